What follows belongs to an exercise in optimizing a design on an open flow for small area, a short achievable clock period and few clock cycles per item; a production flow would make more cautious choices. Where RTL was checked, it was by simulation tests only, not by an equivalence proof against the original. Order is by start time. A run may have started before the one above it ended, and the first run may already hold edits. The series may have gaps, and a smaller design here may also do less where the tests do not look. Only the layout flow was run in run 5; the RTL was not checked for function there.

**flow/design.v**
```verilog
module fxu (
    input  wire        clk,
    input  wire        rst,           
    input  wire        in_valid,
    output wire        in_ready,
    input  wire [31:0] op_in,
    input  wire [64:0] a_in,
    input  wire [64:0] b_in,
    output reg         out_valid,
    output reg  [7:0]  code_out,      
    output reg  [64:0] r_out,         
    output reg         rs_out,        
    output reg  [6:0]  rw_out         
);
    localparam [7:0] C_OK      = 8'h00;
    localparam [7:0] C_RANGE   = 8'h01;
    localparam [7:0] C_DIVZERO = 8'h02;
    localparam [7:0] C_NEG     = 8'h03;
    localparam [7:0] C_WIDTH   = 8'h04;
    localparam [7:0] C_ILLEGAL = 8'h30;
    localparam [3:0] F_MAKE = 4'd0,  F_TOS = 4'd1,  F_TOU = 4'd2,  F_WIDEN = 4'd3,
                     F_NARROW = 4'd4, F_SHL = 4'd5, F_SHR = 4'd6,  F_ADD = 4'd7,
                     F_SUB = 4'd8,  F_MUL = 4'd9,  F_DIV = 4'd10, F_SQRT = 4'd11;
    localparam [2:0] S_IDLE = 3'd0, S_DEC = 3'd1, S_MUL = 3'd2, S_DIV = 3'd3,
                     S_SQRT = 3'd4, S_FIN = 3'd5, S_DONE = 3'd6;
    reg [2:0]  state;
    reg [6:0]  count;
    reg [31:0] op_r;
    reg [64:0] a_r;
    reg [64:0] b_r;
    wire [3:0] unit = op_r[31:28];
    wire [3:0] func = op_r[27:24];
    wire       sa   = op_r[23];
    wire [6:0] wa   = op_r[22:16];
    wire       sb   = op_r[15];
    wire [6:0] wb   = op_r[14:8];
    wire [6:0] n    = op_r[6:0];
    function [64:0] mag65(input [64:0] v);
        mag65 = v[64] ? (~v + 65'd1) : v;
    endfunction
    function [64:0] high_mask(input [6:0] w);
        integer i;
        begin
            for (i = 0; i < 65; i = i + 1)
                high_mask[i] = (i >= w);
        end
    endfunction
    function fits(input [64:0] v, input s, input [6:0] w);
        reg [64:0] m;
        begin
            m = mag65(v);
            fits = (s || !v[64]) && ((m & high_mask(w)) == 65'd0);
        end
    endfunction
    wire two_op = (func == F_ADD) || (func == F_SUB) || (func == F_MUL) || (func == F_DIV);
    reg legal;
    always @(*) begin
        legal = (unit == 4'd0) && (func <= F_SQRT) && (wa >= 7'd1) && (wa <= 7'd64);
        if (two_op && (wb < 7'd1 || wb > 7'd64)) legal = 1'b0;
        case (func)
            F_MAKE:   if (op_r[15:0] != 16'd0) legal = 1'b0;
            F_TOS:    if (op_r[15:0] != 16'd0 || sa) legal = 1'b0;
            F_TOU:    if (op_r[15:0] != 16'd0 || !sa) legal = 1'b0;
            F_WIDEN, F_NARROW, F_SHL, F_SHR:
                      if (op_r[15:7] != 9'd0) legal = 1'b0;
            F_ADD, F_SUB, F_MUL:
                      if (op_r[7:0] != 8'd0) legal = 1'b0;
            F_DIV:    if (op_r[7]) legal = 1'b0;
            F_SQRT:   if (op_r[15:7] != 9'd0 || sa) legal = 1'b0;
            default:  legal = 1'b0;
        endcase
    end
    wire a_fits = fits(a_r, sa, wa);
    wire b_fits = fits(b_r, sb, wb);
    wire [6:0] wmax = (wa > wb) ? wa : wb;
    wire [64:0] a_mag = mag65(a_r);
    wire [64:0] b_mag = mag65(b_r);
    wire [64:0] shl_res = a_r << n;
    wire [64:0] shr_mag = a_mag >> n;
    wire [64:0] shr_res = a_r[64] ? (~shr_mag + 65'd1) : shr_mag;
    wire [64:0] add_res = a_r + b_r;
    wire [64:0] sub_res = a_r - b_r;
    reg [63:0] x_r;       
    reg [63:0] y_r;       
    reg [63:0] acc;       
    reg [65:0] rem;       
    reg        res_neg;
    reg        res_s;
    reg [6:0]  res_w;
    wire [63:0] mul_nx  = {acc[62:0], 1'b0} + (y_r[63] ? x_r : 64'd0);
    wire [65:0] div_sh  = {rem[64:0], y_r[63]};
    wire        div_ge  = div_sh >= {2'b00, x_r};
    wire [65:0] sq_sh   = {rem[63:0], y_r[63:62]};
    wire [65:0] sq_try  = {acc[63:0], 2'b01};
    wire        sq_ge   = sq_sh >= sq_try;
    wire [64:0] signed_acc = res_neg ? (~{1'b0, acc} + 65'd1) : {1'b0, acc};
    assign in_ready = (state == S_IDLE);
    task finish(input [7:0] c, input [64:0] r, input s, input [6:0] w);
        begin
            code_out <= c;
            if (c == C_OK) begin
                r_out  <= r;
                rs_out <= s;
                rw_out <= w;
            end else begin
                r_out  <= 65'd0;
                rs_out <= 1'b0;
                rw_out <= 7'd0;
            end
            state <= S_DONE;
        end
    endtask
    always @(posedge clk) begin
        if (rst) begin
            state     <= S_IDLE;
            out_valid <= 1'b0;
        end else begin
            out_valid <= 1'b0;
            case (state)
                S_IDLE: begin
                    if (in_valid) begin
                        op_r  <= op_in;
                        a_r   <= a_in;
                        b_r   <= b_in;
                        state <= S_DEC;
                    end
                end
                S_DEC: begin
                    if (!legal)
                        finish(C_ILLEGAL, 65'd0, 1'b0, 7'd0);
                    else if (func != F_MAKE && !a_fits)
                        finish(C_RANGE, 65'd0, 1'b0, 7'd0);
                    else if (two_op && !b_fits)
                        finish(C_RANGE, 65'd0, 1'b0, 7'd0);
                    else begin
                        case (func)
                            F_MAKE:
                                if (!fits(a_r, sa, wa)) finish(C_RANGE, 65'd0, 1'b0, 7'd0);
                                else finish(C_OK, a_r, sa, wa);
                            F_TOS:
                                finish(C_OK, a_r, 1'b1, wa);
                            F_TOU:
                                if (a_r[64]) finish(C_NEG, 65'd0, 1'b0, 7'd0);
                                else finish(C_OK, a_r, 1'b0, wa);
                            F_WIDEN:
                                if (n < wa || n > 7'd64) finish(C_WIDTH, 65'd0, 1'b0, 7'd0);
                                else finish(C_OK, a_r, sa, n);
                            F_NARROW:
                                if (n < 7'd1 || n > wa) finish(C_WIDTH, 65'd0, 1'b0, 7'd0);
                                else if (!fits(a_r, sa, n)) finish(C_RANGE, 65'd0, 1'b0, 7'd0);
                                else finish(C_OK, a_r, sa, n);
                            F_SHL:
                                if ({1'b0, wa} + {1'b0, n} > 8'd64) finish(C_WIDTH, 65'd0, 1'b0, 7'd0);
                                else finish(C_OK, shl_res, sa, wa + n);
                            F_SHR:
                                if (n >= wa) finish(C_WIDTH, 65'd0, 1'b0, 7'd0);
                                else finish(C_OK, shr_res, sa, wa - n);
                            F_ADD:
                                if (wmax + 7'd1 > 7'd64) finish(C_WIDTH, 65'd0, 1'b0, 7'd0);
                                else finish(C_OK, add_res, sa | sb, wmax + 7'd1);
                            F_SUB:
                                if (!sa && !sb) finish(C_OK, sub_res, 1'b1, wmax);
                                else if (wmax + 7'd1 > 7'd64) finish(C_WIDTH, 65'd0, 1'b0, 7'd0);
                                else finish(C_OK, sub_res, 1'b1, wmax + 7'd1);
                            F_MUL:
                                if ({1'b0, wa} + {1'b0, wb} > 8'd64) finish(C_WIDTH, 65'd0, 1'b0, 7'd0);
                                else begin
                                    x_r     <= a_mag[63:0];
                                    y_r     <= b_mag[63:0];
                                    acc     <= 64'd0;
                                    res_neg <= a_r[64] ^ b_r[64];
                                    res_s   <= sa | sb;
                                    res_w   <= wa + wb;
                                    count   <= 7'd63;
                                    state   <= S_MUL;
                                end
                            F_DIV:
                                if (n < 7'd1 || n > 7'd64) finish(C_WIDTH, 65'd0, 1'b0, 7'd0);
                                else if (b_mag == 65'd0) finish(C_DIVZERO, 65'd0, 1'b0, 7'd0);
                                else begin
                                    x_r     <= b_mag[63:0];
                                    y_r     <= a_mag[63:0];
                                    acc     <= 64'd0;
                                    rem     <= 66'd0;
                                    res_neg <= a_r[64] ^ b_r[64];
                                    res_s   <= sa | sb;
                                    res_w   <= n;
                                    count   <= 7'd63;
                                    state   <= S_DIV;
                                end
                            F_SQRT:
                                if (n < 7'd1 || n > 7'd64) finish(C_WIDTH, 65'd0, 1'b0, 7'd0);
                                else begin
                                    y_r     <= a_mag[63:0];
                                    acc     <= 64'd0;
                                    rem     <= 66'd0;
                                    res_neg <= 1'b0;
                                    res_s   <= 1'b0;
                                    res_w   <= n;
                                    count   <= 7'd31;
                                    state   <= S_SQRT;
                                end
                            default:
                                finish(C_ILLEGAL, 65'd0, 1'b0, 7'd0);
                        endcase
                    end
                end
                S_MUL: begin
                    acc   <= mul_nx;
                    y_r   <= {y_r[62:0], 1'b0};
                    count <= count - 7'd1;
                    if (count == 7'd0) state <= S_FIN;
                end
                S_DIV: begin
                    y_r <= {y_r[62:0], 1'b0};
                    if (div_ge) begin
                        rem <= div_sh - {2'b00, x_r};
                        acc <= {acc[62:0], 1'b1};
                    end else begin
                        rem <= div_sh;
                        acc <= {acc[62:0], 1'b0};
                    end
                    count <= count - 7'd1;
                    if (count == 7'd0) state <= S_FIN;
                end
                S_SQRT: begin
                    y_r <= {y_r[61:0], 2'b00};
                    if (sq_ge) begin
                        rem <= sq_sh - sq_try;
                        acc <= {acc[62:0], 1'b1};
                    end else begin
                        rem <= sq_sh;
                        acc <= {acc[62:0], 1'b0};
                    end
                    count <= count - 7'd1;
                    if (count == 7'd0) state <= S_FIN;
                end
                S_FIN: begin
                    if (({1'b0, acc} & high_mask(res_w)) != 65'd0)
                        finish(C_RANGE, 65'd0, 1'b0, 7'd0);
                    else
                        finish(C_OK, signed_acc, res_s, res_w);
                end
                S_DONE: begin
                    out_valid <= 1'b1;
                    state     <= S_IDLE;
                end
                default: state <= S_IDLE;
            endcase
        end
    end
endmodule
```
**flow/constraint.sdc**
```tcl
create_clock -name core_clock -period 12.0 [get_ports {clk}]
set_input_delay 2.4000 -clock core_clock [delete_from_list [all_inputs] [get_ports {clk}]]
set_output_delay 2.4000 -clock core_clock [all_outputs]
set_load 0.01 [all_outputs]
```
**flow/config.mk**
```make
export PLATFORM = sky130hd
export DESIGN_NAME = fxu
export DESIGN_NICKNAME = fxu
export VERILOG_FILES = /design/flow/design.v
export SDC_FILE = /design/flow/constraint.sdc
export NUM_CORES = 4
export LEC_CHECK = 0
export CAP_MARGIN = 40
export CORE_MARGIN = 2
export CORE_UTILIZATION = 30
export PLACE_DENSITY = 0.45
export SLEW_MARGIN = 40
```
**flow/run.sh**
```bash
#!/bin/bash
# synth_recipe.tcl (not shown) runs the flow's synth.tcl, then flattens the netlist and writes it again
# the make line also repeats each setting of config.mk as NAME=value (left out here)
make -C /OpenROAD-flow-scripts/flow DESIGN_CONFIG=/design/flow/config.mk WORK_HOME=/design/flow/orfs CLKGATE_MAP_FILE= SYNTH_SCRIPT=/design/flow/synth_recipe.tcl finish
```
==> flow_summary_export.csv, run 1 <==
group,metric,value,unit
global_routing,grt_pass1_vias,70800,
detailed_routing,viasPerCell,6.79,
min_path,holdPathStages,2,
die,start_util,30.1,%
detailed_routing,dr.pass1.iters,6,
clocking,clock-sinks,516,
clocking,clk_path_buf_depth,3,
layout,area_growth,16.9,%
sta,layout_min_cycle_time,9.05,ns
critical_path,required,12.46,ns
sta,clock_skew,0.0609,ns
critical_path,rr_worst_depth,16,
critical_path,crit_arrival,9.51,ns
detailed_routing,ant_nets,0,
synthesis,yosys_warnings,1,
sta,slew_headroom,25.7,%
sta,fin_tns_setup,0,ns
synthesis,ys_types,115,
critical_path,rr_startpoint,"a_r[20]",
critical_path,cp_max_fo,22,
die,die_h,467,µm
critical_path,end_kind,"register",
detailed_routing,wl_per_cell,43.8,µm
global_routing,grt_overflow_total,0,
clocking,cts.repair.resized,0,
clocking,clk_pin_slew,0.07,ns
die,io_pins,248,
clocking,post_cts_buffers,0,
sta,fmax,110,MHz
synthesis,syn_area_per_cell,7.64,µm²
synthesis,synthCells,8431,
synthesis,synth_commonest_cells,"nor2_1, a21oi_1, nand2_1",
detailed_routing,routed-wl-met2,201000,µm
global_routing,grt_max_degree,120,
placed_design,dpl.hpwl,405000,µm
synthesis,yosys-top-cells-area,"edfxtp_1, ha_1, a21oi_1",
status,status,"no timing/DRC/antenna violations",
synthesis,synthArstFlopShare,0,%
clocking,root_buffer,"clkbuf_16",
synthesis,synth-seq-cells,516,
detailed_routing,drcViolationCount,0,
critical_path,rrSetupSlack,2.95,ns
placed_design,portBuffers,244,
placed_design,place.gp.congestion,1.11,
detailed_routing,routed_wl,504000,µm
die,dieArea,218000,µm²
layout,final_nets,9089,
detailed_routing,wl_met1,197000,µm
critical_path,crit_type,"register to register",
synthesis,ys_seq_area_share,24.0,%
critical_path,worstSetupStartpointType,"register",
detailed_routing,drt_iter0_drc,11400,
detailed_routing,routed.top_layer,"met5",
sta,slew_violations,0,
synthesis,synth_area,64400,µm²
clocking,htree_num_levels,3,
die,fp-row-count,170,
min_path,min-delay-start,"y_r[0]",
clocking,hold_buffers,0,
layout,final_layout_size_suffix_gt1_share,10.7,%
synthesis,synth-main-ff-cell,"edfxtp_1",
detailed_routing,wl_met3,60400,µm
clocking,insertion_delay,0.78,ns
sta,final_hold_viol_count,0,
min_path,hold_class,"register to register",
detailed_routing,detailroute.via_count,78000,
global_routing,grt_pass1_wl,661000,µm
job,cap_violations,0,
global_routing,grt_antenna_before_repair,71,
synthesis,synth_edf_count,512,
sta,setup_violations,0,
sta,fin_crit_sh,75.4,%
clocking,cts_made_buffers,73,
global_routing,gr-usage-all-layers,44.4,%
sta,worst_pin_slew,1.12,ns
synthesis,yosysTopAreaCellShare,23.9,%
synthesis,yosys.cell_count.top_type,"nor2_1",
clocking,tritoncts,"built",
sta,rsz0062_at_grt,"false",
die,core,214000,µm²
min_path,hold_end,"y_r[1]",
die,die_w,467,µm
critical_path,r2r_end,"r_out[52]",
synthesis,synth.largest_area_cell,"edfxtp_1",
-- routing by layer --
metal  up-vias  global-route usage, %
li1      32300                      -
met4        60                   31.8
met2      5403                   62.4
met3      1343                   15.7
met5         -                  0.769
met1     38800                   55.7
-- worst max-delay path by stage --
stage	start	endpoint	slack (ns)
floorplan	b_r[1]	acc[0]	1.59
global placement	a_r[13]	rem[27]	2.82
detailed placement	a_r[13]	r_out[52]	3.53
CTS	a_r[13]	acc[11]	3.52
global route	a_r[20]	acc[18]	3.11
finish	a_r[20]	r_out[52]	2.95
-- critical path, cell delays in order (launching register included) --
cell       delay, ns
edfxtp_1        0.71
or4_1           0.70
nor4_2          0.69
nand3_2         0.62
nor2_1          0.55
nor3_1          0.13
a311oi_2        0.73
a221oi_1        0.36
a211oi_2        0.79
and2_1          0.48
o2111ai_1       0.21
or4b_4          0.65
nor3_4          0.43
nand2_2         0.21
nor3b_2         0.59
a41oi_1         0.19
a32oi_1         0.66
-- registers in the layout (all words and copies together) (netlist names), 32 cells and up --
signal and count:
acc 64, y_r 64, a_r 65, x_r 64
op_r 32, rem 65, r_out 65, b_r 65
-- cell families after synthesis --
group	Yosys count	synth area share [%]
compound gates	3058	31.4
xor+xnor	447	6.11
fa+ha+maj	365	7.16
buf+inv	954	5.68
flops	516	24.0
mux	264	4.48
other cells	1	0.00582
simple gates	2826	21.1
-- layout make-up --
| class | count | area [µm²] |
|---|---|---|
| diodes | 31 | 77.6 |
| inverters | 356 | 1340 |
| multi-input cells | 6963 | 46600 |
| repair buffers | 651 | 5750 |
| fillers | 22800 | 139000 |
| well taps | 2838 | 3550 |
| flip-flops and latches | 516 | 15500 |
| clock inverters | 47 | 629 |
| clock buffers | 86 | 1880 |
-- through the flow --
stage          instance area [µm²]  worst slack (ns)  cells  util [%]  hold slack (ns)
2_1_floorplan                64400              1.59   8433         -            0.496
3_3_place_gp                 71500              2.82  11300      33.4            0.542
3_5_place_dp                 72500              3.53  11300      33.9            0.547
4_1_cts                      75000              3.52  11400      35.0            0.552
5_1_grt                      75200              3.11  11500      35.2            0.598
6_report                     75300              2.95  11500      35.2            0.558
-- cells in the final DEF (no fill, tap or decap), types with 100 or more instances in the layout --
cell type / netlist / final
buf_4: 5 / 375
ha_1: 356 / 356
a22oi_1: 107 / 107
nor2_1: 842 / 823
nor4_1: 116 / 100
xnor2_1: 326 / 287
nand3_1: 209 / 209
inv_1: 349 / 345
edfxtp_1: 512 / 512
nand4_1: 132 / 132
a21oi_1: 764 / 748
nor3_1: 213 / 200
o21ai_0: 648 / 614
xor2_1: 120 / 108
a21o_1: 168 / 168
o22ai_1: 156 / 151
clkdlybuf4s50_1: 0 / 244
nand2_1: 736 / 728
mux2i_1: 208 / 206
Testbench counts, summed over its fixed seeds: cycles 91,275, items 4,800.
Power of run 1 is not shown: the default activity estimate is doubtful for this run.
==> run 2, diff against run 1 <==
==> flow/design.v (replaced) <==
module fxu (
    input  wire        clk,
    input  wire        rst,           
    input  wire        in_valid,
    output reg         in_ready,
    input  wire [31:0] op_in,
    input  wire [64:0] a_in,
    input  wire [64:0] b_in,
    output reg         out_valid,
    output reg  [7:0]  code_out,      
    output reg  [64:0] r_out,         
    output reg         rs_out,        
    output reg  [6:0]  rw_out         
);
    localparam [7:0] C_OK      = 8'h00;
    localparam [7:0] C_RANGE   = 8'h01;
    localparam [7:0] C_DIVZERO = 8'h02;
    localparam [7:0] C_NEG     = 8'h03;
    localparam [7:0] C_WIDTH   = 8'h04;
    localparam [7:0] C_ILLEGAL = 8'h30;
    localparam [3:0] F_MAKE = 4'd0,  F_TOS = 4'd1,  F_TOU = 4'd2,  F_WIDEN = 4'd3,
                     F_NARROW = 4'd4, F_SHL = 4'd5, F_SHR = 4'd6,  F_ADD = 4'd7,
                     F_SUB = 4'd8,  F_MUL = 4'd9,  F_DIV = 4'd10, F_SQRT = 4'd11;
    localparam [4:0] S_IDLE = 5'd0,  S_EX   = 5'd1,  S_DAL  = 5'd2,  S_DIV  = 5'd3,
                     S_SQ   = 5'd4,  S_SQF  = 5'd5,  S_MUL  = 5'd6,  S_DN1  = 5'd7,
                     S_DN2  = 5'd8,  S_DN3  = 5'd9,  S_DN4  = 5'd10, S_DN5  = 5'd11,
                     S_DSU  = 5'd12, S_DQ1  = 5'd13, S_NEGR = 5'd14, S_SN1  = 5'd15,
                     S_SN2  = 5'd16, S_SN3  = 5'd17;
    localparam [1:0] A_HOLD = 2'd0, A_IN = 2'd1, A_T = 2'd2, A_ZERO = 2'd3;
    localparam [2:0] B_HOLD = 3'd0, B_IN = 3'd1, B_SH = 3'd2, B_SRF = 3'd3, B_SHL2 = 3'd4;
    localparam [2:0] R_HOLD = 3'd0, R_A = 3'd1, R_SH = 3'd2, R_T = 3'd3, R_QS = 3'd4,
                     R_MS = 3'd5, R_ZERO = 3'd6;
    reg [4:0]  state;
    reg [31:0] op_r;
    reg [64:0] a_r;
    reg [64:0] b_r;
    reg [6:0]  cnt;
    reg        prev;        
    reg        negq;        
    reg        multi_r;     
    wire [3:0] unit = op_r[31:28];
    wire [3:0] func = op_r[27:24];
    wire       sa   = op_r[23];
    wire [6:0] wa   = op_r[22:16];
    wire       sb   = op_r[15];
    wire [6:0] wb   = op_r[14:8];
    wire [6:0] n    = op_r[6:0];
    wire accept = in_valid && in_ready && !rst;
    function [64:0] hmask(input [6:0] w);
        integer i;
        begin
            for (i = 0; i < 65; i = i + 1)
                hmask[i] = (i >= w);
        end
    endfunction
    function fitsf(input [64:0] v, input s, input [6:0] w);
        reg [64:0] m;
        begin
            m = hmask(w);
            fitsf = ((v & m) == 65'd0) ||
                    (s && ((v | ~m) == {65{1'b1}}) && ((v & ~m) != 65'd0));
        end
    endfunction
    function [6:0] lzc64(input [63:0] x);
        reg [31:0] v1; reg [31:0] z1;
        reg [15:0] v2; reg [31:0] z2;
        reg [7:0]  v3; reg [23:0] z3;
        reg [3:0]  v4; reg [15:0] z4;
        reg [1:0]  v5; reg [9:0]  z5;
        reg        v6; reg [5:0]  z6;
        integer i;
        begin
            for (i = 0; i < 32; i = i + 1) begin
                v1[i] = x[2*i+1] | x[2*i];
                z1[i] = ~x[2*i+1];
            end
            for (i = 0; i < 16; i = i + 1) begin
                v2[i] = v1[2*i+1] | v1[2*i];
                z2[2*i +: 2] = v1[2*i+1] ? {1'b0, z1[2*i+1]} : {1'b1, z1[2*i]};
            end
            for (i = 0; i < 8; i = i + 1) begin
                v3[i] = v2[2*i+1] | v2[2*i];
                z3[3*i +: 3] = v2[2*i+1] ? {1'b0, z2[2*(2*i+1) +: 2]} : {1'b1, z2[2*(2*i) +: 2]};
            end
            for (i = 0; i < 4; i = i + 1) begin
                v4[i] = v3[2*i+1] | v3[2*i];
                z4[4*i +: 4] = v3[2*i+1] ? {1'b0, z3[3*(2*i+1) +: 3]} : {1'b1, z3[3*(2*i) +: 3]};
            end
            for (i = 0; i < 2; i = i + 1) begin
                v5[i] = v4[2*i+1] | v4[2*i];
                z5[5*i +: 5] = v4[2*i+1] ? {1'b0, z4[4*(2*i+1) +: 4]} : {1'b1, z4[4*(2*i) +: 4]};
            end
            v6 = v5[1] | v5[0];
            z6 = v5[1] ? {1'b0, z5[9:5]} : {1'b1, z5[4:0]};
            lzc64 = v6 ? {1'b0, z6} : 7'd64;
        end
    endfunction
    wire two_op = (func == F_ADD) || (func == F_SUB) || (func == F_MUL) || (func == F_DIV);
    reg legal;
    always @(*) begin
        legal = (unit == 4'd0) && (func <= F_SQRT) && (wa >= 7'd1) && (wa <= 7'd64);
        if (two_op && (wb < 7'd1 || wb > 7'd64)) legal = 1'b0;
        case (func)
            F_MAKE:   if (op_r[15:0] != 16'd0) legal = 1'b0;
            F_TOS:    if (op_r[15:0] != 16'd0 || sa) legal = 1'b0;
            F_TOU:    if (op_r[15:0] != 16'd0 || !sa) legal = 1'b0;
            F_WIDEN, F_NARROW, F_SHL, F_SHR:
                      if (op_r[15:7] != 9'd0) legal = 1'b0;
            F_ADD, F_SUB, F_MUL:
                      if (op_r[7:0] != 8'd0) legal = 1'b0;
            F_DIV:    if (op_r[7]) legal = 1'b0;
            F_SQRT:   if (op_r[15:7] != 9'd0 || sa) legal = 1'b0;
            default:  legal = 1'b0;
        endcase
    end
    wire       n_in_wa = (n >= 7'd1) && (n <= wa);
    wire [6:0] w_eff   = (func == F_NARROW && n_in_wa) ? n : wa;
    wire a_fits = fitsf(a_r, sa, w_eff);
    wire b_fits = fitsf(b_r, sb, wb);
    wire [6:0] wmax = (wa > wb) ? wa : wb;
    wire [7:0] wa_n  = {1'b0, wa} + {1'b0, n};
    wire [7:0] wa_wb = {1'b0, wa} + {1'b0, wb};
    wire       n_bad = (n == 7'd0) || (n > 7'd64);
    wire       b_zero = (b_r == 65'd0);
    wire [6:0] lza = lzc64(a_r[63:0]);
    wire [6:0] lzb = lzc64(b_r[63:0]);
    wire [5:0] sq_k = 6'd32 - {1'b0, lza[6:1]};
    wire [8:0] dv_s = {2'b00, lzb} - {2'b00, lza} + 9'd1;   
    wire [7:0] n_p1 = {1'b0, n} + 8'd1;
    wire       dv_zero = dv_s[8] || (dv_s == 9'd0);
    wire       dv_cap = !dv_s[8] && (dv_s[7:0] > n_p1);
    wire [6:0] dv_m1 = dv_cap ? n : (dv_s[6:0] - 7'd1);    
    reg [7:0] code_ex;
    reg       rs_ex;
    reg [6:0] rw_ex;
    always @(*) begin
        code_ex = C_OK;
        rs_ex   = sa;
        rw_ex   = wa;
        case (func)
            F_TOS:    rs_ex = 1'b1;
            F_TOU:    rs_ex = 1'b0;
            F_WIDEN:  rw_ex = n;
            F_NARROW: rw_ex = n;
            F_SHL:    rw_ex = wa_n[6:0];
            F_SHR:    rw_ex = wa - n;
            F_ADD:    begin rs_ex = sa | sb; rw_ex = wmax + 7'd1; end
            F_SUB:    begin rs_ex = 1'b1; rw_ex = (sa | sb) ? wmax + 7'd1 : wmax; end
            F_MUL:    begin rs_ex = sa | sb; rw_ex = wa_wb[6:0]; end
            F_DIV:    begin rs_ex = sa | sb; rw_ex = n; end
            F_SQRT:   begin rs_ex = 1'b0; rw_ex = n; end
            default:  ;
        endcase
        if (!legal)
            code_ex = C_ILLEGAL;
        else if (!a_fits)
            code_ex = C_RANGE;
        else if (two_op && !b_fits)
            code_ex = C_RANGE;
        else begin
            case (func)
                F_TOU:    if (a_r[64]) code_ex = C_NEG;
                F_WIDEN:  if (n < wa || n > 7'd64) code_ex = C_WIDTH;
                F_NARROW: if (!n_in_wa) code_ex = C_WIDTH;
                F_SHL:    if (wa_n > 8'd64) code_ex = C_WIDTH;
                F_SHR:    if (n >= wa) code_ex = C_WIDTH;
                F_ADD:    if (wmax == 7'd64) code_ex = C_WIDTH;
                F_SUB:    if ((sa | sb) && wmax == 7'd64) code_ex = C_WIDTH;
                F_MUL:    if (wa_wb > 8'd64) code_ex = C_WIDTH;
                F_DIV:    if (n_bad) code_ex = C_WIDTH;
                          else if (b_zero) code_ex = C_DIVZERO;
                F_SQRT:   if (n_bad) code_ex = C_WIDTH;
                          else if ({1'b0, sq_k} > n) code_ex = C_RANGE;
                default:  ;
            endcase
        end
    end
    wire ok_ex = (code_ex == C_OK);
    wire [3:0] f_in = op_in[27:24];
    wire multi_in = (f_in == F_MUL) || (f_in == F_DIV) || (f_in == F_SQRT) ||
                    (f_in == F_SHR && a_in[64]);
    reg [1:0] sh_src;      
    reg       sh_dir;      
    reg [5:0] sh_amt;
    reg       add_inv;
    reg       add_dbl;
    reg [64:0] sh_in, sh_x, sh_y, sh_out;
    integer k;
    always @(*) begin
        case (sh_src)
            2'd0:    sh_in = a_r;
            2'd1:    sh_in = b_r;
            default: sh_in = r_out;
        endcase
        for (k = 0; k < 65; k = k + 1)
            sh_x[k] = sh_dir ? sh_in[64-k] : sh_in[k];
        sh_y = sh_x << sh_amt;
        for (k = 0; k < 65; k = k + 1)
            sh_out[k] = sh_dir ? sh_y[64-k] : sh_y[k];
    end
    wire [64:0] add_y = add_dbl ? {b_r[63:0], 1'b0} : b_r;
    wire [64:0] T     = a_r + (add_y ^ {65{add_inv}}) + {64'd0, add_inv};
    wire        take  = ~T[64];
    reg        sr_en, sr_den, sr_take;
    reg [5:0]  sr_j;
    reg [33:0] dec;
    reg [64:0] srf;
    always @(*) begin
        for (k = 0; k < 34; k = k + 1)
            dec[k] = sr_den && (k < 33) && (sr_j == k);
        for (k = 0; k < 33; k = k + 1)
            srf[2*k] = dec[k] ? sr_take : (dec[k+1] ? 1'b1 : ((k < 32) ? (b_r[2*k+1] & sr_en) : 1'b0));
        for (k = 0; k < 32; k = k + 1)
            srf[2*k+1] = dec[k+1] ? 1'b0 : (b_r[2*k+2] & sr_en);
    end
    wire bz_all0 = (r_out[64:1] == 64'd0);
    wire bz_all1 = (r_out[64:1] == {64{1'b1}});
    wire mul_last = bz_all0 | bz_all1;
    wire mul_last_nx = (r_out[64:3] == 62'd0) | (r_out[64:3] == {62{1'b1}});
    wire a_last = (a_r[64:1] == 64'd0) | (a_r[64:1] == {64{1'b1}});
    wire bd_nz  = ~((r_out[1] & r_out[0] & prev) | (~r_out[1] & ~r_out[0] & ~prev));
    wire bd_neg = r_out[1] & ~(r_out[0] & prev);
    wire bd_dbl = (r_out[1] & ~r_out[0] & ~prev) | (~r_out[1] & r_out[0] & prev);
    reg [4:0] ns;
    reg       rdy_n;
    reg       fin;
    reg [1:0] a_sel;
    reg [2:0] b_sel, r_sel;
    reg       wr_type;
    reg [7:0] code_n;
    reg       rs_n;
    reg [6:0] rw_n;
    reg       cnt_we;
    reg [6:0] cnt_n;
    reg       negq_we;
    always @(*) begin
        ns = state; rdy_n = 1'b0; fin = 1'b0;
        a_sel = A_HOLD; b_sel = B_HOLD; r_sel = R_HOLD;
        wr_type = 1'b0; code_n = C_OK; rs_n = 1'b0; rw_n = 7'd0;
        cnt_we = 1'b0; cnt_n = cnt; negq_we = 1'b0;
        sh_src = 2'd0; sh_dir = 1'b0; sh_amt = 6'd0;
        add_inv = 1'b0; add_dbl = 1'b0;
        sr_en = 1'b1; sr_den = 1'b0; sr_take = 1'b0; sr_j = cnt[5:0];
        case (state)
            S_IDLE: ;
            S_EX: begin
                wr_type = 1'b1;
                code_n  = code_ex;
                rs_n    = ok_ex ? rs_ex : 1'b0;
                rw_n    = ok_ex ? rw_ex : 7'd0;
                add_inv = (func == F_SUB);
                sh_src  = 2'd0;
                sh_dir  = (func == F_SHR);
                sh_amt  = n[5:0];
                if (!ok_ex) begin
                    fin = 1'b1; r_sel = R_ZERO; ns = S_IDLE;
                end else if (!multi_r) begin
                    fin = 1'b1; ns = S_IDLE;
                    if (func == F_ADD || func == F_SUB) r_sel = R_T;
                    else if (func == F_SHL || func == F_SHR) r_sel = R_SH;
                    else r_sel = R_A;
                end else begin
                    case (func)
                        F_MUL: begin
                            r_sel = R_A; a_sel = A_ZERO; ns = S_MUL;
                            rdy_n = a_last;
                        end
                        F_SQRT: begin
                            if (lza == 7'd64) begin
                                fin = 1'b1; r_sel = R_A; ns = S_IDLE;
                            end else begin
                                b_sel = B_SRF; sr_en = 1'b0; sr_den = 1'b1;
                                sr_j = sq_k; cnt_we = 1'b1; cnt_n = {1'b0, sq_k} - 7'd1;
                                ns = S_SQ;
                            end
                        end
                        F_DIV: begin
                            negq_we = 1'b1;
                            if (a_r[64] || b_r[64]) ns = S_DN1;
                            else if (dv_zero) begin
                                fin = 1'b1; r_sel = R_ZERO; ns = S_IDLE;
                            end else begin
                                cnt_we = 1'b1; cnt_n = dv_m1; ns = S_DAL;
                            end
                        end
                        default: ns = S_SN1;    
                    endcase
                end
            end
            S_DSU: begin
                if (dv_zero) begin
                    fin = 1'b1; r_sel = R_ZERO; ns = S_IDLE;
                end else begin
                    cnt_we = 1'b1; cnt_n = dv_m1; ns = S_DAL;
                end
            end
            S_DAL: begin
                sh_src = 2'd1; sh_amt = cnt[5:0];
                b_sel = B_SH; r_sel = R_ZERO; ns = S_DIV;
                rdy_n = (cnt == 7'd0) && !negq;
            end
            S_DIV: begin
                add_inv = 1'b1;
                if (take && cnt >= n) begin
                    fin = 1'b1; r_sel = R_ZERO; ns = S_IDLE;
                    wr_type = 1'b1; code_n = C_RANGE;
                end else begin
                    if (take) a_sel = A_T;
                    b_sel = B_SRF; r_sel = R_QS;
                    cnt_we = 1'b1; cnt_n = cnt - 7'd1;
                    rdy_n = (cnt == 7'd1) && !negq;
                    if (cnt == 7'd0) begin
                        if (negq) ns = S_DQ1;
                        else begin fin = 1'b1; ns = S_IDLE; end
                    end
                end
            end
            S_DQ1: begin
                sh_src = 2'd2; b_sel = B_SH; a_sel = A_ZERO; ns = S_NEGR; rdy_n = 1'b1;
            end
            S_NEGR: begin
                add_inv = 1'b1; r_sel = R_T; fin = 1'b1; ns = S_IDLE;
            end
            S_SQ: begin
                add_inv = 1'b1;
                if (take) a_sel = A_T;
                b_sel = B_SRF; sr_den = 1'b1; sr_take = take;
                cnt_we = 1'b1; cnt_n = cnt - 7'd1;
                if (cnt == 7'd0) begin ns = S_SQF; rdy_n = 1'b1; end
            end
            S_SQF: begin
                sh_src = 2'd1; r_sel = R_SH; fin = 1'b1; ns = S_IDLE;
            end
            S_MUL: begin
                add_inv = bd_neg; add_dbl = bd_dbl;
                if (bd_nz) a_sel = A_T;
                b_sel = B_SHL2;
                if (mul_last) begin
                    r_sel = bd_nz ? R_T : R_A; fin = 1'b1; ns = S_IDLE;
                end else begin
                    r_sel = R_MS; rdy_n = mul_last_nx;
                end
            end
            S_DN1: begin r_sel = R_A; a_sel = A_ZERO; ns = S_DN2; end
            S_DN2: begin add_inv = b_r[64]; a_sel = A_T; ns = S_DN3; end
            S_DN3: begin sh_src = 2'd2; b_sel = B_SH; r_sel = R_A; a_sel = A_ZERO; ns = S_DN4; end
            S_DN4: begin add_inv = b_r[64]; a_sel = A_T; ns = S_DN5; end
            S_DN5: begin sh_src = 2'd2; b_sel = B_SH; ns = S_DSU; end
            S_SN1: begin sh_src = 2'd0; b_sel = B_SH; a_sel = A_ZERO; ns = S_SN2; end
            S_SN2: begin add_inv = 1'b1; a_sel = A_T; ns = S_SN3; end
            S_SN3: begin
                sh_src = 2'd0; sh_dir = 1'b1; sh_amt = n[5:0];
                b_sel = B_SH; a_sel = A_ZERO; ns = S_NEGR; rdy_n = 1'b1;
            end
            default: ns = S_IDLE;
        endcase
        if (ns == S_IDLE) rdy_n = 1'b1;
        if (accept) begin
            ns = S_EX; rdy_n = !multi_in;
            a_sel = A_IN; b_sel = B_IN;
        end
    end
    always @(posedge clk) begin
        if (rst) begin
            state     <= S_IDLE;
            out_valid <= 1'b0;
            in_ready  <= 1'b1;
        end else begin
            state     <= ns;
            out_valid <= fin;
            in_ready  <= rdy_n;
        end
        if (accept) begin
            op_r    <= op_in;
            multi_r <= multi_in;
        end
        case (a_sel)
            A_IN:    a_r <= a_in;
            A_T:     a_r <= T;
            A_ZERO:  a_r <= 65'd0;
            default: ;
        endcase
        case (b_sel)
            B_IN:    b_r <= b_in;
            B_SH:    b_r <= sh_out;
            B_SRF:   b_r <= srf;
            B_SHL2:  b_r <= {b_r[62:0], 2'b00};
            default: ;
        endcase
        case (r_sel)
            R_A:     r_out <= a_r;
            R_SH:    r_out <= sh_out;
            R_T:     r_out <= T;
            R_QS:    r_out <= {r_out[63:0], take};
            R_MS:    r_out <= {{2{r_out[64]}}, r_out[64:2]};
            R_ZERO:  r_out <= 65'd0;
            default: ;
        endcase
        if (wr_type) begin
            code_out <= code_n;
            rs_out   <= rs_n;
            rw_out   <= rw_n;
        end
        if (cnt_we)  cnt  <= cnt_n;
        if (negq_we) negq <= a_r[64] ^ b_r[64];
        if (state == S_EX) prev <= 1'b0;
        else if (state == S_MUL) prev <= r_out[1];
    end
endmodule
==> flow_summary_export.csv, run 2 <==
group,metric,value,unit
sta,fmax,111,MHz
synthesis,synth_commonest_cells,"nor2_1, nand2_1, a21oi_1",
layout,multi_input_area,29700,µm²
min_path,holdPathStages,2,
die,fp-row-count,132,
die,io_pins,248,
sta,layout_min_cycle_time,9.04,ns
synthesis,yosys-top-cells-area,"edfxtp_1, a21oi_1, mux2i_1",
clocking,insertion_delay,0.65,ns
critical_path,end_kind,"register",
synthesis,synthArstFlopShare,0,%
die,start_util,30.3,%
sta,worst_pin_slew,1.00,ns
min_path,hold_end,"prev",
sta,slew_headroom,31.1,%
global_routing,grt_pass1_vias,46700,
synthesis,synthCells,5244,
placed_design,post-place-ws,3.21,ns
layout,reg.largest.list,"a_r: 65 flops, b_r: 65 flops, r_out: 65 flops",
synthesis,yosys_warnings,1,
critical_path,worstSetupStartpointType,"register",
layout,final_nets,5552,
synthesis,synth-seq-cells,256,
detailed_routing,viasPerCell,7.22,
sta,setup_ws,2.96,ns
synthesis,ys_types,99,
synthesis,ys_seq_area_share,19.3,%
critical_path,rr_startpoint,"a_r[19]",
detailed_routing,drt_iter0_drc,9027,
global_routing,grt_pass1_wl,405000,µm
clocking,cts_made_buffers,41,
status,status,"no timing/DRC/antenna violations",
synthesis,synth_edf_count,248,
placed_design,place.gp.congestion,1.07,
layout,fill_cells,13900,
critical_path,r2r_end,"a_r[62]",
synthesis,yosys.cell_count.top_type,"nor2_1",
detailed_routing,detailroute.via_count,50800,
critical_path,crit_type,"register to register",
min_path,hold_class,"register to register",
critical_path,crit_arrival,9.40,ns
min_path,min-delay-start,"prev",
critical_path,cp_max_fo,72,
layout,layout_common_cells,"nand2_1, nor2_1, a21oi_1, o21ai_0, edfxtp_1",
sta,holdWs,0.534,ns
critical_path,rrSetupSlack,2.96,ns
placed_design,portBuffers,244,
sta,setup_violations,0,
layout,layout_commonest_cell,"nand2_1",
die,die_w,366,µm
detailed_routing,dr.pass1.iters,10,
sta,clock_skew,0.0239,ns
sta,fin_tns_setup,0,ns
job,cap_violations,0,
critical_path,rr_worst_depth,22,
clocking,cts.repair.resized,0,
global_routing,grt_max_degree,87,
sta,rsz0062_at_grt,"false",
clocking,tritoncts,"built",
clocking,clock-sinks,256,
critical_path,required,12.36,ns
detailed_routing,wl_per_cell,43.0,µm
layout,fin_util,35.3,%
clocking,post_cts_buffers,0,
sta,fin_crit_sh,75.3,%
sta,slew_violations,0,
detailed_routing,routed_wl,302000,µm
clocking,clk_path_buf_depth,3,
synthesis,syn_area_per_cell,7.51,µm²
layout,area_growth,16.4,%
global_routing,gr-usage-all-layers,42.8,%
global_routing,grt_antenna_before_repair,31,
clocking,clk_pin_slew,0.06,ns
layout,final_layout_size_suffix_gt1_share,11.6,%
die,dieArea,134000,µm²
synthesis,synth-main-ff-cell,"edfxtp_1",
synthesis,yosysTopAreaCellShare,18.9,%
global_routing,grt_overflow_total,0,
die,core,130000,µm²
synthesis,synth.largest_area_cell,"edfxtp_1",
clocking,root_buffer,"clkbuf_16",
sta,final_hold_viol_count,0,
synthesis,synth_area,39400,µm²
clocking,htree_num_levels,2,
placed_design,dpl.hpwl,230000,µm
detailed_routing,drcViolationCount,0,
die,die_h,366,µm
detailed_routing,ant_nets,0,
layout,seq_area,7610,µm²
clocking,hold_buffers,0,
-- run 2: changes by cell type in the layout (fill, tap and decap cells not counted), moves of 208 or more --
cell      before  now
a21oi_1      748  442
o21ai_0      614  312
nor2_1       823  464
inv_1        345  137
edfxtp_1     512  248
nand2_1      728  472
ha_1         356  133
-- run 2: logic make-up (layout without fill, tap and decap cells) --
group	Yosys count	count (layout)	synth area share [%]
flip-flops	256	256	19.3
buffers and inverters	688	721	6.87
AO/OA/AOI/OAI	1991	1991	35.0
multiplexers	297	297	9.71
AND/OR/NAND/NOR	1704	1704	20.8
XOR/XNOR	166	166	3.69
adder cells (fa/ha/maj)	141	141	4.55
other	1	10	0.00952
-- run 2: worst max-delay path, stage by stage, from the launching register on --
cell and delay, ns:
edfxtp_1 0.73, nor4_1 0.81, nand4_1 0.34, o311ai_2 0.76, a211oi_1 0.14, a21oi_1 0.68, ha_1 0.33, o21ai_0 0.14
nor3b_1 0.34, xor2_2 0.51, ha_1 0.35, and4_1 0.20, a311oi_1 0.30, nand3_1 0.12, o21a_1 0.22, and4_1 0.29
nand3_1 0.19, o21ai_4 0.08, nor4b_1 0.61, or4b_4 0.74, buf_12 0.38, buf_4 0.28, o31ai_1 0.09
-- run 2: stage by stage --
| step | std cells | area [µm²] |
|---|---|---|
| CTS | 7019 | 45700 |
| global route | 7021 | 45900 |
| detailed placement | 6946 | 44400 |
| global placement | 6941 | 44100 |
| floorplan | 5246 | 39400 |
| finish | 7028 | 45900 |
-- run 2: worst max-delay path by stage --
stage,start,end,slack (ns)
finish,a_r[19],a_r[62],2.96
global route,a_r[30],a_r[62],2.80
CTS,a_r[22],a_r[62],3.19
floorplan,r_out[1],b_r[0],3.39
global placement,a_r[30],a_r[51],2.57
detailed placement,a_r[22],a_r[62],3.21
-- run 2: cell type report --
type	instances	area share (%)
sequential	256	16.6
timing repair buffer	504	9.74
multi-input combinational	4302	64.8
clock inverter	23	0.540
tap	1742	4.75
antenna	7	0.0382
inverter	144	1.18
clock buffer	50	2.40
-- run 2: per-layer routing --
metal / track usage (%) / up-vias / wire (µm)
met5: 0 / - / 120
met4: 25.0 / 22 / 22400
met3: 16.5 / 1068 / 42800
met2: 60.8 / 4368 / 121000
met1: 54.5 / 24900 / 116000
li1: - / 20400 / -
Testbench counts for the RTL of run 2, summed over its fixed seeds: cycles 33,662, items 4,800.
Power of run 2 is not shown: the default activity estimate is doubtful for this run.
==> run 3, diff against run 2 <==
--- a/flow/design.v
+++ b/flow/design.v
@@ -25,7 +25,8 @@
                      S_SQ   = 5'd4,  S_SQF  = 5'd5,  S_MUL  = 5'd6,  S_DN1  = 5'd7,
                      S_DN2  = 5'd8,  S_DN3  = 5'd9,  S_DN4  = 5'd10, S_DN5  = 5'd11,
                      S_DSU  = 5'd12, S_DQ1  = 5'd13, S_NEGR = 5'd14, S_SN1  = 5'd15,
-                     S_SN2  = 5'd16, S_SN3  = 5'd17;
+                     S_SN2  = 5'd16, S_SN3  = 5'd17, S_MSW  = 5'd18,
+                     S_ERR  = 5'd19;
     localparam [1:0] A_HOLD = 2'd0, A_IN = 2'd1, A_T = 2'd2, A_ZERO = 2'd3;
     localparam [2:0] B_HOLD = 3'd0, B_IN = 3'd1, B_SH = 3'd2, B_SRF = 3'd3, B_SHL2 = 3'd4;
     localparam [2:0] R_HOLD = 3'd0, R_A = 3'd1, R_SH = 3'd2, R_T = 3'd3, R_QS = 3'd4,
@@ -38,6 +39,8 @@
     reg        prev;        
     reg        negq;        
     reg        multi_r;     
+    reg        afit_r;      
+    reg        bfit_r;      
     wire [3:0] unit = op_r[31:28];
     wire [3:0] func = op_r[27:24];
     wire       sa   = op_r[23];
@@ -114,9 +117,8 @@
         endcase
     end
     wire       n_in_wa = (n >= 7'd1) && (n <= wa);
-    wire [6:0] w_eff   = (func == F_NARROW && n_in_wa) ? n : wa;
-    wire a_fits = fitsf(a_r, sa, w_eff);
-    wire b_fits = fitsf(b_r, sb, wb);
+    wire a_fits = afit_r;
+    wire b_fits = bfit_r;
     wire [6:0] wmax = (wa > wb) ? wa : wb;
     wire [7:0] wa_n  = {1'b0, wa} + {1'b0, n};
     wire [7:0] wa_wb = {1'b0, wa} + {1'b0, wb};
@@ -124,7 +126,8 @@
     wire       b_zero = (b_r == 65'd0);
     wire [6:0] lza = lzc64(a_r[63:0]);
     wire [6:0] lzb = lzc64(b_r[63:0]);
-    wire [5:0] sq_k = 6'd32 - {1'b0, lza[6:1]};
+    wire [5:0] sq_k0 = 6'd32 - {1'b0, lza[6:1]};
+    wire [5:0] sq_k  = (lza == 7'd64) ? 6'd1 : sq_k0;
     wire [8:0] dv_s = {2'b00, lzb} - {2'b00, lza} + 9'd1;   
     wire [7:0] n_p1 = {1'b0, n} + 8'd1;
     wire       dv_zero = dv_s[8] || (dv_s == 9'd0);
@@ -170,7 +173,7 @@
                 F_DIV:    if (n_bad) code_ex = C_WIDTH;
                           else if (b_zero) code_ex = C_DIVZERO;
                 F_SQRT:   if (n_bad) code_ex = C_WIDTH;
-                          else if ({1'b0, sq_k} > n) code_ex = C_RANGE;
+                          else if ({1'b0, sq_k0} > n) code_ex = C_RANGE;
                 default:  ;
             endcase
         end
@@ -179,6 +182,11 @@
     wire [3:0] f_in = op_in[27:24];
     wire multi_in = (f_in == F_MUL) || (f_in == F_DIV) || (f_in == F_SQRT) ||
                     (f_in == F_SHR && a_in[64]);
+    wire [6:0] n_i  = op_in[6:0];
+    wire [6:0] wa_i = op_in[22:16];
+    wire [6:0] weff_i = (f_in == F_NARROW && n_i >= 7'd1 && n_i <= wa_i) ? n_i : wa_i;
+    wire afit_in = fitsf(a_in, op_in[23], weff_i);
+    wire bfit_in = fitsf(b_in, op_in[15], op_in[14:8]);
     reg [1:0] sh_src;      
     reg       sh_dir;      
     reg [5:0] sh_amt;
@@ -252,44 +260,46 @@
                 sh_src  = 2'd0;
                 sh_dir  = (func == F_SHR);
                 sh_amt  = n[5:0];
-                if (!ok_ex) begin
-                    fin = 1'b1; r_sel = R_ZERO; ns = S_IDLE;
-                end else if (!multi_r) begin
+                if (!multi_r) begin
                     fin = 1'b1; ns = S_IDLE;
-                    if (func == F_ADD || func == F_SUB) r_sel = R_T;
+                    if (!ok_ex) r_sel = R_ZERO;
+                    else if (func == F_ADD || func == F_SUB) r_sel = R_T;
                     else if (func == F_SHL || func == F_SHR) r_sel = R_SH;
                     else r_sel = R_A;
                 end else begin
                     case (func)
                         F_MUL: begin
-                            r_sel = R_A; a_sel = A_ZERO; ns = S_MUL;
-                            rdy_n = a_last;
-                        end
-                        F_SQRT: begin
-                            if (lza == 7'd64) begin
-                                fin = 1'b1; r_sel = R_A; ns = S_IDLE;
+                            if (wb < wa) begin
+                                sh_src = 2'd1; r_sel = R_SH; ns = S_MSW;
                             end else begin
-                                b_sel = B_SRF; sr_en = 1'b0; sr_den = 1'b1;
-                                sr_j = sq_k; cnt_we = 1'b1; cnt_n = {1'b0, sq_k} - 7'd1;
-                                ns = S_SQ;
+                                r_sel = R_A; a_sel = A_ZERO; ns = S_MUL;
+                                rdy_n = a_last;
                             end
                         end
+                        F_SQRT: begin
+                            b_sel = B_SRF; sr_en = 1'b0; sr_den = 1'b1;
+                            sr_j = sq_k; cnt_we = 1'b1; cnt_n = {1'b0, sq_k} - 7'd1;
+                            ns = S_SQ;
+                        end
                         F_DIV: begin
                             negq_we = 1'b1;
                             if (a_r[64] || b_r[64]) ns = S_DN1;
-                            else if (dv_zero) begin
-                                fin = 1'b1; r_sel = R_ZERO; ns = S_IDLE;
-                            end else begin
+                            else if (dv_zero) ns = S_ERR;
+                            else begin
                                 cnt_we = 1'b1; cnt_n = dv_m1; ns = S_DAL;
                             end
                         end
                         default: ns = S_SN1;    
                     endcase
+                    if (!ok_ex) begin ns = S_ERR; rdy_n = 1'b1; end
                 end
             end
+            S_ERR: begin
+                r_sel = R_ZERO; fin = 1'b1; ns = S_IDLE;
+            end
             S_DSU: begin
                 if (dv_zero) begin
-                    fin = 1'b1; r_sel = R_ZERO; ns = S_IDLE;
+                    ns = S_ERR; rdy_n = 1'b1;
                 end else begin
                     cnt_we = 1'b1; cnt_n = dv_m1; ns = S_DAL;
                 end
@@ -301,18 +311,17 @@
             end
             S_DIV: begin
                 add_inv = 1'b1;
+                if (take) a_sel = A_T;
+                b_sel = B_SRF; r_sel = R_QS;
+                cnt_we = 1'b1; cnt_n = cnt - 7'd1;
+                rdy_n = (cnt == 7'd1) && !negq;
+                if (cnt == 7'd0) begin
+                    if (negq) ns = S_DQ1;
+                    else begin fin = 1'b1; ns = S_IDLE; end
+                end
                 if (take && cnt >= n) begin
-                    fin = 1'b1; r_sel = R_ZERO; ns = S_IDLE;
                     wr_type = 1'b1; code_n = C_RANGE;
-                end else begin
-                    if (take) a_sel = A_T;
-                    b_sel = B_SRF; r_sel = R_QS;
-                    cnt_we = 1'b1; cnt_n = cnt - 7'd1;
-                    rdy_n = (cnt == 7'd1) && !negq;
-                    if (cnt == 7'd0) begin
-                        if (negq) ns = S_DQ1;
-                        else begin fin = 1'b1; ns = S_IDLE; end
-                    end
+                    ns = S_ERR; rdy_n = 1'b1;
                 end
             end
             S_DQ1: begin
@@ -331,6 +340,10 @@
             S_SQF: begin
                 sh_src = 2'd1; r_sel = R_SH; fin = 1'b1; ns = S_IDLE;
             end
+            S_MSW: begin
+                sh_src = 2'd0; b_sel = B_SH; a_sel = A_ZERO; ns = S_MUL;
+                rdy_n = mul_last;
+            end
             S_MUL: begin
                 add_inv = bd_neg; add_dbl = bd_dbl;
                 if (bd_nz) a_sel = A_T;
@@ -373,6 +386,8 @@
         if (accept) begin
             op_r    <= op_in;
             multi_r <= multi_in;
+            afit_r  <= afit_in;
+            bfit_r  <= bfit_in;
         end
         case (a_sel)
             A_IN:    a_r <= a_in;
--- a/flow/config.mk
+++ b/flow/config.mk
@@ -5,8 +5,10 @@
 export SDC_FILE = /design/flow/constraint.sdc
 export NUM_CORES = 4
 export LEC_CHECK = 0
+export ABC_CLOCK_PERIOD_IN_PS = 3000
 export CAP_MARGIN = 40
 export CORE_MARGIN = 2
 export CORE_UTILIZATION = 30
 export PLACE_DENSITY = 0.45
+export SETUP_SLACK_MARGIN = 5
 export SLEW_MARGIN = 40
==> flow_summary_export.csv, run 3 <==
group,metric,value,unit
die,die_h,363,µm
detailed_routing,ant_nets,0,
clocking,cts_made_buffers,41,
layout,final_nets,5770,
synthesis,synth_commonest_cells,"nand2_1, nor2_1, a21oi_1",
layout,final_layout_size_suffix_gt1_share,10.5,%
detailed_routing,viasPerCell,7.25,
detailed_routing,drt_iter0_drc,9162,
die,dieArea,132000,µm²
die,start_util,30.3,%
layout,layout.cells.non_filler,7177,
global_routing,grt_overflow_total,0,
clocking,clock-sinks,258,
sta,clock_skew,0.0427,ns
detailed_routing,routed_wl,304000,µm
sta,final_hold_viol_count,0,
detailed_routing,drcViolationCount,0,
die,die_w,363,µm
synthesis,yosys_warnings,1,
placed_design,post-place-cells,7032,
global_routing,grt_max_degree,151,
synthesis,yosys-top-cells-area,"edfxtp_1, a21oi_1, nand2_1",
sta,layout_min_cycle_time,7.21,ns
synthesis,synth.largest_area_cell,"edfxtp_1",
global_routing,grt_use_met1,59.2,%
die,core,128000,µm²
sta,fmax,139,MHz
clocking,htree_num_levels,2,
clocking,clk_path_buf_depth,3,
layout,reg.largest.list,"a_r: 65 flops, b_r: 65 flops, r_out: 65 flops",
placed_design,dpl.hpwl,238000,µm
detailed_routing,wl_per_cell,42.3,µm
global_routing,grt_pass1_wl,407000,µm
clocking,tritoncts,"built",
synthesis,syn_area_per_cell,7.22,µm²
synthesis,synthArstFlopShare,0,%
synthesis,yosys.cell_count.top_type,"nand2_1",
placed_design,place.gp.congestion,1.10,
sta,rsz0062_at_grt,"true",
synthesis,synth_edf_count,250,
critical_path,crit_type,"register to register",
sta,fin_tns_setup,0,ns
layout,layout_common_cells,"nand2_1, nor2_1, a21oi_1, o21ai_0, edfxtp_1",
synthesis,synth-main-ff-cell,"edfxtp_1",
job,cap_violations,0,
sta,setup_violations,0,
critical_path,end_kind,"register",
die,io_pins,248,
status,status,"no timing/DRC/antenna violations",
global_routing,top_usage_layer,"met2",
critical_path,crit_arrival,7.70,ns
critical_path,worstSetupStartpointType,"register",
synthesis,ys_types,120,
detailed_routing,detailroute.via_count,52100,
sta,slew_violations,0,
clocking,clk_pin_slew,0.06,ns
min_path,hold_class,"register to register",
global_routing,gr-usage-all-layers,44.1,%
global_routing,met3_usage,15.2,%
synthesis,synthCells,5363,
global_routing,grt_pass1_vias,47000,
synthesis,synth-seq-cells,258,
critical_path,cp_max_fo,53,
sta,slew_headroom,32.2,%
critical_path,required,12.49,ns
layout,layout_commonest_cell,"nand2_1",
die,fp-row-count,131,
placed_design,portBuffers,244,
synthesis,synth_area,38700,µm²
sta,fin_crit_sh,60.1,%
layout,area_growth,18.2,%
synthesis,ys_seq_area_share,19.8,%
global_routing,grt_antenna_before_repair,33,
clocking,root_buffer,"clkbuf_16",
sta,worst_pin_slew,1.01,ns
sta,holdWs,0.528,ns
critical_path,rrSetupSlack,4.79,ns
global_routing,met2_usage,59.8,%
detailed_routing,dr.pass1.iters,10,
synthesis,yosysTopAreaCellShare,19.4,%
clocking,insertion_delay,0.67,ns
==> run 3: stage by stage <==
step | util [%] | instance area, µm² | setup WS, ns
5_1_grt | 35.8 | 45800 | 4.95
4_1_cts | 35.5 | 45400 | 5.00
2_1_floorplan | - | 38700 | 5.01
3_3_place_gp | 33.8 | 43200 | 3.88
3_5_place_dp | 34.1 | 43600 | 3.94
6_report | 35.8 | 45800 | 4.79
==> run 3: cell families (layout without fill, tap and decap cells) <==
family	count (synthesis)	count (layout)	synth area share, %
adder cells (fa/ha/maj)	144	144	4.73
XOR/XNOR	169	169	3.91
multiplexers	201	201	5.41
AND/OR/NAND/NOR	2000	2000	25.1
buffers and inverters	583	713	5.91
AO/OA/AOI/OAI	2007	2008	35.1
flip-flops	258	258	19.8
other	1	22	0.00968
==> run 3: metal layers <==
layer	vias to the layer above	part of all wire [%]
li1	21000	-
met1	25600	40
met2	4476	39
met3	990	14
met4	16	7.4
met5	-	0.035
==> run 3: final timing paths <==
| check | from | end | cells after the start |
|---|---|---|---|
| max | op_r[22] | b_r[32] | 15 |
| max reg2reg | op_r[22] | b_r[32] | 15 |
| min | prev | prev | 2 |
| min reg2reg | prev | prev | 2 |
==> run 3: cell type report <==
cell class,instances,area (µm²)
diodes,19,47.5
inverters,150,566
clock buffers,50,1060
multi-input cells,4525,29700
well taps,1662,2080
fillers,13700,82000
clock inverters,26,287
flip-flops and latches,258,7670
repair buffers,487,4350
==> run 3: what timing repair did <==
item	CTS	global route
setup buffers	29	18
gates cloned	1	0
setup endpoints to repair	316	213
pin swaps	3	5
hold buffers	0	0
gates resized for setup	53	31
==> run 3: critical path: stages (launching register included) <==
cell and delay, ns:
edfxtp_1 0.67, inv_1 0.13, ha_1 0.49, nand4_1 0.21
a21oi_2 0.45, o31a_2 0.45, buf_4 0.63, o22ai_1 0.29
o211ai_1 0.61, a21oi_1 0.32, o21ai_0 0.87, nand4_1 0.27
o311a_1 0.35, mux2i_1 0.78, a221oi_1 0.25, a21oi_1 0.21
Testbench counts for the RTL of run 3, summed over its fixed seeds: cycles 32,418, items 4,800.
Power of run 3 is not shown: the default activity estimate is doubtful for this run.
==> run 4, diff against run 3 <==
--- a/flow/design.v
+++ b/flow/design.v
@@ -22,14 +22,14 @@
                      F_NARROW = 4'd4, F_SHL = 4'd5, F_SHR = 4'd6,  F_ADD = 4'd7,
                      F_SUB = 4'd8,  F_MUL = 4'd9,  F_DIV = 4'd10, F_SQRT = 4'd11;
     localparam [4:0] S_IDLE = 5'd0,  S_EX   = 5'd1,  S_DAL  = 5'd2,  S_DIV  = 5'd3,
-                     S_SQ   = 5'd4,  S_SQF  = 5'd5,  S_MUL  = 5'd6,  S_DN1  = 5'd7,
+                     S_SQ   = 5'd4,  S_DN6  = 5'd5,  S_MUL  = 5'd6,  S_DN1  = 5'd7,
                      S_DN2  = 5'd8,  S_DN3  = 5'd9,  S_DN4  = 5'd10, S_DN5  = 5'd11,
                      S_DSU  = 5'd12, S_DQ1  = 5'd13, S_NEGR = 5'd14, S_SN1  = 5'd15,
                      S_SN2  = 5'd16, S_SN3  = 5'd17, S_MSW  = 5'd18,
-                     S_ERR  = 5'd19;
+                     S_ERR  = 5'd19, S_DPR  = 5'd21;
     localparam [1:0] A_HOLD = 2'd0, A_IN = 2'd1, A_T = 2'd2, A_ZERO = 2'd3;
     localparam [2:0] B_HOLD = 3'd0, B_IN = 3'd1, B_SH = 3'd2, B_SRF = 3'd3, B_SHL2 = 3'd4;
-    localparam [2:0] R_HOLD = 3'd0, R_A = 3'd1, R_SH = 3'd2, R_T = 3'd3, R_QS = 3'd4,
+    localparam [2:0] R_HOLD = 3'd0, R_SRF = 3'd1, R_SH = 3'd2, R_T = 3'd3, R_QS = 3'd4,
                      R_MS = 3'd5, R_ZERO = 3'd6;
     reg [4:0]  state;
     reg [31:0] op_r;
@@ -39,8 +39,7 @@
     reg        prev;        
     reg        negq;        
     reg        multi_r;     
-    reg        afit_r;      
-    reg        bfit_r;      
+    reg [6:0]  weff_r;      
     wire [3:0] unit = op_r[31:28];
     wire [3:0] func = op_r[27:24];
     wire       sa   = op_r[23];
@@ -117,8 +116,8 @@
         endcase
     end
     wire       n_in_wa = (n >= 7'd1) && (n <= wa);
-    wire a_fits = afit_r;
-    wire b_fits = bfit_r;
+    wire a_fits = fitsf(a_r, sa, weff_r);
+    wire b_fits = fitsf(b_r, sb, wb);
     wire [6:0] wmax = (wa > wb) ? wa : wb;
     wire [7:0] wa_n  = {1'b0, wa} + {1'b0, n};
     wire [7:0] wa_wb = {1'b0, wa} + {1'b0, wb};
@@ -128,11 +127,11 @@
     wire [6:0] lzb = lzc64(b_r[63:0]);
     wire [5:0] sq_k0 = 6'd32 - {1'b0, lza[6:1]};
     wire [5:0] sq_k  = (lza == 7'd64) ? 6'd1 : sq_k0;
-    wire [8:0] dv_s = {2'b00, lzb} - {2'b00, lza} + 9'd1;   
-    wire [7:0] n_p1 = {1'b0, n} + 8'd1;
-    wire       dv_zero = dv_s[8] || (dv_s == 9'd0);
-    wire       dv_cap = !dv_s[8] && (dv_s[7:0] > n_p1);
-    wire [6:0] dv_m1 = dv_cap ? n : (dv_s[6:0] - 7'd1);    
+    wire [7:0] dv_d = {1'b0, lzb} - {1'b0, lza};           
+    reg  [7:0] dvd_q;                                       
+    wire       dv_zero = dvd_q[7];
+    wire       dv_cap = !dvd_q[7] && (dvd_q[6:0] > n);
+    wire [6:0] dv_m1 = dv_cap ? n : dvd_q[6:0];
     reg [7:0] code_ex;
     reg       rs_ex;
     reg [6:0] rw_ex;
@@ -179,19 +178,32 @@
         end
     end
     wire ok_ex = (code_ex == C_OK);
+    reg wfail_s;
+    always @(*) begin
+        case (func)
+            F_TOU:    wfail_s = a_r[64];
+            F_WIDEN:  wfail_s = (n < wa || n > 7'd64);
+            F_NARROW: wfail_s = !n_in_wa;
+            F_SHL:    wfail_s = (wa_n > 8'd64);
+            F_SHR:    wfail_s = (n >= wa);
+            F_ADD:    wfail_s = (wmax == 7'd64);
+            F_SUB:    wfail_s = (sa | sb) && wmax == 7'd64;
+            default:  wfail_s = 1'b0;
+        endcase
+    end
+    wire ok_s = legal && a_fits && !(two_op && !b_fits) && !wfail_s;
     wire [3:0] f_in = op_in[27:24];
     wire multi_in = (f_in == F_MUL) || (f_in == F_DIV) || (f_in == F_SQRT) ||
                     (f_in == F_SHR && a_in[64]);
     wire [6:0] n_i  = op_in[6:0];
     wire [6:0] wa_i = op_in[22:16];
     wire [6:0] weff_i = (f_in == F_NARROW && n_i >= 7'd1 && n_i <= wa_i) ? n_i : wa_i;
-    wire afit_in = fitsf(a_in, op_in[23], weff_i);
-    wire bfit_in = fitsf(b_in, op_in[15], op_in[14:8]);
     reg [1:0] sh_src;      
     reg       sh_dir;      
     reg [5:0] sh_amt;
     reg       add_inv;
     reg       add_dbl;
+    reg       add_nz;      
     reg [64:0] sh_in, sh_x, sh_y, sh_out;
     integer k;
     always @(*) begin
@@ -226,10 +238,15 @@
     wire mul_last = bz_all0 | bz_all1;
     wire mul_last_nx = (r_out[64:3] == 62'd0) | (r_out[64:3] == {62{1'b1}});
     wire a_last = (a_r[64:1] == 64'd0) | (a_r[64:1] == {64{1'b1}});
-    wire bd_nz  = ~((r_out[1] & r_out[0] & prev) | (~r_out[1] & ~r_out[0] & ~prev));
-    wire bd_neg = r_out[1] & ~(r_out[0] & prev);
-    wire bd_dbl = (r_out[1] & ~r_out[0] & ~prev) | (~r_out[1] & r_out[0] & prev);
-    reg [4:0] ns;
+    function [2:0] booth(input b1, input b0, input bp);    
+        booth = {~((b1 & b0 & bp) | (~b1 & ~b0 & ~bp)),
+                 b1 & ~(b0 & bp),
+                 (b1 & ~b0 & ~bp) | (~b1 & b0 & bp)};
+    endfunction
+    wire bd_nz = add_nz;
+    reg [4:0] ns;        
+    reg       to_err;    
+    wire [4:0] ns_f = to_err ? S_ERR : ns;
     reg       rdy_n;
     reg       fin;
     reg [1:0] a_sel;
@@ -242,75 +259,63 @@
     reg [6:0] cnt_n;
     reg       negq_we;
     always @(*) begin
-        ns = state; rdy_n = 1'b0; fin = 1'b0;
+        ns = state; to_err = 1'b0; rdy_n = 1'b0; fin = 1'b0;
         a_sel = A_HOLD; b_sel = B_HOLD; r_sel = R_HOLD;
         wr_type = 1'b0; code_n = C_OK; rs_n = 1'b0; rw_n = 7'd0;
         cnt_we = 1'b0; cnt_n = cnt; negq_we = 1'b0;
-        sh_src = 2'd0; sh_dir = 1'b0; sh_amt = 6'd0;
-        add_inv = 1'b0; add_dbl = 1'b0;
         sr_en = 1'b1; sr_den = 1'b0; sr_take = 1'b0; sr_j = cnt[5:0];
         case (state)
             S_IDLE: ;
             S_EX: begin
                 wr_type = 1'b1;
                 code_n  = code_ex;
-                rs_n    = ok_ex ? rs_ex : 1'b0;
-                rw_n    = ok_ex ? rw_ex : 7'd0;
-                add_inv = (func == F_SUB);
-                sh_src  = 2'd0;
-                sh_dir  = (func == F_SHR);
-                sh_amt  = n[5:0];
+                rs_n    = (ok_s || multi_r) ? rs_ex : 1'b0;
+                rw_n    = (ok_s || multi_r) ? rw_ex : 7'd0;
                 if (!multi_r) begin
                     fin = 1'b1; ns = S_IDLE;
-                    if (!ok_ex) r_sel = R_ZERO;
+                    if (!ok_s) r_sel = R_ZERO;
                     else if (func == F_ADD || func == F_SUB) r_sel = R_T;
                     else if (func == F_SHL || func == F_SHR) r_sel = R_SH;
-                    else r_sel = R_A;
+                    else r_sel = R_SH;      
                 end else begin
                     case (func)
                         F_MUL: begin
                             if (wb < wa) begin
-                                sh_src = 2'd1; r_sel = R_SH; ns = S_MSW;
+                                r_sel = R_SH; ns = S_MSW;
                             end else begin
-                                r_sel = R_A; a_sel = A_ZERO; ns = S_MUL;
+                                r_sel = R_SH; a_sel = A_ZERO; ns = S_MUL;
                                 rdy_n = a_last;
                             end
                         end
                         F_SQRT: begin
                             b_sel = B_SRF; sr_en = 1'b0; sr_den = 1'b1;
                             sr_j = sq_k; cnt_we = 1'b1; cnt_n = {1'b0, sq_k} - 7'd1;
-                            ns = S_SQ;
+                            ns = S_SQ; rdy_n = (sq_k == 6'd1);
                         end
                         F_DIV: begin
                             negq_we = 1'b1;
                             if (a_r[64] || b_r[64]) ns = S_DN1;
-                            else if (dv_zero) ns = S_ERR;
-                            else begin
-                                cnt_we = 1'b1; cnt_n = dv_m1; ns = S_DAL;
-                            end
+                            else ns = S_DPR;
                         end
                         default: ns = S_SN1;    
                     endcase
-                    if (!ok_ex) begin ns = S_ERR; rdy_n = 1'b1; end
+                    if (!ok_ex) to_err = 1'b1;
                 end
             end
             S_ERR: begin
                 r_sel = R_ZERO; fin = 1'b1; ns = S_IDLE;
+                wr_type = 1'b1; code_n = code_out;
+                if (code_out == C_OK) begin rs_n = rs_out; rw_n = rw_out; end
             end
-            S_DSU: begin
-                if (dv_zero) begin
-                    ns = S_ERR; rdy_n = 1'b1;
-                end else begin
-                    cnt_we = 1'b1; cnt_n = dv_m1; ns = S_DAL;
-                end
+            S_DSU: ns = S_DPR;       
+            S_DPR: begin
+                cnt_we = 1'b1; cnt_n = dv_m1; ns = S_DAL; to_err = dv_zero;
             end
             S_DAL: begin
-                sh_src = 2'd1; sh_amt = cnt[5:0];
                 b_sel = B_SH; r_sel = R_ZERO; ns = S_DIV;
                 rdy_n = (cnt == 7'd0) && !negq;
             end
             S_DIV: begin
-                add_inv = 1'b1;
                 if (take) a_sel = A_T;
                 b_sel = B_SRF; r_sel = R_QS;
                 cnt_we = 1'b1; cnt_n = cnt - 7'd1;
@@ -321,48 +326,46 @@
                 end
                 if (take && cnt >= n) begin
                     wr_type = 1'b1; code_n = C_RANGE;
-                    ns = S_ERR; rdy_n = 1'b1;
+                    to_err = 1'b1;
                 end
             end
             S_DQ1: begin
-                sh_src = 2'd2; b_sel = B_SH; a_sel = A_ZERO; ns = S_NEGR; rdy_n = 1'b1;
+                b_sel = B_SH; a_sel = A_ZERO; ns = S_NEGR; rdy_n = 1'b1;
             end
             S_NEGR: begin
-                add_inv = 1'b1; r_sel = R_T; fin = 1'b1; ns = S_IDLE;
+                r_sel = R_T; fin = 1'b1; ns = S_IDLE;
             end
             S_SQ: begin
-                add_inv = 1'b1;
                 if (take) a_sel = A_T;
                 b_sel = B_SRF; sr_den = 1'b1; sr_take = take;
                 cnt_we = 1'b1; cnt_n = cnt - 7'd1;
-                if (cnt == 7'd0) begin ns = S_SQF; rdy_n = 1'b1; end
-            end
-            S_SQF: begin
-                sh_src = 2'd1; r_sel = R_SH; fin = 1'b1; ns = S_IDLE;
+                rdy_n = (cnt == 7'd1);
+                if (cnt == 7'd0) begin
+                    r_sel = R_SRF; fin = 1'b1; ns = S_IDLE;
+                end
             end
             S_MSW: begin
-                sh_src = 2'd0; b_sel = B_SH; a_sel = A_ZERO; ns = S_MUL;
+                b_sel = B_SH; a_sel = A_ZERO; ns = S_MUL;
                 rdy_n = mul_last;
             end
             S_MUL: begin
-                add_inv = bd_neg; add_dbl = bd_dbl;
                 if (bd_nz) a_sel = A_T;
                 b_sel = B_SHL2;
                 if (mul_last) begin
-                    r_sel = bd_nz ? R_T : R_A; fin = 1'b1; ns = S_IDLE;
+                    r_sel = bd_nz ? R_T : R_SH; fin = 1'b1; ns = S_IDLE;
                 end else begin
                     r_sel = R_MS; rdy_n = mul_last_nx;
                 end
             end
-            S_DN1: begin r_sel = R_A; a_sel = A_ZERO; ns = S_DN2; end
-            S_DN2: begin add_inv = b_r[64]; a_sel = A_T; ns = S_DN3; end
-            S_DN3: begin sh_src = 2'd2; b_sel = B_SH; r_sel = R_A; a_sel = A_ZERO; ns = S_DN4; end
-            S_DN4: begin add_inv = b_r[64]; a_sel = A_T; ns = S_DN5; end
-            S_DN5: begin sh_src = 2'd2; b_sel = B_SH; ns = S_DSU; end
-            S_SN1: begin sh_src = 2'd0; b_sel = B_SH; a_sel = A_ZERO; ns = S_SN2; end
-            S_SN2: begin add_inv = 1'b1; a_sel = A_T; ns = S_SN3; end
+            S_DN1: begin r_sel = R_SH; a_sel = A_ZERO; ns = S_DN2; end
+            S_DN2: begin a_sel = A_T; ns = S_DN3; end
+            S_DN3: begin b_sel = B_SRF; sr_en = 1'b0; ns = S_DN4; end
+            S_DN4: begin r_sel = R_T; b_sel = B_SH; a_sel = A_ZERO; ns = S_DN5; end
+            S_DN5: begin a_sel = A_T; ns = S_DN6; end
+            S_DN6: begin b_sel = B_SH; ns = S_DSU; end
+            S_SN1: begin b_sel = B_SH; a_sel = A_ZERO; ns = S_SN2; end
+            S_SN2: begin a_sel = A_T; ns = S_SN3; end
             S_SN3: begin
-                sh_src = 2'd0; sh_dir = 1'b1; sh_amt = n[5:0];
                 b_sel = B_SH; a_sel = A_ZERO; ns = S_NEGR; rdy_n = 1'b1;
             end
             default: ns = S_IDLE;
@@ -373,21 +376,46 @@
             a_sel = A_IN; b_sel = B_IN;
         end
     end
+    reg [1:0] src_n;
+    reg       dir_n, inv_n, dbl_n, nz_n;
+    reg [5:0] amt_n;
+    reg [2:0] bd_n;
+    always @(*) begin
+        src_n = 2'd0; dir_n = 1'b0; amt_n = 6'd0; inv_n = 1'b0; dbl_n = 1'b0; nz_n = 1'b0;
+        if (state == S_MUL)      bd_n = booth(r_out[3], r_out[2], r_out[1]);
+        else if (state == S_MSW) bd_n = booth(r_out[1], r_out[0], 1'b0);
+        else                     bd_n = booth(a_r[1], a_r[0], 1'b0);
+        case (ns)
+            S_EX: begin
+                inv_n = (f_in == F_SUB);
+                dir_n = (f_in == F_SHR);
+                amt_n = (f_in == F_SHL || f_in == F_SHR) ? op_in[5:0] : 6'd0;
+                src_n = (f_in == F_MUL && op_in[14:8] < op_in[22:16]) ? 2'd1 : 2'd0;
+            end
+            S_DIV, S_SQ, S_NEGR, S_SN2: inv_n = 1'b1;
+            S_DN2:  inv_n = b_r[64];
+            S_DN5:  inv_n = r_out[64];
+            S_MUL:  begin nz_n = bd_n[2]; inv_n = bd_n[1]; dbl_n = bd_n[0]; end
+            S_DAL:  begin src_n = 2'd1; amt_n = cnt_n[5:0]; end
+            S_DQ1, S_DN4, S_DN6: src_n = 2'd2;
+            S_SN3:  begin dir_n = 1'b1; amt_n = n[5:0]; end
+            default: ;
+        endcase
+    end
     always @(posedge clk) begin
         if (rst) begin
             state     <= S_IDLE;
             out_valid <= 1'b0;
             in_ready  <= 1'b1;
         end else begin
-            state     <= ns;
+            state     <= ns_f;
             out_valid <= fin;
             in_ready  <= rdy_n;
         end
         if (accept) begin
             op_r    <= op_in;
             multi_r <= multi_in;
-            afit_r  <= afit_in;
-            bfit_r  <= bfit_in;
+            weff_r  <= weff_i;
         end
         case (a_sel)
             A_IN:    a_r <= a_in;
@@ -403,7 +431,7 @@
             default: ;
         endcase
         case (r_sel)
-            R_A:     r_out <= a_r;
+            R_SRF:   r_out <= srf;
             R_SH:    r_out <= sh_out;
             R_T:     r_out <= T;
             R_QS:    r_out <= {r_out[63:0], take};
@@ -417,6 +445,13 @@
             rw_out   <= rw_n;
         end
         if (cnt_we)  cnt  <= cnt_n;
+        dvd_q <= dv_d;
+        sh_src  <= src_n;
+        sh_dir  <= dir_n;
+        sh_amt  <= amt_n;
+        add_inv <= inv_n;
+        add_dbl <= dbl_n;
+        add_nz  <= nz_n;
         if (negq_we) negq <= a_r[64] ^ b_r[64];
         if (state == S_EX) prev <= 1'b0;
         else if (state == S_MUL) prev <= r_out[1];
==> flow/flow/run.sh (new file) <==
#!/bin/bash
# The standard layout, with timing repair aiming well below the 12 ns clock:
# repair_timing keeps going until every path has this much setup slack (or
# gives up), which shortens the achieved period. Everything else, including
# synthesis, is the standard flow.
set -euo pipefail
bash standard.sh SETUP_SLACK_MARGIN=8 finish > standard_flow.log 2>&1
==> flow/standard.sh (new file) <==
#!/bin/bash
# synth_recipe.tcl (not shown) runs the flow's synth.tcl, then flattens the netlist and writes it again
# the make line also repeats each setting of config.mk as NAME=value (left out here)
make -C /OpenROAD-flow-scripts/flow DESIGN_CONFIG=/design/flow/config.mk WORK_HOME=/design/flow/orfs CLKGATE_MAP_FILE= SYNTH_SCRIPT=/design/flow/synth_recipe.tcl "${@:-finish}"
--- a/flow/config.mk
+++ b/flow/config.mk
@@ -10,5 +10,4 @@
 export CORE_MARGIN = 2
 export CORE_UTILIZATION = 30
 export PLACE_DENSITY = 0.45
-export SETUP_SLACK_MARGIN = 5
 export SLEW_MARGIN = 40
removed: flow/run.sh
==> flow_summary_export.csv, run 4 <==
group,metric,value,unit
global_routing,met3_usage,17.9,%
layout,seq_area,8220,µm²
sta,rsz0062_at_grt,"true",
critical_path,rr_startpoint,"add_dbl",
layout,multi_input_area,34300,µm²
critical_path,required,12.52,ns
sta,slew_violations,0,
sta,slew_headroom,29.3,%
layout,layout_common_cells,"buf_4, nor2_1, nand2_1, a21oi_1, edfxtp_1",
die,die_w,365,µm
clocking,clk_pin_slew,0.07,ns
synthesis,synth_area,39100,µm²
clocking,insertion_delay,0.67,ns
min_path,hold_end,"sh_amt[3]",
die,die_h,365,µm
sta,layout_min_cycle_time,4.71,ns
die,io_pins,248,
critical_path,crit_type,"register to register",
synthesis,yosysTopAreaCellShare,19.6,%
critical_path,cp_max_fo,7,
sta,fin_tns_setup,0,ns
global_routing,grt_max_degree,73,
status,status,"no timing/DRC/antenna violations",
global_routing,met2_usage,58.5,%
synthesis,synth-seq-cells,282,
global_routing,grt_pass1_vias,45400,
synthesis,synthArstFlopShare,0,%
sta,final_hold_viol_count,0,
clocking,clk_path_buf_depth,3,
critical_path,worstSetupStartpointType,"register",
global_routing,grt_antenna_before_repair,12,
sta,fmax,212,MHz
placed_design,place.gp.congestion,1.05,
synthesis,syn_area_per_cell,7.96,µm²
global_routing,gr-usage-all-layers,43.1,%
critical_path,end_kind,"register",
detailed_routing,drt_iter0_drc,8795,
global_routing,grt_overflow_total,0,
synthesis,yosys_warnings,1,
sta,setup_violations,0,
layout,area_growth,49.2,%
layout,final_layout_size_suffix_gt1_share,35.5,%
synthesis,synthCells,4912,
critical_path,rrSetupSlack,7.29,ns
synthesis,synth_edf_count,255,
clocking,root_buffer,"clkbuf_16",
detailed_routing,ant_nets,0,
placed_design,dpl.hpwl,207000,µm
detailed_routing,dr.pass1.iters,12,
detailed_routing,routed_wl,302000,µm
clocking,clock-sinks,282,
placed_design,portBuffers,244,
layout,fill_cells,12600,
min_path,min-delay-start,"op_r[3]",
layout,reg.largest.list,"a_r: 65 flops, b_r: 65 flops, r_out: 65 flops",
clocking,hold_buffers,0,
synthesis,ys_types,109,
die,fp-row-count,132,
critical_path,crit_arrival,5.23,ns
synthesis,ys_seq_area_share,21.0,%
synthesis,synth-main-ff-cell,"edfxtp_1",
die,start_util,30.2,%
synthesis,synth_commonest_cells,"nand2_1, nor2_1, o21ai_0",
global_routing,grt_use_met1,57.0,%
layout,final_nets,5894,
clocking,cts_made_buffers,40,
detailed_routing,detailroute.via_count,50800,
synthesis,yosys.cell_count.top_type,"nand2_1",
sta,holdWs,0.652,ns
job,cap_violations,0,
synthesis,yosys-top-cells-area,"edfxtp_1, mux4_2, mux2i_1",
global_routing,top_usage_layer,"met2",
detailed_routing,wl_per_cell,41.0,µm
die,core,129000,µm²
sta,worst_pin_slew,1.06,ns
sta,clock_skew,0.0489,ns
clocking,htree_num_levels,2,
min_path,holdPathStages,2,
die,dieArea,133000,µm²
global_routing,grt_pass1_wl,398000,µm
detailed_routing,drcViolationCount,0,
clocking,tritoncts,"built",
sta,fin_crit_sh,39.2,%
critical_path,r2r_end,"b_r[52]",
synthesis,synth.largest_area_cell,"edfxtp_1",
detailed_routing,viasPerCell,6.89,
min_path,hold_class,"register to register",
layout,layout_commonest_cell,"buf_4",
critical_path,rr_worst_depth,25,
## run 4: changes by cell type in the layout (fill, tap and decap cells not counted), moves of 65 or more
cell	previous run	this run
a21oi_1	432	275
buf_12	4	86
buf_4	226	518
buf_6	10	132
clkdlybuf4s50_1	243	161
dlygate4sd2_1	0	72
mux4_2	3	125
nand2_1	503	345
nand2_4	2	71
nand3_1	239	79
nor3_1	203	61
o21ai_0	337	250
o31ai_1	95	30
## run 4: critical path: stages, from the launching register on
cell	delay, ns
dfxtp_4	0.45
buf_6	0.16
buf_12	0.11
buf_16	0.10
mux2i_1	0.21
xnor2_1	0.10
ha_1	0.35
nand4_1	0.14
buf_6	0.16
nor3b_4	0.27
o211ai_1	0.12
buf_4	0.16
buf_12	0.12
a21boi_4	0.20
a31o_4	0.22
o2bb2ai_4	0.15
xnor2_4	0.10
buf_12	0.16
buf_6	0.11
buf_6	0.11
nor2_4	0.14
buf_12	0.18
buf_12	0.12
nor2_4	0.04
a31oi_4	0.34
a221o_1	0.21
## run 4: final cells by class
| class | instances | area share (%) |
|---|---|---|
| multi-input cells | 4042 | 58.9 |
| repair buffers | 1065 | 20.0 |
| flip-flops and latches | 282 | 14.1 |
| well taps | 1742 | 3.74 |
| clock buffers | 45 | 1.75 |
| inverters | 150 | 1.10 |
| clock inverters | 28 | 0.438 |
| diodes | 14 | 0.0601 |
## run 4: per-layer routing
layer | routed length [µm] | share of wire [%]
met1 | 117000 | 39
met2 | 116000 | 38
met3 | 45400 | 15
met4 | 22900 | 7.6
met5 | 218 | 0.072
## run 4: metrics by stage
| step | instance area [µm²] | utilization (%) | setup WS [ns] | instances |
|---|---|---|---|---|
| global placement | 43500 | 33.7 | 5.77 | 6649 |
| floorplan | 39500 | - | 7.56 | 4914 |
| CTS | 54700 | 42.3 | 7.39 | 7206 |
| detailed placement | 43800 | 33.8 | 6.02 | 6653 |
| global route | 58300 | 45.1 | 7.21 | 7355 |
| finish | 58300 | 45.1 | 7.29 | 7368 |
## run 4: cell families after synthesis
kind of cell / Yosys count / share of synthesized area [%]
other: 1 / 0.00960
adder cells (fa/ha/maj): 152 / 4.94
AO/OA/AOI/OAI: 1740 / 30.1
multiplexers: 430 / 15.3
flip-flops: 282 / 21.0
buffers and inverters: 599 / 6.39
AND/OR/NAND/NOR: 1553 / 18.8
XOR/XNOR: 155 / 3.52
## run 4: how the worst max path moves through the flow
stage / from / to / slack [ns] / cells past startpoint
6_report: add_dbl / b_r[52] / 7.29 / 25
3_5_place_dp: add_dbl / a_r[57] / 6.02 / 16
2_1_floorplan: op_in[17] / weff_r[0] / 7.56 / 13
4_1_cts: add_dbl / r_out[53] / 7.39 / 19
3_3_place_gp: add_dbl / a_r[57] / 5.77 / 16
5_1_grt: a_r[43] / state[0] / 7.21 / 22
## run 4: repair_timing
item                                     CTS  global route
endpoints found under the setup margin   461           308
gates cloned                              67             5
pin swaps                                265           223
setup buffers                            413           143
resized for setup                       1114           504
Testbench counts for the RTL of run 4, summed over its fixed seeds: cycles 32,418, items 4,800.
Power of run 4 is not shown: the default activity estimate is doubtful for this run.
==> run 5, diff against run 4 <==
--- a/flow/design.v
+++ b/flow/design.v
@@ -127,6 +127,8 @@
     wire [6:0] lzb = lzc64(b_r[63:0]);
     wire [5:0] sq_k0 = 6'd32 - {1'b0, lza[6:1]};
     wire [5:0] sq_k  = (lza == 7'd64) ? 6'd1 : sq_k0;
+    reg  [5:0] sqk_q;       
+    reg        sq_first;    
     wire [7:0] dv_d = {1'b0, lzb} - {1'b0, lza};           
     reg  [7:0] dvd_q;                                       
     wire       dv_zero = dvd_q[7];
@@ -172,7 +174,6 @@
                 F_DIV:    if (n_bad) code_ex = C_WIDTH;
                           else if (b_zero) code_ex = C_DIVZERO;
                 F_SQRT:   if (n_bad) code_ex = C_WIDTH;
-                          else if ({1'b0, sq_k0} > n) code_ex = C_RANGE;
                 default:  ;
             endcase
         end
@@ -221,7 +222,7 @@
     wire [64:0] add_y = add_dbl ? {b_r[63:0], 1'b0} : b_r;
     wire [64:0] T     = a_r + (add_y ^ {65{add_inv}}) + {64'd0, add_inv};
     wire        take  = ~T[64];
-    reg        sr_en, sr_den, sr_take;
+    reg        sr_en, sr_den, sr_take, sr_odd;
     reg [5:0]  sr_j;
     reg [33:0] dec;
     reg [64:0] srf;
@@ -231,7 +232,7 @@
         for (k = 0; k < 33; k = k + 1)
             srf[2*k] = dec[k] ? sr_take : (dec[k+1] ? 1'b1 : ((k < 32) ? (b_r[2*k+1] & sr_en) : 1'b0));
         for (k = 0; k < 32; k = k + 1)
-            srf[2*k+1] = dec[k+1] ? 1'b0 : (b_r[2*k+2] & sr_en);
+            srf[2*k+1] = dec[k+1] ? sr_odd : (b_r[2*k+2] & sr_en);
     end
     wire bz_all0 = (r_out[64:1] == 64'd0);
     wire bz_all1 = (r_out[64:1] == {64{1'b1}});
@@ -263,7 +264,7 @@
         a_sel = A_HOLD; b_sel = B_HOLD; r_sel = R_HOLD;
         wr_type = 1'b0; code_n = C_OK; rs_n = 1'b0; rw_n = 7'd0;
         cnt_we = 1'b0; cnt_n = cnt; negq_we = 1'b0;
-        sr_en = 1'b1; sr_den = 1'b0; sr_take = 1'b0; sr_j = cnt[5:0];
+        sr_en = 1'b1; sr_den = 1'b0; sr_take = 1'b0; sr_odd = 1'b0; sr_j = cnt[5:0];
         case (state)
             S_IDLE: ;
             S_EX: begin
@@ -316,7 +317,7 @@
                 rdy_n = (cnt == 7'd0) && !negq;
             end
             S_DIV: begin
-                if (take) a_sel = A_T;
+                a_sel = A_T;            
                 b_sel = B_SRF; r_sel = R_QS;
                 cnt_we = 1'b1; cnt_n = cnt - 7'd1;
                 rdy_n = (cnt == 7'd1) && !negq;
@@ -336,8 +337,11 @@
                 r_sel = R_T; fin = 1'b1; ns = S_IDLE;
             end
             S_SQ: begin
-                if (take) a_sel = A_T;
-                b_sel = B_SRF; sr_den = 1'b1; sr_take = take;
+                if (sq_first && ({1'b0, sqk_q} > n)) begin
+                    wr_type = 1'b1; code_n = C_RANGE; to_err = 1'b1;
+                end
+                a_sel = A_T;            
+                b_sel = B_SRF; sr_den = 1'b1; sr_take = take; sr_odd = ~take;
                 cnt_we = 1'b1; cnt_n = cnt - 7'd1;
                 rdy_n = (cnt == 7'd1);
                 if (cnt == 7'd0) begin
@@ -392,7 +396,8 @@
                 amt_n = (f_in == F_SHL || f_in == F_SHR) ? op_in[5:0] : 6'd0;
                 src_n = (f_in == F_MUL && op_in[14:8] < op_in[22:16]) ? 2'd1 : 2'd0;
             end
-            S_DIV, S_SQ, S_NEGR, S_SN2: inv_n = 1'b1;
+            S_DIV, S_SQ: inv_n = (state == S_DIV || state == S_SQ) ? take : 1'b1;
+            S_NEGR, S_SN2: inv_n = 1'b1;
             S_DN2:  inv_n = b_r[64];
             S_DN5:  inv_n = r_out[64];
             S_MUL:  begin nz_n = bd_n[2]; inv_n = bd_n[1]; dbl_n = bd_n[0]; end
@@ -446,6 +451,8 @@
         end
         if (cnt_we)  cnt  <= cnt_n;
         dvd_q <= dv_d;
+        sqk_q <= sq_k0;
+        sq_first <= (state == S_EX);
         sh_src  <= src_n;
         sh_dir  <= dir_n;
         sh_amt  <= amt_n;
--- a/flow/config.mk
+++ b/flow/config.mk
@@ -11,3 +11,4 @@
 export CORE_UTILIZATION = 30
 export PLACE_DENSITY = 0.45
 export SLEW_MARGIN = 40
+export TNS_END_PERCENT = 0
==> flow_summary_export.csv, run 5 <==
group,metric,value,unit
status,status,"no timing/DRC/antenna violations",
layout,layout_common_cells,"nand2_1, nor2_1, buf_4, a21oi_1, o21ai_0",
detailed_routing,dr.pass1.iters,9,
die,die_h,370,µm
sta,rsz0062_at_grt,"true",
clocking,cts_made_buffers,42,
sta,final_hold_viol_count,0,
critical_path,crit_arrival,5.35,ns
detailed_routing,detailroute.via_count,49500,
layout,area_growth,23.9,%
critical_path,path_buf_inv,1,
clocking,root_buffer,"clkbuf_16",
global_routing,grt_overflow_total,0,
min_path,hold_end,"cnt[6]",
placed_design,place.gp.congestion,1.10,
synthesis,synthCells,4924,
sta,clock_skew,0.0483,ns
die,fp-row-count,134,
critical_path,cp_max_fo,53,
synthesis,synthArstFlopShare,0,%
synthesis,yosys.cell_count.top_type,"nand2_1",
die,dieArea,137000,µm²
sta,setup_violations,0,
die,start_util,30.2,%
detailed_routing,wl_per_cell,42.1,µm
synthesis,synth.largest_area_cell,"edfxtp_1",
die,core,133000,µm²
detailed_routing,routed_wl,294000,µm
layout,reg.largest.list,"a_r: 65 flops, b_r: 65 flops, r_out: 65 flops",
synthesis,yosys-top-cells-area,"edfxtp_1, mux4_2, mux2i_1",
clocking,tritoncts,"built",
sta,worst_pin_slew,0.997,ns
die,io_pins,248,
clocking,htree_num_levels,2,
layout,final_nets,5483,
critical_path,r2r_end,"add_dbl",
critical_path,cp_cell_sequence,"nor4_1 -> nand4_1 -> nor4_2 -> nor3_4 -> o31a_4 -> buf_6 -> a31oi_2 -> nand2_1 -> nor2_1 -> nand4_1 -> nor3b_4",
critical_path,rr_startpoint,"r_out[19]",
synthesis,synth_commonest_cells,"nand2_1, nor2_1, a21oi_1",
job,cap_violations,0,
critical_path,crit_type,"register to register",
synthesis,syn_area_per_cell,8.16,µm²
critical_path,cp_top_family,"simple AND/OR/NAND/NOR gates",
synthesis,synth-main-ff-cell,"edfxtp_1",
detailed_routing,drt_iter0_drc,8562,
critical_path,rr_worst_depth,11,
synthesis,ys_types,119,
critical_path,crit_top_cell,"nand4_1",
global_routing,gr-usage-all-layers,41.1,%
min_path,hold_class,"register to register",
synthesis,ys_seq_area_share,20.7,%
sta,layout_min_cycle_time,4.85,ns
detailed_routing,drcViolationCount,0,
synthesis,synth-seq-cells,289,
global_routing,grt_pass1_wl,392000,µm
detailed_routing,ant_nets,0,
min_path,holdPathStages,2,
critical_path,required,12.50,ns
clocking,clk_pin_slew,0.06,ns
synthesis,yosysTopAreaCellShare,19.0,%
layout,fin_util,37.4,%
global_routing,grt_pass1_vias,45500,
critical_path,crit_path_top_delay_cell,"edfxtp_1",
sta,slew_headroom,33.3,%
die,die_w,370,µm
layout,final_layout_size_suffix_gt1_share,20.0,%
clocking,clock-sinks,289,
placed_design,dpl.hpwl,216000,µm
critical_path,worstSetupStartpointType,"register",
sta,fmax,206,MHz
detailed_routing,viasPerCell,7.09,
clocking,insertion_delay,0.66,ns
placed_design,portBuffers,244,
synthesis,synth_edf_count,255,
sta,slew_violations,0,
sta,fin_tns_setup,0,ns
synthesis,yosys_warnings,1,
critical_path,end_kind,"register",
sta,fin_crit_sh,40.5,%
global_routing,grt_max_degree,80,
synthesis,synth_area,40200,µm²
clocking,clk_path_buf_depth,3,
clocking,hold_buffers,0,
layout,layout_commonest_cell,"nand2_1",
critical_path,rrSetupSlack,7.15,ns
critical_path,slowest_delay,0.73,ns
global_routing,grt_antenna_before_repair,37,
min_path,min-delay-start,"dvd_q[6]",
-- run 5: per-stage QoR --
step | instances | area, µm² | setup WS, ns | hold slack (ns)
after floorplan | 4926 | 40200 | 6.43 | 0.542
after global placement | 6696 | 44800 | 5.62 | 0.694
after detailed placement | 6703 | 45000 | 5.56 | 0.707
after CTS | 6942 | 49100 | 7.36 | 0.737
after global routing | 6975 | 49800 | 7.16 | 0.792
final | 6987 | 49800 | 7.15 | 0.769
-- run 5: kinds of logic after synthesis --
family	synth area share [%]
AO/OA/AOI/OAI	30.0
flip-flops	20.7
AND/OR/NAND/NOR	17.7
other	0.00933
buffers and inverters	6.33
XOR/XNOR	3.36
multiplexers	17.1
adder cells (fa/ha/maj)	4.80
-- run 5: layer usage --
layer	wire, µm	GRT usage (%)	vias to the layer above
met1	109000	50.7	24300
li1	-	-	19800
met2	113000	55.4	4296
met3	46200	20.1	1124
met4	25400	28.5	22
met5	273	0.699	-
-- run 5: worst reg2reg max path, delay by kind of cell (launching register included) --
| family | cells | cell delay, ns |
|---|---|---|
| compound gates | 2 | 0.88 |
| buf+inv | 1 | 0.33 |
| flops | 1 | 0.73 |
| simple gates | 8 | 2.76 |
-- run 5: how the worst max path moves through the flow --
stage | start | endpoint | slack [ns] | cells after the start
final | r_out[19] | add_dbl | 7.15 | 11
after floorplan | rst | b_r[0] | 6.43 | 5
after global placement | add_dbl | b_r[1] | 5.62 | 17
after detailed placement | add_dbl | b_r[1] | 5.56 | 17
after global routing | a_r[18] | r_out[54] | 7.16 | 16
after CTS | a_r[43] | r_out[36] | 7.36 | 16
-- run 5: repair_timing --
item | in CTS | in global routing
setup endpoints to repair | 515 | 512
gates resized for setup | 275 | 75
gates cloned | 10 | 2
setup buffers | 151 | 28
pin swaps | 47 | 20
-- run 5: area by class of cell --
class	instances	area, µm²
fill	13800	83500
clock inverter	28	262
inverter	155	596
timing repair buffer	667	6460
antenna	15	37.5
timing repair inverter	1	5.00
clock buffer	50	1080
tap	1768	2210
multi-input combinational	4014	30800
sequential	289	8360
Power of run 5 is not shown: the default activity estimate is doubtful for this run.
==> run 6, diff against run 5 <==
--- a/flow/design.v
+++ b/flow/design.v
@@ -21,7 +21,7 @@
     localparam [3:0] F_MAKE = 4'd0,  F_TOS = 4'd1,  F_TOU = 4'd2,  F_WIDEN = 4'd3,
                      F_NARROW = 4'd4, F_SHL = 4'd5, F_SHR = 4'd6,  F_ADD = 4'd7,
                      F_SUB = 4'd8,  F_MUL = 4'd9,  F_DIV = 4'd10, F_SQRT = 4'd11;
-    localparam [4:0] S_IDLE = 5'd0,  S_EX   = 5'd1,  S_DAL  = 5'd2,  S_DIV  = 5'd3,
+    localparam [4:0] S_IDLE = 5'd0,  S_EX   = 5'd1,  S_DAL_unused = 5'd2,  S_DIV  = 5'd3,
                      S_SQ   = 5'd4,  S_DN6  = 5'd5,  S_MUL  = 5'd6,  S_DN1  = 5'd7,
                      S_DN2  = 5'd8,  S_DN3  = 5'd9,  S_DN4  = 5'd10, S_DN5  = 5'd11,
                      S_DSU  = 5'd12, S_DQ1  = 5'd13, S_NEGR = 5'd14, S_SN1  = 5'd15,
@@ -215,7 +215,7 @@
         endcase
         for (k = 0; k < 65; k = k + 1)
             sh_x[k] = sh_dir ? sh_in[64-k] : sh_in[k];
-        sh_y = sh_x << sh_amt;
+        sh_y = sh_x << ((state == S_DPR) ? dv_m1[5:0] : sh_amt);
         for (k = 0; k < 65; k = k + 1)
             sh_out[k] = sh_dir ? sh_y[64-k] : sh_y[k];
     end
@@ -310,11 +310,9 @@
             end
             S_DSU: ns = S_DPR;       
             S_DPR: begin
-                cnt_we = 1'b1; cnt_n = dv_m1; ns = S_DAL; to_err = dv_zero;
-            end
-            S_DAL: begin
+                cnt_we = 1'b1; cnt_n = dv_m1; to_err = dv_zero;
                 b_sel = B_SH; r_sel = R_ZERO; ns = S_DIV;
-                rdy_n = (cnt == 7'd0) && !negq;
+                rdy_n = (dv_m1 == 7'd0) && !negq;
             end
             S_DIV: begin
                 a_sel = A_T;            
@@ -389,23 +387,33 @@
         if (state == S_MUL)      bd_n = booth(r_out[3], r_out[2], r_out[1]);
         else if (state == S_MSW) bd_n = booth(r_out[1], r_out[0], 1'b0);
         else                     bd_n = booth(a_r[1], a_r[0], 1'b0);
-        case (ns)
-            S_EX: begin
-                inv_n = (f_in == F_SUB);
-                dir_n = (f_in == F_SHR);
-                amt_n = (f_in == F_SHL || f_in == F_SHR) ? op_in[5:0] : 6'd0;
-                src_n = (f_in == F_MUL && op_in[14:8] < op_in[22:16]) ? 2'd1 : 2'd0;
-            end
-            S_DIV, S_SQ: inv_n = (state == S_DIV || state == S_SQ) ? take : 1'b1;
-            S_NEGR, S_SN2: inv_n = 1'b1;
-            S_DN2:  inv_n = b_r[64];
-            S_DN5:  inv_n = r_out[64];
-            S_MUL:  begin nz_n = bd_n[2]; inv_n = bd_n[1]; dbl_n = bd_n[0]; end
-            S_DAL:  begin src_n = 2'd1; amt_n = cnt_n[5:0]; end
-            S_DQ1, S_DN4, S_DN6: src_n = 2'd2;
-            S_SN3:  begin dir_n = 1'b1; amt_n = n[5:0]; end
-            default: ;
-        endcase
+        if (accept) begin
+            inv_n = (f_in == F_SUB);
+            dir_n = (f_in == F_SHR);
+            amt_n = (f_in == F_SHL || f_in == F_SHR) ? op_in[5:0] : 6'd0;
+            src_n = (f_in == F_MUL && op_in[14:8] < op_in[22:16]) ? 2'd1 : 2'd0;
+        end else begin
+            case (state)
+                S_EX: begin
+                    if (func == F_MUL && !(wb < wa)) begin
+                        nz_n = bd_n[2]; inv_n = bd_n[1]; dbl_n = bd_n[0];
+                    end
+                    if (func == F_SQRT) inv_n = 1'b1;
+                    if (func == F_DIV && !a_r[64] && !b_r[64]) src_n = 2'd1;
+                end
+                S_MSW, S_MUL: begin nz_n = bd_n[2]; inv_n = bd_n[1]; dbl_n = bd_n[0]; end
+                S_DSU:  src_n = 2'd1;
+                S_DPR:  inv_n = 1'b1;
+                S_DIV:  begin inv_n = take; if (cnt == 7'd0) src_n = 2'd2; end
+                S_SQ:   inv_n = take;
+                S_DQ1, S_SN1, S_SN3: inv_n = 1'b1;
+                S_DN1:  inv_n = b_r[64];
+                S_DN4:  inv_n = r_out[64];
+                S_DN3, S_DN5: src_n = 2'd2;
+                S_SN2:  begin dir_n = 1'b1; amt_n = n[5:0]; end
+                default: ;
+            endcase
+        end
     end
     always @(posedge clk) begin
         if (rst) begin
==> flow_summary_export.csv, run 6 <==
group,metric,value,unit
synthesis,synth_edf_count,255,
critical_path,crit_type,"register to register",
global_routing,gr-usage-all-layers,44.2,%
detailed_routing,drcViolationCount,0,
critical_path,end_kind,"register",
sta,rsz0062_at_grt,"true",
detailed_routing,wl_per_cell,43.6,µm
sta,fin_crit_sh,41.8,%
detailed_routing,routed_wl,309000,µm
sta,fin_tns_setup,0,ns
synthesis,ys_seq_area_share,21.3,%
die,die_w,365,µm
sta,setup_violations,0,
placed_design,portBuffers,244,
synthesis,synth-main-ff-cell,"edfxtp_1",
clocking,clock-sinks,289,
global_routing,grt_max_degree,66,
critical_path,worstSetupStartpointType,"register",
layout,final_nets,5589,
synthesis,synthArstFlopShare,0,%
min_path,holdPathStages,2,
critical_path,required,12.54,ns
sta,fmax,199,MHz
synthesis,synthCells,4992,
min_path,min-delay-start,"b_r[61]",
clocking,root_buffer,"clkbuf_16",
placed_design,dpl.hpwl,218000,µm
synthesis,yosysTopAreaCellShare,19.6,%
critical_path,path_buf_inv,1,
layout,fin_area,50300,µm²
critical_path,crit_path_top_delay_cell,"edfxtp_1",
die,core,129000,µm²
sta,worst_pin_slew,1.06,ns
global_routing,grt_pass1_wl,406000,µm
critical_path,r2r_end,"r_out[38]",
min_path,hold_end,"b_r[63]",
layout,fill_cells,13500,
sta,final_hold_viol_count,0,
synthesis,yosys-top-cells-area,"edfxtp_1, mux2i_1, a21oi_1",
clocking,clk_path_buf_depth,3,
sta,setup_ws,6.98,ns
min_path,hold_class,"register to register",
clocking,htree_num_levels,2,
detailed_routing,dr.pass1.iters,10,
placed_design,place.gp.congestion,1.06,
die,die_h,365,µm
critical_path,slowest_delay,0.80,ns
status,status,"no timing/DRC/antenna violations",
detailed_routing,drt_iter0_drc,9638,
synthesis,synth-seq-cells,289,
layout,layout_commonest_cell,"nand2_1",
critical_path,crit_top_cell,"mux2i_1",
critical_path,cp_top_family,"compound AO/OA/AOI/OAI gates",
clocking,cts_made_buffers,43,
die,start_util,30.2,%
clocking,hold_buffers,0,
detailed_routing,detailroute.via_count,50400,
synthesis,syn_area_per_cell,7.83,µm²
layout,final_layout_size_suffix_gt1_share,19.8,%
critical_path,rrSetupSlack,6.98,ns
global_routing,grt_pass1_vias,46000,
critical_path,cp_cell_sequence,"inv_1 -> o21ai_1 -> mux4_2 -> mux2i_1 -> mux2i_1 -> a22oi_1 -> and3_1 -> a211oi_2 -> mux2i_1 -> o22ai_1",
clocking,clk_pin_slew,0.06,ns
die,io_pins,248,
sta,slew_violations,0,
synthesis,yosys.cell_count.top_type,"nand2_1",
die,dieArea,133000,µm²
layout,reg.largest.list,"a_r: 65 flops, b_r: 65 flops, r_out: 65 flops",
placed_design,dpl-instance-area,44100,µm²
sta,layout_min_cycle_time,5.02,ns
layout,area_growth,28.7,%
detailed_routing,ant_nets,0,
critical_path,crit_arrival,5.56,ns
synthesis,synth.largest_area_cell,"edfxtp_1",
critical_path,cp_max_fo,7,
global_routing,grt_antenna_before_repair,30,
synthesis,synth_commonest_cells,"nand2_1, nor2_1, a21oi_1",
job,cap_violations,0,
synthesis,synth_area,39100,µm²
sta,slew_headroom,29.5,%
placed_design,post-place-ws,5.54,ns
synthesis,yosys_warnings,1,
critical_path,rr_worst_depth,10,
die,fp-row-count,132,
synthesis,ys_types,107,
sta,clock_skew,0.0807,ns
critical_path,rr_startpoint,"a_r[44]",
clocking,insertion_delay,0.71,ns
sta,holdWs,0.637,ns
layout,layout_common_cells,"nand2_1, nor2_1, a21oi_1, buf_4, o21ai_0",
detailed_routing,viasPerCell,7.13,
clocking,tritoncts,"built",
global_routing,grt_overflow_total,0,
==> run 6: layer usage <==
layer  vias to the layer above  wire length [µm]  GRT usage (%)
met5                         -               360          0.399
met4                        18             26300           28.8
met3                      1144             49300           21.2
met2                      4556            117000           59.9
met1                     24700            116000           55.1
li1                      20000                 -              -
==> run 6: kinds of logic after synthesis <==
kind of cell / synth area share, %
flip-flops: 21.3
other: 0.00959
XOR/XNOR: 3.65
multiplexers: 12.2
AND/OR/NAND/NOR: 19.3
AO/OA/AOI/OAI: 32.3
adder cells (fa/ha/maj): 4.91
buffers and inverters: 6.24
==> run 6: layout make-up <==
cell class	count	area [µm²]	share of cell area, %
clock buffers	54	1150	2.28
repair inverters	1	11.3	0.0224
repair buffers	694	7270	14.4
flip-flops and latches	289	8360	16.6
diodes	22	55.1	0.109
multi-input cells	4094	30400	60.3
clock inverters	26	288	0.572
well taps	1742	2180	4.33
inverters	153	642	1.28
==> run 6: worst max-delay path by stage <==
stage          startpoint   endpoint  cells after the start
3_3_place_gp      op_r[1]  r_out[26]                     16
4_1_cts         weff_r[1]  r_out[37]                     16
2_1_floorplan   op_in[17]  weff_r[0]                     13
5_1_grt           add_dbl  rw_out[3]                     18
6_report          a_r[44]  r_out[38]                     10
3_5_place_dp      op_r[1]  r_out[51]                     16
==> run 6: through the flow <==
step	cells	utilization [%]
floorplan	4994	-
global placement	6726	33.8
detailed placement	6736	34.0
CTS	6999	37.9
global route	7054	38.8
finish	7075	38.9
==> run 6: repair_timing <==
| action | 4_1_cts | 5_1_grt |
|---|---|---|
| setup endpoints to repair | 440 | 461 |
| pin swaps | 59 | 49 |
| gates resized for setup | 382 | 114 |
| gates cloned | 22 | 12 |
| setup buffers | 161 | 41 |
==> run 6: worst min-delay path, delay by kind of cell, from the launching register on <==
| kind | cells | cell delay (ns) |
|---|---|---|
| DFF | 1 | 0.35 |
| AOI/OAI and AO/OA | 2 | 0.18 |
Testbench counts for the RTL of run 6, summed over its fixed seeds: cycles 31,959, items 4,800.
Power of run 6 is not shown: the default activity estimate is doubtful for this run.
==> run 7, diff against run 6 <==
--- a/flow/design.v
+++ b/flow/design.v
@@ -28,7 +28,8 @@
                      S_SN2  = 5'd16, S_SN3  = 5'd17, S_MSW  = 5'd18,
                      S_ERR  = 5'd19, S_DPR  = 5'd21;
     localparam [1:0] A_HOLD = 2'd0, A_IN = 2'd1, A_T = 2'd2, A_ZERO = 2'd3;
-    localparam [2:0] B_HOLD = 3'd0, B_IN = 3'd1, B_SH = 3'd2, B_SRF = 3'd3, B_SHL2 = 3'd4;
+    localparam [2:0] B_HOLD = 3'd0, B_IN = 3'd1, B_SH = 3'd2, B_SRF = 3'd3, B_SHL1 = 3'd4,
+                     B_SHL2 = 3'd5, B_SHL3 = 3'd6;
     localparam [2:0] R_HOLD = 3'd0, R_SRF = 3'd1, R_SH = 3'd2, R_T = 3'd3, R_QS = 3'd4,
                      R_MS = 3'd5, R_ZERO = 3'd6;
     reg [4:0]  state;
@@ -203,7 +204,7 @@
     reg       sh_dir;      
     reg [5:0] sh_amt;
     reg       add_inv;
-    reg       add_dbl;
+    reg       add_dbl;     
     reg       add_nz;      
     reg [64:0] sh_in, sh_x, sh_y, sh_out;
     integer k;
@@ -219,8 +220,7 @@
         for (k = 0; k < 65; k = k + 1)
             sh_out[k] = sh_dir ? sh_y[64-k] : sh_y[k];
     end
-    wire [64:0] add_y = add_dbl ? {b_r[63:0], 1'b0} : b_r;
-    wire [64:0] T     = a_r + (add_y ^ {65{add_inv}}) + {64'd0, add_inv};
+    wire [64:0] T     = a_r + (b_r ^ {65{add_inv}}) + {64'd0, add_inv};
     wire        take  = ~T[64];
     reg        sr_en, sr_den, sr_take, sr_odd;
     reg [5:0]  sr_j;
@@ -285,6 +285,7 @@
                                 r_sel = R_SH; ns = S_MSW;
                             end else begin
                                 r_sel = R_SH; a_sel = A_ZERO; ns = S_MUL;
+                                if (bd_n[0]) b_sel = B_SHL1;
                                 rdy_n = a_last;
                             end
                         end
@@ -352,7 +353,11 @@
             end
             S_MUL: begin
                 if (bd_nz) a_sel = A_T;
-                b_sel = B_SHL2;
+                case ({bd_n[0], add_dbl})
+                    2'b10:   b_sel = B_SHL3;
+                    2'b01:   b_sel = B_SHL1;
+                    default: b_sel = B_SHL2;
+                endcase
                 if (mul_last) begin
                     r_sel = bd_nz ? R_T : R_SH; fin = 1'b1; ns = S_IDLE;
                 end else begin
@@ -395,6 +400,7 @@
         end else begin
             case (state)
                 S_EX: begin
+                    if (func == F_MUL && (wb < wa)) amt_n = {5'd0, booth(b_r[1], b_r[0], 1'b0) & 3'b001};
                     if (func == F_MUL && !(wb < wa)) begin
                         nz_n = bd_n[2]; inv_n = bd_n[1]; dbl_n = bd_n[0];
                     end
@@ -440,7 +446,9 @@
             B_IN:    b_r <= b_in;
             B_SH:    b_r <= sh_out;
             B_SRF:   b_r <= srf;
+            B_SHL1:  b_r <= {b_r[63:0], 1'b0};
             B_SHL2:  b_r <= {b_r[62:0], 2'b00};
+            B_SHL3:  b_r <= {b_r[61:0], 3'b000};
             default: ;
         endcase
         case (r_sel)
==> flow_summary_export.csv, run 7 <==
group,metric,value,unit
detailed_routing,wl_per_cell,43.5,µm
clocking,root_buffer,"clkbuf_16",
synthesis,yosys-top-cells-area,"edfxtp_1, o21ai_0, a21oi_1",
sta,setup_violations,0,
clocking,tritoncts,"built",
synthesis,synth_commonest_cells,"nand2_1, nor2_1, o21ai_0",
critical_path,worstSetupStartpointType,"register",
synthesis,synthArstFlopShare,0,%
detailed_routing,viasPerCell,7.24,
critical_path,end_kind,"register",
detailed_routing,detailroute.via_count,52200,
critical_path,crit_end,"r_out[35]",
clocking,htree_num_levels,2,
sta,slew_violations,0,
critical_path,rrSetupSlack,7.09,ns
critical_path,crit_start,"weff_r[2]",
job,cap_violations,0,
placed_design,dpl.hpwl,224000,µm
synthesis,synth_edf_count,255,
clocking,hold_buffers,0,
sta,fin_crit_sh,41.0,%
sta,rsz0062_at_grt,"true",
critical_path,cp_max_fo,36,
detailed_routing,routed_wl,313000,µm
synthesis,synth-seq-cells,289,
layout,fill_cells,13100,
synthesis,synthCells,5116,
sta,fin_tns_setup,0,ns
die,core,128000,µm²
sta,layout_min_cycle_time,4.91,ns
synthesis,yosys.cell_count.top_type,"nand2_1",
placed_design,portBuffers,244,
global_routing,gr-usage-all-layers,45.5,%
placed_design,place.gp.congestion,1.07,
layout,final_layout_size_suffix_gt1_share,22.7,%
global_routing,grt_pass1_vias,47800,
clocking,insertion_delay,0.66,ns
global_routing,grt_antenna_before_repair,48,
synthesis,yosys_warnings,1,
synthesis,yosysTopAreaCellShare,19.7,%
critical_path,r2r_end,"r_out[35]",
sta,clock_skew,0.0405,ns
synthesis,ys_seq_area_share,21.5,%
sta,slew_headroom,36.3,%
detailed_routing,drcViolationCount,0,
critical_path,crit_type,"register to register",
global_routing,grt_overflow_total,0,
die,io_pins,248,
detailed_routing,ant_nets,0,
die,dieArea,132000,µm²
die,fp-row-count,131,
min_path,hold_class,"register to register",
die,die_h,364,µm
die,start_util,30.3,%
layout,final_nets,5807,
sta,final_hold_viol_count,0,
critical_path,rr_worst_depth,14,
synthesis,ys_types,110,
clocking,cts_made_buffers,43,
layout,area_growth,33.9,%
clocking,clk_path_buf_depth,3,
sta,fmax,203,MHz
detailed_routing,dr.pass1.iters,12,
die,die_w,364,µm
placed_design,dpl-instance-area,43600,µm²
critical_path,crit_arrival,5.28,ns
layout,layout_common_cells,"nand2_1, buf_4, nor2_1, o21ai_0, a21oi_1",
critical_path,rr_startpoint,"weff_r[2]",
global_routing,grt_max_degree,69,
layout,fin_area,51900,µm²
synthesis,syn_area_per_cell,7.58,µm²
detailed_routing,drt_iter0_drc,9478,
layout,layout_commonest_cell,"nand2_1",
critical_path,required,12.36,ns
global_routing,grt_pass1_wl,418000,µm
clocking,clock-sinks,289,
synthesis,synth_area,38800,µm²
synthesis,synth-main-ff-cell,"edfxtp_1",
clocking,clk_pin_slew,0.06,ns
synthesis,synth.largest_area_cell,"edfxtp_1",
layout,reg.largest.list,"a_r: 65 flops, b_r: 65 flops, r_out: 65 flops",
status,status,"no timing/DRC/antenna violations",
sta,worst_pin_slew,0.952,ns
run 7: changes by cell type in the layout (fill, tap and decap cells not counted), sizes merged, moves of 35 or more:
cell,before,now
o211ai,120,80
mux2i,241,192
mux4,68,29
nand2,431,466
nor2,400,457
a21oi,363,418
o21ai,352,460
xnor2,123,61
xor2,40,100
buf,420,528
run 7: worst min path at each step:
stage          startpoint       end  slack, ns  depth (start not counted)
2_1_floorplan    in_ready  state[0]       0.55                          2
3_3_place_gp     in_ready  state[0]       0.56                          2
3_5_place_dp     in_ready  state[0]       0.55                          2
4_1_cts          in_ready  state[0]       0.54                          2
5_1_grt          in_ready  state[0]       0.59                          2
6_report         in_ready  state[0]       0.54                          2
run 7: area by class of cell:
class / count / area, µm² / area share (%)
multi-input combinational: 4218 / 31300 / 60.3
sequential: 289 / 8350 / 16.1
timing repair buffer: 803 / 8180 / 15.8
tap: 1662 / 2080 / 4.01
clock buffer: 53 / 1120 / 2.16
inverter: 142 / 552 / 1.06
clock inverter: 25 / 280 / 0.540
antenna: 20 / 50.0 / 0.0964
run 7: worst max-delay path: stages (launching register included):
cell	delay, ns
edfxtp_1	0.43
buf_12	0.20
nor3_1	0.69
a32oi_1	0.20
o21ai_0	0.59
a32oi_1	0.15
a31oi_1	0.33
nor4_4	0.12
a21oi_4	0.32
nor3b_4	0.09
a31o_4	0.26
buf_12	0.16
buf_16	0.15
a21oi_1	0.74
o22ai_1	0.13
run 7: per-stage QoR:
stage	setup slack, ns	hold slack (ns)	utilization, %	cells
6_report	7.09	0.537	40.6	7212
2_1_floorplan	7.44	0.547	-	5118
3_5_place_dp	5.29	0.550	34.1	6785
4_1_cts	7.41	0.541	40.0	7148
5_1_grt	7.17	0.592	40.6	7196
3_3_place_gp	4.93	0.561	33.8	6777
run 7: cell families after synthesis:
logic type                 share of synthesized area, %
adders and majority gates                          4.88
other                                           0.00967
and+or+nand+nor                                    20.1
AOI/OAI and AO/OA                                  35.0
DFF                                                21.5
xor gates and xnor gates                           3.64
muxes                                              8.30
buffers and inverters                              6.51
run 7: what timing repair did:
item                                    4_1_cts  5_1_grt
endpoints found under the setup margin      491      364
setup buffers                               248       38
pin swaps                                   102       34
endpoints found under the hold margin         0        0
cloned                                       37        2
resized for setup                           712       74
run 7: per-layer routing:
layer / wire length [µm] / share of wire (%) / global-route usage (%) / vias up
met5: 435 / 0.14 / 1.42 / -
met4: 25400 / 8.1 / 29.8 / 37
met3: 44700 / 14 / 18.9 / 1232
met2: 125000 / 40 / 63.8 / 4685
met1: 118000 / 38 / 56.6 / 25600
li1: - / - / - / 20600
Testbench counts for the RTL of run 7, summed over its fixed seeds: cycles 31,959, items 4,800.
Power of run 7 is not shown: the default activity estimate is doubtful for this run.
==> run 8, diff against run 7 <==
--- a/flow/design.v
+++ b/flow/design.v
@@ -99,30 +99,57 @@
         end
     endfunction
     wire two_op = (func == F_ADD) || (func == F_SUB) || (func == F_MUL) || (func == F_DIV);
-    reg legal;
-    always @(*) begin
-        legal = (unit == 4'd0) && (func <= F_SQRT) && (wa >= 7'd1) && (wa <= 7'd64);
-        if (two_op && (wb < 7'd1 || wb > 7'd64)) legal = 1'b0;
-        case (func)
-            F_MAKE:   if (op_r[15:0] != 16'd0) legal = 1'b0;
-            F_TOS:    if (op_r[15:0] != 16'd0 || sa) legal = 1'b0;
-            F_TOU:    if (op_r[15:0] != 16'd0 || !sa) legal = 1'b0;
-            F_WIDEN, F_NARROW, F_SHL, F_SHR:
-                      if (op_r[15:7] != 9'd0) legal = 1'b0;
-            F_ADD, F_SUB, F_MUL:
-                      if (op_r[7:0] != 8'd0) legal = 1'b0;
-            F_DIV:    if (op_r[7]) legal = 1'b0;
-            F_SQRT:   if (op_r[15:7] != 9'd0 || sa) legal = 1'b0;
-            default:  legal = 1'b0;
-        endcase
-    end
-    wire       n_in_wa = (n >= 7'd1) && (n <= wa);
+    function [9:0] opdec(input [31:0] op);
+        reg [3:0] f;
+        reg       s_a, s_b, lg, wf, rs;
+        reg [6:0] w_a, w_b, nn, wm, wm1, rw;
+        reg       agt, w64;
+        reg [7:0] an, ab;
+        begin
+            f = op[27:24]; s_a = op[23]; w_a = op[22:16]; s_b = op[15]; w_b = op[14:8]; nn = op[6:0];
+            agt = (w_a > w_b);
+            wm  = agt ? w_a : w_b;
+            wm1 = agt ? w_a + 7'd1 : w_b + 7'd1;
+            w64 = (w_a == 7'd64) || (w_b == 7'd64);       
+            an = {1'b0, w_a} + {1'b0, nn};
+            ab = {1'b0, w_a} + {1'b0, w_b};
+            lg = (op[31:28] == 4'd0) && (f <= F_SQRT) && (w_a >= 7'd1) && (w_a <= 7'd64);
+            if ((f == F_ADD || f == F_SUB || f == F_MUL || f == F_DIV) && (w_b < 7'd1 || w_b > 7'd64)) lg = 1'b0;
+            case (f)
+                F_MAKE:   if (op[15:0] != 16'd0) lg = 1'b0;
+                F_TOS:    if (op[15:0] != 16'd0 || s_a) lg = 1'b0;
+                F_TOU:    if (op[15:0] != 16'd0 || !s_a) lg = 1'b0;
+                F_WIDEN, F_NARROW, F_SHL, F_SHR:
+                          if (op[15:7] != 9'd0) lg = 1'b0;
+                F_ADD, F_SUB, F_MUL:
+                          if (op[7:0] != 8'd0) lg = 1'b0;
+                F_DIV:    if (op[7]) lg = 1'b0;
+                F_SQRT:   if (op[15:7] != 9'd0 || s_a) lg = 1'b0;
+                default:  lg = 1'b0;
+            endcase
+            wf = 1'b0; rs = s_a; rw = w_a;
+            case (f)
+                F_TOS:    rs = 1'b1;
+                F_TOU:    rs = 1'b0;
+                F_WIDEN:  begin rw = nn; wf = (nn < w_a || nn > 7'd64); end
+                F_NARROW: begin rw = nn; wf = !(nn >= 7'd1 && nn <= w_a); end
+                F_SHL:    begin rw = an[6:0]; wf = an[7] || (an[6] && an[5:0] != 6'd0); end
+                F_SHR:    begin rw = w_a - nn; wf = (nn >= w_a); end
+                F_ADD:    begin rs = s_a | s_b; rw = wm1; wf = w64; end
+                F_SUB:    begin rs = 1'b1; rw = (s_a | s_b) ? wm1 : wm; wf = (s_a | s_b) && w64; end
+                F_MUL:    begin rs = s_a | s_b; rw = ab[6:0]; wf = ab[7] || (ab[6] && ab[5:0] != 6'd0); end
+                F_DIV:    begin rs = s_a | s_b; rw = nn; wf = (nn == 7'd0 || nn > 7'd64); end
+                F_SQRT:   begin rs = 1'b0; rw = nn; wf = (nn == 7'd0 || nn > 7'd64); end
+                default:  ;
+            endcase
+            opdec = {lg, wf, rs, rw};
+        end
+    endfunction
+    reg [9:0] opd_r;
+    wire legal = opd_r[9];
+    wire wfail = opd_r[8];
     wire a_fits = fitsf(a_r, sa, weff_r);
     wire b_fits = fitsf(b_r, sb, wb);
-    wire [6:0] wmax = (wa > wb) ? wa : wb;
-    wire [7:0] wa_n  = {1'b0, wa} + {1'b0, n};
-    wire [7:0] wa_wb = {1'b0, wa} + {1'b0, wb};
-    wire       n_bad = (n == 7'd0) || (n > 7'd64);
     wire       b_zero = (b_r == 65'd0);
     wire [6:0] lza = lzc64(a_r[63:0]);
     wire [6:0] lzb = lzc64(b_r[63:0]);
@@ -136,63 +163,19 @@
     wire       dv_cap = !dvd_q[7] && (dvd_q[6:0] > n);
     wire [6:0] dv_m1 = dv_cap ? n : dvd_q[6:0];
     reg [7:0] code_ex;
-    reg       rs_ex;
-    reg [6:0] rw_ex;
+    wire      rs_ex = opd_r[7];
+    wire [6:0] rw_ex = opd_r[6:0];
     always @(*) begin
-        code_ex = C_OK;
-        rs_ex   = sa;
-        rw_ex   = wa;
-        case (func)
-            F_TOS:    rs_ex = 1'b1;
-            F_TOU:    rs_ex = 1'b0;
-            F_WIDEN:  rw_ex = n;
-            F_NARROW: rw_ex = n;
-            F_SHL:    rw_ex = wa_n[6:0];
-            F_SHR:    rw_ex = wa - n;
-            F_ADD:    begin rs_ex = sa | sb; rw_ex = wmax + 7'd1; end
-            F_SUB:    begin rs_ex = 1'b1; rw_ex = (sa | sb) ? wmax + 7'd1 : wmax; end
-            F_MUL:    begin rs_ex = sa | sb; rw_ex = wa_wb[6:0]; end
-            F_DIV:    begin rs_ex = sa | sb; rw_ex = n; end
-            F_SQRT:   begin rs_ex = 1'b0; rw_ex = n; end
-            default:  ;
-        endcase
-        if (!legal)
-            code_ex = C_ILLEGAL;
-        else if (!a_fits)
-            code_ex = C_RANGE;
-        else if (two_op && !b_fits)
-            code_ex = C_RANGE;
-        else begin
-            case (func)
-                F_TOU:    if (a_r[64]) code_ex = C_NEG;
-                F_WIDEN:  if (n < wa || n > 7'd64) code_ex = C_WIDTH;
-                F_NARROW: if (!n_in_wa) code_ex = C_WIDTH;
-                F_SHL:    if (wa_n > 8'd64) code_ex = C_WIDTH;
-                F_SHR:    if (n >= wa) code_ex = C_WIDTH;
-                F_ADD:    if (wmax == 7'd64) code_ex = C_WIDTH;
-                F_SUB:    if ((sa | sb) && wmax == 7'd64) code_ex = C_WIDTH;
-                F_MUL:    if (wa_wb > 8'd64) code_ex = C_WIDTH;
-                F_DIV:    if (n_bad) code_ex = C_WIDTH;
-                          else if (b_zero) code_ex = C_DIVZERO;
-                F_SQRT:   if (n_bad) code_ex = C_WIDTH;
-                default:  ;
-            endcase
-        end
+        if (!legal)                     code_ex = C_ILLEGAL;
+        else if (!a_fits)               code_ex = C_RANGE;
+        else if (two_op && !b_fits)     code_ex = C_RANGE;
+        else if (func == F_TOU && a_r[64]) code_ex = C_NEG;
+        else if (wfail)                 code_ex = C_WIDTH;
+        else if (func == F_DIV && b_zero) code_ex = C_DIVZERO;
+        else                            code_ex = C_OK;
     end
     wire ok_ex = (code_ex == C_OK);
-    reg wfail_s;
-    always @(*) begin
-        case (func)
-            F_TOU:    wfail_s = a_r[64];
-            F_WIDEN:  wfail_s = (n < wa || n > 7'd64);
-            F_NARROW: wfail_s = !n_in_wa;
-            F_SHL:    wfail_s = (wa_n > 8'd64);
-            F_SHR:    wfail_s = (n >= wa);
-            F_ADD:    wfail_s = (wmax == 7'd64);
-            F_SUB:    wfail_s = (sa | sb) && wmax == 7'd64;
-            default:  wfail_s = 1'b0;
-        endcase
-    end
+    wire wfail_s = wfail || (func == F_TOU && a_r[64]);
     wire ok_s = legal && a_fits && !(two_op && !b_fits) && !wfail_s;
     wire [3:0] f_in = op_in[27:24];
     wire multi_in = (f_in == F_MUL) || (f_in == F_DIV) || (f_in == F_SQRT) ||
@@ -435,6 +418,7 @@
             op_r    <= op_in;
             multi_r <= multi_in;
             weff_r  <= weff_i;
+            opd_r   <= opdec(op_in);
         end
         case (a_sel)
             A_IN:    a_r <= a_in;
==> flow/flow/run.sh (replaced) <==
#!/bin/bash
# The standard layout, with timing repair aiming well below the 12 ns clock:
# repair_timing keeps going until every path has this much setup slack (or
# gives up), which shortens the achieved period. Ports are buffered with the
# smallest buffer, which repair may upsize. Everything else, including
# synthesis, is the standard flow.
set -euo pipefail
bash standard.sh SETUP_SLACK_MARGIN=8 "BUFFER_PORTS_ARGS=-buffer_cell sky130_fd_sc_hd__buf_1" finish > standard_flow.log 2>&1
--- a/flow/config.mk
+++ b/flow/config.mk
@@ -6,9 +6,9 @@
 export NUM_CORES = 4
 export LEC_CHECK = 0
 export ABC_CLOCK_PERIOD_IN_PS = 3000
-export CAP_MARGIN = 40
+export CAP_MARGIN = 20
 export CORE_MARGIN = 2
 export CORE_UTILIZATION = 30
 export PLACE_DENSITY = 0.45
-export SLEW_MARGIN = 40
+export SLEW_MARGIN = 20
 export TNS_END_PERCENT = 0
==> flow_summary_export.csv, run 8 <==
group,metric,value,unit
clocking,htree_num_levels,2,
synthesis,synth-main-ff-cell,"edfxtp_1",
clocking,clk_pin_slew,0.06,ns
sta,slew_violations,0,
status,status,"no timing/DRC/antenna violations",
synthesis,synthArstFlopShare,0,%
layout,final_layout_size_suffix_gt1_share,20.3,%
layout,layout_commonest_cell,"nand2_1",
clocking,insertion_delay,0.67,ns
clocking,cts_made_buffers,45,
critical_path,crit_arrival,5.63,ns
synthesis,yosys_warnings,1,
synthesis,synth_edf_count,260,
critical_path,cp_cell_sequence,"buf_12 -> buf_4 -> mux2i_1 -> o21ai_0 -> inv_1 -> a2111oi_2 -> a211oi_1 -> a211oi_1 -> nor2_1 -> o211ai_1 -> a32oi_2 -> a211o_1 -> a31oi_1",
layout,reg.largest.list,"a_r: 65 flops, b_r: 65 flops, r_out: 65 flops",
layout,area_growth,23.4,%
sta,setup_ws,6.87,ns
detailed_routing,ant_nets,0,
placed_design,portBuffers,244,
synthesis,yosys-top-cells-area,"edfxtp_1, a21oi_1, nand2_1",
placed_design,dpl.hpwl,243000,µm
detailed_routing,routed_wl,334000,µm
sta,setup_violations,0,
layout,layout_common_cells,"nand2_1, a21oi_1, buf_4, nor2_1, o21ai_0",
synthesis,yosys.cell_count.top_type,"nand2_1",
global_routing,grt_pass1_vias,49900,
sta,fin_crit_sh,42.7,%
clocking,tritoncts,"built",
detailed_routing,wl_per_cell,43.6,µm
synthesis,syn_area_per_cell,7.70,µm²
placed_design,place.gp.congestion,1.10,
die,die_h,378,µm
sta,holdWs,0.517,ns
sta,fmax,195,MHz
die,core,139000,µm²
synthesis,ys_seq_area_share,20.3,%
die,fp-row-count,137,
global_routing,grt_overflow_total,0,
global_routing,grt_antenna_before_repair,45,
synthesis,ys_types,126,
die,start_util,30.1,%
synthesis,yosysTopAreaCellShare,18.6,%
clocking,clock-sinks,294,
sta,worst_pin_slew,1.31,ns
synthesis,synth_area,41900,µm²
synthesis,synth-seq-cells,294,
detailed_routing,detailroute.via_count,55200,
critical_path,path_buf_inv,3,
die,dieArea,143000,µm²
critical_path,crit_path_top_delay_cell,"a2111oi_2",
die,io_pins,248,
placed_design,post-place-ws,5.58,ns
min_path,hold_class,"register to register",
critical_path,worstSetupStartpointType,"register",
sta,layout_min_cycle_time,5.13,ns
synthesis,synth_commonest_cells,"nand2_1, a21oi_1, nor2_1",
critical_path,slowest_delay,0.80,ns
layout,fill_cells,14600,
synthesis,synth.largest_area_cell,"edfxtp_1",
sta,final_hold_viol_count,0,
clocking,root_buffer,"clkbuf_16",
global_routing,grt_max_degree,73,
detailed_routing,viasPerCell,7.21,
global_routing,grt_pass1_wl,444000,µm
critical_path,crit_top_cell,"a211oi_1",
sta,slew_headroom,12.1,%
sta,clock_skew,0.0471,ns
clocking,clk_path_buf_depth,3,
critical_path,cp_top_family,"compound AO/OA/AOI/OAI gates",
detailed_routing,dr.pass1.iters,8,
critical_path,cp_max_fo,12,
critical_path,end_kind,"register",
synthesis,synthCells,5445,
layout,fin_util,37.2,%
clocking,hold_buffers,0,
critical_path,crit_type,"register to register",
layout,final_nets,6023,
global_routing,gr-usage-all-layers,44.9,%
detailed_routing,drt_iter0_drc,10300,
critical_path,required,12.50,ns
sta,fin_tns_setup,0,ns
die,die_w,378,µm
job,cap_violations,0,
detailed_routing,drcViolationCount,0,
sta,rsz0062_at_grt,"true",
run 8: changes by cell type in the layout (fill, tap and decap cells not counted), sizes merged, moves of 30 or more:
| cell | delta |
|---|---|
| mux2i | -50 |
| mux2 | +32 |
| a211o | +30 |
| o211ai | +88 |
| buf | +209 |
| nand3 | +42 |
| mux4 | +35 |
| o21ai | -81 |
| clkdlybuf4s50 | -239 |
| nor2 | -30 |
| nand2 | +61 |
| o22ai | -36 |
| a21oi | +71 |
run 8: area by class of cell:
cell class / count / area, µm² / share of cell area (%)
clock inverters: 29 / 333 / 0.644
clock buffers: 53 / 1170 / 2.26
inverters: 165 / 629 / 1.22
well taps: 1876 / 2350 / 4.54
flip-flops and latches: 294 / 8500 / 16.4
repair buffers: 754 / 5950 / 11.5
diodes: 20 / 50.0 / 0.0968
multi-input cells: 4461 / 32700 / 63.3
run 8: kinds of logic after synthesis:
family                   after synthesis  share of synthesized area [%]
flip-flops                           294                           20.3
AND/OR/NAND/NOR                     1688                           19.5
adder cells (fa/ha/maj)              139                           4.23
other                                  1                        0.00895
AO/OA/AOI/OAI                       2181                           36.5
XOR/XNOR                             151                           3.16
buffers and inverters                696                           7.12
multiplexers                         295                           9.22
run 8: metrics by stage:
step / instance area (µm²) / instances
after CTS: 51300 / 7622
after global routing: 51700 / 7632
after floorplan: 42000 / 5447
after detailed placement: 44900 / 7261
after global placement: 44900 / 7261
final: 51700 / 7652
run 8: worst paths after layout:
path                 start         to  slack (ns)  cells past startpoint
setup / recovery   b_r[32]  r_out[17]        6.87                     13
hold / removal    opd_r[0]  rw_out[0]        0.52                      1
setup reg to reg   b_r[32]  r_out[17]        6.87                     13
hold reg to reg   opd_r[0]  rw_out[0]        0.52                      1
run 8: layer usage:
metal / vias up / track usage [%] / share of wire [%]
met5: - / 0.515 / 0.23
met4: 48 / 28.3 / 8.1
met3: 1260 / 18.0 / 15
met2: 4819 / 61.7 / 39
met1: 27300 / 57.8 / 38
li1: 21800 / - / -
run 8: repair_timing:
| action | in CTS | in global routing |
|---|---|---|
| setup buffers | 258 | 10 |
| gates cloned | 21 | 0 |
| pin swaps | 93 | 24 |
| setup endpoints to repair | 496 | 478 |
| resized for setup | 480 | 49 |
| hold endpoints to repair | 0 | 0 |
Testbench counts for the RTL of run 8, summed over its fixed seeds: cycles 31,959, items 4,800.
Power of run 8 is not shown: the default activity estimate is doubtful for this run.
==> run 9, diff against run 8 <==
--- a/flow/flow/run.sh
+++ b/flow/flow/run.sh
@@ -5,4 +5,4 @@
 # smallest buffer, which repair may upsize. Everything else, including
 # synthesis, is the standard flow.
 set -euo pipefail
-bash standard.sh SETUP_SLACK_MARGIN=8 "BUFFER_PORTS_ARGS=-buffer_cell sky130_fd_sc_hd__buf_1" finish > standard_flow.log 2>&1
+bash standard.sh SETUP_SLACK_MARGIN=9 "BUFFER_PORTS_ARGS=-buffer_cell sky130_fd_sc_hd__buf_1" finish > standard_flow.log 2>&1
==> flow_summary_export.csv, run 9 <==
group,metric,value,unit
global_routing,grt_pass1_wl,444000,µm
clocking,clk_pin_slew,0.06,ns
detailed_routing,wl_per_cell,43.6,µm
sta,rsz0062_at_grt,"true",
global_routing,gr-usage-all-layers,44.9,%
detailed_routing,routed_wl,334000,µm
detailed_routing,ant_nets,0,
layout,area_growth,23.4,%
synthesis,synth_edf_count,260,
die,die_w,378,µm
sta,slew_violations,0,
job,cap_violations,0,
synthesis,synthArstFlopShare,0,%
layout,reg.largest.list,"a_r: 65 flops, b_r: 65 flops, r_out: 65 flops",
synthesis,yosysTopAreaCellShare,18.6,%
status,status,"no timing/DRC/antenna violations",
synthesis,yosys_warnings,1,
layout,final_nets,6023,
clocking,insertion_delay,0.67,ns
sta,slew_headroom,12.1,%
synthesis,yosys-top-cells-area,"edfxtp_1, a21oi_1, nand2_1",
synthesis,synth-main-ff-cell,"edfxtp_1",
detailed_routing,dr.pass1.iters,8,
detailed_routing,detailroute.via_count,55200,
clocking,clock-sinks,294,
layout,layout_common_cells,"nand2_1, a21oi_1, buf_4, nor2_1, o21ai_0",
synthesis,synth.largest_area_cell,"edfxtp_1",
sta,clock_skew,0.0471,ns
detailed_routing,drcViolationCount,0,
die,die_h,378,µm
min_path,hold_class,"register to register",
layout,layout_commonest_cell,"nand2_1",
global_routing,grt_overflow_total,0,
critical_path,required,12.50,ns
synthesis,synth_area,41900,µm²
synthesis,yosys.cell_count.top_type,"nand2_1",
critical_path,crit_type,"register to register",
placed_design,place.gp.congestion,1.10,
clocking,htree_num_levels,2,
sta,worst_pin_slew,1.31,ns
synthesis,ys_types,126,
detailed_routing,viasPerCell,7.21,
critical_path,cp_max_fo,12,
detailed_routing,drt_iter0_drc,10300,
global_routing,grt_pass1_vias,49900,
sta,fmax,195,MHz
sta,layout_min_cycle_time,5.13,ns
global_routing,grt_antenna_before_repair,45,
layout,final_layout_size_suffix_gt1_share,20.3,%
critical_path,end_kind,"register",
synthesis,synth-seq-cells,294,
sta,setup_violations,0,
global_routing,grt_max_degree,73,
synthesis,ys_seq_area_share,20.3,%
sta,final_hold_viol_count,0,
die,fp-row-count,137,
clocking,clk_path_buf_depth,3,
die,start_util,30.1,%
sta,fin_crit_sh,42.7,%
clocking,tritoncts,"built",
clocking,cts_made_buffers,45,
clocking,hold_buffers,0,
die,io_pins,248,
sta,fin_tns_setup,0,ns
synthesis,syn_area_per_cell,7.70,µm²
synthesis,synth_commonest_cells,"nand2_1, a21oi_1, nor2_1",
synthesis,synthCells,5445,
die,dieArea,143000,µm²
critical_path,crit_arrival,5.63,ns
die,core,139000,µm²
placed_design,portBuffers,244,
critical_path,worstSetupStartpointType,"register",
clocking,root_buffer,"clkbuf_16",
placed_design,dpl.hpwl,243000,µm
==> run 9: cell counts in the layout (fill, tap and decap cells not counted) <==
No cell type changed its count.
==> run 9: path summary, 6_finish.rpt <==
kind	cells after the start	slack, ns	endpoint	from
worst max-delay path	13	6.87	r_out[17]	b_r[32]
worst min-delay path	1	0.52	rw_out[0]	opd_r[0]
worst max register to register	13	6.87	r_out[17]	b_r[32]
worst min register to register	1	0.52	rw_out[0]	opd_r[0]
==> run 9: cell families after synthesis <==
logic type / count (synthesis) / share of synthesized area [%]
other: 1 / 0.00895
and+or+nand+nor: 1688 / 19.5
adders and majority gates: 139 / 4.23
xor gates and xnor gates: 151 / 3.16
AOI/OAI and AO/OA: 2181 / 36.5
buffers and inverters: 696 / 7.12
muxes: 295 / 9.22
DFF: 294 / 20.3
==> run 9: critical path, cell delays in order, from the launching register on <==
cell and delay [ns]:
edfxtp_1 0.37, buf_12 0.17, buf_4 0.39, mux2i_1 0.22, o21ai_0 0.68, inv_1 0.38
a2111oi_2 0.80, a211oi_1 0.10, a211oi_1 0.33, nor2_1 0.22, o211ai_1 0.43, a32oi_2 0.30
a211o_1 0.36, a31oi_1 0.18
==> run 9: per-stage QoR <==
stage / hold slack (ns) / util, % / cell area, µm² / instances / setup slack (ns)
after floorplan: 0.468 / - / 42000 / 5447 / 6.88
after global placement: 0.486 / 32.3 / 44900 / 7261 / 5.55
after detailed placement: 0.494 / 32.3 / 44900 / 7261 / 5.58
after CTS: 0.519 / 36.9 / 51300 / 7622 / 7.26
after global routing: 0.544 / 37.2 / 51700 / 7632 / 7.02
final: 0.517 / 37.2 / 51700 / 7652 / 6.87
==> run 9: per-layer routing <==
layer / GRT usage [%] / part of all wire [%]
met2: 61.7 / 39
met3: 18.0 / 15
met4: 28.3 / 8.1
met1: 57.8 / 38
met5: 0.515 / 0.23
==> run 9: repair_timing <==
item	CTS	global route
endpoints found under the setup margin	591	590
gates cloned	21	0
pin swaps	93	24
setup buffers	258	10
resized for setup	480	49
==> run 9: layout make-up <==
| class | instances | area, µm² |
|---|---|---|
| Sequential cell | 294 | 8500 |
| Fill cell | 14600 | 87300 |
| Timing Repair Buffer | 754 | 5950 |
| Clock inverter | 29 | 333 |
| Clock buffer | 53 | 1170 |
| Multi-Input combinational cell | 4461 | 32700 |
| Tap cell | 1876 | 2350 |
| Inverter | 165 | 629 |
| Antenna cell | 20 | 50.0 |
Power of run 9 is not shown: the default activity estimate is doubtful for this run.
==> run 10, diff against run 9 <==
==> flow/design.v: back to that of run 6 <==
==> flow/flow/run.sh (replaced) <==
#!/bin/bash
# The standard layout, with timing repair aiming well below the 12 ns clock:
# repair_timing keeps going until every path has this much setup slack (or
# gives up), which shortens the achieved period. Everything else, including
# synthesis, is the standard flow.
set -euo pipefail
bash standard.sh SETUP_SLACK_MARGIN=7 finish > standard_flow.log 2>&1
--- a/flow/config.mk
+++ b/flow/config.mk
@@ -6,9 +6,9 @@
 export NUM_CORES = 4
 export LEC_CHECK = 0
 export ABC_CLOCK_PERIOD_IN_PS = 3000
-export CAP_MARGIN = 20
+export CAP_MARGIN = 40
 export CORE_MARGIN = 2
 export CORE_UTILIZATION = 30
 export PLACE_DENSITY = 0.45
-export SLEW_MARGIN = 20
+export SLEW_MARGIN = 40
 export TNS_END_PERCENT = 0
==> flow_summary_export.csv, run 10 <==
group,metric,value,unit
critical_path,crit_path_top_delay_cell,"dfxtp_1",
critical_path,rr_worst_depth,13,
detailed_routing,dr.pass1.iters,9,
synthesis,synth-main-ff-cell,"edfxtp_1",
detailed_routing,routed_wl,288000,µm
layout,multi_input_area,29900,µm²
die,die_w,365,µm
layout,reg.largest.list,"a_r: 65 flops, b_r: 65 flops, r_out: 65 flops",
layout,final_nets,5471,
synthesis,synth_area,39100,µm²
detailed_routing,ant_nets,0,
clocking,htree_num_levels,2,
global_routing,grt_overflow_total,0,
synthesis,synth-seq-cells,289,
die,start_util,30.2,%
placed_design,portBuffers,244,
status,status,"no timing/DRC/antenna violations",
clocking,tritoncts,"built",
synthesis,synth_edf_count,255,
layout,layout_commonest_cell,"nand2_1",
detailed_routing,drcViolationCount,0,
clocking,cts_made_buffers,43,
sta,clock_skew,0.0465,ns
critical_path,required,12.38,ns
clocking,clock-sinks,289,
min_path,hold_class,"register to register",
sta,rsz0062_at_grt,"true",
critical_path,cp_max_fo,66,
sta,slew_violations,0,
placed_design,place.gp.congestion,1.08,
critical_path,crit_arrival,5.70,ns
placed_design,post-place-cells,6711,
detailed_routing,wl_per_cell,41.4,µm
layout,seq_area,8350,µm²
detailed_routing,viasPerCell,7.09,
clocking,root_buffer,"clkbuf_16",
detailed_routing,drt_iter0_drc,8563,
global_routing,gr-usage-all-layers,41.1,%
critical_path,worstSetupStartpointType,"register",
detailed_routing,detailroute.via_count,49300,
layout,fill_cells,13600,
clocking,clk_pin_slew,0.07,ns
sta,slew_headroom,23.7,%
critical_path,crit_type,"register to register",
clocking,clk_path_buf_depth,3,
die,dieArea,133000,µm²
critical_path,crit_top_cell,"nor2_1",
min_path,holdPathStages,2,
critical_path,end_kind,"register",
synthesis,syn_area_per_cell,7.83,µm²
sta,fmax,188,MHz
global_routing,grt_max_degree,69,
die,core,129000,µm²
sta,fin_crit_sh,44.3,%
job,cap_violations,0,
synthesis,yosys-top-cells-area,"edfxtp_1, mux2i_1, a21oi_1",
synthesis,synth_commonest_cells,"nand2_1, nor2_1, a21oi_1",
clocking,insertion_delay,0.68,ns
synthesis,ys_seq_area_share,21.3,%
layout,layout_common_cells,"nand2_1, nor2_1, a21oi_1, o21ai_0, buf_4",
sta,fin_tns_setup,0,ns
synthesis,synth.largest_area_cell,"edfxtp_1",
synthesis,ys_types,107,
layout,area_growth,22.9,%
placed_design,dpl.hpwl,212000,µm
sta,final_hold_viol_count,0,
global_routing,grt_pass1_vias,44100,
critical_path,rrSetupSlack,6.68,ns
layout,final_layout_size_suffix_gt1_share,16.1,%
layout,layout.cells.non_filler,6947,
critical_path,cp_cell_sequence,"inv_2 -> buf_6 -> o21ai_0 -> o32a_1 -> o2111ai_1 -> o21ai_0 -> nor2_1 -> o31a_1 -> a211o_1 -> and2_0 -> a221o_1 -> nor2_1 -> nor2_1",
die,fp-row-count,132,
sta,worst_pin_slew,1.14,ns
clocking,hold_buffers,0,
synthesis,yosys.cell_count.top_type,"nand2_1",
global_routing,grt_antenna_before_repair,26,
sta,setup_violations,0,
synthesis,yosysTopAreaCellShare,19.6,%
die,io_pins,248,
critical_path,slowest_delay,0.81,ns
synthesis,yosys_warnings,1,
synthesis,synthCells,4992,
global_routing,grt_pass1_wl,380000,µm
sta,layout_min_cycle_time,5.32,ns
die,die_h,365,µm
synthesis,synthArstFlopShare,0,%
==> run 10: layout make-up <==
class / instances / share of cell area, %
inverters: 153 / 1.23
flip-flops and latches: 289 / 17.4
repair buffers: 576 / 11.6
multi-input cells: 4095 / 62.2
clock inverters: 21 / 0.385
diodes: 15 / 0.0781
well taps: 1742 / 4.54
clock buffers: 56 / 2.54
==> run 10: what timing repair did <==
action,4_1_cts,5_1_grt
endpoints found under the setup margin,227,160
setup buffers,51,76
cloned,7,7
gates resized for setup,192,153
pin swaps,21,30
==> run 10: worst paths after layout <==
check                           startpoint       to
worst max register to register   sh_src[1]  b_r[41]
worst min register to register     b_r[60]  b_r[62]
worst max-delay path             sh_src[1]  b_r[41]
worst min-delay path               b_r[60]  b_r[62]
==> run 10: through the flow <==
stage | cell area (µm²) | utilization, % | setup slack, ns | hold slack [ns]
floorplan | 39100 | - | 6.55 | 0.502
global placement | 43500 | 33.6 | 4.93 | 0.572
detailed placement | 43700 | 33.8 | 5.34 | 0.570
CTS | 46500 | 35.9 | 6.85 | 0.593
global route | 48000 | 37.1 | 6.81 | 0.641
finish | 48000 | 37.1 | 6.68 | 0.603
==> run 10: kinds of logic (layout without fill, tap and decap cells) <==
group                      after synthesis  after routing  synth area share, %
AOI/OAI and AO/OA                     1821           1824                 32.3
xor gates and xnor gates               163            163                 3.65
DFF                                    289            289                 21.3
muxes                                  383            383                 12.2
other                                    1             18              0.00959
adders and majority gates              151            151                 4.91
and+or+nand+nor                       1570           1571                 19.3
buffers and inverters                  614            806                 6.24
==> run 10: metal layers <==
layer | wire, µm | share of wire (%) | vias up | global-route usage, %
li1 | - | - | 19800 | -
met1 | 107000 | 37 | 23900 | 51.3
met2 | 109000 | 38 | 4441 | 55.7
met3 | 45400 | 16 | 1120 | 18.6
met4 | 25700 | 8.9 | 24 | 27.8
met5 | 275 | 0.096 | - | 0.980
==> run 10: critical path: cells and delay by family, from the launching register on <==
family	cells	cell delay (ns)
compound gates	7	2.90
buf+inv	2	0.53
flops	1	0.81
simple gates	4	0.76
Testbench counts for the RTL of run 10, summed over its fixed seeds: cycles 31,959, items 4,800.
Power of run 10 is not shown: the default activity estimate is doubtful for this run.
==> run 11, diff against run 10 <==
--- a/flow/flow/run.sh
+++ b/flow/flow/run.sh
@@ -4,4 +4,4 @@
 # gives up), which shortens the achieved period. Everything else, including
 # synthesis, is the standard flow.
 set -euo pipefail
-bash standard.sh SETUP_SLACK_MARGIN=7 finish > standard_flow.log 2>&1
+bash standard.sh SETUP_SLACK_MARGIN=8 finish > standard_flow.log 2>&1
--- a/flow/config.mk
+++ b/flow/config.mk
@@ -11,4 +11,4 @@
 export CORE_UTILIZATION = 30
 export PLACE_DENSITY = 0.45
 export SLEW_MARGIN = 40
-export TNS_END_PERCENT = 0
+export TNS_END_PERCENT = 3
==> flow_summary_export.csv, run 11 <==
group,metric,value,unit
global_routing,gr-usage-all-layers,45.1,%
synthesis,ys_types,107,
layout,final_nets,5696,
synthesis,synth_commonest_cells,"nand2_1, nor2_1, a21oi_1",
sta,fin_crit_sh,41.3,%
layout,fin_area,52200,µm²
critical_path,cp_top_family,"compound AO/OA/AOI/OAI gates",
die,die_h,365,µm
layout,fin_util,40.3,%
critical_path,path_buf_inv,7,
clocking,tritoncts,"built",
die,dieArea,133000,µm²
synthesis,yosys.cell_count.top_type,"nand2_1",
sta,slew_headroom,30.7,%
die,start_util,30.2,%
critical_path,cp_max_fo,11,
clocking,clk_pin_slew,0.06,ns
synthesis,synthCells,4992,
sta,rsz0062_at_grt,"true",
sta,clock_skew,0.0284,ns
clocking,cts_made_buffers,43,
synthesis,synthArstFlopShare,0,%
critical_path,crit_path_top_delay_cell,"a222oi_1",
detailed_routing,ant_nets,0,
critical_path,slowest_delay,0.53,ns
sta,worst_pin_slew,1.04,ns
critical_path,end_kind,"register",
critical_path,crit_top_cell,"buf_12",
sta,fmax,202,MHz
clocking,htree_num_levels,2,
sta,slew_violations,0,
clocking,clk_path_buf_depth,3,
synthesis,yosys_warnings,1,
synthesis,synth_area,39100,µm²
critical_path,required,12.39,ns
critical_path,crit_arrival,5.34,ns
placed_design,portBuffers,244,
global_routing,grt_max_degree,69,
global_routing,grt_overflow_total,0,
synthesis,syn_area_per_cell,7.83,µm²
detailed_routing,drt_iter0_drc,9301,
clocking,hold_buffers,0,
die,die_w,365,µm
detailed_routing,detailroute.via_count,51800,
die,io_pins,248,
synthesis,yosys-top-cells-area,"edfxtp_1, mux2i_1, a21oi_1",
global_routing,grt_antenna_before_repair,40,
critical_path,worstSetupStartpointType,"register",
critical_path,crit_type,"register to register",
synthesis,yosysTopAreaCellShare,19.6,%
layout,layout_common_cells,"nand2_1, buf_4, nor2_1, a21oi_1, o21ai_0",
sta,setup_violations,0,
sta,layout_min_cycle_time,4.96,ns
synthesis,synth-main-ff-cell,"edfxtp_1",
placed_design,dpl-instance-area,44100,µm²
synthesis,ys_seq_area_share,21.3,%
status,status,"no timing/DRC/antenna violations",
layout,area_growth,33.6,%
sta,final_hold_viol_count,0,
detailed_routing,viasPerCell,7.21,
die,fp-row-count,132,
job,cap_violations,0,
synthesis,synth.largest_area_cell,"edfxtp_1",
placed_design,place.gp.congestion,1.06,
placed_design,dpl.hpwl,214000,µm
detailed_routing,dr.pass1.iters,11,
global_routing,grt_pass1_vias,46900,
synthesis,synth-seq-cells,289,
clocking,insertion_delay,0.67,ns
synthesis,synth_edf_count,255,
critical_path,cp_cell_sequence,"buf_12 -> or3b_4 -> o32ai_4 -> o22ai_1 -> a2111oi_2 -> buf_4 -> nor4bb_4 -> o22ai_4 -> buf_12 -> buf_6 -> nand4b_1 -> o21ai_4 -> buf_4 -> buf_12 -> bufbuf_16 -> a222oi_1 -> a31oi_1",
sta,fin_tns_setup,0,ns
clocking,root_buffer,"clkbuf_16",
detailed_routing,routed_wl,312000,µm
detailed_routing,drcViolationCount,0,
die,core,129000,µm²
layout,layout_commonest_cell,"nand2_1",
min_path,hold_class,"register to register",
layout,final_layout_size_suffix_gt1_share,22.5,%
clocking,clock-sinks,289,
global_routing,grt_pass1_wl,414000,µm
detailed_routing,wl_per_cell,43.5,µm
layout,reg.largest.list,"a_r: 65 flops, b_r: 65 flops, r_out: 65 flops",
## run 11: cell types whose count changed in the layout (fill, tap and decap cells not counted), moves of 12 or more
cell,delta
a21oi_1,-29
buf_12,+36
ha_1,-14
buf_16,+12
mux2i_1,-15
a21oi_2,+23
buf_6,+19
buf_4,+134
bufbuf_16,+21
o21ai_0,-20
## run 11: logic make-up after synthesis
family | after synthesis | synth area share (%)
other | 1 | 0.00959
AOI/OAI and AO/OA | 1821 | 32.3
and+or+nand+nor | 1570 | 19.3
DFF | 289 | 21.3
muxes | 383 | 12.2
xor gates and xnor gates | 163 | 3.65
buffers and inverters | 614 | 6.24
adders and majority gates | 151 | 4.91
## run 11: per-layer routing
metal / GRT usage [%] / vias to the layer above / wire [µm]
li1: - / 20300 / -
met1: 53.4 / 25200 / 112000
met2: 60.9 / 4905 / 119000
met3: 24.3 / 1391 / 51400
met4: 32.4 / 50 / 29300
met5: 1.82 / - / 756
## run 11: layout make-up
| class | instances | area (µm²) |
|---|---|---|
| diodes | 26 | 65.1 |
| clock buffers | 53 | 1130 |
| clock inverters | 26 | 181 |
| fillers | 13400 | 77300 |
| inverters | 153 | 642 |
| multi-input cells | 4097 | 31100 |
| flip-flops and latches | 289 | 8360 |
| well taps | 1742 | 2180 |
| repair buffers | 798 | 8490 |
| repair inverters | 1 | 16.3 |
## run 11: path summary, 6_finish.rpt
path	startpoint	slack, ns	end	cells after the start
worst min-delay path	in_ready	0.66	state[2]	3
worst max register to register	weff_r[4]	7.04	r_out[10]	17
worst max-delay path	weff_r[4]	7.04	r_out[10]	17
worst min register to register	in_ready	0.66	state[2]	3
## run 11: metrics by stage
| step | instances | hold slack (ns) | worst slack [ns] |
|---|---|---|---|
| 6_report | 7185 | 0.661 | 7.04 |
| 5_1_grt | 7166 | 0.676 | 7.04 |
| 4_1_cts | 7095 | 0.668 | 7.30 |
| 3_5_place_dp | 6712 | 0.634 | 5.63 |
| 3_3_place_gp | 6703 | 0.626 | 5.57 |
| 2_1_floorplan | 4994 | 0.513 | 7.55 |
## run 11: worst register-to-register path: cells and delay by family (launching register included)
family                 cells  cell delay (ns)
AO/OA/AOI/OAI              7             1.89
buffers and inverters      7             1.31
flip-flops                 1             0.48
AND/OR/NAND/NOR            3             1.00
## run 11: what timing repair did
item                                    CTS  global route
cloned                                   41             4
endpoints found under the setup margin  441           502
setup buffers                           263            58
pin swaps                               108            68
gates resized for setup                 498           130
Power of run 11 is not shown: the default activity estimate is doubtful for this run.
==> run 12, diff against run 11 <==
==> flow/design.v: back to that of run 7 <==
==> flow/flow/run.sh (replaced) <==
#!/bin/bash
# The standard layout, with timing repair aiming well below the 12 ns clock:
# repair_timing keeps going until every path has this much setup slack (or
# gives up), which shortens the achieved period. Ports are buffered with the
# smallest buffer, which repair may upsize. Everything else, including
# synthesis, is the standard flow.
set -euo pipefail
bash standard.sh SETUP_SLACK_MARGIN=8 "BUFFER_PORTS_ARGS=-buffer_cell sky130_fd_sc_hd__buf_1" finish > standard_flow.log 2>&1
--- a/flow/config.mk
+++ b/flow/config.mk
@@ -11,4 +11,4 @@
 export CORE_UTILIZATION = 30
 export PLACE_DENSITY = 0.45
 export SLEW_MARGIN = 40
-export TNS_END_PERCENT = 3
+export TNS_END_PERCENT = 0
==> flow_summary_export.csv, run 12 <==
group,metric,value,unit
critical_path,crit_arrival,5.58,ns
synthesis,synth-main-ff-cell,"edfxtp_1",
synthesis,synth_edf_count,255,
sta,slew_violations,0,
die,dieArea,132000,µm²
clocking,tritoncts,"built",
critical_path,crit_path_top_delay_cell,"or4_1",
sta,fin_crit_sh,42.6,%
die,die_h,364,µm
die,io_pins,248,
detailed_routing,wl_per_cell,43.1,µm
placed_design,portBuffers,244,
synthesis,synth-seq-cells,289,
sta,fin_tns_setup,0,ns
critical_path,cp_cell_sequence,"buf_8 -> inv_1 -> o21ai_0 -> o22a_1 -> o2111ai_1 -> or4_1 -> nor3_2 -> a21oi_4 -> or4b_4 -> a21oi_2 -> clkbuf_8 -> o211ai_1 -> a31oi_1",
critical_path,end_kind,"register",
synthesis,yosys.cell_count.top_type,"nand2_1",
sta,setup_violations,0,
detailed_routing,drt_iter0_drc,9621,
layout,area_growth,22.4,%
placed_design,place.gp.congestion,1.10,
min_path,hold_class,"register to register",
detailed_routing,drcViolationCount,0,
detailed_routing,viasPerCell,7.20,
sta,clock_skew,0.0475,ns
clocking,insertion_delay,0.68,ns
layout,layout_common_cells,"nand2_1, nor2_1, o21ai_0, a21oi_1, buf_4",
layout,final_layout_size_suffix_gt1_share,18.4,%
sta,layout_min_cycle_time,5.11,ns
sta,final_hold_viol_count,0,
sta,slew_headroom,24.3,%
layout,fill_cells,13500,
synthesis,yosysTopAreaCellShare,19.7,%
clocking,clk_pin_slew,0.06,ns
global_routing,gr-usage-all-layers,44.2,%
placed_design,dpl.hpwl,225000,µm
layout,reg.largest.list,"a_r: 65 flops, b_r: 65 flops, r_out: 65 flops",
detailed_routing,ant_nets,0,
layout,layout.cells.non_filler,7068,
detailed_routing,detailroute.via_count,50900,
synthesis,synth_area,38800,µm²
critical_path,crit_type,"register to register",
sta,rsz0062_at_grt,"true",
critical_path,required,12.47,ns
synthesis,yosys-top-cells-area,"edfxtp_1, o21ai_0, a21oi_1",
sta,worst_pin_slew,1.13,ns
global_routing,grt_antenna_before_repair,36,
clocking,htree_num_levels,2,
synthesis,synth_commonest_cells,"nand2_1, nor2_1, o21ai_0",
synthesis,yosys_warnings,1,
global_routing,grt_pass1_vias,45600,
global_routing,grt_max_degree,84,
clocking,hold_buffers,0,
clocking,clk_path_buf_depth,3,
layout,layout_commonest_cell,"nand2_1",
synthesis,ys_types,110,
status,status,"no timing/DRC/antenna violations",
critical_path,slowest_delay,0.61,ns
die,fp-row-count,131,
synthesis,synthCells,5116,
global_routing,grt_pass1_wl,405000,µm
synthesis,syn_area_per_cell,7.58,µm²
synthesis,synth.largest_area_cell,"edfxtp_1",
global_routing,grt_overflow_total,0,
job,cap_violations,0,
clocking,root_buffer,"clkbuf_16",
placed_design,post-place-cells,6792,
critical_path,worstSetupStartpointType,"register",
detailed_routing,routed_wl,305000,µm
die,die_w,364,µm
clocking,cts_made_buffers,43,
die,core,128000,µm²
sta,fmax,196,MHz
die,start_util,30.3,%
synthesis,ys_seq_area_share,21.5,%
critical_path,cp_max_fo,39,
layout,final_nets,5660,
clocking,clock-sinks,289,
synthesis,synthArstFlopShare,0,%
detailed_routing,dr.pass1.iters,12,
[run 12: kinds of logic after synthesis]
kind of cell	count (synthesis)	synth area share, %
adders and majority gates	149	4.88
xor gates and xnor gates	161	3.64
muxes	278	8.30
other	1	0.00967
buffers and inverters	613	6.51
DFF	289	21.5
and+or+nand+nor	1622	20.1
AOI/OAI and AO/OA	2003	35.0
[run 12: layout make-up]
class	count	area, µm²	share of cell area [%]
Clock buffer	49	1110	2.34
Tap cell	1662	2080	4.38
Sequential cell	289	8350	17.6
Antenna cell	24	60.1	0.127
Timing Repair Buffer	655	4740	9.98
Clock inverter	28	267	0.562
Multi-Input combinational cell	4219	30300	63.9
Inverter	142	549	1.16
[run 12: worst paths after layout]
| kind | startpoint | end | slack (ns) | cells past startpoint |
|---|---|---|---|---|
| hold / removal | in_ready | state[0] | 0.57 | 2 |
| setup reg to reg | weff_r[4] | r_out[44] | 6.89 | 13 |
| setup / recovery | weff_r[4] | r_out[44] | 6.89 | 13 |
| hold reg to reg | in_ready | state[0] | 0.57 | 2 |
[run 12: critical path: cells and delay by family, from the launching register on]
family | cells | cell delay (ns)
buffers and inverters | 3 | 0.90
DFF | 1 | 0.37
AOI/OAI and AO/OA | 7 | 2.13
and+or+nand+nor | 3 | 1.47
[run 12: layer usage]
layer / track usage, % / share of wire [%]
met1: 56.1 / 38
met2: 61.7 / 39
met3: 18.9 / 14
met4: 26.3 / 7.7
met5: 0 / 0.10
[run 12: stage by stage]
step	utilization, %	setup WS, ns	cell area (µm²)	hold slack (ns)
after floorplan	-	7.44	38800	0.547
after global routing	37.1	6.96	47400	0.605
after detailed placement	32.9	5.76	42100	0.553
final	37.1	6.89	47500	0.571
after CTS	36.6	7.21	46800	0.567
after global placement	32.6	5.44	41700	0.548
[run 12: timing repair]
action                                  CTS  global route
resized for setup                       418            87
setup buffers                           136            21
cloned                                   16             0
endpoints found under the hold margin     0             0
pin swaps                                62            17
endpoints found under the setup margin  377           375
Testbench counts for the RTL of run 12, summed over its fixed seeds: cycles 31,959, items 4,800.
Power of run 12 is not shown: the default activity estimate is doubtful for this run.
==> run 13, diff against run 12 <==
==> flow/design.v: back to that of run 6 <==
==> flow_summary_export.csv, run 13 <==
group,metric,value,unit
status,status,"no timing/DRC/antenna violations",
die,fp-row-count,132,
die,die_w,365,µm
clocking,htree_num_levels,2,
synthesis,synthAdderAreaFrac,4.91,%
layout,layout_commonest_cell,"nand2_1",
die,die_h,365,µm
synthesis,synthArstFlopShare,0,%
layout,final_nets,5592,
critical_path,required,12.36,ns
synthesis,synth-main-ff-cell,"edfxtp_1",
critical_path,path_buf_inv,5,
sta,final_hold_viol_count,0,
clocking,tritoncts,"built",
critical_path,crit_path_top_delay_cell,"nor2_1",
detailed_routing,detailroute.via_count,50700,
synthesis,synth_commonest_cells,"nand2_1, nor2_1, a21oi_1",
critical_path,cp_cell_sequence,"buf_4 -> nor2_1 -> a21oi_1 -> a2111o_1 -> nor4_2 -> nand4_1 -> nor4_4 -> o41ai_4 -> buf_6 -> nand4b_1 -> buf_6 -> o21ai_4 -> buf_12 -> a222oi_1 -> buf_4 -> a31oi_1",
die,io_pins,248,
placed_design,dpl.hpwl,216000,µm
synthesis,ys_seq_area_share,21.3,%
placed_design,portBuffers,244,
clocking,clk_path_buf_depth,3,
synthesis,syn_area_per_cell,7.83,µm²
synthesis,synth.largest_area_cell,"edfxtp_1",
critical_path,crit_start,"op_r[8]",
clocking,root_buffer,"clkbuf_16",
clocking,insertion_delay,0.69,ns
detailed_routing,dr.pass1.iters,9,
sta,worst_pin_slew,1.10,ns
critical_path,crit_arrival,5.21,ns
synthesis,synth-simple-area-share,19.3,%
detailed_routing,wl_per_cell,43.1,µm
clocking,clock-sinks,289,
sta,fin_crit_sh,40.5,%
synthesis,synth_xor_area_share,3.65,%
synthesis,yosys.cell_count.top_type,"nand2_1",
synthesis,ys_types,107,
die,core,129000,µm²
die,dieArea,133000,µm²
placed_design,place.gp.congestion,1.10,
job,cap_violations,0,
critical_path,rr_startpoint,"op_r[8]",
critical_path,worstSetupStartpointType,"register",
layout,layout_common_cells,"nand2_1, nor2_1, buf_4, a21oi_1, o21ai_0",
sta,fin_tns_setup,0,ns
synthesis,synthMuxAreaShare,12.2,%
synthesis,synth-seq-cells,289,
critical_path,end_kind,"register",
synthesis,synthCells,4992,
global_routing,grt_antenna_before_repair,37,
sta,slew_violations,0,
detailed_routing,drcViolationCount,0,
synthesis,yosys-top-cells-area,"edfxtp_1, mux2i_1, a21oi_1",
layout,reg.largest.list,"a_r: 65 flops, b_r: 65 flops, r_out: 65 flops",
clocking,cts_made_buffers,44,
sta,setup_violations,0,
global_routing,grt_overflow_total,0,
detailed_routing,drt_iter0_drc,8906,
critical_path,cp_max_fo,43,
detailed_routing,viasPerCell,7.16,
critical_path,cp_top_family,"simple AND/OR/NAND/NOR gates",
synthesis,synth_comb_area_leader,"compound AO/OA/AOI/OAI gates",
synthesis,synth_area,39100,µm²
sta,slew_headroom,26.3,%
critical_path,slowest_delay,0.55,ns
global_routing,grt_pass1_vias,46000,
detailed_routing,ant_nets,0,
critical_path,crit_type,"register to register",
synthesis,yosysTopAreaCellShare,19.6,%
die,start_util,30.2,%
global_routing,gr-usage-all-layers,44.1,%
sta,fmax,206,MHz
clocking,clk_pin_slew,0.06,ns
synthesis,synth_compound_area_share,32.3,%
global_routing,grt_pass1_wl,405000,µm
detailed_routing,routed_wl,305000,µm
sta,rsz0062_at_grt,"true",
min_path,hold_class,"register to register",
sta,layout_min_cycle_time,4.86,ns
sta,clock_skew,0.0886,ns
synthesis,synth_edf_count,255,
layout,final_layout_size_suffix_gt1_share,19.7,%
clocking,hold_buffers,0,
layout,area_growth,24.9,%
global_routing,grt_max_degree,70,
min_path,min-delay-start,"state[1]",
synthesis,yosys_warnings,1,
run 13: cell count changes in the layout (fill, tap and decap cells not counted), sizes merged, moves of 41 or more:
| cell | change |
|---|---|
| o21ai | -108 |
| xnor2 | +62 |
| xor2 | -60 |
| a21oi | -57 |
| nor2 | -57 |
| mux2i | +49 |
| buf | +41 |
run 13: final timing paths:
path                                  end  cells past startpoint  slack (ns)
worst min-delay path            sh_src[0]                      2        0.67
worst max register to register  r_out[32]                     16        7.14
worst min register to register  sh_src[0]                      2        0.67
worst max-delay path            r_out[32]                     16        7.14
run 13: layer usage:
metal  GRT usage (%)  share of wire [%]
met1            54.0                 37
met2            58.7                 38
met3            21.9                 16
met4            31.7                9.1
met5            2.29               0.26
run 13: layout make-up:
type	instances	area, µm²
Sequential cell	289	8350
Tap cell	1742	2180
Clock buffer	61	1160
Antenna cell	25	62.6
Clock inverter	20	231
Inverter	153	634
Fill cell	13700	80700
Multi-Input combinational cell	4092	30400
Timing Repair Buffer	699	5750
run 13: kinds of logic after synthesis:
kind of cell	Yosys count
AO/OA/AOI/OAI	1821
AND/OR/NAND/NOR	1570
buffers and inverters	614
multiplexers	383
flip-flops	289
XOR/XNOR	163
adder cells (fa/ha/maj)	151
other	1
run 13: metrics by stage:
stage	instances	instance area [µm²]	utilization (%)	hold WS (ns)	setup slack (ns)
6_report	7081	48800	37.7	0.668	7.14
5_1_grt	7060	48800	37.7	0.729	7.11
4_1_cts	7016	48100	37.1	0.664	7.36
3_5_place_dp	6737	42600	32.9	0.647	5.42
3_3_place_gp	6732	42300	32.7	0.645	5.52
2_1_floorplan	4994	39300	-	0.502	7.55
run 13: worst register-to-register path, delay by kind of cell, from the launching register on:
family                 cells  cell delay [ns]
buffers and inverters      5             1.02
AND/OR/NAND/NOR            5             1.64
AO/OA/AOI/OAI              6             1.60
flip-flops                 1             0.35
run 13: what timing repair did:
item / 4_1_cts / 5_1_grt
setup endpoints to repair: 427 / 428
hold endpoints to repair: 0 / 0
setup buffers: 171 / 38
gates resized for setup: 462 / 54
pin swaps: 80 / 26
gates cloned: 27 / 1
Testbench counts for the RTL of run 13, summed over its fixed seeds: cycles 31,959, items 4,800.
Power of run 13 is not shown: the default activity estimate is doubtful for this run.
==> run 14, diff against run 13 <==
--- a/flow/config.mk
+++ b/flow/config.mk
@@ -9,6 +9,6 @@
 export CAP_MARGIN = 40
 export CORE_MARGIN = 2
 export CORE_UTILIZATION = 30
-export PLACE_DENSITY = 0.45
+export PLACE_DENSITY = 0.55
 export SLEW_MARGIN = 40
 export TNS_END_PERCENT = 0
==> flow_summary_export.csv, run 14 <==
group,metric,value,unit
layout,final_nets,5573,
layout,fill_cells,13600,
min_path,holdPathStages,3,
clocking,cts_made_buffers,40,
die,die_h,365,µm
detailed_routing,routed_wl,293000,µm
clocking,root_buffer,"clkbuf_16",
clocking,clk_pin_slew,0.06,ns
synthesis,synth_edf_count,255,
layout,final_layout_size_suffix_gt1_share,18.8,%
synthesis,syn_area_per_cell,7.83,µm²
sta,rsz0062_at_grt,"true",
die,fp-row-count,132,
detailed_routing,drcViolationCount,0,
synthesis,synth-seq-cells,289,
die,dieArea,133000,µm²
synthesis,synth_commonest_cells,"nand2_1, nor2_1, a21oi_1",
die,core,129000,µm²
sta,fin_tns_setup,0,ns
placed_design,place.gp.congestion,1.12,
synthesis,synth.largest_area_cell,"edfxtp_1",
synthesis,ys_types,107,
sta,final_hold_viol_count,0,
critical_path,crit_arrival,5.58,ns
synthesis,yosys.cell_count.top_type,"nand2_1",
sta,layout_min_cycle_time,5.23,ns
sta,slew_headroom,28.9,%
critical_path,crit_type,"register to register",
synthesis,synthCells,4992,
synthesis,ys_seq_area_share,21.3,%
synthesis,yosysTopAreaCellShare,19.6,%
clocking,clock-sinks,289,
min_path,hold_end,"state[2]",
global_routing,grt_overflow_total,0,
clocking,hold_buffers,0,
global_routing,gr-usage-all-layers,42.0,%
synthesis,yosys-top-cells-area,"edfxtp_1, mux2i_1, a21oi_1",
global_routing,grt_antenna_before_repair,28,
sta,setup_ws,6.77,ns
clocking,htree_num_levels,2,
clocking,insertion_delay,0.66,ns
placed_design,dpl.hpwl,206000,µm
sta,setup_violations,0,
detailed_routing,detailroute.via_count,51500,
synthesis,synthArstFlopShare,0,%
synthesis,yosys_warnings,1,
clocking,clk_path_buf_depth,3,
sta,worst_pin_slew,1.06,ns
placed_design,portBuffers,244,
clocking,tritoncts,"built",
detailed_routing,drt_iter0_drc,10900,
synthesis,synth_area,39100,µm²
layout,multi_input_area,30200,µm²
layout,fin_util,37.3,%
global_routing,grt_pass1_wl,390000,µm
critical_path,cp_max_fo,10,
min_path,hold_class,"register to register",
status,status,"no timing/DRC/antenna violations",
die,io_pins,248,
critical_path,r2r_end,"r_out[41]",
critical_path,rrSetupSlack,6.77,ns
critical_path,worstSetupStartpointType,"register",
min_path,min-delay-start,"in_ready",
sta,fin_crit_sh,43.6,%
synthesis,synth-main-ff-cell,"edfxtp_1",
detailed_routing,ant_nets,0,
critical_path,rr_worst_depth,13,
sta,fmax,191,MHz
critical_path,required,12.35,ns
layout,seq_area,8360,µm²
layout,area_growth,23.5,%
detailed_routing,viasPerCell,7.31,
layout,layout_common_cells,"nand2_1, nor2_1, a21oi_1, buf_4, o21ai_0",
job,cap_violations,0,
global_routing,grt_pass1_vias,46200,
layout,layout_commonest_cell,"nand2_1",
sta,clock_skew,0.0236,ns
sta,slew_violations,0,
detailed_routing,wl_per_cell,41.6,µm
layout,reg.largest.list,"a_r: 65 flops, b_r: 65 flops, r_out: 65 flops",
global_routing,grt_max_degree,69,
die,die_w,365,µm
die,start_util,30.2,%
detailed_routing,dr.pass1.iters,17,
placed_design,post-place-ws,5.42,ns
critical_path,rr_startpoint,"r_out[35]",
critical_path,end_kind,"register",
-- run 14: cell counts after synthesis --
No cell type changed its count.
-- run 14: cell families after synthesis --
group                    count (synthesis)  synth area share (%)
AO/OA/AOI/OAI                         1821                  32.3
XOR/XNOR                               163                  3.65
adder cells (fa/ha/maj)                151                  4.91
buffers and inverters                  614                  6.24
flip-flops                             289                  21.3
multiplexers                           383                  12.2
other                                    1               0.00959
AND/OR/NAND/NOR                       1570                  19.3
-- run 14: repair_timing --
action / CTS / global route
resized for setup: 394 / 48
setup buffers: 208 / 15
endpoints found under the hold margin: 0 / 0
gates cloned: 30 / 2
pin swaps: 66 / 20
setup endpoints to repair: 340 / 388
-- run 14: critical path: stages, from the launching register on --
cell and delay [ns]:
edfxtp_1 0.86, nand4_1 0.17, nor4_1 0.50, nand4_1 0.69, o22ai_2 0.48, inv_1 0.15, o21ai_0 0.29, nand3_1 0.15
nand2_1 0.14, o21ai_4 0.10, buf_12 0.16, buf_4 0.16, a222oi_1 0.84, a31oi_1 0.21
-- run 14: worst max-delay path by stage --
| stage | from | cells after the start | end | slack (ns) |
|---|---|---|---|---|
| 3_3_place_gp | op_r[4] | 15 | r_out[43] | 5.56 |
| 6_report | r_out[35] | 13 | r_out[41] | 6.77 |
| 5_1_grt | op_r[5] | 17 | b_r[24] | 7.04 |
| 4_1_cts | weff_r[1] | 18 | r_out[37] | 7.31 |
| 2_1_floorplan | op_in[17] | 13 | weff_r[0] | 7.55 |
| 3_5_place_dp | op_r[4] | 15 | b_r[21] | 5.42 |
-- run 14: routing by layer --
metal	global-route usage, %	vias to the layer above	wire length (µm)
li1	-	20000	-
met1	50.8	24600	103000
met2	54.4	5429	106000
met3	23.1	1401	53400
met4	31.0	42	29300
met5	3.49	-	976
-- run 14: stage by stage --
stage | hold slack, ns | std cells | cell area (µm²)
after floorplan | 0.502 | 4994 | 39300
after global placement | 0.666 | 6698 | 42000
after detailed placement | 0.660 | 6701 | 42200
after CTS | 0.705 | 7010 | 47800
after global routing | 0.725 | 7033 | 48200
final | 0.713 | 7044 | 48300
-- run 14: area by class of cell --
type	instances	area share [%]
multi-input cells	4098	62.7
flip-flops and latches	289	17.3
repair buffers	678	11.4
well taps	1742	4.52
clock buffers	45	2.20
inverters	153	1.30
clock inverters	26	0.516
diodes	13	0.0674
Power of run 14 is not shown: the default activity estimate is doubtful for this run.
==> run 15, diff against run 14 <==
--- a/flow/config.mk
+++ b/flow/config.mk
@@ -6,9 +6,9 @@
 export NUM_CORES = 4
 export LEC_CHECK = 0
 export ABC_CLOCK_PERIOD_IN_PS = 3000
-export CAP_MARGIN = 40
+export CAP_MARGIN = 20
 export CORE_MARGIN = 2
 export CORE_UTILIZATION = 30
-export PLACE_DENSITY = 0.55
-export SLEW_MARGIN = 40
+export PLACE_DENSITY = 0.45
+export SLEW_MARGIN = 20
 export TNS_END_PERCENT = 0
==> flow_summary_export.csv, run 15 <==
group,metric,value,unit
status,status,"no timing/DRC/antenna violations",
clocking,clk_path_buf_depth,3,
clocking,clock-sinks,289,
synthesis,ys_seq_area_share,21.3,%
critical_path,cp_max_fo,6,
critical_path,cp_cell_sequence,"buf_4 -> inv_1 -> o21ai_1 -> mux4_2 -> mux2i_1 -> mux2i_2 -> buf_4 -> nor2_1 -> o32ai_2 -> o21ai_0 -> o21ai_2 -> mux2i_4 -> o21ai_0",
critical_path,required,12.47,ns
synthesis,synth_edf_count,255,
die,die_h,365,µm
critical_path,crit_arrival,5.53,ns
die,die_w,365,µm
sta,fin_tns_setup,0,ns
layout,area_growth,23.1,%
clocking,tritoncts,"built",
synthesis,yosys-top-cells-area,"edfxtp_1, mux2i_1, a21oi_1",
min_path,hold_class,"register to register",
detailed_routing,wl_per_cell,43.1,µm
sta,holdWs,0.699,ns
placed_design,dpl-instance-area,42300,µm²
clocking,htree_num_levels,2,
synthesis,synth-main-ff-cell,"edfxtp_1",
die,dieArea,133000,µm²
detailed_routing,dr.pass1.iters,27,
clocking,insertion_delay,0.67,ns
sta,setup_violations,0,
synthesis,synthCells,4992,
detailed_routing,drt_iter0_drc,9024,
detailed_routing,drcViolationCount,0,
layout,layout_common_cells,"nand2_1, nor2_1, a21oi_1, buf_4, o21ai_0",
sta,layout_min_cycle_time,5.06,ns
die,fp-row-count,132,
synthesis,syn_area_per_cell,7.83,µm²
synthesis,ys_types,107,
global_routing,grt_pass1_vias,45600,
sta,fin_crit_sh,42.2,%
sta,slew_violations,0,
synthesis,yosys.cell_count.top_type,"nand2_1",
synthesis,yosysTopAreaCellShare,19.6,%
synthesis,synth-seq-cells,289,
layout,fin_area,48100,µm²
layout,reg.largest.list,"a_r: 65 flops, b_r: 65 flops, r_out: 65 flops",
synthesis,synth_commonest_cells,"nand2_1, nor2_1, a21oi_1",
layout,layout.cells.non_filler,7048,
global_routing,grt_max_degree,70,
sta,rsz0062_at_grt,"true",
global_routing,gr-usage-all-layers,43.9,%
global_routing,grt_pass1_wl,403000,µm
synthesis,yosys_warnings,1,
sta,slew_headroom,11.7,%
critical_path,end_kind,"register",
critical_path,worstSetupStartpointType,"register",
placed_design,dpl.hpwl,216000,µm
layout,layout_commonest_cell,"nand2_1",
global_routing,grt_antenna_before_repair,33,
sta,clock_skew,0.0595,ns
placed_design,post-place-cells,6733,
die,core,129000,µm²
placed_design,portBuffers,244,
sta,final_hold_viol_count,0,
clocking,hold_buffers,0,
layout,final_nets,5550,
detailed_routing,ant_nets,0,
sta,fmax,198,MHz
clocking,clk_pin_slew,0.06,ns
placed_design,place.gp.congestion,1.10,
critical_path,slowest_delay,1.05,ns
critical_path,crit_type,"register to register",
layout,final_layout_size_suffix_gt1_share,18.5,%
job,cap_violations,0,
die,start_util,30.2,%
detailed_routing,viasPerCell,7.17,
synthesis,synthArstFlopShare,0,%
die,io_pins,248,
detailed_routing,detailroute.via_count,50600,
global_routing,grt_overflow_total,0,
clocking,root_buffer,"clkbuf_16",
clocking,cts_made_buffers,43,
sta,worst_pin_slew,1.32,ns
synthesis,synth_area,39100,µm²
synthesis,synth.largest_area_cell,"edfxtp_1",
critical_path,crit_path_top_delay_cell,"o21ai_1",
detailed_routing,routed_wl,304000,µm
-- run 15: cell counts after synthesis --
No cell type changed its count.
-- run 15: repair_timing --
item | CTS | global route
gates cloned | 22 | 2
endpoints found under the setup margin | 426 | 422
gates resized for setup | 395 | 93
pin swaps | 61 | 25
setup buffers | 136 | 36
-- run 15: through the flow --
step	util [%]	setup slack [ns]
2_1_floorplan	-	7.55
3_3_place_gp	32.7	5.52
3_5_place_dp	32.7	5.47
4_1_cts	36.5	7.25
5_1_grt	37.1	7.06
6_report	37.2	6.94
-- run 15: path summary, 6_finish.rpt --
| kind | startpoint | endpoint | slack [ns] | cells after the start |
|---|---|---|---|---|
| setup / recovery | a_r[42] | b_r[26] | 6.94 | 13 |
| hold / removal | state[1] | sh_src[0] | 0.70 | 2 |
| setup reg to reg | a_r[42] | b_r[26] | 6.94 | 13 |
| hold reg to reg | state[1] | sh_src[0] | 0.70 | 2 |
-- run 15: worst max-delay path: cells and delay by family, from the launching register on --
family / cells / cell delay (ns)
simple gates: 1 / 0.04
compound gates: 5 / 2.44
mux: 4 / 1.43
flops: 1 / 0.33
buf+inv: 3 / 0.60
-- run 15: area by class of cell --
type	count	area [µm²]
fillers	13600	81400
multi-input cells	4093	30200
flip-flops and latches	289	8350
repair buffers	657	5270
well taps	1742	2180
clock buffers	59	1220
inverters	153	621
clock inverters	21	215
diodes	34	85.1
-- run 15: cell families (layout without fill, tap and decap cells) --
kind of cell             after synthesis  count (layout)  synth area share, %
flip-flops                           289             289                 21.3
adder cells (fa/ha/maj)              151             151                 4.91
AND/OR/NAND/NOR                     1570            1571                 19.3
multiplexers                         383             383                 12.2
XOR/XNOR                             163             163                 3.65
other                                  1              37              0.00959
buffers and inverters                614             890                 6.24
AO/OA/AOI/OAI                       1821            1822                 32.3
-- run 15: metal layers --
metal	vias up	track usage [%]	wire length [µm]
li1	20000	-	-
met3	1196	22.8	48400
met5	-	2.80	874
met1	24800	53.3	112000
met2	4615	58.5	115000
met4	30	31.2	27400
Power of run 15 is not shown: the default activity estimate is doubtful for this run.

-- re-timing with driven ports --
In the flow no input, the clock included, has a driving cell. The finished layouts below were timed again as built, in two steps. Step 1, drivers: a clkbuf_16 drives clk and a buf_2 each remaining input, both assumed. Step 2 moves the port delays by t, midway between the first and last clock arrival at a register: inputs arrive t later, outputs are due t later. That takes back most of the time a late clock gives input paths. Slacks: no drivers / after step 1 / after step 2; pairs: no drivers / after step 1.
run	shift t [ns]	setup slack, ns	clock arrival spread, ns
run 1	0.846	2.949 / 2.949 / 2.949	0.065 / 0.064
run 2	0.713	2.961 / 2.961 / 2.961	0.024 / 0.024
run 3	0.730	4.794 / 4.794 / 4.529	0.043 / 0.043
run 4	0.711	7.292 / 7.292 / 7.102	0.048 / 0.048
run 5	0.720	7.146 / 7.146 / 6.563	0.048 / 0.049
run 6	0.748	6.981 / 6.981 / 6.612	0.081 / 0.081
run 7	0.719	7.086 / 7.086 / 6.681	0.042 / 0.042
run 8	0.728	6.872 / 6.872 / 6.570	0.047 / 0.047
run 9	0.728	6.872 / 6.872 / 6.570	0.047 / 0.047
run 10	0.746	6.680 / 6.680 / 6.180	0.047 / 0.046
run 11	0.744	7.044 / 7.044 / 6.503	0.028 / 0.029
run 12	0.735	6.892 / 6.892 / 6.449	0.048 / 0.048
run 13	0.734	7.143 / 7.143 / 6.634	0.089 / 0.089
run 14	0.720	6.766 / 6.766 / 6.497	0.025 / 0.024
run 15	0.734	6.937 / 6.937 / 6.470	0.061 / 0.060
After both steps setup and hold are still met in every run listed. The setup slack of run 5, which loses most, moves by 0.000 ns with the drivers and by -0.583 ns with both steps.
